This design comes from an exercise in tuning for small area, a short achievable clock period and few clock cycles on the open sky130 flow, not from production work.
The RTL was checked by simulation tests, not by an equivalence proof against the original design.
Runs are listed by start time; runs that overlapped did not see each other's results, and the first one shown may already differ from the original design.
Some runs may be left out. An edit can pass the tests and still lose a function that they never use.
Power and IR drop assume default switching activity.

**design.v**
```verilog
module stcp_compress (
    input  wire       clk,
    input  wire       rst,           
    input  wire       cmd_valid,
    output wire       cmd_ready,
    input  wire [1:0] cmd_op,        
    input  wire [1:0] cmd_plane,
    input  wire [1:0] cmd_mode,      
    input  wire [5:0] cmd_len,
    input  wire       in_valid,
    output wire       in_ready,
    input  wire [7:0] in_data,
    output wire       out_valid,
    input  wire       out_ready,
    output wire [7:0] out_data,
    output reg        res_valid,
    output reg  [2:0] res_kind,
    output reg  [5:0] res_len,
    output reg  [7:0] res_dsize,
    output reg  [7:0] res_psize,
    output reg        res_degraded,
    output reg        res_err,
    output reg        act_method
);
    localparam SB = 32;              
    localparam OP_COMPRESS = 2'd0, OP_SEEDCLR = 2'd1, OP_CLEAR = 2'd2;
    localparam M_BLOCK = 2'd0, M_DELTA = 2'd1, M_PACK = 2'd2, M_ADAPT = 2'd3;
    localparam K_NONE = 3'd0, K_REPEAT = 3'd1, K_ALLZERO = 3'd2, K_DELTA = 3'd3,
               K_PACK = 3'd4, K_NOGAIN = 3'd5;
    localparam S_IDLE = 3'd0, S_LOAD = 3'd1, S_DELTA = 3'd2, S_PACK = 3'd3,
               S_SEL = 3'd4, S_OUT = 3'd5, S_RES = 3'd6;
    reg [2:0] state;
    reg [1:0] plane;
    reg [1:0] mode;
    reg [5:0] len;
    reg [3*SB*8-1:0] seed;           
    reg [7:0] sbuf [0:SB-1];         
    reg [7:0] dbuf [0:SB-1];         
    reg [7:0] pbuf [0:SB-1];         
    reg [5:0] idx;
    reg       all_eq;
    reg       all_zero;
    reg [5:0] ptrim;                 
    reg [7:0] dlen;
    reg [5:0] doff;                  
    reg [3:0] drun;                  
    reg [7:0] dhdr;                  
    reg [4:0] dhoff;                 
    reg [7:0] plen;
    reg [7:0] pval;                  
    reg [5:0] pseg;                  
    reg [5:0] plit;                  
    reg [7:0] phdr;                  
    reg       out_sel_pack;
    reg [5:0] optr;
    integer k, p;
    assign cmd_ready = (state == S_IDLE);
    assign in_ready  = (state == S_LOAD);
    assign out_valid = (state == S_OUT) && (optr != res_len);
    assign out_data  = out_sel_pack ? pbuf[optr[4:0]] : dbuf[optr[4:0]];
    wire [6:0] pbase = {5'd0, plane} * SB;
    wire [7:0] cur_s    = sbuf[idx[4:0]];
    wire [7:0] cur_r    = seed[({3'd0, pbase} + {4'd0, idx}) * 8 +: 8];
    wire [7:0] in_seed  = cur_r;
    wire has_delta = (mode == M_DELTA) || (mode == M_ADAPT);
    wire has_pack  = (mode == M_PACK)  || (mode == M_ADAPT);
    wire [4:0] dsel_off = (doff > 6'd31) ? 5'd31 : doff[4:0];
    task automatic dwrite(input [7:0] a, input [7:0] v);
        if (a < SB) dbuf[a[4:0]] <= v;
    endtask
    task automatic pwrite(input [7:0] a, input [7:0] v);
        if (a < SB) pbuf[a[4:0]] <= v;
    endtask
    task automatic pack_close;
        if (pseg >= 6'd3) begin
            pwrite(plen, 8'd1 - {2'b00, pseg});
            pwrite(plen + 8'd1, pval);
            plen <= plen + 8'd2;
            plit <= 6'd0;
        end else if (plit == 6'd0) begin
            pwrite(plen, {2'b00, pseg} - 8'd1);
            pwrite(plen + 8'd1, pval);
            if (pseg == 6'd2) pwrite(plen + 8'd2, pval);
            phdr <= plen;
            plit <= pseg;
            plen <= plen + 8'd1 + {2'b00, pseg};
        end else begin
            pwrite(phdr, {2'b00, plit} + {2'b00, pseg} - 8'd1);
            pwrite(plen, pval);
            if (pseg == 6'd2) pwrite(plen + 8'd1, pval);
            plit <= plit + pseg;
            plen <= plen + {2'b00, pseg};
        end
    endtask
    reg  [2:0] sel_kind;
    always @(*) begin
        sel_kind = K_NOGAIN;
        case (mode)
            M_DELTA: if (dlen < {2'b00, len}) sel_kind = K_DELTA;
            M_PACK:  if (plen < {2'b00, len}) sel_kind = K_PACK;
            default: begin
                if (dlen < {2'b00, len} && plen < {2'b00, len}) begin
                    if (dlen < plen)      sel_kind = K_DELTA;
                    else if (plen < dlen) sel_kind = K_PACK;
                    else                  sel_kind = act_method ? K_PACK : K_DELTA;
                end else if (dlen < {2'b00, len}) sel_kind = K_DELTA;
                else if (plen < {2'b00, len})     sel_kind = K_PACK;
            end
        endcase
    end
    always @(posedge clk) begin
        if (rst) begin
            state        <= S_IDLE;
            plane        <= 2'd0;
            mode         <= 2'd0;
            len          <= 6'd0;
            idx          <= 6'd0;
            all_eq       <= 1'b1;
            all_zero     <= 1'b1;
            ptrim        <= 6'd0;
            dlen         <= 8'd0;
            doff         <= 6'd0;
            drun         <= 4'd0;
            dhdr         <= 8'd0;
            dhoff        <= 5'd0;
            plen         <= 8'd0;
            pval         <= 8'd0;
            pseg         <= 6'd0;
            plit         <= 6'd0;
            phdr         <= 8'd0;
            out_sel_pack <= 1'b0;
            optr         <= 6'd0;
            res_valid    <= 1'b0;
            res_kind     <= K_NONE;
            res_len      <= 6'd0;
            res_dsize    <= 8'hFF;
            res_psize    <= 8'hFF;
            res_degraded <= 1'b0;
            res_err      <= 1'b0;
            act_method   <= 1'b0;
            seed <= {3*SB*8{1'b0}};
        end else begin
            res_valid <= 1'b0;
            case (state)
                S_IDLE: if (cmd_valid) begin
                    plane        <= cmd_plane;
                    mode         <= cmd_mode;
                    len          <= cmd_len;
                    idx          <= 6'd0;
                    all_eq       <= 1'b1;
                    all_zero     <= 1'b1;
                    ptrim        <= 6'd0;
                    res_len      <= 6'd0;
                    res_dsize    <= 8'hFF;
                    res_psize    <= 8'hFF;
                    res_degraded <= 1'b0;
                    res_err      <= 1'b0;
                    optr         <= 6'd0;
                    res_kind     <= K_NONE;
                    state        <= S_RES;
                    case (cmd_op)
                        OP_COMPRESS: begin
                            if (cmd_plane == 2'd3) begin
                                res_err <= 1'b1;             
                            end else if (cmd_mode == M_BLOCK) begin
                                res_kind <= K_NOGAIN;
                            end else if (cmd_len > SB) begin
                                res_kind     <= K_NOGAIN;
                                res_degraded <= 1'b1;
                            end else if (cmd_len == 6'd0) begin
                                res_kind <= K_REPEAT;
                            end else begin
                                state <= S_LOAD;
                            end
                        end
                        OP_SEEDCLR: begin
                            res_kind <= K_NONE;
                            seed <= {3*SB*8{1'b0}};
                        end
                        OP_CLEAR: begin
                            res_kind   <= K_NONE;
                            act_method <= 1'b0;
                            seed <= {3*SB*8{1'b0}};
                        end
                        default: res_kind <= K_NONE;
                    endcase
                end
                S_LOAD: if (in_valid) begin
                    sbuf[idx[4:0]] <= in_data;
                    if (in_data != in_seed) all_eq <= 1'b0;
                    if (in_data != 8'd0) begin
                        all_zero <= 1'b0;
                        ptrim    <= idx + 6'd1;
                    end
                    idx <= idx + 6'd1;
                    if (idx + 6'd1 == len) begin
                        idx  <= 6'd0;
                        dlen <= 8'd0; doff <= 6'd0; drun <= 4'd0;
                        plen <= 8'd0; pseg <= 6'd0; plit <= 6'd0;
                        if (all_eq && in_data == in_seed) begin
                            res_kind <= K_REPEAT;
                            state    <= S_RES;
                        end else if (all_zero && in_data == 8'd0) begin
                            res_kind <= K_ALLZERO;
                            for (p = 0; p < 3; p = p + 1)
                                for (k = 0; k < SB; k = k + 1)
                                    if (plane == p && k < len) seed[(p*SB + k)*8 +: 8] <= 8'd0;
                            state    <= S_RES;
                        end else if (has_delta) begin
                            state <= S_DELTA;
                        end else begin
                            state <= S_PACK;
                        end
                    end
                end
                S_DELTA: begin
                    if (cur_s != cur_r) begin
                        if (drun == 4'd0 || drun == 4'd8) begin
                            dhdr  <= dlen;
                            dhoff <= dsel_off;
                            dwrite(dlen, {3'd0, dsel_off});
                            if (doff >= 6'd31) begin
                                dwrite(dlen + 8'd1, {2'b00, doff} - 8'd31);
                                dwrite(dlen + 8'd2, cur_s);
                                dlen <= dlen + 8'd3;
                            end else begin
                                dwrite(dlen + 8'd1, cur_s);
                                dlen <= dlen + 8'd2;
                            end
                            drun <= 4'd1;
                        end else begin
                            dwrite(dhdr, {drun[2:0], dhoff});
                            dwrite(dlen, cur_s);
                            dlen <= dlen + 8'd1;
                            drun <= drun + 4'd1;
                        end
                        doff <= 6'd0;
                    end else begin
                        drun <= 4'd0;
                        doff <= doff + 6'd1;
                    end
                    idx <= idx + 6'd1;
                    if (idx + 6'd1 == len) begin
                        idx   <= 6'd0;
                        state <= has_pack ? S_PACK : S_SEL;
                    end
                end
                S_PACK: begin
                    if (idx == ptrim) begin
                        pack_close;
                        state <= S_SEL;
                    end else if (idx == 6'd0) begin
                        pval <= cur_s;
                        pseg <= 6'd1;
                        idx  <= idx + 6'd1;
                    end else if (cur_s == pval) begin
                        pseg <= pseg + 6'd1;
                        idx  <= idx + 6'd1;
                    end else begin
                        pack_close;
                        pval <= cur_s;
                        pseg <= 6'd1;
                        idx  <= idx + 6'd1;
                    end
                end
                S_SEL: begin
                    res_kind     <= sel_kind;
                    res_dsize    <= has_delta ? dlen : 8'hFF;
                    res_psize    <= has_pack  ? plen : 8'hFF;
                    out_sel_pack <= (sel_kind == K_PACK);
                    if (sel_kind == K_DELTA)     res_len <= dlen[5:0];
                    else if (sel_kind == K_PACK) res_len <= plen[5:0];
                    else                         res_len <= 6'd0;
                    optr  <= 6'd0;
                    state <= S_OUT;
                end
                S_OUT: begin
                    if (optr == res_len) begin
                        if (res_kind == K_DELTA) act_method <= 1'b0;
                        if (res_kind == K_PACK)  act_method <= 1'b1;
                        for (p = 0; p < 3; p = p + 1)
                            for (k = 0; k < SB; k = k + 1)
                                if (plane == p && k < len) seed[(p*SB + k)*8 +: 8] <= sbuf[k];
                        state <= S_RES;
                    end else if (out_ready) begin
                        optr <= optr + 6'd1;
                    end
                end
                S_RES: begin
                    res_valid <= 1'b1;
                    state     <= S_IDLE;
                end
                default: state <= S_IDLE;
            endcase
        end
    end
endmodule
```
**run.sh**
```bash
#!/bin/bash
# synth_recipe.tcl (not shown) runs the flow's synth.tcl, then flattens the netlist and writes it again
# the make line also repeats each setting of config.mk as NAME=value (left out here)
make -C /OpenROAD-flow-scripts/flow DESIGN_CONFIG=/design/flow/config.mk WORK_HOME=/design/flow/orfs CLKGATE_MAP_FILE= SYNTH_SCRIPT=/design/flow/synth_recipe.tcl finish
```
**config.mk**
```make
export PLATFORM = sky130hd
export DESIGN_NAME = stcp_compress
export DESIGN_NICKNAME = stcp_compress
export VERILOG_FILES = /design/flow/design.v
export SDC_FILE = /design/flow/constraint.sdc
export NUM_CORES = 4
export LEC_CHECK = 0
export CAP_MARGIN = 20
export CORE_MARGIN = 2
export CORE_UTILIZATION = 40
export SLEW_MARGIN = 20
```
**constraint.sdc**
```tcl
create_clock -name core_clock -period 8.5 [get_ports {clk}]
set_input_delay 1.7000 -clock core_clock [delete_from_list [all_inputs] [get_ports {clk}]]
set_output_delay 1.7000 -clock core_clock [all_outputs]
set_load 0.01 [all_outputs]
```
==> out/metrics.csv, run 1 <==
metric;value;unit
WP data required;9.06;ns
Post-Place Setup Slack;1.64;ns
max incr delay on CP;1.00;ns
initial core utilization;40.3;%
Clock Skew;0.0475;ns
Num Clock Sinks;1675;
CTS Buffer Depth;3;
final std cell area, no fill;0.0992;mm2
initial antenna violation count;21;
routed wire length on met2;158000;um
gr usage total;30.2;%
top routing layer used;met5;
CTS clk-pin slew, worst paths;0.06;ns
CTS buffer count;181;
GRT Residual Overflow;0;
crit-path most repeated cell;buf_4;
via density per instance;6.31;
placed insts;10900;
VDD IR max;0.238;mV
hold_ws;0.456;ns
Setup Buffers After CTS;0;
crit-path cells;buf_4 > mux4_2 > o22ai_1 > nor4_4 > buf_4 > inv_1 > buf_4 > nand3_1 > o211ai_1 > o31a_1 > or2_4 > buf_12 > nand3_1 > nor2b_1 > mux2i_1;
metal3 WL;31800;um
Fin. Hold Viols;0;
ratio of cells with drive above 1 in the final layout;12.9;%
Worst-Margin Slew;1.19;ns
Worst Path Buf+Inv;5;
Highest Clock Rate;138;MHz
Max-Cap Viols;0;
post-synth cell types;107;
Async SR Flop Fraction;0;%
post-detail-place hpwl;251000;um
DRT Wirelength;356000;um
drt wl/cell;31.8;um
Post-Syn Area;0.0897;mm2
Leak;39.4;nW
via count;70800;
Die W;477;um
#FFs+latches synth;1675;
fin cells;11200;
M1 WL;142000;um
sequential area share after synthesis;46.0;%
FP Rows;173;
drt pass-1 iters;8;
Worst Path Arrival;7.79;ns
status;complete, no violations;
Slew headroom;20.3;%
unrepaired setup endpoints after global routing;false;
Main synth FF type;dfxtp_1;
core area;0.223;mm2
Die Span Y;477;um
root buffer cell;clkbuf_16;
commonest non-fill, non-tap cell in the layout;mux2i_1;
setup ws final;1.28;ns
vias in the first global route;67600;
CP Capture Type;flip-flop;
Worst Hold Class;reg -> reg;
Hold Buf Count CTS;0;
YS warnings;1;
Clk Latency, worst-skew pair;0.87;ns
post_cts resized;0;
Worst Path Max Fanout;160;
CTS tree;built;
Setup Crit Path Kind;reg -> reg;
PortBufs;64;
Mapped Cells;8320;
first-pass GRT wire length;505000;um
most frequent cells in the layout;1587 x mux2i_1, 936 x nor2_1, 897 x dfxtp_1;
Final nets;8171;
fillcell total;20700;
PwrDens;233;mW/mm2
Final setup viols;0;
CP delay by family, top;simple AND/OR/NAND/NOR gates;
Detail Route Antenna Nets;0;
P&R area growth vs syn;10.7;%
H-Tree Depth;4;
Cell Area, Placed;0.0929;mm2
Final Max Slew Viols;0;
full die area;0.228;mm2
slowest CP cell;dfxtp_4;
Setup TNS;0;ns
Detailed Route Iter0 Violations;9427;
I/O pin count;65;
largest net degree at the start of global routing;165;
routability cong.;1.10;
CP Launch Type;flip-flop;
residual DRC count;0;
Period minus WS final;7.22;ns
syn avg cell area;10.8;um2
final worst-path cycle share;85.0;%
Post-synth EDFFs;768;
==> worst min-delay path, stage by stage, from the launching register on <==
cell,delay (ns)
dfxtp_1,0.31
nand2_1,0.05
mux2i_1,0.05
==> routing by layer <==
metal / vias to the layer above / GRT usage [%]
met3: 842 / 5.79
li1: 30300 / -
met4: 14 / 17.8
met5: - / 0
met2: 4030 / 46.7
met1: 35600 / 39.4
==> logic make-up after synthesis <==
kind of cell | synth area share, %
buffers and inverters | 4.00
xor gates and xnor gates | 0.948
adders and majority gates | 1.10
muxes | 25.5
AOI/OAI and AO/OA | 8.54
and+or+nand+nor | 13.9
DFF | 46.0
==> registers in the layout, summed over array words and instances (netlist names), 5 cells and up, named ones only <==
name,flops
seed,768
dbuf,256
pbuf,256
sbuf,256
dhdr,8
dlen,8
phdr,8
plen,8
pval,8
res_dsize,8
res_psize,8
doff,6
idx,6
len,6
optr,6
plit,6
pseg,6
ptrim,6
res_len,6
dhoff,5
==> stage by stage <==
| stage | total power, mW | util [%] |
|---|---|---|
| after floorplan | 12.7 | - |
| after global placement | 14.7 | 41.7 |
| after detailed placement | 14.8 | 41.8 |
| after CTS | 23.0 | 44.6 |
| after global routing | 23.6 | 44.6 |
| final | 23.1 | 44.6 |
==> final cells by class <==
class / instances / area [um2] / area share [%]
Sequential cell: 1675 / 41200 / 41.6
Clock buffer: 246 / 5050 / 5.09
Tap cell: 2975 / 3720 / 3.75
Inverter: 88 / 335 / 0.338
Clock inverter: 92 / 1190 / 1.20
Multi-Input combinational cell: 5835 / 45200 / 45.5
Antenna cell: 11 / 27.5 / 0.0277
Timing Repair Buffer: 288 / 2450 / 2.47
==> Yosys cell counts (51+ instances only) <==
cell	number	area share (%)
nor2_1	944	4.0
nor2b_1	53	0.37
a22oi_1	55	0.46
inv_1	80	0.33
and3_1	274	1.9
nand2_1	557	2.3
dfxtp_1	907	20
nand2b_1	51	0.36
mux4_2	297	7.5
nand4_1	66	0.46
nand3_1	148	0.83
edfxtp_1	768	26
o22ai_1	152	1.1
xnor2_1	70	0.68
mux2i_1	1594	18
nor3_1	102	0.57
ha_1	74	1.0
o21ai_0	316	1.8
clkbuf_1	444	1.9
a21oi_1	248	1.4
buf_2	183	1.0
or3_1	79	0.55
==> where the power goes <==
group          total (mW)  internal (mW)  switching [mW]
Clock                8.36           4.79            3.57
Sequential           8.73           8.53           0.202
Combinational        6.02           1.85            4.18
==> final timing paths <==
path              from     endpoint  slack (ns)  cells past startpoint
max reg2reg  flip-flop  dbuf[14][3]        1.28                     15
min reg2reg   seed[66]     seed[66]        0.46                      2
min           seed[66]     seed[66]        0.46                      2
max          flip-flop  dbuf[14][3]        1.28                     15
Testbench counts, summed over its fixed seeds: cycles 290,471.
==> run 2: changes to the inputs <==
==> design.v (replaced) <==
module stcp_compress (
    input  wire       clk,
    input  wire       rst,           
    input  wire       cmd_valid,
    output wire       cmd_ready,
    input  wire [1:0] cmd_op,        
    input  wire [1:0] cmd_plane,
    input  wire [1:0] cmd_mode,      
    input  wire [5:0] cmd_len,
    input  wire       in_valid,
    output reg        in_ready,
    input  wire [7:0] in_data,
    output wire       out_valid,
    input  wire       out_ready,
    output wire [7:0] out_data,
    output wire       res_valid,
    output wire [2:0] res_kind,
    output wire [5:0] res_len,
    output wire [7:0] res_dsize,
    output wire [7:0] res_psize,
    output wire       res_degraded,
    output wire       res_err,
    output wire       act_method
);
    localparam K_NONE = 3'd0, K_REPEAT = 3'd1, K_ALLZERO = 3'd2, K_DELTA = 3'd3,
               K_PACK = 3'd4, K_NOGAIN = 3'd5;
    localparam FD = 8;               
    integer k;
    reg  [4:0]   ph;
    reg  [255:0] ring0, ring1, ring2;
    reg  [5:0]   zcnt;               
    wire         zact = (zcnt != 6'd0);
    reg          act;                
    reg       cq_v, cq_row;
    reg [1:0] cq_op, cq_plane, cq_mode;
    reg [5:0] cq_len;
    assign cmd_ready = ~cq_v;
    reg       a_v, a_started;
    reg [1:0] a_plane, a_mode;
    reg [5:0] a_len, a_acc;
    reg [7:0] q0d, q1d;
    reg       q0v, q0f, q0l, q1v, q1f, q1l;
    reg        p_v, p_row, p_done;
    reg  [1:0] p_plane, p_mode;
    reg  [5:0] p_len;
    reg        all_eq, all_zero;
    reg  [7:0] dlen;
    reg  [5:0] doff;
    reg  [3:0] drun;
    reg  [7:0] plen, pval;
    reg  [5:0] pseg;
    reg        plit;
    reg  [31:0] dm, em;
    reg  [2:0] t_kind;
    reg        t_err, t_deg, t_clr, t_clract;
    reg        o_act, o_sel, o_rep, o_ehdr;
    reg  [1:0] o_plane;
    reg  [4:0] o_tgt;                
    reg  [5:0] o_left;               
    reg  [5:0] o_ptl;                
    reg  [5:0] o_off;                
    reg  [5:0] o_rem;                
    reg  [31:0] o_mask;
    reg  [7:0] f [0:FD-1];
    reg  [3:0] fc;
    reg        f_ne, f_sp2;
    reg        r0v, r1v, r_done;
    reg [27:0] r0, r1;               
    reg [5:0]  sent;
    assign out_data  = f[0];
    assign out_valid = f_ne & ~r_done;
    assign res_valid = r_done;
    assign {res_kind, res_len, res_dsize, res_psize, res_degraded, res_err, act_method} = r0;
    wire pop_b   = out_valid & out_ready;
    wire r_fire  = r_done;
    wire       o_fin_now;
    wire       o_free   = ~o_act | o_fin_now;
    wire       dec_row  = p_v & p_row & p_done & (ph == 5'd0) & o_free & ~r1v;
    wire       dec_tok  = p_v & ~p_row & ~o_act & ~r1v;
    wire       p_start_ok = ~p_v | dec_row;
    wire       proc     = q0v & (q0f ? ((ph == 5'd0) & p_start_ok) : 1'b1);
    wire       proc_first = proc & q0f;
    wire [1:0] pl   = q0f ? a_plane : p_plane;
    wire [7:0] head0 = ring0[7:0], head1 = ring1[7:0], head2 = ring2[7:0];
    wire [7:0] headp = (pl == 2'd0) ? head0 : (pl == 2'd1) ? head1 : head2;
    wire [7:0] rbyte = zact ? 8'd0 : headp;
    wire       diff  = (q0d != rbyte);
    wire       nz    = (q0d != 8'd0);
    wire       eqp   = ~q0f & (q0d == pval);
    wire [3:0] b_drun = q0f ? 4'd0 : drun;
    wire [5:0] b_doff = q0f ? 6'd0 : doff;
    wire [7:0] b_dlen = q0f ? 8'd0 : dlen;
    reg  [7:0] n_dlen;
    reg  [3:0] n_drun;
    reg  [5:0] n_doff;
    always @(*) begin
        if (diff) begin
            n_doff = 6'd0;
            if (b_drun == 4'd0 || b_drun == 4'd8) begin
                n_dlen = b_dlen + ((b_doff >= 6'd31) ? 8'd3 : 8'd2);
                n_drun = 4'd1;
            end else begin
                n_dlen = b_dlen + 8'd1;
                n_drun = b_drun + 4'd1;
            end
        end else begin
            n_dlen = b_dlen;
            n_drun = 4'd0;
            n_doff = b_doff + 6'd1;
        end
    end
    reg  [7:0] n_plen, n_pval;
    reg  [5:0] n_pseg;
    reg        n_plit;
    always @(*) begin
        n_plen = plen; n_pval = pval; n_pseg = pseg; n_plit = plit;
        if (q0f) begin
            n_plen = 8'd0; n_pval = q0d; n_pseg = 6'd1; n_plit = 1'b0;
        end else if (eqp) begin
            n_pseg = pseg + 6'd1;
        end else begin
            if (pseg >= 6'd3) begin
                n_plen = plen + 8'd2;
                n_plit = 1'b0;
            end else begin
                n_plen = plen + {2'b00, pseg} + {7'd0, ~plit};
                n_plit = 1'b1;
            end
            n_pval = q0d;
            n_pseg = 6'd1;
        end
    end
    wire       has_d  = p_mode[0];                       
    wire       has_p  = p_mode[1];                       
    wire       pnz    = (pval != 8'd0);
    wire [7:0] pcost  = (pseg >= 6'd3) ? 8'd2 : ({2'b00, pseg} + {7'd0, ~plit});
    wire [7:0] plen_f = plen + (pnz ? pcost : 8'd0);
    wire [5:0] ptrim  = pnz ? p_len : (p_len - pseg);
    wire [7:0] lenx   = {2'b00, p_len};
    wire       dg     = has_d & (dlen < lenx);
    wire       pg     = has_p & (plen_f < lenx);
    reg  [2:0] d_kind;
    always @(*) begin
        if (all_eq)        d_kind = K_REPEAT;
        else if (all_zero) d_kind = K_ALLZERO;
        else if (dg & pg)  d_kind = (dlen < plen_f) ? K_DELTA :
                                    (plen_f < dlen) ? K_PACK  : (act ? K_PACK : K_DELTA);
        else if (dg)       d_kind = K_DELTA;
        else if (pg)       d_kind = K_PACK;
        else               d_kind = K_NOGAIN;
    end
    wire       cand   = ~all_eq & ~all_zero;
    wire       d_isd  = (d_kind == K_DELTA);
    wire       d_isp  = (d_kind == K_PACK);
    wire [5:0] d_len  = d_isd ? dlen[5:0] : d_isp ? plen_f[5:0] : 6'd0;
    wire [7:0] d_dsz  = (cand & has_d) ? dlen : 8'hFF;
    wire [7:0] d_psz  = (cand & has_p) ? plen_f : 8'hFF;
    wire       d_act  = d_isd ? 1'b0 : d_isp ? 1'b1 : act;
    wire [27:0] d_res = {d_kind, d_len, d_dsz, d_psz, 1'b0, 1'b0, d_act};
    wire [27:0] t_res = {t_kind, 6'd0, 8'hFF, 8'hFF, t_deg, t_err, act & ~t_clract};
    wire [7:0] tail0 = ring0[255:248], tail1 = ring1[255:248], tail2 = ring2[255:248];
    wire [7:0] sbyte = (o_plane == 2'd0) ? tail0 : (o_plane == 2'd1) ? tail1 : tail2;
    wire       o_now  = o_act & (ph == o_tgt);
    wire       o_step = o_now & f_sp2;
    wire       mk0    = o_mask[31];
    reg  [2:0] dn1;
    always @(*) begin
        dn1 = 3'd7;
        for (k = 6; k >= 0; k = k - 1)
            if (!o_mask[k]) dn1 = k[2:0];            
    end
    reg  [5:0] rcnt;
    always @(*) begin
        rcnt = 6'd31;
        for (k = 30; k >= 0; k = k - 1)
            if (!o_mask[k]) rcnt = k[5:0];
    end
    reg  [5:0] rsd;
    always @(*) begin
        rsd = 6'd32;
        for (k = 29; k >= 1; k = k - 1)
            if (!o_mask[k-1] && o_mask[k] && o_mask[k+1]) rsd = k[5:0];
    end
    wire [5:0] lit_m = (rsd < o_ptl) ? rsd : o_ptl;
    reg  [1:0] npush;
    reg  [7:0] pa, pb;
    reg  [5:0] n_orem, n_ooff;
    reg        n_orep, n_oehdr;
    always @(*) begin
        npush = 2'd0; pa = sbyte; pb = sbyte;
        n_orem = o_rem; n_ooff = o_off; n_orep = o_rep; n_oehdr = o_ehdr;
        if (!o_sel) begin
            if (o_rem != 6'd0) begin
                npush = 2'd1; pa = sbyte; n_orem = o_rem - 6'd1; n_ooff = 6'd0;
            end else if (!mk0) begin
                n_ooff = o_off + 6'd1;
                if (o_mask[0] && o_off == 6'd30) begin
                    npush = 2'd1; pa = 8'h1F; n_oehdr = 1'b1;
                end
            end else begin
                npush = 2'd2;
                pa = o_ehdr ? 8'h00 : {dn1, o_off[4:0]};
                pb = sbyte;
                n_orem = {3'd0, dn1};
                n_ooff = 6'd0;
                n_oehdr = 1'b0;
            end
        end else begin
            if (o_rem != 6'd0) begin
                npush = o_rep ? 2'd0 : 2'd1; pa = sbyte; n_orem = o_rem - 6'd1;
            end else if (o_mask[0] & o_mask[1]) begin
                npush = 2'd2; pa = 8'd0 - {2'b00, rcnt}; pb = sbyte;
                n_orem = rcnt; n_orep = 1'b1;
            end else begin
                npush = 2'd2; pa = {2'b00, lit_m} - 8'd1; pb = sbyte;
                n_orem = lit_m - 6'd1; n_orep = 1'b0;
            end
        end
    end
    wire [1:0] npush_e = o_step ? npush : 2'd0;
    assign o_fin_now = o_step & (o_left == {4'd0, npush});
    wire a_take = in_valid & in_ready;
    wire [5:0] a_acc_n = a_acc + {5'd0, a_take};
    wire a_rel = a_v & (a_acc_n == a_len) & (a_started | (proc_first));
    wire [1:0] cp = cq_plane;
    wire conflict = (p_v & p_row & p_plane == cp) | (o_act & o_plane == cp)
                  | (q0v & q0f & a_plane == cp);
    wire a_disp = cq_v & cq_row & (~a_v | a_rel) & ~conflict;
    wire t_disp = cq_v & ~cq_row & ~a_v & ~q0v & ~q1v & ~p_v;
    wire zc = p_v & p_row & ({1'b0, ph} >= p_len);
    always @(posedge clk) begin
        ring0 <= {((proc && pl == 2'd0) ? q0d : (zact ? 8'd0 : head0)), ring0[255:8]};
        ring1 <= {((proc && pl == 2'd1) ? q0d : (zact ? 8'd0 : head1)), ring1[255:8]};
        ring2 <= {((proc && pl == 2'd2) ? q0d : (zact ? 8'd0 : head2)), ring2[255:8]};
        dm <= {(proc ? diff : (zc ? 1'b0 : dm[0])), dm[31:1]};
        em <= {(proc ? eqp  : (zc ? 1'b0 : em[0])), em[31:1]};
    end
    wire [3:0] wpa = fc, wpb = fc + 4'd1;
    integer j;
    always @(posedge clk) begin
        for (j = 0; j < FD; j = j + 1) begin
            if (pop_b) begin
                if (j + 1 < FD) begin
                    if (npush_e != 2'd0 && wpa == j + 1)       f[j] <= pa;
                    else if (npush_e == 2'd2 && wpb == j + 1)  f[j] <= pb;
                    else                                       f[j] <= f[(j + 1) % FD];
                end
            end else begin
                if (npush_e != 2'd0 && wpa == j)               f[j] <= pa;
                else if (npush_e == 2'd2 && wpb == j)          f[j] <= pb;
            end
        end
    end
    wire [3:0] fc_n = fc + {2'd0, npush_e} - {3'd0, pop_b};
    always @(posedge clk) begin
        if (rst) begin
            ph <= 5'd0;
            zcnt <= 6'd32;
            act <= 1'b0;
            cq_v <= 1'b0;
            a_v <= 1'b0; a_started <= 1'b0; a_acc <= 6'd0;
            in_ready <= 1'b0;
            q0v <= 1'b0; q1v <= 1'b0;
            p_v <= 1'b0; p_done <= 1'b0;
            o_act <= 1'b0;
            fc <= 4'd0; f_ne <= 1'b0; f_sp2 <= 1'b1;
            r0v <= 1'b0; r1v <= 1'b0; r_done <= 1'b0; sent <= 6'd0;
        end else begin
            ph <= ph + 5'd1;
            if (zcnt != 6'd0) zcnt <= zcnt - 6'd1;
            if (cmd_valid & ~cq_v) begin
                cq_v <= 1'b1;
                cq_op <= cmd_op; cq_plane <= cmd_plane; cq_mode <= cmd_mode; cq_len <= cmd_len;
                cq_row <= (cmd_op == 2'd0) && (cmd_plane != 2'd3) && (cmd_mode != 2'd0)
                          && (cmd_len != 6'd0) && (cmd_len <= 6'd32);
            end else if (a_disp | t_disp) begin
                cq_v <= 1'b0;
            end
            if (a_disp) begin
                a_v <= 1'b1; a_started <= 1'b0; a_acc <= 6'd0;
                a_plane <= cq_plane; a_mode <= cq_mode; a_len <= cq_len;
            end else begin
                if (a_rel) a_v <= 1'b0;
                a_acc <= a_acc_n;
                if (proc_first) a_started <= 1'b1;
            end
            begin : iq
                reg v0, v1, f0, f1, l0, l1;
                reg [7:0] d0, d1;
                v0 = q0v; v1 = q1v; f0 = q0f; f1 = q1f; l0 = q0l; l1 = q1l; d0 = q0d; d1 = q1d;
                if (proc) begin v0 = v1; f0 = f1; l0 = l1; d0 = d1; v1 = 1'b0; end
                if (a_take) begin
                    if (!v0) begin v0 = 1'b1; d0 = in_data; f0 = (a_acc == 6'd0); l0 = (a_acc_n == a_len); end
                    else     begin v1 = 1'b1; d1 = in_data; f1 = (a_acc == 6'd0); l1 = (a_acc_n == a_len); end
                end
                q0v <= v0; q1v <= v1; q0f <= f0; q1f <= f1; q0l <= l0; q1l <= l1; q0d <= d0; q1d <= d1;
            end
            begin : ir
                reg       av;
                reg [5:0] acc, len;
                reg [2:0] cnt;
                av  = a_disp ? 1'b1 : (a_v & ~a_rel);
                acc = a_disp ? 6'd0 : a_acc_n;
                len = a_disp ? cq_len : a_len;
                cnt = {2'b00, q0v} + {2'b00, q1v} + {2'b00, a_take} - {2'b00, proc};
                in_ready <= av && (acc < len) && (ph + 5'd2 == acc[4:0]) && (cnt <= 3'd1);
            end
            if (proc) begin
                if (q0f) begin
                    p_v <= 1'b1; p_row <= 1'b1;
                    p_plane <= a_plane; p_mode <= a_mode; p_len <= a_len;
                    all_eq <= ~diff; all_zero <= ~nz;
                end else begin
                    if (diff) all_eq <= 1'b0;
                    if (nz) all_zero <= 1'b0;
                end
                dlen <= n_dlen; drun <= n_drun; doff <= n_doff;
                plen <= n_plen; pval <= n_pval; pseg <= n_pseg; plit <= n_plit;
                p_done <= q0l;
            end else if (dec_row | dec_tok) begin
                p_v <= 1'b0; p_done <= 1'b0;
            end else if (t_disp) begin
                p_v <= 1'b1; p_row <= 1'b0;
                t_err <= 1'b0; t_deg <= 1'b0; t_clr <= 1'b0; t_clract <= 1'b0;
                t_kind <= K_NONE;
                case (cq_op)
                    2'd0: begin
                        if (cq_plane == 2'd3)      t_err <= 1'b1;
                        else if (cq_mode == 2'd0)  t_kind <= K_NOGAIN;
                        else if (cq_len > 6'd32) begin t_kind <= K_NOGAIN; t_deg <= 1'b1; end
                        else                       t_kind <= K_REPEAT;
                    end
                    2'd1: t_clr <= 1'b1;
                    2'd2: begin t_clr <= 1'b1; t_clract <= 1'b1; end
                    default: ;
                endcase
            end
            if (dec_row) begin
                if (d_isd) act <= 1'b0;
                if (d_isp) act <= 1'b1;
            end
            if (dec_tok) begin
                if (t_clr) zcnt <= 6'd32;
                if (t_clract) act <= 1'b0;
            end
            if (dec_row & (d_isd | d_isp)) begin
                o_act <= 1'b1; o_sel <= d_isp; o_plane <= p_plane;
                o_tgt <= 5'd1; o_left <= d_len; o_ptl <= ptrim;
                o_off <= 6'd0; o_rem <= 6'd0; o_rep <= 1'b0; o_ehdr <= 1'b0;
            end else if (o_step) begin
                if (o_fin_now) o_act <= 1'b0;
                o_tgt <= o_tgt + 5'd1;
                o_left <= o_left - {4'd0, npush};
                o_ptl <= o_ptl - 6'd1;
                o_rem <= n_orem; o_off <= n_ooff; o_rep <= n_orep; o_ehdr <= n_oehdr;
            end
            fc <= fc_n;
            f_ne <= (fc_n != 4'd0);
            f_sp2 <= (fc_n <= FD - 2);
            begin : rq
                reg v0, v1;
                reg [27:0] e0, e1;
                reg [5:0] s;
                v0 = r0v; v1 = r1v; e0 = r0; e1 = r1;
                if (r_fire) begin v0 = v1; e0 = e1; v1 = 1'b0; end
                s = r_fire ? 6'd0 : sent + {5'd0, pop_b};
                r_done <= v0 & (s == e0[24:19]);
                if (dec_row | dec_tok) begin
                    if (!v0) begin v0 = 1'b1; e0 = dec_row ? d_res : t_res; end
                    else     begin v1 = 1'b1; e1 = dec_row ? d_res : t_res; end
                end
                r0v <= v0; r1v <= v1; r0 <= e0; r1 <= e1; sent <= s;
            end
        end
    end
    always @(posedge clk) begin
        if (dec_row)
            o_mask <= d_isp ? {em[0], em[31:1]} : {dm[0], dm[31:1]};
        else begin
            o_mask <= {o_mask[0], (o_step ? 1'b0 : o_mask[31]), o_mask[30:1]};
        end
    end
endmodule
==> run 2 against run 1 <==
Net effect: setup slack better by 1.2 ns; via count down 70%; highest routed layer is now met4; count of clock-buffer cells in the layout down 95; sequential share of layout area up 18 points.
==> out/metrics.csv, run 2 <==
metric;value;unit;change
Setup Crit Path Kind;reg -> reg;;
CTS buffer count;104;;-43%
WHS Endpoint;ring2[138];;
fillcell total;8287;;-60%
top-count cell post-synth;dfxtp_1;;
Main synth FF type;dfxtp_1;;
VDD IR max;0.220;mV;-7.2%
Detailed Route Iter0 Violations;1373;;-85%
residual DRC count;0;;unchanged
FP Rows;111;;-36%
drt wl/cell;16.0;um;-50%
Num Clock Sinks;1162;;-31%
via density per instance;4.75;;-25%
P&R area growth vs syn;14.8;%;
Leak;17.1;nW;-56%
core area;0.0918;mm2;-59%
Final Max Slew Viols;0;;unchanged
HP Start;ring2[146];;
Worst-Margin Slew;1.15;ns;-0.0400 ns
routed wire length on met2;30400;um;-81%
most frequent cells in the layout;953 x dfxtp_1, 309 x nand2_1, 208 x edfxtp_1;;
Async SR Flop Fraction;0;%;unchanged
synth cell count leaders;954 x dfxtp_1, 310 x nand2_1, 208 x edfxtp_1, 189 x nor2_1, 171 x o21ai_0;;
reg2reg end;r0[19];;
diode count;0;;-11
Post-Syn Area;0.0371;mm2;-59%
gr usage total;15.0;%;-15 points
routability cong.;0.878;;-20%
Setup Buffers After CTS;0;;unchanged
metal3 WL;3700;um;-88%
initial antenna violation count;2;;-90%
sequential area share after synthesis;68.4;%;+22 points
final std cell area, no fill;0.0425;mm2;-57%
DRT Wirelength;71200;um;-80%
post-synth cell types;98;;-8.4%
CTS Buffer Depth;3;;unchanged
I/O pin count;65;;unchanged
Worst Path Arrival;6.48;ns;-1.31 ns
ranking of synthesized cells by area;dfxtp_1 52%, edfxtp_1 17%, mux2i_1 4.0%;;
ratio of cells with drive above 1 in the final layout;8.76;%;-4.2 points
CP Capture Type;flip-flop;;
largest net degree at the start of global routing;80;;-52%
Worst Reg-to-Reg Cells;21;;+6
GRT Residual Overflow;0;;unchanged
Detail Route Antenna Nets;0;;unchanged
post-detail-place hpwl;47300;um;-81%
leading area contributor after synthesis;dfxtp_1;;
Period minus WS final;6.02;ns;-1.20 ns
Mapped Cells;3026;;-64%
M1 WL;35000;um;-75%
post_cts resized;0;;unchanged
PwrDens;272;mW/mm2;+17%
Setup TNS;0;ns;unchanged
fin util;46.3;%;+1.8 points
launch point of the worst reg-to-reg path;pseg[1];;
Clk Latency, worst-skew pair;0.69;ns;-0.18 ns
WP data required;8.96;ns;-0.10 ns
Worst Path Max Fanout;33;;-79%
Die Span Y;308;um;-35%
drt pass-1 iters;5;;-3
Fin. Hold Viols;0;;unchanged
H-Tree Depth;3;;-1
first-pass GRT wire length;113000;um;-78%
hold path depth;0;;-2
commonest non-fill, non-tap cell in the layout;dfxtp_1;;
unrepaired setup endpoints after global routing;false;;
full die area;0.0951;mm2;-58%
PortBufs;64;;unchanged
Final setup viols;0;;unchanged
CP Launch Type;flip-flop;;
Slew headroom;22.6;%;+2.3 points
final worst-path cycle share;70.8;%;-14 points
Die W;308;um;-35%
#FFs+latches synth;1162;;-31%
initial core utilization;40.4;%;+0.084 points
top routing layer used;met4;;
biggest regs;ring0 (256), ring1 (256), ring2 (256);;
root buffer cell;clkbuf_16;;
Post-synth EDFFs;208;;-73%
Max-Cap Viols;0;;unchanged
flop2flop setup slack;2.48;ns;+1.20 ns
via count;21100;;-70%
Clock Skew;0.0567;ns;+0.00924 ns
vias in the first global route;20200;;-70%
CTS clk-pin slew, worst paths;0.06;ns;about the same
syn avg cell area;12.2;um2;+14%
Final nets;3229;;-60%
Yosys top cell area share;51.5;%;+26 points
CTS tree;built;;
Cell Area, Placed;0.0389;mm2;-58%
Hold Buf Count CTS;0;;unchanged
status;complete, no violations;;
YS warnings;2;;+1
Worst Hold Class;reg -> reg;;
Highest Clock Rate;166;MHz;+20%
==> run 2: worst max-delay path by stage <==
stage	start	to	slack [ns]	cells after the start
after floorplan	o_rem[0]	r1[0]	3.04	15
after global placement	pval[5]	r0[19]	2.65	20
after detailed placement	pseg[1]	r0[19]	2.57	21
after CTS	pseg[1]	r0[19]	2.50	21
after global routing	pseg[1]	r0[19]	1.92	21
final	pseg[1]	r0[19]	2.48	21
==> run 2: kinds of logic (layout without fill, tap and decap cells) <==
family | after synthesis | after routing | share of synthesized area (%)
other cells | 1 | 4 | 0.0101
flops | 1162 | 1162 | 68.4
compound gates | 507 | 507 | 8.79
fa+ha+maj | 94 | 94 | 3.31
xor+xnor | 104 | 104 | 2.46
simple gates | 756 | 756 | 9.51
mux | 175 | 175 | 4.84
buf+inv | 227 | 394 | 2.69
==> run 2: worst max-delay path, stage by stage (launching register included) <==
cell and delay, ns:
edfxtp_1 0.53, ha_1 0.28, nor2_1 0.07, and2_1 0.24
and3_1 0.23, ha_1 0.21, fa_1 0.40, a21o_1 0.17
a21oi_1 0.23, o21bai_1 0.09, a21oi_1 0.17, xor2_1 0.26
inv_1 0.07, ha_1 0.29, a21o_1 0.16, a21oi_1 0.17
a21oi_1 0.11, a2111o_1 0.40, or3_2 0.88, inv_2 0.32
a22oi_1 0.18, o32ai_1 0.33
==> run 2: power breakdown <==
part / leakage, nW / switching [mW] / total (mW) / internal, mW
clock network: 1.78 / 2.04 / 4.74 / 2.70
logic: 5.75 / 0.480 / 0.901 / 0.421
registers: 9.63 / 0.106 / 5.92 / 5.82
==> run 2: area by class of cell <==
type | instances | area [um2] | share of cell area, %
clock buffer | 151 | 3120 | 7.33
inverter | 108 | 405 | 0.953
tap | 1243 | 1560 | 3.66
multi-input combinational | 1640 | 10800 | 25.3
clock inverter | 41 | 484 | 1.14
sequential | 1162 | 25300 | 59.6
timing repair buffer | 94 | 866 | 2.03
==> run 2: routing by layer <==
layer | global-route usage [%] | up-vias
met5 | 0 | -
met4 | 5.50 | 0
met3 | 3.15 | 144
met2 | 22.7 | 425
met1 | 21.2 | 9907
li1 | - | 10600
==> run 2: per-stage QoR <==
stage / std cells / hold slack (ns) / power (mW) / setup WS, ns
floorplan: 3029 / 0.310 / 6.70 / 3.04
global placement: 4246 / 0.310 / 6.93 / 2.65
detailed placement: 4247 / 0.312 / 6.94 / 2.57
CTS: 4439 / 0.308 / 11.7 / 2.50
global route: 4439 / 0.308 / 12.0 / 1.92
finish: 4439 / 0.313 / 11.6 / 2.48
Testbench counts for the RTL of run 2, summed over its fixed seeds: cycles 123,028.
==> run 3: changes to the inputs <==
--- a/design.v
+++ b/design.v
@@ -52,2 +52,4 @@
     reg        plit;
+    reg  [7:0] pf;                   
+    reg  [5:0] ptr;                  
     reg  [31:0] dm, em;
@@ -68,3 +70,3 @@
     reg [27:0] r0, r1;               
-    reg [5:0]  sent;
+    reg [5:0]  rleft;                
     assign out_data  = f[0];
@@ -111,19 +113,23 @@
     end
-    reg  [7:0] n_plen, n_pval;
+    reg  [7:0] n_plen, n_pval, n_pf;
     reg  [5:0] n_pseg;
     reg        n_plit;
+    wire       ps1 = (pseg == 6'd1), ps2 = (pseg == 6'd2);
+    wire [2:0] cold = ps1 ? {2'b00, ~plit} + 3'd1 : ps2 ? {2'b00, ~plit} + 3'd2 : 3'd2;
+    wire [2:0] cnew = nz ? ((ps1 | ps2) ? 3'd1 : 3'd2) : 3'd0;
     always @(*) begin
-        n_plen = plen; n_pval = pval; n_pseg = pseg; n_plit = plit;
+        n_plen = plen; n_pval = pval; n_pseg = pseg; n_plit = plit; n_pf = pf;
         if (q0f) begin
             n_plen = 8'd0; n_pval = q0d; n_pseg = 6'd1; n_plit = 1'b0;
+            n_pf = nz ? 8'd2 : 8'd0;
         end else if (eqp) begin
             n_pseg = pseg + 6'd1;
-        end else begin
-            if (pseg >= 6'd3) begin
-                n_plen = plen + 8'd2;
-                n_plit = 1'b0;
-            end else begin
-                n_plen = plen + {2'b00, pseg} + {7'd0, ~plit};
-                n_plit = 1'b1;
+            if (nz) begin
+                if (ps1) n_pf = pf + 8'd1;
+                else if (ps2 & ~plit) n_pf = pf - 8'd1;
             end
+        end else begin
+            n_plen = plen + {5'd0, cold};
+            n_plit = ps1 | ps2;
+            n_pf   = plen + {5'd0, cold} + {5'd0, cnew};
             n_pval = q0d;
@@ -134,6 +140,4 @@
     wire       has_p  = p_mode[1];                       
-    wire       pnz    = (pval != 8'd0);
-    wire [7:0] pcost  = (pseg >= 6'd3) ? 8'd2 : ({2'b00, pseg} + {7'd0, ~plit});
-    wire [7:0] plen_f = plen + (pnz ? pcost : 8'd0);
-    wire [5:0] ptrim  = pnz ? p_len : (p_len - pseg);
+    wire [7:0] plen_f = pf;
+    wire [5:0] ptrim  = ptr;
     wire [7:0] lenx   = {2'b00, p_len};
@@ -266,3 +270,3 @@
             fc <= 4'd0; f_ne <= 1'b0; f_sp2 <= 1'b1;
-            r0v <= 1'b0; r1v <= 1'b0; r_done <= 1'b0; sent <= 6'd0;
+            r0v <= 1'b0; r1v <= 1'b0; r_done <= 1'b0; rleft <= 6'd0;
         end else begin
@@ -317,3 +321,5 @@
                 dlen <= n_dlen; drun <= n_drun; doff <= n_doff;
-                plen <= n_plen; pval <= n_pval; pseg <= n_pseg; plit <= n_plit;
+                plen <= n_plen; pval <= n_pval; pseg <= n_pseg; plit <= n_plit; pf <= n_pf;
+                if (nz) ptr <= {1'b0, ph} + 6'd1;
+                else if (q0f) ptr <= 6'd0;
                 p_done <= q0l;
@@ -364,10 +370,15 @@
                 v0 = r0v; v1 = r1v; e0 = r0; e1 = r1;
-                if (r_fire) begin v0 = v1; e0 = e1; v1 = 1'b0; end
-                s = r_fire ? 6'd0 : sent + {5'd0, pop_b};
-                r_done <= v0 & (s == e0[24:19]);
+                if (r_fire) begin
+                    v0 = v1; e0 = e1; v1 = 1'b0;
+                    s = r1[24:19];
+                    r_done <= r1v & (r1[24:19] == 6'd0);
+                end else begin
+                    s = rleft - {5'd0, pop_b};
+                    r_done <= r0v & (pop_b ? (rleft == 6'd1) : (rleft == 6'd0));
+                end
                 if (dec_row | dec_tok) begin
-                    if (!v0) begin v0 = 1'b1; e0 = dec_row ? d_res : t_res; end
+                    if (!v0) begin v0 = 1'b1; e0 = dec_row ? d_res : t_res; s = dec_row ? d_len : 6'd0; end
                     else     begin v1 = 1'b1; e1 = dec_row ? d_res : t_res; end
                 end
-                r0v <= v0; r1v <= v1; r0 <= e0; r1 <= e1; sent <= s;
+                r0v <= v0; r1v <= v1; r0 <= e0; r1 <= e1; rleft <= s;
             end
--- a/config.mk
+++ b/config.mk
@@ -9,3 +9,4 @@
 export CORE_MARGIN = 2
-export CORE_UTILIZATION = 40
+export CORE_UTILIZATION = 65
+export SETUP_SLACK_MARGIN = 3.5
 export SLEW_MARGIN = 20
==> run 3 against run 2 <==
Net effect: global-route usage increased by 13 points; largest power group unchanged; maximum frequency increased by 22%; routed wire length increased by 15%; setup slack improved by 1.1 ns; critical path type unchanged.
==> out/metrics.csv, run 3 <==
metric;value;unit;change
drt wl/cell;20.5;um;+28%
#FFs+latches synth;1176;;+1.2%
Max-Cap Viols;0;;unchanged
gr usage total;27.9;%;+13 points
final std cell area, no fill;0.0428;mm2;+0.68%
routability cong.;0.870;;-0.93%
Highest Clock Rate;203;MHz;+22%
WP data required;9.05;ns;+0.09 ns
most frequent cells in the layout;953 x dfxtp_1, 290 x nand2_1, 222 x edfxtp_1;;
Leak;16.4;nW;-4.5%
Clk Latency, worst-skew pair;0.68;ns;about the same
biggest regs;ring0 (256), ring1 (256), ring2 (256);;
status;complete, no violations;;
Final Max Slew Viols;0;;unchanged
Tot Pwr;11.8;mW;+2.2%
Detail Route Antenna Nets;0;;unchanged
first-pass GRT wire length;129000;um;+14%
vias in the first global route;22800;;+13%
VDD IR max;0.236;mV;+7.3%
Final nets;3250;;+0.65%
Gate power share;7.7;%;about the same
initial antenna violation count;2;;unchanged
ranking of synthesized cells by area;dfxtp_1 51%, edfxtp_1 18%, mux2i_1 4.1%;;
ratio of cells with drive above 1 in the final layout;10.5;%;+1.7 points
Main synth FF type;dfxtp_1;;
Sequential Power Share;50.9;%;-0.3 points
Clock Skew;0.0503;ns;-0.00640 ns
P&R area growth vs syn;15.1;%;
I/O pin count;65;;unchanged
Period minus WS final;4.93;ns;-1.09 ns
slowest CP cell;or3b_4;;
Worst Hold Class;reg -> reg;;
FP Rows;87;;-22%
residual DRC count;0;;unchanged
initial core utilization;65.9;%;+25 points
root buffer cell;clkbuf_16;;
via count;22500;;+7.0%
post-detail-place hpwl;49100;um;+3.7%
Worst-Margin Slew;1.09;ns;-0.0586 ns
Mapped Cells;3034;;+0.26%
PortBufs;64;;unchanged
Die Span Y;243;um;-21%
syn avg cell area;12.3;um2;+0.14%
CTS tree;built;;
CTS Buffer Depth;3;;unchanged
Detailed Route Iter0 Violations;1736;;+26%
Internal;9.11;mW;+1.9%
final worst-path cycle share;58.0;%;-13 points
CP delay by family, top;simple AND/OR/NAND/NOR gates;;
Worst Path Buf+Inv;4;;+2
CP Capture Type;flip-flop;;
Post-Syn Area;0.0372;mm2;+0.41%
leading area contributor after synthesis;dfxtp_1;;
via density per instance;5.66;;+19%
CTS clk-pin slew, worst paths;0.06;ns;about the same
CP Launch Type;flip-flop;;
Setup TNS;0;ns;unchanged
drt pass-1 iters;6;;+1
core area;0.0565;mm2;-38%
diode count;0;;unchanged
largest net degree at the start of global routing;78;;-2.5%
unrepaired setup endpoints after global routing;true;;
Num Clock Sinks;1176;;+1.2%
Fin. Hold Viols;0;;unchanged
Yosys top cell area share;51.3;%;-0.21 points
fin util;75.8;%;+29 points
Setup Crit Path Kind;reg -> reg;;
PwrDens;276;mW/mm2;+1.5%
Hold Buf Count CTS;0;;unchanged
CTS buffer count;103;;-0.96%
crit-path cells;inv_1 > ha_2 > or3b_4 > or3_4 > a21oi_2 > o22ai_2 > ha_1 > nand2_1 > nor4b_2 > a41o_1 > a31oi_4 > or2_4 > nand2_4 > nand2_4 > buf_12 > clkinvlp_4 > ha_4 > inv_2 > ha_4 > a21oi_4 > xnor2_2 > a2111oi_4 > nand4_1 > a2111oi_2;;
top-count cell post-synth;dfxtp_1;;
H-Tree Depth;3;;unchanged
Die W;243;um;-21%
GRT Residual Overflow;0;;unchanged
max incr delay on CP;0.41;ns;-0.47 ns
Worst Path Arrival;5.48;ns;-1.00 ns
Slew headroom;26.8;%;+4.2 points
Sw Ratio;23.0;%;+0.24 points
area of the multi-input gates;0.0110;mm2;+2.4%
post-synth cell types;92;;-6.1%
Async SR Flop Fraction;0;%;unchanged
DRT Wirelength;81900;um;+15%
commonest non-fill, non-tap cell in the layout;dfxtp_1;;
register area;0.0258;mm2;+1.7%
sequential area share after synthesis;69.2;%;+0.85 points
Cell Area, Placed;0.0387;mm2;-0.66%
sw power;2.72;mW;+3.3%
Final setup viols;0;;unchanged
YS warnings;2;;unchanged
synth cell count leaders;954 x dfxtp_1, 294 x nand2_1, 222 x edfxtp_1, 200 x nor2_1, 154 x o21ai_0;;
Worst Path Max Fanout;3;;-91%
full die area;0.0592;mm2;-38%
fillcell total;3484;;-58%
Clock power frac;41.3;%;+0.3 points
Post-synth EDFFs;222;;+6.7%
## run 3: cell types whose count changed after synthesis, sizes merged, moves of 9 or more
cell / change
nor2: +15
nand3: +11
and2: -9
a21oi: +14
or2: +9
edfxtp: +14
o21a: -9
nand2: -17
## run 3: worst register-to-register path, delay by kind of cell (launching register included)
family | cells | cell delay (ns)
fa+ha+maj | 4 | 0.91
buf+inv | 4 | 0.38
simple gates | 8 | 1.65
compound gates | 7 | 1.37
flops | 1 | 0.40
xor+xnor | 1 | 0.11
## run 3: repair_timing
action,4_1_cts,5_1_grt
pin swaps,16,18
resized for setup,29,27
setup buffers,13,5
endpoints found under the setup margin,60,73
cloned,2,0
## run 3: through the flow
step	cells	worst slack, ns	hold WS, ns
final	3984	3.57	0.304
after CTS	3978	3.51	0.306
after detailed placement	3770	2.29	0.312
after global routing	3984	3.39	0.307
after floorplan	3034	3.50	0.310
after global placement	3769	2.50	0.310
## run 3: worst paths after layout
check	slack, ns	endpoint	depth (start not counted)	startpoint
worst max-delay path	3.57	in_ready	24	o_rem[0]
worst min-delay path	0.30	em[27]	0	em[28]
worst max register to register	3.57	in_ready	24	o_rem[0]
worst min register to register	0.30	em[27]	0	em[28]
## run 3: power groups by stage
| stage | combinational, mW | sequential [mW] | clock (mW) |
|---|---|---|---|
| 2_1_floorplan | 0.645 | 6.09 | 0 |
| 5_1_grt | 1.00 | 6.04 | 5.17 |
| 6_report | 0.914 | 6.02 | 4.89 |
| 3_5_place_dp | 0.846 | 6.13 | 0 |
| 3_3_place_gp | 0.803 | 6.12 | 0 |
| 4_1_cts | 0.896 | 6.02 | 4.95 |
## run 3: logic make-up (layout without fill, tap and decap cells)
family                     Yosys count  count (layout)  share of synthesized area (%)
AOI/OAI and AO/OA                  504             505                           8.53
xor gates and xnor gates           104             104                           2.45
adders and majority gates           86              86                           3.01
buffers and inverters              215             408                           2.24
DFF                               1176            1176                           69.2
muxes                              177             177                           4.88
and+or+nand+nor                    772             772                           9.67
## run 3: layout make-up
type / count / share of cell area, %
clock inverters: 35 / 1.14
multi-input cells: 1644 / 25.8
flip-flops and latches: 1176 / 60.2
well taps: 756 / 2.21
inverters: 102 / 0.903
repair buffers: 113 / 2.49
clock buffers: 158 / 7.35
## run 3: layer usage
metal | vias up | GRT usage, % | share of wire, %
met5 | - | 0 | 0.021
met3 | 176 | 4.49 | 5.4
met1 | 10900 | 37.5 | 43
li1 | 10700 | - | -
met2 | 748 | 46.7 | 49
met4 | 2 | 8.44 | 2.6
Testbench counts for the RTL of run 3, summed over its fixed seeds: cycles 123,028.
==> run 4: changes to the inputs <==
--- a/config.mk
+++ b/config.mk
@@ -9,4 +9,3 @@
 export CORE_MARGIN = 2
-export CORE_UTILIZATION = 65
-export SETUP_SLACK_MARGIN = 3.5
+export CORE_UTILIZATION = 40
 export SLEW_MARGIN = 20
==> run 4 against run 3 <==
Net effect: count of clock-buffer cells in the layout shrank 4; final area rose by 0.61%; maximum frequency shrank 25%; combinational power shrank 8.4%; total power increased by 0.37%; synthesized area unchanged; sequential cell count unchanged; synthesized cell count stayed put; largest power group unchanged.
==> out/metrics.csv, run 4 <==
metric;value;unit;change
vias in the first global route;20600;;-9.7%
PwrDens;275;mW/mm2;-0.24%
post-detail-place hpwl;47200;um;-3.9%
GRT Residual Overflow;0;;unchanged
post-synth cell types;92;;unchanged
post_cts resized;0;;-100%
Setup Crit Path Kind;reg -> reg;;
WP data required;9.06;ns;about the same
FP Rows;111;;+28%
syn avg cell area;12.3;um2;unchanged
VDD IR max;0.240;mV;+1.7%
Mapped Cells;3034;;unchanged
residual DRC count;0;;unchanged
Detail Route Antenna Nets;0;;unchanged
hold_ws;0.318;ns;+0.0143 ns
unrepaired setup endpoints after global routing;false;;
Highest Clock Rate;152;MHz;-25%
hold path depth;0;;unchanged
CTS buffer count;109;;+5.8%
Detailed Route Iter0 Violations;1378;;-21%
commonest non-fill, non-tap cell in the layout;dfxtp_1;;
leading area contributor after synthesis;dfxtp_1;;
initial core utilization;40.5;%;-25 points
first-pass GRT wire length;115000;um;-11%
Clk Latency, worst-skew pair;0.68;ns;about the same
PortBufs;64;;unchanged
CTS tree;built;;
Setup Buffers After CTS;0;;-13
status;complete, no violations;;
fin util;46.9;%;-29 points
Post-Syn Area;0.0372;mm2;unchanged
Main synth FF type;dfxtp_1;;
I/O pin count;65;;unchanged
top-count cell post-synth;dfxtp_1;;
H-Tree Depth;3;;unchanged
CTS clk-pin slew, worst paths;0.06;ns;about the same
routability cong.;0.822;;-5.6%
biggest regs;ring0 (256), ring1 (256), ring2 (256);;
Period minus WS final;6.56;ns;+1.63 ns
final worst-path cycle share;77.2;%;+19 points
most frequent cells in the layout;953 x dfxtp_1, 294 x nand2_1, 222 x edfxtp_1;;
Slew headroom;26.9;%;+0.059 points
drt wl/cell;16.1;um;-22%
DRT Wirelength;71600;um;-12%
Setup TNS;0;ns;unchanged
drt pass-1 iters;7;;+1
Worst-Margin Slew;1.09;ns;-0.000876 ns
Die W;309;um;+27%
Fin. Hold Viols;0;;unchanged
Final Max Slew Viols;0;;unchanged
core area;0.0919;mm2;+63%
P&R area growth vs syn;15.8;%;
via count;21200;;-5.8%
Worst Hold Class;reg -> reg;;
YS warnings;2;;unchanged
CTS Buffer Depth;3;;unchanged
Worst Path Max Fanout;25;;+22
full die area;0.0955;mm2;+61%
Final setup viols;0;;unchanged
CP Capture Type;flip-flop;;
flop2flop setup slack;1.94;ns;-1.63 ns
via density per instance;4.76;;-16%
fillcell total;8291;;+140%
Leak;16.3;nW;-0.26%
Worst Path Arrival;7.12;ns;+1.64 ns
Post-synth EDFFs;222;;unchanged
Max-Cap Viols;0;;unchanged
CP Launch Type;flip-flop;;
initial antenna violation count;0;;-2
root buffer cell;clkbuf_16;;
#FFs+latches synth;1176;;unchanged
ratio of cells with drive above 1 in the final layout;9.04;%;-1.5 points
gr usage total;15.1;%;-13 points
Clock Skew;0.0538;ns;+0.00351 ns
Final nets;3238;;-0.37%
Num Clock Sinks;1176;;unchanged
Worst Reg-to-Reg Cells;23;;-4.2%
Die Span Y;309;um;+27%
synth cell count leaders;954 x dfxtp_1, 294 x nand2_1, 222 x edfxtp_1, 200 x nor2_1, 154 x o21ai_0;;
Yosys top cell area share;51.3;%;unchanged
ranking of synthesized cells by area;dfxtp_1 51%, edfxtp_1 18%, mux2i_1 4.1%;;
Hold Buf Count CTS;0;;unchanged
Async SR Flop Fraction;0;%;unchanged
sequential area share after synthesis;69.2;%;unchanged
largest net degree at the start of global routing;78;;unchanged
[run 4: cell type report]
| type | instances | area [um2] | share of cell area [%] |
|---|---|---|---|
| flip-flops and latches | 1176 | 25800 | 59.8 |
| multi-input cells | 1643 | 10700 | 24.8 |
| clock buffers | 154 | 3200 | 7.43 |
| well taps | 1243 | 1560 | 3.61 |
| repair buffers | 96 | 881 | 2.04 |
| clock inverters | 47 | 623 | 1.45 |
| inverters | 102 | 383 | 0.888 |
| diodes | 1 | 2.50 | 0.00581 |
[run 4: logic make-up after synthesis]
logic type | share of synthesized area, %
xor gates and xnor gates | 2.45
AOI/OAI and AO/OA | 8.53
muxes | 4.88
adders and majority gates | 3.01
buffers and inverters | 2.24
and+or+nand+nor | 9.67
DFF | 69.2
[run 4: worst paths after layout]
kind	from	to
hold / removal	ring1[26]	ring1[18]
setup reg to reg	o_rem[0]	in_ready
setup / recovery	o_rem[0]	in_ready
hold reg to reg	ring1[26]	ring1[18]
[run 4: metal layers]
layer | track usage (%) | vias up | wire [um]
met5 | 0 | - | 0
met4 | 4.50 | 0 | 1550
met3 | 2.56 | 107 | 2990
met2 | 23.0 | 411 | 31100
met1 | 22.0 | 10000 | 36000
li1 | - | 10700 | -
[run 4: stage by stage]
| step | area, um2 | power (mW) | setup WS, ns | std cells |
|---|---|---|---|---|
| CTS | 43100 | 12.0 | 1.93 | 4461 |
| floorplan | 37200 | 6.73 | 2.88 | 3034 |
| finish | 43100 | 11.9 | 1.94 | 4462 |
| global placement | 39300 | 6.95 | 2.01 | 4260 |
| global route | 43100 | 12.4 | 1.36 | 4461 |
| detailed placement | 39300 | 6.96 | 1.89 | 4260 |
[run 4: critical path: stages (launching register included)]
cell and delay (ns):
edfxtp_1 0.42, inv_1 0.08, ha_1 0.21, or3b_1 0.44, or3_1 0.50, a21oi_1 0.19
o22ai_1 0.15, ha_1 0.34, nand2_1 0.05, nor4b_1 0.24, a41o_1 0.30, a31oi_1 0.15
or2_2 0.31, nand2_1 0.09, nand2_1 0.62, inv_1 0.66, ha_1 0.33, inv_1 0.05
ha_1 0.22, a21oi_1 0.17, xnor2_1 0.10, a2111oi_0 0.37, nand4_1 0.13, a2111oi_0 0.36
[run 4: power by group]
| group | internal (mW) | total (mW) | switching [mW] |
|---|---|---|---|
| registers | 5.90 | 6.01 | 0.105 |
| clock network | 2.96 | 5.03 | 2.07 |
| logic | 0.401 | 0.837 | 0.435 |
| total | 9.26 | 11.9 | 2.61 |
==> run 5: changes to the inputs <==
--- a/design.v
+++ b/design.v
@@ -78,3 +78,3 @@
     wire       o_fin_now;
-    wire       o_free   = ~o_act | o_fin_now;
+    wire       o_free   = ~o_act | ((o_tgt == 5'd0) & f_sp2);
     wire       dec_row  = p_v & p_row & p_done & (ph == 5'd0) & o_free & ~r1v;
@@ -304,3 +304,3 @@
                 reg [5:0] acc, len;
-                reg [2:0] cnt;
+                reg [1:0] cnp;
                 av  = a_disp ? 1'b1 : (a_v & ~a_rel);
@@ -308,4 +308,4 @@
                 len = a_disp ? cq_len : a_len;
-                cnt = {2'b00, q0v} + {2'b00, q1v} + {2'b00, a_take} - {2'b00, proc};
-                in_ready <= av && (acc < len) && (ph + 5'd2 == acc[4:0]) && (cnt <= 3'd1);
+                cnp = {1'b0, q0v} + {1'b0, q1v} + {1'b0, a_take};
+                in_ready <= av && (acc < len) && (ph + 5'd2 == acc[4:0]) && ((cnp <= 2'd1) || (cnp == 2'd2 && proc));
             end
==> run 5 against run 4 <==
Net effect: still clean on timing, DRC and antenna; synthesized area increased by 0.25%; sequential power about the same; utilization down 0.45 points; routed wire length decreased by 1.3%; setup slack improved by 1.1 ns; via count grew 0.32%; clock skew fell by 0.0061 ns; non-clock buffer count is 5 higher; clock power down 2%; cell count is 0.90% higher; total power decreased by 0.68%; combinational power up 2%; highest routed layer is now met5.
==> out/metrics.csv, run 5 <==
metric;value;unit;change
CTS tree;built;;
vias in the first global route;20500;;-0.46%
PortBufs;64;;unchanged
#FFs+latches synth;1176;;unchanged
P&R area growth vs syn;15.6;%;
CTS Buffer Depth;3;;unchanged
Final nets;3263;;+0.77%
leading area contributor after synthesis;dfxtp_1;;
Worst Path Max Fanout;20;;-20%
H-Tree Depth;3;;unchanged
Fin. Hold Viols;0;;unchanged
Detailed Route Iter0 Violations;1353;;-1.8%
Max-Cap Viols;0;;unchanged
Sw Ratio;22.5;%;+0.44 points
PwrDens;273;mW/mm2;-0.76%
unrepaired setup endpoints after global routing;false;;
Slew headroom;30.6;%;+3.7 points
post-synth cell types;96;;+4.3%
Final Max Slew Viols;0;;unchanged
final std cell area, no fill;0.0431;mm2;about the same
post-detail-place hpwl;46800;um;-0.74%
full die area;0.0957;mm2;+0.24%
GRT Residual Overflow;0;;unchanged
routability cong.;0.847;;+3.1%
Async SR Flop Fraction;0;%;unchanged
YS warnings;2;;unchanged
VDD IR max;0.202;mV;-16%
Sequential Power Share;50.9;%;+0.3 points
sequential area share after synthesis;69.1;%;-0.17 points
Die W;309;um;+0.12%
Worst Path Arrival;5.96;ns;-1.16 ns
CP Launch Type;input port;;
Detail Route Antenna Nets;0;;unchanged
Clock power frac;41.8;%;-0.6 points
root buffer cell;clkbuf_16;;
I/O pin count;65;;unchanged
ranking of synthesized cells by area;dfxtp_1 51%, edfxtp_1 18%, mux2i_1 3.8%;;
most frequent cells in the layout;953 x dfxtp_1, 260 x nand2_1, 256 x nor2_1;;
Worst-Margin Slew;1.02;ns;-0.0690 ns
WP data required;9.04;ns;-0.02 ns
Hold Buf Count CTS;0;;unchanged
Cell Area, Placed;0.0393;mm2;+0.22%
first-pass GRT wire length;114000;um;-0.91%
Internal;9.14;mW;-1.2%
initial antenna violation count;2;;+2
status;complete, no violations;;
Yosys top cell area share;51.2;%;-0.13 points
Num Clock Sinks;1176;;unchanged
post_cts resized;0;;unchanged
Mapped Cells;3060;;+0.86%
Clock Skew;0.0477;ns;-0.00612 ns
Highest Clock Rate;185;MHz;+21%
via density per instance;4.73;;-0.57%
Post-synth EDFFs;222;;unchanged
FP Rows;112;;+0.90%
drt wl/cell;15.7;um;-2.2%
DRT Wirelength;70700;um;-1.3%
CTS clk-pin slew, worst paths;0.06;ns;about the same
Clk Latency, worst-skew pair;0.69;ns;about the same
residual DRC count;0;;unchanged
top-count cell post-synth;dfxtp_1;;
syn avg cell area;12.2;um2;-0.61%
CP Capture Type;flip-flop;;
sw power;2.65;mW;+1.3%
core area;0.0929;mm2;+1.1%
fillcell total;8408;;+1.4%
CTS buffer count;109;;unchanged
ratio of cells with drive above 1 in the final layout;9.52;%;+0.47 points
Leak;16.2;nW;-0.91%
Setup Crit Path Kind;in -> reg;;
Post-Syn Area;0.0373;mm2;+0.25%
biggest regs;ring0 (256), ring1 (256), ring2 (256);;
final worst-path cycle share;63.7;%;-13 points
commonest non-fill, non-tap cell in the layout;dfxtp_1;;
Main synth FF type;dfxtp_1;;
fin util;46.4;%;-0.45 points
initial core utilization;40.2;%;-0.32 points
Worst Hold Class;reg -> reg;;
Final setup viols;0;;unchanged
Setup TNS;0;ns;unchanged
synth cell count leaders;954 x dfxtp_1, 261 x nand2_1, 258 x nor2_1, 222 x edfxtp_1, 145 x o21ai_0;;
Gate power share;7.2;%;+0.2 points
gr usage total;14.9;%;-0.24 points
Setup Buffers After CTS;0;;unchanged
via count;21300;;+0.32%
Period minus WS final;5.41;ns;-1.15 ns
drt pass-1 iters;5;;-2
largest net degree at the start of global routing;82;;+5.1%
Die Span Y;309;um;+0.12%
-- run 5: logic make-up after synthesis --
| kind of cell | synth area share, % |
|---|---|
| AO/OA/AOI/OAI | 8.67 |
| XOR/XNOR | 2.52 |
| adder cells (fa/ha/maj) | 2.96 |
| buffers and inverters | 2.28 |
| flip-flops | 69.1 |
| multiplexers | 4.61 |
| AND/OR/NAND/NOR | 9.91 |
-- run 5: final timing paths --
path,start,to,slack [ns],cells past startpoint
hold / removal,ring0[110],ring0[102],0.30,0
setup reg to reg,o_mask[18],f[0][6],3.35,18
setup / recovery,in_valid,in_ready,3.09,19
hold reg to reg,ring0[110],ring0[102],0.30,0
-- run 5: critical path: stages --
cell and delay [ns]:
clkdlybuf4s50_1 0.42, nand2_1 0.16, inv_1 0.08, ha_1 0.22, ha_1 0.22, xnor2_1 0.48
xnor2_1 0.14, nor3_1 0.20, nand4_1 0.16, o21ai_0 0.23, nor2b_1 0.15, buf_4 0.26
mux2i_1 0.26, ha_1 0.27, a21o_1 0.16, a21o_1 0.17, a211oi_1 0.24, nand3_1 0.10
nor4_1 0.32
-- run 5: area by class of cell --
| cell class | instances | area, um2 | share of cell area (%) |
|---|---|---|---|
| flip-flops and latches | 1176 | 25800 | 59.7 |
| multi-input cells | 1666 | 10700 | 24.9 |
| clock buffers | 158 | 3240 | 7.52 |
| well taps | 1254 | 1570 | 3.64 |
| repair buffers | 101 | 913 | 2.12 |
| clock inverters | 46 | 538 | 1.25 |
| inverters | 100 | 375 | 0.870 |
| diodes | 1 | 2.50 | 0.00580 |
-- run 5: power by group through the flow --
stage	clock network (mW)	registers [mW]	logic, mW
2_1_floorplan	0	6.10	0.648
3_3_place_gp	0	6.12	0.842
3_5_place_dp	0	6.13	0.855
4_1_cts	5.06	6.01	0.863
5_1_grt	5.28	6.02	0.978
6_report	4.93	6.01	0.854
-- run 5: per-stage QoR --
stage	setup WS (ns)	hold WS, ns	cells	power, mW
after floorplan	2.94	0.310	3060	6.75
after global placement	2.55	0.309	4297	6.97
after detailed placement	2.48	0.312	4297	6.98
after CTS	3.15	0.304	4501	11.9
after global routing	2.72	0.314	4501	12.3
final	3.09	0.303	4502	11.8
-- run 5: routing by layer --
metal / vias to the layer above / part of all wire, % / global-route usage [%]
met4: 2 / 1.8 / 4.12
met1: 10100 / 50 / 21.6
met2: 339 / 44 / 22.6
met5: - / 0.017 / 0
li1: 10800 / - / -
met3: 102 / 4.6 / 2.94
Testbench counts for the RTL of run 5, summed over its fixed seeds: cycles 123,028.
==> run 6: changes to the inputs <==
--- a/config.mk
+++ b/config.mk
@@ -9,3 +9,4 @@
 export CORE_MARGIN = 2
-export CORE_UTILIZATION = 40
+export CORE_UTILIZATION = 65
+export SETUP_SLACK_MARGIN = 5
 export SLEW_MARGIN = 20
==> run 6 against run 5 <==
Net effect: still clean on timing, DRC and antenna; maximum frequency is 25% higher; routed wire length grew 25%; synthesized area is the same; sequential cell count unchanged; setup slack better by 1.1 ns; largest cell class unchanged.
==> out/metrics.csv, run 6 <==
metric;value;unit;change
final std cell area, no fill;0.0448;mm2;+3.9%
status;complete, no violations;;
Highest Clock Rate;231;MHz;+25%
Detail Route Antenna Nets;0;;unchanged
synth cell count leaders;954 x dfxtp_1, 261 x nand2_1, 258 x nor2_1, 222 x edfxtp_1, 145 x o21ai_0;;
Detailed Route Iter0 Violations;2084;;+54%
ratio of cells with drive above 1 in the final layout;17.5;%;+8.0 points
unrepaired setup endpoints after global routing;true;;
Post-synth EDFFs;222;;unchanged
leading area contributor after synthesis;dfxtp_1;;
Mapped Cells;3060;;unchanged
root buffer cell;clkbuf_16;;
biggest regs;ring0 (256), ring1 (256), ring2 (256);;
placed insts;3788;;-12%
sequential area share after synthesis;69.1;%;unchanged
H-Tree Depth;3;;unchanged
Worst Path Arrival;4.92;ns;-1.04 ns
post-detail-place hpwl;48900;um;+4.4%
CP Launch Type;input port;;
routability cong.;0.898;;+6.0%
Leak;17.0;nW;+4.8%
Setup TNS;0;ns;unchanged
fillcell total;3162;;-62%
flop2flop setup slack;4.28;ns;+0.93 ns
CTS Buffer Depth;3;;unchanged
drt pass-1 iters;5;;unchanged
syn avg cell area;12.2;um2;unchanged
residual DRC count;0;;unchanged
crit path capture;in_ready;;
Worst Hold Class;reg -> reg;;
final worst-path cycle share;50.9;%;-13 points
Sw Ratio;24.1;%;+1.6 points
full die area;0.0593;mm2;-38%
CTS buffer count;104;;-4.6%
via density per instance;5.75;;+22%
gr usage total;29.0;%;+14 points
commonest non-fill, non-tap cell in the layout;dfxtp_1;;
most frequent cells in the layout;925 x dfxtp_1, 254 x nand2_1, 240 x nor2_1;;
Sequential Power Share;49.9;%;-1.0 points
via count;23500;;+11%
CTS clk-pin slew, worst paths;0.07;ns;about the same
Worst-Margin Slew;1.02;ns;-0.000939 ns
Setup Crit Path Kind;in -> reg;;
core area;0.0566;mm2;-39%
YS warnings;2;;unchanged
Fin. Hold Viols;0;;unchanged
Worst Path Max Fanout;4;;-80%
Yosys top cell area share;51.2;%;unchanged
Gate power share;9.6;%;+2.4 points
initial core utilization;65.9;%;+26 points
Clock Skew;0.0455;ns;-0.00215 ns
Period minus WS final;4.33;ns;-1.09 ns
largest net degree at the start of global routing;82;;unchanged
Final nets;3354;;+2.8%
launch point of the worst reg-to-reg path;o_mask[12];;
origin of the worst setup path;in_valid;;
DRT Wirelength;88400;um;+25%
reg2reg end;f[0][4];;
top-count cell post-synth;dfxtp_1;;
Post-Place Setup Slack;2.67;ns;+0.187 ns
I/O pin count;65;;unchanged
#FFs+latches synth;1176;;unchanged
fin cells;4092;;-9.1%
Main synth FF type;dfxtp_1;;
Clk Latency, worst-skew pair;0.68;ns;about the same
Die W;244;um;-21%
Num Clock Sinks;1176;;unchanged
vias in the first global route;23800;;+16%
CTS tree;built;;
CP Capture Type;flip-flop;;
PortBufs;64;;unchanged
VDD IR max;0.299;mV;+48%
WP data required;9.09;ns;+0.05 ns
diode count;0;;-1
FP Rows;87;;-22%
P&R area growth vs syn;20.1;%;
Final setup viols;0;;unchanged
Async SR Flop Fraction;0;%;unchanged
PwrDens;270;mW/mm2;-1.2%
Cell Area, Placed;0.0390;mm2;-0.82%
post-synth cell types;96;;unchanged
first-pass GRT wire length;134000;um;+18%
fin util;79.2;%;+33 points
Slew headroom;31.5;%;+0.95 points
Clock power frac;40.5;%;-1.3 points
Max-Cap Viols;0;;unchanged
ranking of synthesized cells by area;dfxtp_1 51%, edfxtp_1 18%, mux2i_1 3.8%;;
Die Span Y;244;um;-21%
Final Max Slew Viols;0;;unchanged
Hold Buf Count CTS;0;;unchanged
drt wl/cell;21.6;um;+38%
initial antenna violation count;3;;+1
setup ws final;4.17;ns;+1.09 ns
GRT Residual Overflow;0;;unchanged
Internal;9.18;mW;+0.46%
Post-Syn Area;0.0373;mm2;unchanged
Worst Reg-to-Reg Cells;19;;+1
sw power;2.91;mW;+10%
run 6: cell counts after synthesis:
Identical to the previous run, type by type.
run 6: repair_timing:
| item | in CTS | in global routing |
|---|---|---|
| setup buffers | 62 | 38 |
| pin swaps | 45 | 52 |
| cloned | 6 | 1 |
| setup endpoints to repair | 272 | 209 |
| hold endpoints to repair | 0 | 0 |
| gates resized for setup | 166 | 131 |
run 6: power by group through the flow:
stage | logic (mW) | registers (mW) | clock network, mW
6_report | 1.17 | 6.03 | 4.90
3_3_place_gp | 0.856 | 6.13 | 0
4_1_cts | 1.02 | 6.02 | 4.96
5_1_grt | 1.25 | 6.04 | 5.16
3_5_place_dp | 0.899 | 6.14 | 0
2_1_floorplan | 0.699 | 6.10 | 0
run 6: kinds of logic after synthesis:
group / after synthesis / share of synthesized area, %
flops: 1176 / 69.1
simple gates: 794 / 9.91
compound gates: 515 / 8.67
buf+inv: 218 / 2.28
mux: 168 / 4.61
xor+xnor: 105 / 2.52
fa+ha+maj: 84 / 2.96
run 6: layout make-up:
class	instances	area, um2	area share (%)
flip-flops and latches	1176	25800	57.6
multi-input cells	1669	12200	27.2
clock buffers	147	2960	6.60
repair buffers	192	1870	4.18
well taps	756	946	2.11
clock inverters	50	629	1.40
inverters	100	398	0.888
repair inverters	2	17.5	0.0391
run 6: per-layer routing:
| layer | vias to the layer above | global-route usage, % | wire [um] |
|---|---|---|---|
| met1 | 11500 | 37.9 | 36200 |
| met3 | 221 | 4.53 | 5570 |
| met4 | 0 | 10.1 | 2890 |
| li1 | 10900 | - | - |
| met5 | - | 0 | 0 |
| met2 | 873 | 49.4 | 43800 |
run 6: metrics by stage:
step	power, mW	hold WS, ns
after global routing	12.5	0.321
after global placement	6.98	0.310
after CTS	12.0	0.298
after floorplan	6.80	0.310
after detailed placement	7.04	0.312
final	12.1	0.308
run 6: how the worst min path moves through the flow:
stage / startpoint / to / slack (ns) / cells past startpoint
floorplan: ring0[8] / ring0[0] / 0.31 / 0
finish: ring1[14] / ring1[6] / 0.31 / 0
global placement: ring2[169] / ring2[161] / 0.31 / 0
detailed placement: ring0[158] / ring0[150] / 0.31 / 0
CTS: ring1[14] / ring1[6] / 0.30 / 0
global route: ring1[14] / ring1[6] / 0.32 / 0
run 6: worst max-delay path: stages:
cell and delay (ns):
buf_8 0.10, nand2_8 0.08, inv_6 0.04, ha_4 0.16
nand3_1 0.10, xor2_1 0.31, xor2_1 0.23, nand4_1 0.18
o21ai_2 0.21, nor2b_4 0.29, mux2i_2 0.28, ha_1 0.28
a21o_1 0.16, a21o_1 0.18, a211oi_2 0.22, nand3_1 0.11
nor4_1 0.27
==> run 7: changes to the inputs <==
--- a/design.v
+++ b/design.v
@@ -26,4 +26,4 @@
                K_PACK = 3'd4, K_NOGAIN = 3'd5;
-    localparam FD = 8;               
-    integer k;
+    localparam FD = 7;               
+    integer k, jj;
     reg  [4:0]   ph;
@@ -62,2 +62,3 @@
     reg  [5:0] o_ptl;                
+    wire [32:0] o_ptd;               
     reg  [5:0] o_off;                
@@ -65,2 +66,3 @@
     reg  [31:0] o_mask;
+    assign o_ptd = 33'd1 << o_ptl;
     reg  [7:0] f [0:FD-1];
@@ -176,14 +178,15 @@
     reg  [5:0] rcnt;
+    reg  [7:0] rhdr;
     always @(*) begin
-        rcnt = 6'd31;
+        rcnt = 6'd31; rhdr = 8'd0 - 8'd31;
         for (k = 30; k >= 0; k = k - 1)
-            if (!o_mask[k]) rcnt = k[5:0];
+            if (!o_mask[k]) begin rcnt = k[5:0]; rhdr = 8'd0 - k; end
     end
-    reg  [5:0] rsd;
+    reg  [5:0] lm1;                  
     always @(*) begin
-        rsd = 6'd32;
-        for (k = 29; k >= 1; k = k - 1)
-            if (!o_mask[k-1] && o_mask[k] && o_mask[k+1]) rsd = k[5:0];
+        lm1 = 6'd31;
+        for (k = 31; k >= 1; k = k - 1)
+            if (o_ptd[k] || (k <= 29 && !o_mask[k-1] && o_mask[k] && o_mask[(k+1) % 32]))
+                lm1 = k - 1;
     end
-    wire [5:0] lit_m = (rsd < o_ptl) ? rsd : o_ptl;
     reg  [1:0] npush;
@@ -215,7 +218,7 @@
             end else if (o_mask[0] & o_mask[1]) begin
-                npush = 2'd2; pa = 8'd0 - {2'b00, rcnt}; pb = sbyte;
+                npush = 2'd2; pa = rhdr; pb = sbyte;
                 n_orem = rcnt; n_orep = 1'b1;
             end else begin
-                npush = 2'd2; pa = {2'b00, lit_m} - 8'd1; pb = sbyte;
-                n_orem = lit_m - 6'd1; n_orep = 1'b0;
+                npush = 2'd2; pa = {2'b00, lm1}; pb = sbyte;
+                n_orem = lm1; n_orep = 1'b0;
             end
@@ -226,4 +229,6 @@
     wire a_take = in_valid & in_ready;
-    wire [5:0] a_acc_n = a_acc + {5'd0, a_take};
-    wire a_rel = a_v & (a_acc_n == a_len) & (a_started | (proc_first));
+    wire [5:0] a_acc1 = a_acc + 6'd1;
+    wire [5:0] a_acc_n = a_take ? a_acc1 : a_acc;
+    wire a_end1 = (a_acc1 == a_len), a_end0 = (a_acc == a_len);
+    wire a_rel = a_v & (a_take ? a_end1 : a_end0) & (a_started | (proc_first));
     wire [1:0] cp = cq_plane;
@@ -296,4 +301,4 @@
                 if (a_take) begin
-                    if (!v0) begin v0 = 1'b1; d0 = in_data; f0 = (a_acc == 6'd0); l0 = (a_acc_n == a_len); end
-                    else     begin v1 = 1'b1; d1 = in_data; f1 = (a_acc == 6'd0); l1 = (a_acc_n == a_len); end
+                    if (!v0) begin v0 = 1'b1; d0 = in_data; f0 = (a_acc == 6'd0); l0 = a_end1; end
+                    else     begin v1 = 1'b1; d1 = in_data; f1 = (a_acc == 6'd0); l1 = a_end1; end
                 end
@@ -302,10 +307,11 @@
             begin : ir
-                reg       av;
-                reg [5:0] acc, len;
-                reg [1:0] cnp;
-                av  = a_disp ? 1'b1 : (a_v & ~a_rel);
-                acc = a_disp ? 6'd0 : a_acc_n;
-                len = a_disp ? cq_len : a_len;
-                cnp = {1'b0, q0v} + {1'b0, q1v} + {1'b0, a_take};
-                in_ready <= av && (acc < len) && (ph + 5'd2 == acc[4:0]) && ((cnp <= 2'd1) || (cnp == 2'd2 && proc));
+                reg c0, c1, sp0, sp1;
+                c0  = (a_acc < a_len) && (ph + 5'd2 == a_acc[4:0]);
+                c1  = (a_acc1 < a_len) && (ph + 5'd2 == a_acc1[4:0]);
+                sp0 = ~(q0v & q1v) | proc;               
+                sp1 = ~(q0v | q1v) | (~(q0v & q1v) & proc);
+                if (a_disp)
+                    in_ready <= (ph == 5'd30) && (a_take ? sp1 : sp0);
+                else
+                    in_ready <= a_v && (a_take ? (c1 && sp1) : (c0 && sp0));
             end
--- a/config.mk
+++ b/config.mk
@@ -10,2 +10,3 @@
 export CORE_UTILIZATION = 65
+export CTS_BUF_LIST = sky130_fd_sc_hd__clkbuf_8
 export SETUP_SLACK_MARGIN = 5
==> run 7 against run 6 <==
Net effect: setup slack gained 0.89 ns; global-route usage shrank 1.8 points; first-iteration DRC count shrank 22%; final area shrank 5.4%; utilization shrank 3.8 points; synthesized area shrank 1.2%; critical endpoint is now res_dsize[0]; largest cell class unchanged; highest routed layer is now met5.
==> out/metrics.csv, run 7 <==
metric;value;unit;change
CTS tree;built;;
drt pass-1 iters;6;;+1
most frequent cells in the layout;944 x dfxtp_1, 313 x nand2_1, 222 x edfxtp_1;;
CP Capture Type;output pin;;
core area;0.0563;mm2;-0.58%
Fin. Hold Viols;0;;unchanged
Post-Syn Area;0.0369;mm2;-1.2%
drt wl/cell;19.5;um;-9.9%
vias in the first global route;22900;;-3.5%
full die area;0.0587;mm2;-1.1%
placed insts;3727;;-1.6%
Leak;16.5;nW;-2.7%
Die Span Y;242;um;-0.57%
Final Max Slew Viols;0;;unchanged
routability cong.;0.876;;-2.4%
#FFs+latches synth;1168;;-0.68%
setup ws final;5.06;ns;+0.890 ns
area of the multi-input gates;0.0107;mm2;-12%
unrepaired setup endpoints after global routing;true;;
PortBufs;64;;unchanged
Yosys top cell area share;51.4;%;+0.16 points
Final setup viols;0;;unchanged
via density per instance;5.59;;-2.9%
Clock Skew;0.0591;ns;+0.0135 ns
register area;0.0256;mm2;-0.84%
leading area contributor after synthesis;dfxtp_1;;
initial antenna violation count;3;;unchanged
slowest CP cell;clkdlybuf4s50_1;;
Period minus WS final;3.44;ns;-0.890 ns
Clk Latency, worst-skew pair;0.85;ns;+0.17 ns
fin cells;4081;;-0.27%
CTS Buffer Depth;3;;unchanged
CP Launch Type;flip-flop;;
I/O pin count;65;;unchanged
H-Tree Depth;4;;+1
Final nets;3306;;-1.4%
crit-path cells;clkdlybuf4s50_1;;
syn avg cell area;12.2;um2;+0.29%
FP Rows;87;;unchanged
post-synth cell types;96;;unchanged
status;complete, no violations;;
Mapped Cells;3016;;-1.4%
Setup Crit Path Kind;reg -> out;;
Worst-Margin Slew;1.11;ns;+0.0879 ns
GRT Residual Overflow;0;;unchanged
final worst-path cycle share;40.4;%;-10 points
Max-Cap Viols;0;;unchanged
Worst Path Max Fanout;2;;-2
Post-Place Setup Slack;3.93;ns;+1.27 ns
VDD IR max;0.192;mV;-36%
Main synth FF type;dfxtp_1;;
DRT Wirelength;79400;um;-10%
Highest Clock Rate;291;MHz;+26%
post-detail-place hpwl;49800;um;+2.0%
ratio of cells with drive above 1 in the final layout;12.8;%;-4.8 points
top-count cell post-synth;dfxtp_1;;
CTS buffer count;165;;+59%
synth cell count leaders;946 x dfxtp_1, 315 x nand2_1, 222 x edfxtp_1, 209 x nor2_1, 163 x o21ai_0;;
root buffer cell;clkbuf_8;;
Worst Hold Class;reg -> reg;;
Die W;242;um;-0.57%
max incr delay on CP;0.55;ns;+0.24 ns
Async SR Flop Fraction;0;%;unchanged
via count;22800;;-3.2%
YS warnings;2;;unchanged
first-pass GRT wire length;125000;um;-6.8%
fillcell total;3494;;+10%
sequential area share after synthesis;69.4;%;+0.37 points
Slew headroom;25.6;%;-5.9 points
commonest non-fill, non-tap cell in the layout;dfxtp_1;;
Worst Path Buf+Inv;1;;-1
Detail Route Antenna Nets;0;;unchanged
CP delay by family, top;buffers and inverters;;
initial core utilization;65.5;%;-0.38 points
Detailed Route Iter0 Violations;1633;;-22%
Setup TNS;0;ns;unchanged
biggest regs;ring0 (256), ring1 (256), ring2 (256);;
P&R area growth vs syn;15.0;%;
Worst Path Arrival;1.74;ns;-3.18 ns
CTS clk-pin slew, worst paths;0.06;ns;about the same
Num Clock Sinks;1168;;-0.68%
residual DRC count;0;;unchanged
WP data required;6.80;ns;-2.29 ns
largest net degree at the start of global routing;72;;-12%
ranking of synthesized cells by area;dfxtp_1 51%, edfxtp_1 18%, mux2i_1 3.6%;;
Post-synth EDFFs;222;;unchanged
PwrDens;266;mW/mm2;-1.6%
gr usage total;27.2;%;-1.8 points
[run 7: changes by cell type in the layout (fill, tap and decap cells not counted), moves of 27 or more]
cell       previous run  this run
nor2_1              240       204
inv_1                91       155
o21ai_0             122       161
nand2_1             254       313
clkbuf_16           108         0
clkbuf_8             13       204
clkbuf_1             27         0
[run 7: where the power goes]
| part | total [mW] | internal (mW) | switching [mW] |
|---|---|---|---|
| combinational | 0.812 | 0.364 | 0.449 |
| sequential | 5.96 | 5.84 | 0.115 |
| clock | 4.49 | 2.37 | 2.13 |
[run 7: per-stage QoR]
step	hold WS (ns)	utilization (%)	total power [mW]	instance area [um2]
global placement	0.309	67.9	6.78	38200
global route	0.291	75.3	11.7	42400
detailed placement	0.312	67.9	6.83	38200
CTS	0.288	74.4	11.3	41900
finish	0.290	75.3	11.3	42400
floorplan	0.310	-	6.61	37000
[run 7: logic make-up (layout without fill, tap and decap cells)]
group	after synthesis	in the layout	synth area share (%)
muxes	147	147	4.05
DFF	1168	1168	69.4
buffers and inverters	228	535	2.46
xor gates and xnor gates	104	104	2.47
AOI/OAI and AO/OA	496	496	8.42
other	0	1	0
and+or+nand+nor	783	784	10.0
adders and majority gates	90	90	3.17
[run 7: path summary, 6_finish.rpt]
| check | from | to | slack [ns] | cells after the start |
|---|---|---|---|---|
| worst min register to register | ring2[70] | ring2[62] | 0.29 | 0 |
| worst max-delay path | r0[11] | res_dsize[0] | 5.06 | 1 |
| worst min-delay path | ring2[70] | ring2[62] | 0.29 | 0 |
| worst max register to register | o_plane[0] | f[1][7] | 5.07 | 7 |
[run 7: what timing repair did]
action	in CTS	in global routing
setup buffers	5	45
resized for setup	41	39
pin swaps	1	13
setup endpoints to repair	82	120
hold buffers	0	0
gates cloned	2	2
[run 7: cell type report]
type / count / share of cell area, %
multi-input cells: 1621 / 25.3
repair inverters: 1 / 0.0207
clock inverters: 95 / 1.63
inverters: 100 / 0.947
clock buffers: 204 / 6.62
well taps: 756 / 2.23
flip-flops and latches: 1168 / 60.4
repair buffers: 135 / 2.87
diodes: 1 / 0.00590
[run 7: per-layer routing]
metal | wire length (um) | global-route usage, % | vias to the layer above
met4 | 2540 | 11.4 | 2
li1 | - | - | 10800
met3 | 4910 | 5.51 | 171
met2 | 36800 | 43.1 | 835
met1 | 35100 | 36.8 | 11000
met5 | 13 | 0 | -
Testbench counts for the RTL of run 7, summed over its fixed seeds: cycles 123,060.
==> run 8: changes to the inputs <==
--- a/config.mk
+++ b/config.mk
@@ -10,3 +10,2 @@
 export CORE_UTILIZATION = 65
-export CTS_BUF_LIST = sky130_fd_sc_hd__clkbuf_8
 export SETUP_SLACK_MARGIN = 5
==> run 8 against run 7 <==
Net effect: synthesized cell count is the same; critical endpoint is now f_ne; clock power is 5.3% higher; non-clock buffer count shrank 16; die area is the same; register-to-register slack barely moved; still clean on timing, DRC and antenna; clock skew up 0.0057 ns; cell count decreased by 3.0%; maximum frequency down 0.42%; sequential cell count unchanged; sequential power about the same; total power up 2.3%; via count fell by 1.1%.
==> out/metrics.csv, run 8 <==
metric;value;unit;change
Hold Buf Count CTS;0;;unchanged
Post-synth EDFFs;222;;unchanged
reg2reg end;f_ne;;
Post-Place Setup Slack;3.93;ns;unchanged
CTS clk-pin slew, worst paths;0.06;ns;about the same
core area;0.0563;mm2;unchanged
sequential area share after synthesis;69.4;%;unchanged
CTS Buffer Depth;3;;unchanged
launch point of the worst reg-to-reg path;o_off[0];;
WHS Endpoint;ring2[174];;
initial antenna violation count;2;;-1
gr usage total;27.9;%;+0.74 points
FP Rows;87;;unchanged
drt pass-1 iters;6;;unchanged
YS warnings;2;;unchanged
P&R area growth vs syn;14.6;%;
Period minus WS final;3.45;ns;+0.0145 ns
hold_ws;0.279;ns;-0.0110 ns
PwrDens;273;mW/mm2;+2.7%
top-count cell post-synth;dfxtp_1;;
Clk Latency, worst-skew pair;0.68;ns;-0.17 ns
HP Start;ring2[182];;
Die W;242;um;unchanged
Final setup viols;0;;unchanged
residual DRC count;0;;unchanged
placed insts;3727;;unchanged
first-pass GRT wire length;129000;um;+3.0%
register area;0.0256;mm2;about the same
full die area;0.0587;mm2;unchanged
Yosys top cell area share;51.4;%;unchanged
syn avg cell area;12.2;um2;unchanged
drt wl/cell;20.7;um;+6.2%
initial core utilization;65.5;%;unchanged
hold path depth;0;;unchanged
fillcell total;3537;;+1.2%
Fin. Hold Viols;0;;unchanged
VDD IR max;0.204;mV;+6.6%
Worst Reg-to-Reg Cells;14;;+7
Final Max Slew Viols;0;;unchanged
Async SR Flop Fraction;0;%;unchanged
Post-Syn Area;0.0369;mm2;unchanged
Detail Route Antenna Nets;0;;unchanged
GRT Residual Overflow;0;;unchanged
final std cell area, no fill;0.0422;mm2;-0.37%
Clock Skew;0.0648;ns;+0.00574 ns
Worst Path Max Fanout;23;;+21
area of the multi-input gates;0.0107;mm2;-0.35%
#FFs+latches synth;1168;;unchanged
largest net degree at the start of global routing;72;;unchanged
DRT Wirelength;81800;um;+3.0%
post-detail-place hpwl;49800;um;unchanged
I/O pin count;65;;unchanged
Main synth FF type;dfxtp_1;;
PortBufs;64;;unchanged
CTS tree;built;;
fin cells;3958;;-3.0%
Worst-Margin Slew;1.11;ns;+0.00272 ns
Final nets;3228;;-2.4%
setup ws final;5.05;ns;-0.0145 ns
post-synth cell types;96;;unchanged
final worst-path cycle share;40.6;%;+0.17 points
routability cong.;0.876;;unchanged
status;complete, no violations;;
ranking of synthesized cells by area;dfxtp_1 51%, edfxtp_1 18%, mux2i_1 3.6%;;
ratio of cells with drive above 1 in the final layout;10.4;%;-2.3 points
Die Span Y;242;um;unchanged
fin util;75.1;%;-0.28 points
unrepaired setup endpoints after global routing;false;;
CP Capture Type;flip-flop;;
biggest regs;ring0 (256), ring1 (256), ring2 (256);;
Worst Path Arrival;3.99;ns;+2.25 ns
via count;22500;;-1.1%
Tot Pwr;11.5;mW;+2.3%
leading area contributor after synthesis;dfxtp_1;;
via density per instance;5.69;;+2.0%
Worst Hold Class;reg -> reg;;
Setup TNS;0;ns;unchanged
synth cell count leaders;946 x dfxtp_1, 315 x nand2_1, 222 x edfxtp_1, 209 x nor2_1, 163 x o21ai_0;;
Cell Area, Placed;0.0382;mm2;unchanged
Mapped Cells;3016;;unchanged
Leak;16.1;nW;-2.8%
Detailed Route Iter0 Violations;2080;;+27%
flop2flop setup slack;5.07;ns;about the same
WP data required;9.03;ns;+2.23 ns
root buffer cell;clkbuf_16;;
Highest Clock Rate;290;MHz;-0.42%
vias in the first global route;23000;;+0.33%
commonest non-fill, non-tap cell in the layout;dfxtp_1;;
Slew headroom;25.5;%;-0.18 points
origin of the worst setup path;out_ready;;
CP Launch Type;input port;;
Max-Cap Viols;0;;unchanged
most frequent cells in the layout;945 x dfxtp_1, 313 x nand2_1, 222 x edfxtp_1;;
Setup Crit Path Kind;in -> reg;;
Num Clock Sinks;1168;;unchanged
CTS buffer count;103;;-38%
H-Tree Depth;3;;-1
-- run 8: cell count changes in the layout (fill, tap and decap cells not counted), sizes merged --
cell	before	now
dlymetal6s2s	3	0
clkinvlp	2	5
clkinv	17	27
dlygate4sd2	15	2
bufbuf	1	0
clkdlybuf4s50	43	60
buf	71	56
inv	172	108
clkbuf	205	148
-- run 8: power by group --
group / total (mW) / switching (mW) / internal [mW] / leakage, nW
registers: 5.96 / 0.119 / 5.84 / 9.68
logic: 0.833 / 0.464 / 0.368 / 4.67
clock network: 4.73 / 2.11 / 2.62 / 1.71
total: 11.5 / 2.70 / 8.82 / 16.1
-- run 8: timing repair --
item	4_1_cts	5_1_grt
gates cloned	2	1
setup endpoints to repair	68	103
resized for setup	31	26
pin swaps	3	9
setup buffers	4	31
-- run 8: worst max-delay path by stage --
stage	end	slack [ns]	cells after the start
after floorplan	r1[0]	4.96	2
after global placement	f_ne	3.98	11
after detailed placement	f_ne	3.93	11
after CTS	out_valid	4.93	3
after global routing	f_ne	4.98	14
final	f_ne	5.05	11
-- run 8: kinds of logic (layout without fill, tap and decap cells) --
kind of cell               count (synthesis)  after routing  share of synthesized area (%)
AOI/OAI and AO/OA                        496            496                           8.42
xor gates and xnor gates                 104            104                           2.47
adders and majority gates                 90             90                           3.17
buffers and inverters                    228            412                           2.46
DFF                                     1168           1168                           69.4
muxes                                    147            147                           4.05
other                                      0              1                              0
and+or+nand+nor                          783            784                           10.0
-- run 8: area by class of cell --
| type | count | area share, % |
|---|---|---|
| flip-flops and latches | 1168 | 60.6 |
| multi-input cells | 1621 | 25.3 |
| clock buffers | 148 | 6.98 |
| repair buffers | 119 | 2.60 |
| well taps | 756 | 2.24 |
| clock inverters | 44 | 1.30 |
| inverters | 100 | 0.951 |
| repair inverters | 1 | 0.0207 |
| diodes | 1 | 0.00592 |
-- run 8: layer usage --
layer / global-route usage, % / vias to the layer above / wire length (um)
met1: 37.7 / 10900 / 34700
met4: 10.8 / 0 / 2980
li1: - / 10600 / -
met3: 4.32 / 199 / 5300
met5: 0 / - / 0
met2: 45.8 / 895 / 38800
-- run 8: worst max-delay path, stage by stage --
cell and delay [ns]:
clkdlybuf4s15_2 0.30, nand2_8 0.18, inv_16 0.18, ha_4 0.22, inv_2 0.06, ha_4 0.13, inv_2 0.04, fa_2 0.33
xor2_1 0.18, nor2_1 0.09, or4_1 0.57
==> run 9: changes to the inputs <==
--- a/design.v
+++ b/design.v
@@ -69,3 +69,3 @@
     reg  [3:0] fc;
-    reg        f_ne, f_sp2;
+    reg        f_ne, f_sp2, ov;
     reg        r0v, r1v, r_done;
@@ -74,3 +74,3 @@
     assign out_data  = f[0];
-    assign out_valid = f_ne & ~r_done;
+    assign out_valid = ov;             
     assign res_valid = r_done;
@@ -262,3 +262,7 @@
     end
-    wire [3:0] fc_n = fc + {2'd0, npush_e} - {3'd0, pop_b};
+    wire [3:0] fc_np = fc + {2'd0, npush_e};
+    wire [3:0] fc_p  = fc_np - 4'd1;
+    wire [3:0] fc_n  = pop_b ? fc_p : fc_np;
+    wire       fne_n = pop_b ? (fc_p != 4'd0) : (fc_np != 4'd0);
+    wire       fsp_n = pop_b ? (fc_p <= FD - 2) : (fc_np <= FD - 2);
     always @(posedge clk) begin
@@ -274,3 +278,3 @@
             o_act <= 1'b0;
-            fc <= 4'd0; f_ne <= 1'b0; f_sp2 <= 1'b1;
+            fc <= 4'd0; f_ne <= 1'b0; f_sp2 <= 1'b1; ov <= 1'b0;
             r0v <= 1'b0; r1v <= 1'b0; r_done <= 1'b0; rleft <= 6'd0;
@@ -369,4 +373,4 @@
             fc <= fc_n;
-            f_ne <= (fc_n != 4'd0);
-            f_sp2 <= (fc_n <= FD - 2);
+            f_ne <= fne_n;
+            f_sp2 <= fsp_n;
             begin : rq
@@ -375,2 +379,3 @@
                 reg [5:0] s;
+                reg rd;
                 v0 = r0v; v1 = r1v; e0 = r0; e1 = r1;
@@ -379,7 +384,9 @@
                     s = r1[24:19];
-                    r_done <= r1v & (r1[24:19] == 6'd0);
+                    rd = r1v & (r1[24:19] == 6'd0);
                 end else begin
                     s = rleft - {5'd0, pop_b};
-                    r_done <= r0v & (pop_b ? (rleft == 6'd1) : (rleft == 6'd0));
+                    rd = r0v & (pop_b ? (rleft == 6'd1) : (rleft == 6'd0));
                 end
+                r_done <= rd;
+                ov <= fne_n & ~rd;
                 if (dec_row | dec_tok) begin
==> run 9 against run 8 <==
Net effect: still clean; register-to-register slack worse by 0.03 ns; critical path depth down 1; count of clock-buffer cells in the layout down 8; routed wire length up 2.6%; synthesized cell count down 0.13%; via count up 0.75%; final area up 0.92%; global-route usage down 0.20 points; total power down 1.5%; first-iteration DRC count down 6.8%; setup slack worse by 0.011 ns; critical endpoint is now f[0][0].
==> out/metrics.csv, run 9 <==
metric;value;unit;change
register area;0.0256;mm2;about the same
biggest regs;ring0 (256), ring1 (256), ring2 (256);;
CTS clk-pin slew, worst paths;0.07;ns;about the same
fillcell total;3476;;-1.7%
CP Capture Type;flip-flop;;
area of the multi-input gates;0.0109;mm2;+2.3%
core area;0.0564;mm2;+0.19%
reg2reg end;f[0][0];;
#FFs+latches synth;1168;;unchanged
Cell Area, Placed;0.0383;mm2;+0.40%
Clock Skew;0.0248;ns;-0.0400 ns
commonest non-fill, non-tap cell in the layout;dfxtp_1;;
synth cell count leaders;946 x dfxtp_1, 290 x nand2_1, 222 x edfxtp_1, 208 x nor2_1, 139 x o21ai_0;;
hold path depth;0;;unchanged
Fin. Hold Viols;0;;unchanged
Max-Cap Viols;0;;unchanged
Die W;243;um;+0.28%
Final Max Slew Viols;0;;unchanged
Worst Path Arrival;3.87;ns;-0.12 ns
H-Tree Depth;3;;unchanged
Mapped Cells;3012;;-0.13%
WHS Endpoint;ring1[177];;
initial core utilization;65.8;%;+0.25 points
main combinational cell family by area after synthesis;simple AND/OR/NAND/NOR gates;;
Setup Crit Path Kind;reg -> reg;;
DRT Wirelength;83900;um;+2.6%
CTS tree;built;;
Worst Reg-to-Reg Cells;10;;-4
Worst Hold Class;reg -> reg;;
full die area;0.0590;mm2;+0.57%
final std cell area, no fill;0.0426;mm2;+0.92%
Leak;16.0;nW;-0.13%
Worst-Margin Slew;1.22;ns;+0.111 ns
VDD IR max;0.291;mV;+43%
sequential area share after synthesis;69.0;%;-0.40 points
post-detail-place hpwl;50100;um;+0.48%
flop2flop setup slack;5.04;ns;-0.03 ns
Setup TNS;0;ns;unchanged
post-synthesis mux area share;4.50;%;+0.45 points
Worst Path Max Fanout;13;;-43%
Clk Latency, worst-skew pair;0.66;ns;-0.02 ns
Post-Syn Area;0.0371;mm2;+0.58%
Main synth FF type;dfxtp_1;;
final worst-path cycle share;40.7;%;+0.13 points
I/O pin count;65;;unchanged
PwrDens;266;mW/mm2;-2.4%
Num Clock Sinks;1168;;unchanged
largest net degree at the start of global routing;82;;+14%
drt pass-1 iters;6;;unchanged
HP Start;ring1[185];;
diode count;0;;-1
GRT Residual Overflow;0;;unchanged
hold_ws;0.317;ns;+0.0374 ns
CP Launch Type;flip-flop;;
syn avg cell area;12.3;um2;+0.71%
Final nets;3242;;+0.43%
Detail Route Antenna Nets;0;;unchanged
P&R area growth vs syn;15.0;%;
XOR/XNOR Fraction of Synth Area;2.50;%;+0.033 points
Slew headroom;18.0;%;-7.4 points
CTS Buffer Depth;3;;unchanged
unrepaired setup endpoints after global routing;true;;
post-synth cell types;100;;+4.2%
first-pass GRT wire length;128000;um;-0.62%
YS warnings;2;;unchanged
routability cong.;0.905;;+3.3%
post-synthesis compound-gate area fraction;8.42;%;about the same
gr usage total;27.7;%;-0.20 points
initial antenna violation count;1;;-1
FP Rows;87;;unchanged
via density per instance;5.72;;+0.50%
drt wl/cell;21.1;um;+2.3%
most frequent cells in the layout;941 x dfxtp_1, 289 x nand2_1, 222 x edfxtp_1;;
status;complete, no violations;;
Adder-Cell Fraction of Synth Area;3.09;%;-0.079 points
Hold Buf Count CTS;0;;unchanged
Yosys top cell area share;51.1;%;-0.29 points
launch point of the worst reg-to-reg path;o_ptl[0];;
Final setup viols;0;;unchanged
Detailed Route Iter0 Violations;1939;;-6.8%
PortBufs;64;;unchanged
Period minus WS final;3.46;ns;+0.0106 ns
root buffer cell;clkbuf_16;;
top-count cell post-synth;dfxtp_1;;
Highest Clock Rate;289;MHz;-0.31%
fin util;75.6;%;+0.55 points
Async SR Flop Fraction;0;%;unchanged
via count;22700;;+0.75%
WP data required;8.91;ns;-0.12 ns
Die Span Y;243;um;+0.28%
residual DRC count;0;;unchanged
area fraction in and, or, nand and nor cells after synthesis;10.1;%;+0.067 points
Post-synth EDFFs;222;;unchanged
ranking of synthesized cells by area;dfxtp_1 51%, edfxtp_1 18%, mux2i_1 3.4%;;
CTS buffer count;102;;-0.97%
ratio of cells with drive above 1 in the final layout;11.7;%;+1.3 points
vias in the first global route;22600;;-1.8%
leading area contributor after synthesis;dfxtp_1;;
==> run 9: how the worst max path moves through the flow <==
| stage | startpoint | to | slack, ns | cells after the start |
|---|---|---|---|---|
| final | o_ptl[0] | f[0][0] | 5.04 | 10 |
| after global routing | pseg[5] | pf[7] | 4.96 | 13 |
| after CTS | pf[1] | o_rem[3] | 5.00 | 11 |
| after detailed placement | out_ready | rleft[4] | 4.12 | 12 |
| after global placement | out_ready | rleft[4] | 4.17 | 12 |
| after floorplan | out_ready | rleft[4] | 5.02 | 11 |
==> run 9: power breakdown <==
group,leakage [nW],switching [mW],internal [mW]
logic,4.66,0.401,0.320
clock network,1.70,2.07,2.63
registers,9.68,0.103,5.82
total,16.0,2.58,8.77
==> run 9: cells by family (layout without fill, tap and decap cells) <==
kind of cell / Yosys count / count (layout)
AO/OA/AOI/OAI: 500 / 501
XOR/XNOR: 106 / 106
adder cells (fa/ha/maj): 88 / 88
buffers and inverters: 217 / 415
flip-flops: 1168 / 1168
multiplexers: 161 / 161
AND/OR/NAND/NOR: 772 / 773
==> run 9: critical path, cell delays in order, from the launching register on <==
cell	delay, ns
edfxtp_1	0.48
ha_2	0.42
nor2b_1	0.31
o21a_1	0.16
o221a_2	0.19
o2111a_1	0.19
nor4_1	0.07
o31ai_1	0.67
a211o_2	0.35
nand2_1	0.10
a22o_1	0.27
==> run 9: layout make-up <==
class                      instances  area share [%]
clock buffer                     140            6.82
sequential                      1168            60.1
multi-input combinational       1629            25.6
tap                              756            2.22
timing repair buffer             140            3.18
clock inverter                    47            1.29
inverter                          88           0.783
==> run 9: metal layers <==
metal  global-route usage (%)  wire length, um
met1                     37.6            35600
met2                     46.6            40700
met3                     4.43             5470
met4                     7.60             2120
met5                        0               12
==> run 9: metrics by stage <==
step / cells / power (mW) / worst slack [ns]
final: 3968 / 11.3 / 5.04
after global routing: 3968 / 11.7 / 4.96
after CTS: 3927 / 11.4 / 5.00
after detailed placement: 3726 / 6.69 / 4.12
after global placement: 3726 / 6.65 / 4.17
after floorplan: 3012 / 6.49 / 5.02
==> run 9: what timing repair did <==
action	CTS	global route
pin swaps	4	9
resized for setup	30	37
gates cloned	3	4
endpoints found under the setup margin	149	122
setup buffers	11	37
Testbench counts for the RTL of run 9, summed over its fixed seeds: cycles 123,060.
==> run 10: changes to the inputs <==
--- a/design.v
+++ b/design.v
@@ -46,9 +46,10 @@
     reg        all_eq, all_zero;
-    reg  [7:0] dlen;
+    reg  [5:0] dlen;                 
     reg  [5:0] doff;
     reg  [3:0] drun;
-    reg  [7:0] plen, pval;
-    reg  [5:0] pseg;
+    reg  [5:0] plen;
+    reg  [7:0] pval;
+    reg  [1:0] pseg;                 
     reg        plit;
-    reg  [7:0] pf;                   
+    reg  [5:0] pf;                   
     reg  [5:0] ptr;                  
@@ -60,7 +61,7 @@
     reg  [4:0] o_tgt;                
-    reg  [5:0] o_left;               
-    reg  [5:0] o_ptl;                
+    reg  [4:0] o_left;               
+    reg  [4:0] o_ptl;                
     wire [32:0] o_ptd;               
-    reg  [5:0] o_off;                
-    reg  [5:0] o_rem;                
+    reg  [4:0] o_off;                
+    reg  [4:0] o_rem;                
     reg  [31:0] o_mask;
@@ -95,4 +96,4 @@
     wire [5:0] b_doff = q0f ? 6'd0 : doff;
-    wire [7:0] b_dlen = q0f ? 8'd0 : dlen;
-    reg  [7:0] n_dlen;
+    wire [5:0] b_dlen = q0f ? 6'd0 : dlen;
+    reg  [5:0] n_dlen;
     reg  [3:0] n_drun;
@@ -103,6 +104,6 @@
             if (b_drun == 4'd0 || b_drun == 4'd8) begin
-                n_dlen = b_dlen + ((b_doff >= 6'd31) ? 8'd3 : 8'd2);
+                n_dlen = b_dlen + ((b_doff >= 6'd31) ? 6'd3 : 6'd2);
                 n_drun = 4'd1;
             end else begin
-                n_dlen = b_dlen + 8'd1;
+                n_dlen = b_dlen + 6'd1;
                 n_drun = b_drun + 4'd1;
@@ -115,6 +116,7 @@
     end
-    reg  [7:0] n_plen, n_pval, n_pf;
-    reg  [5:0] n_pseg;
+    reg  [5:0] n_plen, n_pf;
+    reg  [7:0] n_pval;
+    reg  [1:0] n_pseg;
     reg        n_plit;
-    wire       ps1 = (pseg == 6'd1), ps2 = (pseg == 6'd2);
+    wire       ps1 = (pseg == 2'd1), ps2 = (pseg == 2'd2);
     wire [2:0] cold = ps1 ? {2'b00, ~plit} + 3'd1 : ps2 ? {2'b00, ~plit} + 3'd2 : 3'd2;
@@ -124,16 +126,16 @@
         if (q0f) begin
-            n_plen = 8'd0; n_pval = q0d; n_pseg = 6'd1; n_plit = 1'b0;
-            n_pf = nz ? 8'd2 : 8'd0;
+            n_plen = 6'd0; n_pval = q0d; n_pseg = 2'd1; n_plit = 1'b0;
+            n_pf = nz ? 6'd2 : 6'd0;
         end else if (eqp) begin
-            n_pseg = pseg + 6'd1;
+            n_pseg = (pseg == 2'd3) ? 2'd3 : pseg + 2'd1;
             if (nz) begin
-                if (ps1) n_pf = pf + 8'd1;
-                else if (ps2 & ~plit) n_pf = pf - 8'd1;
+                if (ps1) n_pf = pf + 6'd1;
+                else if (ps2 & ~plit) n_pf = pf - 6'd1;
             end
         end else begin
-            n_plen = plen + {5'd0, cold};
+            n_plen = plen + {3'd0, cold};
             n_plit = ps1 | ps2;
-            n_pf   = plen + {5'd0, cold} + {5'd0, cnew};
+            n_pf   = plen + {3'd0, cold} + {3'd0, cnew};
             n_pval = q0d;
-            n_pseg = 6'd1;
+            n_pseg = 2'd1;
         end
@@ -142,5 +144,5 @@
     wire       has_p  = p_mode[1];                       
-    wire [7:0] plen_f = pf;
+    wire [5:0] plen_f = pf;
     wire [5:0] ptrim  = ptr;
-    wire [7:0] lenx   = {2'b00, p_len};
+    wire [5:0] lenx   = p_len;
     wire       dg     = has_d & (dlen < lenx);
@@ -160,5 +162,5 @@
     wire       d_isp  = (d_kind == K_PACK);
-    wire [5:0] d_len  = d_isd ? dlen[5:0] : d_isp ? plen_f[5:0] : 6'd0;
-    wire [7:0] d_dsz  = (cand & has_d) ? dlen : 8'hFF;
-    wire [7:0] d_psz  = (cand & has_p) ? plen_f : 8'hFF;
+    wire [5:0] d_len  = d_isd ? dlen : d_isp ? plen_f : 6'd0;
+    wire [7:0] d_dsz  = (cand & has_d) ? {2'b00, dlen} : 8'hFF;
+    wire [7:0] d_psz  = (cand & has_p) ? {2'b00, plen_f} : 8'hFF;
     wire       d_act  = d_isd ? 1'b0 : d_isp ? 1'b1 : act;
@@ -193,3 +195,3 @@
     reg  [7:0] pa, pb;
-    reg  [5:0] n_orem, n_ooff;
+    reg  [4:0] n_orem, n_ooff;
     reg        n_orep, n_oehdr;
@@ -199,7 +201,7 @@
         if (!o_sel) begin
-            if (o_rem != 6'd0) begin
-                npush = 2'd1; pa = sbyte; n_orem = o_rem - 6'd1; n_ooff = 6'd0;
+            if (o_rem != 5'd0) begin
+                npush = 2'd1; pa = sbyte; n_orem = o_rem - 5'd1; n_ooff = 5'd0;
             end else if (!mk0) begin
-                n_ooff = o_off + 6'd1;
-                if (o_mask[0] && o_off == 6'd30) begin
+                n_ooff = o_off + 5'd1;
+                if (o_mask[0] && o_off == 5'd30) begin
                     npush = 2'd1; pa = 8'h1F; n_oehdr = 1'b1;
@@ -208,6 +210,6 @@
                 npush = 2'd2;
-                pa = o_ehdr ? 8'h00 : {dn1, o_off[4:0]};
+                pa = o_ehdr ? 8'h00 : {dn1, o_off};
                 pb = sbyte;
-                n_orem = {3'd0, dn1};
-                n_ooff = 6'd0;
+                n_orem = {2'd0, dn1};
+                n_ooff = 5'd0;
                 n_oehdr = 1'b0;
@@ -215,10 +217,10 @@
         end else begin
-            if (o_rem != 6'd0) begin
-                npush = o_rep ? 2'd0 : 2'd1; pa = sbyte; n_orem = o_rem - 6'd1;
+            if (o_rem != 5'd0) begin
+                npush = o_rep ? 2'd0 : 2'd1; pa = sbyte; n_orem = o_rem - 5'd1;
             end else if (o_mask[0] & o_mask[1]) begin
                 npush = 2'd2; pa = rhdr; pb = sbyte;
-                n_orem = rcnt; n_orep = 1'b1;
+                n_orem = rcnt[4:0]; n_orep = 1'b1;
             end else begin
                 npush = 2'd2; pa = {2'b00, lm1}; pb = sbyte;
-                n_orem = lm1; n_orep = 1'b0;
+                n_orem = lm1[4:0]; n_orep = 1'b0;
             end
@@ -227,3 +229,3 @@
     wire [1:0] npush_e = o_step ? npush : 2'd0;
-    assign o_fin_now = o_step & (o_left == {4'd0, npush});
+    assign o_fin_now = o_step & (o_left == {3'd0, npush});
     wire a_take = in_valid & in_ready;
@@ -363,4 +365,4 @@
                 o_act <= 1'b1; o_sel <= d_isp; o_plane <= p_plane;
-                o_tgt <= 5'd1; o_left <= d_len; o_ptl <= ptrim;
-                o_off <= 6'd0; o_rem <= 6'd0; o_rep <= 1'b0; o_ehdr <= 1'b0;
+                o_tgt <= 5'd1; o_left <= d_len[4:0]; o_ptl <= ptrim[4:0];
+                o_off <= 5'd0; o_rem <= 5'd0; o_rep <= 1'b0; o_ehdr <= 1'b0;
             end else if (o_step) begin
@@ -368,4 +370,4 @@
                 o_tgt <= o_tgt + 5'd1;
-                o_left <= o_left - {4'd0, npush};
-                o_ptl <= o_ptl - 6'd1;
+                o_left <= o_left - {3'd0, npush};
+                o_ptl <= o_ptl - 5'd1;
                 o_rem <= n_orem; o_off <= n_ooff; o_rep <= n_orep; o_ehdr <= n_oehdr;
==> run 10 against run 9 <==
Net effect: still clean on timing, DRC and antenna; via count is 2.1% lower; total power barely moved; sequential cell count down 17; sequential power fell by 2%; setup slack gained 0.033 ns; cell count down 4.9%; clock skew increased by 0.015 ns; clock power grew 2%; die area down 4.0%; critical path type unchanged; highest routed layer unchanged.
==> out/metrics.csv, run 10 <==
metric;value;unit;change
Async SR Flop Fraction;0;%;unchanged
vias in the first global route;22900;;+1.3%
initial antenna violation count;1;;unchanged
unrepaired setup endpoints after global routing;true;;
main combinational cell family by area after synthesis;simple AND/OR/NAND/NOR gates;;
PortBufs;64;;unchanged
full die area;0.0567;mm2;-4.0%
Clock power frac;42.2;%;+0.7 points
sw power;2.61;mW;+1.4%
post-synth cell types;74;;-26%
Setup TNS;0;ns;unchanged
most frequent cells in the layout;945 x dfxtp_1, 263 x nand2_1, 205 x edfxtp_1;;
Worst Path Arrival;3.78;ns;-0.09 ns
commonest non-fill, non-tap cell in the layout;dfxtp_1;;
post-detail-place hpwl;49400;um;-1.4%
top-count cell post-synth;dfxtp_1;;
CTS clk-pin slew, worst paths;0.06;ns;about the same
leading area contributor after synthesis;dfxtp_1;;
Post-synth EDFFs;205;;-7.7%
gr usage total;30.1;%;+2.4 points
Worst-Margin Slew;1.07;ns;-0.154 ns
H-Tree Depth;3;;unchanged
drt wl/cell;22.6;um;+6.7%
via density per instance;5.89;;+3.0%
Clk Latency, worst-skew pair;0.68;ns;+0.02 ns
Final setup viols;0;;unchanged
ratio of cells with drive above 1 in the final layout;11.0;%;-0.72 points
Leak;15.5;nW;-3.2%
Die Span Y;238;um;-2.0%
Post-Place Setup Slack;4.03;ns;-0.0854 ns
via count;22200;;-2.1%
setup ws final;5.07;ns;+0.0328 ns
post-synthesis compound-gate area fraction;7.87;%;-0.55 points
Mapped Cells;2878;;-4.4%
CP Capture Type;flip-flop;;
Gate power share;6.5;%;about the same
Slew headroom;28.3;%;+10 points
Die W;238;um;-2.0%
Period minus WS final;3.43;ns;-0.0328 ns
DRT Wirelength;85200;um;+1.5%
XOR/XNOR Fraction of Synth Area;2.29;%;-0.21 points
final worst-path cycle share;40.4;%;-0.39 points
CTS tree;built;;
synth cell count leaders;946 x dfxtp_1, 265 x nand2_1, 205 x edfxtp_1, 196 x nor2_1, 156 x o21ai_0;;
drt pass-1 iters;6;;unchanged
status;complete, no violations;;
biggest regs;ring0 (256), ring1 (256), ring2 (256);;
VDD IR max;0.309;mV;+6.0%
WP data required;8.85;ns;-0.06 ns
Final Max Slew Viols;0;;unchanged
Internal;8.74;mW;-0.34%
Post-Syn Area;0.0356;mm2;-4.0%
residual DRC count;0;;unchanged
GRT Residual Overflow;0;;unchanged
#FFs+latches synth;1151;;-1.5%
area fraction in and, or, nand and nor cells after synthesis;9.36;%;-0.71 points
Worst Hold Class;reg -> reg;;
Fin. Hold Viols;0;;unchanged
post-synthesis mux area share;4.61;%;+0.10 points
largest net degree at the start of global routing;77;;-6.1%
CTS buffer count;100;;-2.0%
Max-Cap Viols;0;;unchanged
hold_ws;0.294;ns;-0.0229 ns
core area;0.0540;mm2;-4.2%
Adder-Cell Fraction of Synth Area;3.14;%;+0.045 points
first-pass GRT wire length;132000;um;+3.0%
fillcell total;3104;;-11%
Detailed Route Iter0 Violations;1946;;+0.36%
initial core utilization;65.9;%;+0.11 points
Sequential Power Share;51.3;%;-0.9 points
CP Launch Type;flip-flop;;
diode count;0;;unchanged
I/O pin count;65;;unchanged
root buffer cell;clkbuf_16;;
Highest Clock Rate;292;MHz;+0.96%
YS warnings;2;;unchanged
Detail Route Antenna Nets;0;;unchanged
routability cong.;0.947;;+4.7%
Num Clock Sinks;1151;;-1.5%
Sw Ratio;23.0;%;+0.30 points
Yosys top cell area share;53.2;%;+2.1 points
sequential area share after synthesis;70.5;%;+1.5 points
CTS Buffer Depth;3;;unchanged
FP Rows;85;;-2.3%
Setup Crit Path Kind;reg -> reg;;
Final nets;3104;;-4.3%
P&R area growth vs syn;15.4;%;
Worst Path Max Fanout;38;;+25
Clock Skew;0.0396;ns;+0.0148 ns
Main synth FF type;dfxtp_1;;
ranking of synthesized cells by area;dfxtp_1 53%, edfxtp_1 17%, mux2i_1 3.7%;;
syn avg cell area;12.4;um2;+0.44%
PwrDens;276;mW/mm2;+3.9%
-- run 10: cells by family after synthesis --
logic type / count (synthesis)
AOI/OAI and AO/OA: 465
buffers and inverters: 205
adders and majority gates: 86
and+or+nand+nor: 718
DFF: 1151
muxes: 160
xor gates and xnor gates: 93
-- run 10: per-layer routing --
layer	track usage (%)	wire [um]	up-vias
li1	-	-	10100
met1	38.7	34200	10700
met2	50.7	41500	1075
met3	4.99	5630	301
met4	13.0	3840	2
met5	0	13	-
-- run 10: worst paths after layout --
path | start | to | slack (ns) | depth (start not counted)
max | o_tgt[1] | o_tgt[0] | 5.07 | 13
min | ring2[154] | ring2[146] | 0.29 | 0
max reg2reg | o_tgt[1] | o_tgt[0] | 5.07 | 13
min reg2reg | ring2[154] | ring2[146] | 0.29 | 0
-- run 10: cell type report --
type	count	area (um2)	area share [%]
Clock inverter	50	614	1.50
Clock buffer	135	2920	7.11
Timing Repair Buffer	128	1260	3.07
Multi-Input combinational cell	1523	9960	24.3
Sequential cell	1151	25100	61.1
Inverter	91	345	0.841
Tap cell	696	871	2.12
-- run 10: worst max-delay path: stages, from the launching register on --
cell and delay, ns:
edfxtp_1 0.45, inv_1 0.09, ha_1 0.13, or4b_1 0.46
o21ai_1 0.20, nand3b_1 0.15, or3_4 0.48, buf_12 0.20
nor3_4 0.20, buf_4 0.15, o21ai_1 0.09, buf_6 0.19
a21oi_4 0.15, buf_12 0.17
-- run 10: power by group through the flow --
stage	Combinational, mW	Clock (mW)	Sequential (mW)
2_1_floorplan	0.502	0	5.90
3_3_place_gp	0.637	0	5.93
3_5_place_dp	0.669	0	5.94
4_1_cts	0.721	4.84	5.82
5_1_grt	0.807	5.04	5.83
6_report	0.741	4.79	5.83
-- run 10: metrics by stage --
stage,area (um2),cells,power (mW),utilization [%]
floorplan,35600,2878,6.41,-
finish,41100,3774,11.4,76.0
global placement,36900,3546,6.57,68.2
CTS,40700,3753,11.4,75.4
global route,41100,3774,11.7,76.0
detailed placement,36900,3546,6.60,68.2
-- run 10: what timing repair did --
action / CTS / global route
resized for setup: 24 / 44
hold buffers: 0 / 0
endpoints found under the setup margin: 195 / 185
gates cloned: 3 / 1
pin swaps: 5 / 8
setup buffers: 19 / 20
Testbench counts for the RTL of run 10, summed over its fixed seeds: cycles 123,060.
==> run 11: changes to the inputs <==
==> flow/run.sh (new file) <==
#!/bin/bash
set -euo pipefail
sed 's/SETUP_SLACK_MARGIN=[^ ]*/SETUP_SLACK_MARGIN=5.3/' standard.sh > standard_m.sh
bash standard_m.sh > flow_make.log 2>&1
==> standard.sh (new file) <==
#!/bin/bash
# synth_recipe.tcl (not shown) runs the flow's synth.tcl, then flattens the netlist and writes it again
# the make line also repeats each setting of config.mk as NAME=value (left out here)
make -C /OpenROAD-flow-scripts/flow DESIGN_CONFIG=/design/flow/config.mk WORK_HOME=/design/flow/orfs CLKGATE_MAP_FILE= SYNTH_SCRIPT=/design/flow/synth_recipe.tcl "${@:-finish}"
removed: run.sh
==> run 11 against run 10 <==
Net effect: still clean on timing, DRC and antenna; non-clock buffer count rose by 95; combinational power grew 16%; sequential share of layout area is 2.1 points lower; critical endpoint is now dlen[5].
==> out/metrics.csv, run 11 <==
metric;value;unit;change
synth cell count leaders;946 x dfxtp_1, 265 x nand2_1, 205 x edfxtp_1, 196 x nor2_1, 156 x o21ai_0;;
CTS buffer count;100;;unchanged
CTS tree;built;;
residual DRC count;0;;unchanged
Worst Path Max Fanout;33;;-13%
origin of the worst setup path;zcnt[0];;
slowest CP cell;a221oi_1;;
placed insts;3544;;-0.056%
Worst Reg-to-Reg Cells;11;;-2
PwrDens;272;mW/mm2;-1.6%
#FFs+latches synth;1151;;unchanged
Worst-Margin Slew;1.28;ns;+0.210 ns
YS warnings;2;;unchanged
Final nets;3201;;+3.1%
I/O pin count;65;;unchanged
Detailed Route Iter0 Violations;2167;;+11%
Final Max Slew Viols;0;;unchanged
first-pass GRT wire length;135000;um;+2.9%
Die W;238;um;unchanged
Setup Crit Path Kind;reg -> reg;;
Worst Path Arrival;3.94;ns;+0.16 ns
register area;0.0251;mm2;about the same
syn avg cell area;12.4;um2;unchanged
CTS Buffer Depth;3;;unchanged
Async SR Flop Fraction;0;%;unchanged
Fin. Hold Viols;0;;unchanged
H-Tree Depth;3;;unchanged
Post-Syn Area;0.0356;mm2;unchanged
drt wl/cell;25.0;um;+11%
Max-Cap Viols;0;;unchanged
crit-path cells;inv_1 > ha_1 > nor2b_1 > and2_0 > buf_6 > o21ai_0 > a221oi_1 > nor4_2 > buf_6 > nor4_2 > mux2i_1;;
sequential area share after synthesis;70.5;%;unchanged
commonest non-fill, non-tap cell in the layout;dfxtp_1;;
ratio of cells with drive above 1 in the final layout;17.1;%;+6.1 points
full die area;0.0567;mm2;unchanged
diode count;0;;unchanged
P&R area growth vs syn;19.5;%;
Yosys top cell area share;53.2;%;unchanged
Leak;16.3;nW;+4.8%
via count;23500;;+5.4%
reg2reg end;dlen[5];;
Num Clock Sinks;1151;;unchanged
Highest Clock Rate;291;MHz;-0.34%
via density per instance;6.06;;+2.7%
Final setup viols;0;;unchanged
max incr delay on CP;0.46;ns;-0.02 ns
Clk Latency, worst-skew pair;0.71;ns;+0.03 ns
GRT Residual Overflow;0;;unchanged
biggest regs;ring0 (256), ring1 (256), ring2 (256);;
Setup TNS;0;ns;unchanged
Hold Buf Count CTS;0;;unchanged
core area;0.0540;mm2;unchanged
CTS clk-pin slew, worst paths;0.07;ns;about the same
Worst Hold Class;reg -> reg;;
Clock Skew;0.0749;ns;+0.0353 ns
gr usage total;31.2;%;+1.1 points
Mapped Cells;2878;;unchanged
vias in the first global route;23100;;+1.1%
Period minus WS final;3.44;ns;+0.0117 ns
ranking of synthesized cells by area;dfxtp_1 53%, edfxtp_1 17%, mux2i_1 3.7%;;
Post-synth EDFFs;205;;unchanged
routability cong.;0.912;;-3.7%
Die Span Y;238;um;unchanged
final worst-path cycle share;40.5;%;+0.14 points
largest net degree at the start of global routing;49;;-36%
initial core utilization;65.9;%;unchanged
Slew headroom;13.9;%;-14 points
WP data required;8.99;ns;+0.14 ns
status;complete, no violations;;
initial antenna violation count;4;;+3
fin cells;3873;;+2.6%
post-synth cell types;74;;unchanged
PortBufs;64;;unchanged
area of the multi-input gates;0.0106;mm2;+6.4%
DRT Wirelength;96600;um;+13%
launch point of the worst reg-to-reg path;zcnt[0];;
CP Capture Type;flip-flop;;
crit path capture;dlen[5];;
unrepaired setup endpoints after global routing;true;;
root buffer cell;clkbuf_16;;
Main synth FF type;dfxtp_1;;
CP Launch Type;flip-flop;;
most frequent cells in the layout;941 x dfxtp_1, 254 x nand2_1, 205 x edfxtp_1;;
top-count cell post-synth;dfxtp_1;;
Detail Route Antenna Nets;0;;unchanged
fillcell total;2910;;-6.3%
VDD IR max;0.293;mV;-5.2%
leading area contributor after synthesis;dfxtp_1;;
post-detail-place hpwl;49100;um;-0.51%
drt pass-1 iters;6;;unchanged
flop2flop setup slack;5.06;ns;about the same
FP Rows;85;;unchanged
==> run 11: power breakdown <==
part / internal [mW] / switching [mW]
combinational: 0.373 / 0.487
sequential: 5.73 / 0.112
clock: 2.68 / 2.19
==> run 11: worst min-delay path by stage <==
stage | endpoint | depth (start not counted) | slack (ns) | startpoint
finish | ring1[13] | 0 | 0.29 | ring1[21]
global route | ring2[170] | 0 | 0.29 | ring2[178]
detailed placement | ring0[23] | 0 | 0.31 | ring0[31]
floorplan | ring0[0] | 0 | 0.31 | ring0[8]
global placement | ring2[137] | 0 | 0.31 | ring2[145]
CTS | ring1[13] | 0 | 0.29 | ring1[21]
==> run 11: through the flow <==
stage | hold slack (ns) | total power [mW] | instance area, um2 | setup WS [ns] | utilization (%)
finish | 0.291 | 11.6 | 42500 | 5.06 | 78.7
global placement | 0.310 | 6.56 | 36800 | 4.16 | 68.2
global route | 0.294 | 11.8 | 42500 | 5.00 | 78.7
CTS | 0.290 | 11.4 | 41500 | 5.21 | 76.8
floorplan | 0.310 | 6.41 | 35600 | 5.23 | -
detailed placement | 0.312 | 6.60 | 36900 | 4.01 | 68.3
==> run 11: layout make-up <==
class | instances | area share [%]
flip-flops and latches | 1151 | 59.0
multi-input cells | 1525 | 24.9
clock buffers | 142 | 6.87
repair buffers | 223 | 4.98
well taps | 696 | 2.05
clock inverters | 45 | 1.36
inverters | 91 | 0.818
==> run 11: metal layers <==
layer	vias to the layer above	GRT usage (%)	part of all wire [%]	routed length [um]
met3	399	5.96	8.2	7970
li1	10300	-	-	-
met5	-	0	0.012	12
met4	2	13.9	5.1	4940
met1	11300	39.4	37	36000
met2	1429	52.6	49	47700
==> run 11: kinds of logic (layout without fill, tap and decap cells) <==
logic type / count (synthesis) / in the layout / share of synthesized area (%)
DFF: 1151 / 1151 / 70.5
and+or+nand+nor: 718 / 719 / 9.36
AOI/OAI and AO/OA: 465 / 467 / 7.87
buffers and inverters: 205 / 501 / 2.25
muxes: 160 / 160 / 4.61
xor gates and xnor gates: 93 / 93 / 2.29
adders and majority gates: 86 / 86 / 3.14
==> run 11: critical path: cells and delay by family (launching register included) <==
| family | cells | cell delay, ns |
|---|---|---|
| flip-flops | 1 | 0.33 |
| AO/OA/AOI/OAI | 2 | 0.63 |
| buffers and inverters | 3 | 0.67 |
| AND/OR/NAND/NOR | 4 | 0.98 |
| adder cells (fa/ha/maj) | 1 | 0.33 |
| multiplexers | 1 | 0.27 |
==> run 11: what timing repair did <==
item | CTS | global route
pin swaps | 34 | 51
setup buffers | 80 | 55
gates resized for setup | 163 | 139
gates cloned | 5 | 2
setup endpoints to repair | 339 | 265
==> run 12: changes to the inputs <==
==> run.sh (new file) <==
#!/bin/bash
# synth_recipe.tcl (not shown) runs the flow's synth.tcl, then flattens the netlist and writes it again
# the make line also repeats each setting of config.mk as NAME=value (left out here)
make -C /OpenROAD-flow-scripts/flow DESIGN_CONFIG=/design/flow/config.mk WORK_HOME=/design/flow/orfs CLKGATE_MAP_FILE= SYNTH_SCRIPT=/design/flow/synth_recipe.tcl finish
--- a/config.mk
+++ b/config.mk
@@ -7,2 +7,3 @@
 export LEC_CHECK = 0
+export ABC_AREA = 1
 export CAP_MARGIN = 20
removed: flow/run.sh
removed: standard.sh
==> run 12 against run 11 <==
Net effect: largest power group unchanged; largest cell class unchanged; combinational power fell by 11%; critical path type unchanged; cell count rose by 5.2%; synthesized area fell by 1.2%; die area fell by 1.2%; utilization fell by 2.3 points.
==> out/metrics.csv, run 12 <==
metric;value;unit;change
top-count cell post-synth;dfxtp_1;;
launch point of the worst reg-to-reg path;o_ptl[0];;
final worst-path cycle share;40.8;%;+0.35 points
Final Max Slew Viols;0;;unchanged
placed insts;3816;;+7.7%
CP Capture Type;flip-flop;;
CTS buffer count;100;;unchanged
#FFs+latches synth;1151;;unchanged
WHS Endpoint;ring0[139];;
Post-Syn Area;0.0352;mm2;-1.2%
initial antenna violation count;2;;-2
HP Start;ring0[147];;
commonest non-fill, non-tap cell in the layout;dfxtp_1;;
Worst Reg-to-Reg Cells;39;;+28
CTS Buffer Depth;3;;unchanged
Die Span Y;237;um;-0.58%
via count;23100;;-1.5%
CTS tree;built;;
first-pass GRT wire length;129000;um;-5.0%
vias in the first global route;22600;;-2.5%
GRT Residual Overflow;0;;unchanged
syn avg cell area;11.3;um2;-8.6%
routability cong.;0.977;;+7.0%
Detail Route Antenna Nets;0;;unchanged
Setup Crit Path Kind;reg -> reg;;
unrepaired setup endpoints after global routing;true;;
PortBufs;64;;unchanged
I/O pin count;65;;unchanged
Worst Path Buf+Inv;1;;-2
via density per instance;5.67;;-6.3%
Die W;237;um;-0.58%
Period minus WS final;3.47;ns;+0.0297 ns
Final setup viols;0;;unchanged
Post-synth EDFFs;205;;unchanged
Final nets;3400;;+6.2%
crit-path most repeated cell;nand2_1;;
biggest regs;ring0 (256), ring1 (256), ring2 (256);;
largest net degree at the start of global routing;61;;+24%
status;complete, no violations;;
max incr delay on CP;0.51;ns;+0.05 ns
reg2reg end;f[0][0];;
hold path depth;0;;unchanged
Detailed Route Iter0 Violations;2614;;+21%
Clk Latency, worst-skew pair;0.68;ns;-0.03 ns
PwrDens;274;mW/mm2;+0.91%
residual DRC count;0;;unchanged
Worst Path Arrival;3.83;ns;-0.11 ns
diode count;0;;unchanged
H-Tree Depth;3;;unchanged
fin cells;4073;;+5.2%
WP depth;39;;+28
post-synth cell types;65;;-12%
drt wl/cell;20.8;um;-17%
Leak;17.0;nW;+4.5%
most frequent cells in the layout;942 x dfxtp_1, 444 x nand2_1, 275 x inv_1;;
flop2flop setup slack;5.03;ns;-0.03 ns
CTS clk-pin slew, worst paths;0.07;ns;about the same
synth cell count leaders;946 x dfxtp_1, 457 x nand2_1, 284 x inv_1, 254 x nor2_1, 249 x o21ai_0;;
Mapped Cells;3113;;+8.2%
leading area contributor after synthesis;dfxtp_1;;
Worst-Margin Slew;1.09;ns;-0.184 ns
Worst Hold Class;reg -> reg;;
post-detail-place hpwl;50700;um;+3.1%
sequential area share after synthesis;71.3;%;+0.85 points
initial core utilization;65.5;%;-0.39 points
root buffer cell;clkbuf_16;;
full die area;0.0560;mm2;-1.2%
Hold Buf Count CTS;0;;unchanged
CP delay by family, top;simple AND/OR/NAND/NOR gates;;
Clock Skew;0.0611;ns;-0.0138 ns
P&R area growth vs syn;16.6;%;
Main synth FF type;dfxtp_1;;
Fin. Hold Viols;0;;unchanged
Setup TNS;0;ns;unchanged
ranking of synthesized cells by area;dfxtp_1 54%, edfxtp_1 18%, nand2_1 4.9%;;
WP data required;8.86;ns;-0.13 ns
Worst Path Max Fanout;4;;-88%
Slew headroom;27.1;%;+13 points
FP Rows;85;;unchanged
VDD IR max;0.261;mV;-11%
Max-Cap Viols;0;;unchanged
core area;0.0537;mm2;-0.59%
Yosys top cell area share;53.8;%;+0.64 points
slowest CP cell;edfxtp_1;;
YS warnings;2;;unchanged
gr usage total;29.9;%;-1.3 points
DRT Wirelength;84600;um;-12%
Tot Pwr;11.3;mW;-2.7%
Async SR Flop Fraction;0;%;unchanged
ratio of cells with drive above 1 in the final layout;10.9;%;-6.2 points
Highest Clock Rate;288;MHz;-0.86%
CP Launch Type;flip-flop;;
drt pass-1 iters;6;;unchanged
Num Clock Sinks;1151;;unchanged
run 12: cell count changes in the layout (fill, tap and decap cells not counted), sizes merged, moves of 33 or more:
cell           change
inv              +211
nand2            +197
mux2i            -127
o21ai             +86
buf               -75
nor2              +66
nand3             +42
clkdlybuf4s50     +41
o211ai            +41
dlygate4sd2       -40
nor2b             -38
xnor2             -33
run 12: stage by stage:
stage               utilization, %  cell area [um2]  worst slack (ns)  hold WS [ns]
finish                        76.4            41000              5.03         0.290
global route                  76.4            41000              4.78         0.298
CTS                           75.0            40300              5.00         0.293
detailed placement            68.0            36500              3.41         0.312
global placement              68.0            36500              3.57         0.310
floorplan                        -            35200              4.99         0.310
run 12: cells by family after synthesis:
group / Yosys count / synth area share, %
XOR/XNOR: 62 / 1.54
AND/OR/NAND/NOR: 888 / 10.5
AO/OA/AOI/OAI: 544 / 9.19
buffers and inverters: 375 / 4.10
multiplexers: 8 / 0.228
flip-flops: 1151 / 71.3
adder cells (fa/ha/maj): 85 / 3.14
run 12: final cells by class:
type,count,area [um2]
flip-flops and latches,1151,25100
fillers,3381,12700
inverters,301,1150
multi-input cells,1590,9060
well taps,696,871
clock buffers,139,2830
repair buffers,147,1460
clock inverters,49,558
run 12: repair_timing:
item                                    in CTS  in global routing
cloned                                       4                  2
endpoints found under the setup margin     322                159
resized for setup                           56                 67
pin swaps                                   10                 27
setup buffers                               12                 51
run 12: layer usage:
metal	part of all wire (%)	routed length [um]	vias to the layer above	GRT usage, %
met4	3.3	2780	0	10.2
met2	48	40600	1039	48.9
li1	-	-	10700	-
met5	0	0	-	0
met3	6.6	5570	217	4.90
met1	42	35700	11100	40.7
run 12: worst reg2reg max path: cells and delay by family, from the launching register on:
| kind | cells | cell delay [ns] |
|---|---|---|
| fa+ha+maj | 1 | 0.16 |
| buf+inv | 1 | 0.16 |
| flops | 1 | 0.51 |
| simple gates | 37 | 2.34 |
run 12: worst max-delay path by stage:
stage	start	endpoint
2_1_floorplan	rst	plen[0]
3_5_place_dp	ph[1]	pval[1]
5_1_grt	o_ptl[0]	f[6][0]
3_3_place_gp	pf[1]	o_ehdr
4_1_cts	o_plane[1]	f[0][1]
6_report	o_ptl[0]	f[0][0]
run 12: where the power goes:
group          total, mW  switching (mW)  internal (mW)
Sequential          5.84          0.0995           5.74
Combinational      0.769           0.464          0.304
Clock               4.65            2.07           2.58
Total               11.3            2.64           8.62
==> run 13: changes to the inputs <==
--- a/config.mk
+++ b/config.mk
@@ -7,3 +7,2 @@
 export LEC_CHECK = 0
-export ABC_AREA = 1
 export CAP_MARGIN = 20
@@ -11,2 +10,4 @@
 export CORE_UTILIZATION = 65
+export CTS_CLUSTER_DIAMETER = 100
+export CTS_CLUSTER_SIZE = 30
 export SETUP_SLACK_MARGIN = 5
==> run 13 against run 12 <==
Net effect: clock skew shrank 0.015 ns; global-route usage fell by 2.4 points; worst hold slack gained 0.020 ns; critical endpoint is now out_valid; setup slack better by 0.075 ns.
==> out/metrics.csv, run 13 <==
metric;value;unit;change
Hold Buf Count CTS;0;;unchanged
unrepaired setup endpoints after global routing;true;;
Highest Clock Rate;294;MHz;+2.2%
max incr delay on CP;0.58;ns;+0.07 ns
FP Rows;85;;unchanged
Die W;238;um;+0.59%
Leak;14.4;nW;-15%
via density per instance;5.81;;+2.4%
I/O pin count;65;;unchanged
diode count;0;;unchanged
vias in the first global route;21100;;-6.3%
CTS buffer count;44;;-56%
sequential area share after synthesis;70.5;%;-0.85 points
ratio of cells with drive above 1 in the final layout;7.31;%;-3.6 points
Num Clock Sinks;1151;;unchanged
Clock Skew;0.0459;ns;-0.0152 ns
Setup Crit Path Kind;reg -> out;;
Final nets;3047;;-10%
PwrDens;235;mW/mm2;-14%
Post-synth EDFFs;205;;unchanged
CTS tree;built;;
Post-Syn Area;0.0356;mm2;+1.2%
initial core utilization;65.9;%;+0.39 points
drt pass-1 iters;7;;+1
Final setup viols;0;;unchanged
most frequent cells in the layout;945 x dfxtp_1, 263 x nand2_1, 205 x edfxtp_1;;
Async SR Flop Fraction;0;%;unchanged
Period minus WS final;3.40;ns;-0.0749 ns
P&R area growth vs syn;9.13;%;
Main synth FF type;dfxtp_1;;
slowest CP cell;clkdlybuf4s50_1;;
setup ws final;5.10;ns;+0.0749 ns
core area;0.0540;mm2;+0.59%
CP delay by family, top;buffers and inverters;;
Mapped Cells;2878;;-7.5%
DRT Wirelength;77800;um;-8.1%
Worst Path Max Fanout;2;;-2
routability cong.;0.947;;-3.0%
Worst-Margin Slew;1.03;ns;-0.0663 ns
Cell Area, Placed;0.0369;mm2;+0.88%
Clk Latency, worst-skew pair;0.65;ns;-0.03 ns
post-detail-place hpwl;49400;um;-2.5%
GRT Residual Overflow;0;;unchanged
via count;21200;;-8.2%
full die area;0.0567;mm2;+1.2%
ranking of synthesized cells by area;dfxtp_1 53%, edfxtp_1 17%, mux2i_1 3.7%;;
status;complete, no violations;;
final std cell area, no fill;0.0388;mm2;-5.3%
biggest regs;ring0 (256), ring1 (256), ring2 (256);;
fin util;71.9;%;-4.5 points
crit-path cells;clkdlybuf4s50_1;;
Detail Route Antenna Nets;0;;unchanged
Yosys top cell area share;53.2;%;-0.64 points
top-count cell post-synth;dfxtp_1;;
Tot Pwr;9.13;mW;-19%
Max-Cap Viols;0;;unchanged
CP Capture Type;output pin;;
Worst Path Buf+Inv;1;;unchanged
Worst Hold Class;reg -> reg;;
root buffer cell;clkbuf_16;;
fillcell total;3477;;+2.8%
residual DRC count;0;;unchanged
initial antenna violation count;2;;unchanged
Die Span Y;238;um;+0.59%
VDD IR max;0.297;mV;+14%
first-pass GRT wire length;121000;um;-6.0%
YS warnings;2;;unchanged
Final Max Slew Viols;0;;unchanged
Detailed Route Iter0 Violations;1791;;-31%
drt wl/cell;21.3;um;+2.6%
Post-Place Setup Slack;4.03;ns;+0.620 ns
largest net degree at the start of global routing;77;;+26%
CP Launch Type;flip-flop;;
gr usage total;27.5;%;-2.4 points
CTS clk-pin slew, worst paths;0.12;ns;+0.05 ns
CTS Buffer Depth;3;;unchanged
Setup TNS;0;ns;unchanged
commonest non-fill, non-tap cell in the layout;dfxtp_1;;
leading area contributor after synthesis;dfxtp_1;;
syn avg cell area;12.4;um2;+9.5%
H-Tree Depth;2;;-1
Worst Path Arrival;1.70;ns;-2.13 ns
WP data required;6.80;ns;-2.06 ns
Slew headroom;30.8;%;+3.7 points
Fin. Hold Viols;0;;unchanged
final worst-path cycle share;40.0;%;-0.88 points
post-synth cell types;74;;+14%
#FFs+latches synth;1151;;unchanged
PortBufs;64;;unchanged
synth cell count leaders;946 x dfxtp_1, 265 x nand2_1, 205 x edfxtp_1, 196 x nor2_1, 156 x o21ai_0;;
## run 13: cell types whose count changed after synthesis, moves of 19 or more
cell	change
o21ai_0	-93
and2_1	+19
nand2b_1	+22
nand3_1	-39
nor2b_1	+38
nand2_1	-192
mux2_2	+25
a21oi_1	+30
nor2_1	-58
mux2i_1	+125
xnor2_1	+33
inv_1	-195
clkbuf_1	+27
o211ai_1	-41
## run 13: worst paths after layout
path	depth (start not counted)	slack (ns)	start	end
worst max register to register	11	5.16	o_tgt[0]	f[0][5]
worst min-delay path	0	0.31	ring0[11]	ring0[3]
worst min register to register	0	0.31	ring0[11]	ring0[3]
worst max-delay path	1	5.10	ov	out_valid
## run 13: area by class of cell
class / count / area (um2) / area share [%]
Sequential cell: 1151 / 25100 / 64.6
Inverter: 91 / 345 / 0.889
Timing Repair Buffer: 127 / 1290 / 3.31
Tap cell: 696 / 871 / 2.24
Clock buffer: 58 / 1150 / 2.97
Multi-Input combinational cell: 1523 / 9970 / 25.7
Clock inverter: 5 / 123 / 0.316
## run 13: kinds of logic after synthesis
kind of cell,share of synthesized area (%)
flip-flops,70.5
multiplexers,4.61
XOR/XNOR,2.29
AO/OA/AOI/OAI,7.87
buffers and inverters,2.25
AND/OR/NAND/NOR,9.36
adder cells (fa/ha/maj),3.14
## run 13: through the flow
stage	cells	hold slack, ns
final	3651	0.310
after global placement	3546	0.311
after floorplan	2878	0.310
after global routing	3651	0.318
after CTS	3631	0.319
after detailed placement	3546	0.312
## run 13: timing repair
| action | in CTS | in global routing |
|---|---|---|
| endpoints found under the setup margin | 187 | 166 |
| gates resized for setup | 25 | 40 |
| pin swaps | 5 | 10 |
| setup buffers | 19 | 19 |
| gates cloned | 3 | 1 |
## run 13: layer usage
metal / routed length (um) / vias to the layer above / GRT usage (%) / part of all wire (%)
met5: 30 / - / 0 / 0.039
met2: 38100 / 803 / 47.0 / 49
met1: 32400 / 10300 / 36.4 / 42
li1: - / 9948 / - / -
met4: 2720 / 4 / 9.38 / 3.5
met3: 4530 / 183 / 3.54 / 5.8
## run 13: power breakdown
group          total [mW]  internal, mW  switching (mW)
Clock                2.62          1.04            1.58
Combinational       0.699         0.324           0.375
Sequential           5.82          5.72          0.0930
Total                9.13          7.09            2.05
==> run 14: changes to the inputs <==
--- a/design.v
+++ b/design.v
@@ -42,2 +42,4 @@
     reg       q0v, q0f, q0l, q1v, q1f, q1l;
+    reg       q0x, q0z, q0e, q1x, q1z, q1e;   
+    reg [7:0] a_last;                        
     reg        p_v, p_row, p_done;
@@ -50,3 +52,2 @@
     reg  [5:0] plen;
-    reg  [7:0] pval;
     reg  [1:0] pseg;                 
@@ -81,7 +82,9 @@
     wire       o_fin_now;
-    wire       o_free   = ~o_act | ((o_tgt == 5'd0) & f_sp2);
-    wire       dec_row  = p_v & p_row & p_done & (ph == 5'd0) & o_free & ~r1v;
+    reg        ph0;                  
+    reg        o_now;                
+    wire       o_free   = ~o_act | (o_now & f_sp2);
+    wire       dec_row  = p_v & p_row & p_done & ph0 & o_free & ~r1v;
     wire       dec_tok  = p_v & ~p_row & ~o_act & ~r1v;
     wire       p_start_ok = ~p_v | dec_row;
-    wire       proc     = q0v & (q0f ? ((ph == 5'd0) & p_start_ok) : 1'b1);
+    wire       proc     = q0v & (q0f ? (ph0 & p_start_ok) : 1'b1);
     wire       proc_first = proc & q0f;
@@ -91,5 +94,5 @@
     wire [7:0] rbyte = zact ? 8'd0 : headp;
-    wire       diff  = (q0d != rbyte);
-    wire       nz    = (q0d != 8'd0);
-    wire       eqp   = ~q0f & (q0d == pval);
+    wire       diff  = q0x;
+    wire       nz    = q0z;
+    wire       eqp   = q0e;
     wire [3:0] b_drun = q0f ? 4'd0 : drun;
@@ -117,3 +120,2 @@
     reg  [5:0] n_plen, n_pf;
-    reg  [7:0] n_pval;
     reg  [1:0] n_pseg;
@@ -124,5 +126,5 @@
     always @(*) begin
-        n_plen = plen; n_pval = pval; n_pseg = pseg; n_plit = plit; n_pf = pf;
+        n_plen = plen; n_pseg = pseg; n_plit = plit; n_pf = pf;
         if (q0f) begin
-            n_plen = 6'd0; n_pval = q0d; n_pseg = 2'd1; n_plit = 1'b0;
+            n_plen = 6'd0; n_pseg = 2'd1; n_plit = 1'b0;
             n_pf = nz ? 6'd2 : 6'd0;
@@ -138,3 +140,2 @@
             n_pf   = plen + {3'd0, cold} + {3'd0, cnew};
-            n_pval = q0d;
             n_pseg = 2'd1;
@@ -170,3 +171,2 @@
     wire [7:0] sbyte = (o_plane == 2'd0) ? tail0 : (o_plane == 2'd1) ? tail1 : tail2;
-    wire       o_now  = o_act & (ph == o_tgt);
     wire       o_step = o_now & f_sp2;
@@ -231,2 +231,6 @@
     wire a_take = in_valid & in_ready;
+    wire [7:0] nhead = (a_plane == 2'd0) ? ring0[15:8] : (a_plane == 2'd1) ? ring1[15:8] : ring2[15:8];
+    wire       in_x  = (in_data != ((zcnt > 6'd1) ? 8'd0 : nhead));
+    wire       in_z  = (in_data != 8'd0);
+    wire       in_e  = (a_acc != 6'd0) && (in_data == a_last);
     wire [5:0] a_acc1 = a_acc + 6'd1;
@@ -238,3 +242,3 @@
                   | (q0v & q0f & a_plane == cp);
-    wire a_disp = cq_v & cq_row & (~a_v | a_rel) & ~conflict;
+    wire a_disp = cq_v & cq_row & (~a_v | a_rel) & ~conflict & ~(p_v & ~p_row);
     wire t_disp = cq_v & ~cq_row & ~a_v & ~q0v & ~q1v & ~p_v;
@@ -271,3 +275,3 @@
         if (rst) begin
-            ph <= 5'd0;
+            ph <= 5'd0; ph0 <= 1'b1; o_now <= 1'b0;
             zcnt <= 6'd32;
@@ -284,2 +288,3 @@
             ph <= ph + 5'd1;
+            ph0 <= (ph == 5'd31);
             if (zcnt != 6'd0) zcnt <= zcnt - 6'd1;
@@ -302,11 +307,14 @@
             begin : iq
-                reg v0, v1, f0, f1, l0, l1;
+                reg v0, v1, f0, f1, l0, l1, x0, x1, z0, z1, e0, e1;
                 reg [7:0] d0, d1;
                 v0 = q0v; v1 = q1v; f0 = q0f; f1 = q1f; l0 = q0l; l1 = q1l; d0 = q0d; d1 = q1d;
-                if (proc) begin v0 = v1; f0 = f1; l0 = l1; d0 = d1; v1 = 1'b0; end
+                x0 = q0x; x1 = q1x; z0 = q0z; z1 = q1z; e0 = q0e; e1 = q1e;
+                if (proc) begin v0 = v1; f0 = f1; l0 = l1; d0 = d1; x0 = x1; z0 = z1; e0 = e1; v1 = 1'b0; end
                 if (a_take) begin
-                    if (!v0) begin v0 = 1'b1; d0 = in_data; f0 = (a_acc == 6'd0); l0 = a_end1; end
-                    else     begin v1 = 1'b1; d1 = in_data; f1 = (a_acc == 6'd0); l1 = a_end1; end
+                    if (!v0) begin v0 = 1'b1; d0 = in_data; f0 = (a_acc == 6'd0); l0 = a_end1; x0 = in_x; z0 = in_z; e0 = in_e; end
+                    else     begin v1 = 1'b1; d1 = in_data; f1 = (a_acc == 6'd0); l1 = a_end1; x1 = in_x; z1 = in_z; e1 = in_e; end
+                    a_last <= in_data;
                 end
                 q0v <= v0; q1v <= v1; q0f <= f0; q1f <= f1; q0l <= l0; q1l <= l1; q0d <= d0; q1d <= d1;
+                q0x <= x0; q1x <= x1; q0z <= z0; q1z <= z1; q0e <= e0; q1e <= e1;
             end
@@ -333,3 +341,3 @@
                 dlen <= n_dlen; drun <= n_drun; doff <= n_doff;
-                plen <= n_plen; pval <= n_pval; pseg <= n_pseg; plit <= n_plit; pf <= n_pf;
+                plen <= n_plen; pseg <= n_pseg; plit <= n_plit; pf <= n_pf;
                 if (nz) ptr <= {1'b0, ph} + 6'd1;
@@ -363,2 +371,4 @@
             end
+            o_now <= (dec_row & (d_isd | d_isp)) |
+                     (o_act & ~o_fin_now & (o_now ? f_sp2 : (o_tgt == ph + 5'd1)));
             if (dec_row & (d_isd | d_isp)) begin
--- a/config.mk
+++ b/config.mk
@@ -10,4 +10,2 @@
 export CORE_UTILIZATION = 65
-export CTS_CLUSTER_DIAMETER = 100
-export CTS_CLUSTER_SIZE = 30
 export SETUP_SLACK_MARGIN = 5
==> run 14 against run 13 <==
Net effect: routed wire length is 15% higher; die area rose by 1.7%; non-clock buffer count shrank 28; register-to-register slack got worse by 0.05 ns; largest cell class unchanged; global-route usage up 2.5 points.
==> out/metrics.csv, run 14 <==
metric;value;unit;change
Num Clock Sinks;1159;;+0.70%
Setup TNS;0;ns;unchanged
crit-path cells;clkdlybuf4s50_1 > nor4b_1 > a31oi_1 > o32a_1 > or4_1 > o21a_1;;
Worst Path Max Fanout;8;;+6
CP Launch Type;input port;;
Mapped Cells;2901;;+0.80%
Period minus WS final;3.76;ns;+0.359 ns
P&R area growth vs syn;13.7;%;
routability cong.;0.901;;-4.9%
GRT Residual Overflow;0;;unchanged
WP data required;8.91;ns;+2.11 ns
via density per instance;5.89;;+1.3%
Detail Route Antenna Nets;0;;unchanged
Detailed Route Iter0 Violations;2419;;+35%
Final nets;3094;;+1.5%
ratio of cells with drive above 1 in the final layout;9.19;%;+1.9 points
Clock Skew;0.0563;ns;+0.0105 ns
full die area;0.0576;mm2;+1.7%
root buffer cell;clkbuf_16;;
Worst-Margin Slew;1.09;ns;+0.0605 ns
VDD IR max;0.293;mV;-1.2%
Die W;240;um;+0.84%
first-pass GRT wire length;132000;um;+9.0%
post-synth cell types;96;;+30%
Worst Path Arrival;4.16;ns;+2.46 ns
initial core utilization;65.7;%;-0.16 points
#FFs+latches synth;1159;;+0.70%
YS warnings;2;;unchanged
status;complete, no violations;;
CP Capture Type;flip-flop;;
PwrDens;278;mW/mm2;+18%
most frequent cells in the layout;947 x dfxtp_1, 244 x nand2_1, 211 x edfxtp_1;;
Clk Latency, worst-skew pair;0.70;ns;+0.05 ns
Hold Buf Count CTS;0;;unchanged
CP delay by family, top;simple AND/OR/NAND/NOR gates;;
Main synth FF type;dfxtp_1;;
Final Max Slew Viols;0;;unchanged
Setup Crit Path Kind;in -> reg;;
top-count cell post-synth;dfxtp_1;;
unrepaired setup endpoints after global routing;true;;
drt wl/cell;23.4;um;+9.8%
syn avg cell area;12.5;um2;+0.92%
Die Span Y;240;um;+0.84%
Worst Path Buf+Inv;1;;unchanged
Async SR Flop Fraction;0;%;unchanged
PortBufs;64;;unchanged
CTS tree;built;;
Post-synth EDFFs;211;;+2.9%
post-detail-place hpwl;48900;um;-0.97%
vias in the first global route;22600;;+6.9%
initial antenna violation count;7;;+5
max incr delay on CP;0.77;ns;+0.19 ns
Cell Area, Placed;0.0374;mm2;+1.4%
commonest non-fill, non-tap cell in the layout;dfxtp_1;;
CTS buffer count;99;;+130%
Worst Hold Class;reg -> reg;;
FP Rows;86;;+1.2%
Final setup viols;0;;unchanged
Fin. Hold Viols;0;;unchanged
core area;0.0551;mm2;+2.0%
largest net degree at the start of global routing;79;;+2.6%
Yosys top cell area share;52.4;%;-0.79 points
DRT Wirelength;89400;um;+15%
via count;22500;;+6.0%
Max-Cap Viols;0;;unchanged
final worst-path cycle share;44.2;%;+4.2 points
biggest regs;ring0 (256), ring1 (256), ring2 (256);;
ranking of synthesized cells by area;dfxtp_1 52%, edfxtp_1 17%, mux2i_1 3.8%;;
slowest CP cell;clkdlybuf4s50_1;;
CTS Buffer Depth;3;;unchanged
leading area contributor after synthesis;dfxtp_1;;
I/O pin count;65;;unchanged
Leak;15.9;nW;+9.9%
residual DRC count;0;;unchanged
hold_ws;0.291;ns;-0.0189 ns
sequential area share after synthesis;69.9;%;-0.59 points
CTS clk-pin slew, worst paths;0.08;ns;-0.04 ns
H-Tree Depth;3;;+1
synth cell count leaders;948 x dfxtp_1, 245 x nand2_1, 211 x edfxtp_1, 175 x nor2_1, 139 x mux2i_1;;
final std cell area, no fill;0.0412;mm2;+6.0%
gr usage total;29.9;%;+2.5 points
Post-Syn Area;0.0362;mm2;+1.7%
Highest Clock Rate;266;MHz;-9.6%
drt pass-1 iters;6;;-1
Slew headroom;27.0;%;-3.8 points
run 14: repair_timing:
action,4_1_cts,5_1_grt
endpoints found under the setup margin,51,52
setup buffers,3,13
gates resized for setup,12,25
pin swaps,0,3
cloned,2,0
run 14: kinds of logic after synthesis:
group           synth area share [%]
compound gates                  8.53
xor+xnor                        2.27
fa+ha+maj                       3.09
buf+inv                         2.39
flops                           69.9
mux                             4.29
simple gates                    9.52
run 14: worst paths after layout:
check	from	to	slack, ns	cells past startpoint
setup / recovery	in_data[2]	q0x	4.74	6
hold / removal	ring1[24]	ring1[16]	0.29	0
setup reg to reg	o_ptl[0]	f[0][2]	5.11	10
hold reg to reg	ring1[24]	ring1[16]	0.29	0
run 14: power by group:
group	leakage (nW)	internal [mW]	switching (mW)
logic	4.54	0.325	0.432
clock network	1.71	2.63	2.17
registers	9.61	5.77	0.0992
run 14: stage by stage:
step	power [mW]	worst slack (ns)	std cells	utilization (%)
3_3_place_gp	6.64	4.56	3611	67.8
6_report	11.4	4.74	3821	74.8
2_1_floorplan	6.49	5.02	2901	-
4_1_cts	11.4	4.98	3803	74.3
3_5_place_dp	6.69	4.46	3612	67.8
5_1_grt	11.7	4.78	3820	74.8
run 14: final cells by class:
class / instances / area (um2)
antenna: 4 / 10.0
clock buffer: 148 / 3000
clock inverter: 38 / 464
fill: 3314 / 13900
inverter: 78 / 294
multi-input combinational: 1547 / 10200
sequential: 1159 / 25300
tap: 748 / 936
timing repair buffer: 99 / 981
run 14: worst register-to-register path, stage by stage (launching register included):
cell and delay, ns:
edfxtp_1 0.48, inv_1 0.15, ha_1 0.28, nand2b_1 0.23
o22ai_1 0.29, or3_1 0.29, o21ba_2 0.20, o31ai_1 0.42
o211ai_2 0.37, o21ai_1 0.31, o22ai_1 0.12
run 14: routing by layer:
metal | global-route usage, % | share of wire [%] | vias to the layer above
met4 | 12.9 | 4.2 | 2
li1 | - | - | 10200
met2 | 49.6 | 48 | 1043
met3 | 4.97 | 6.6 | 291
met5 | 0 | 0.018 | -
met1 | 39.0 | 41 | 10900
Testbench counts for the RTL of run 14, summed over its fixed seeds: cycles 123,060.
==> run 15: changes to the inputs <==
--- a/design.v
+++ b/design.v
@@ -42,4 +42,2 @@
     reg       q0v, q0f, q0l, q1v, q1f, q1l;
-    reg       q0x, q0z, q0e, q1x, q1z, q1e;   
-    reg [7:0] a_last;                        
     reg        p_v, p_row, p_done;
@@ -52,2 +50,3 @@
     reg  [5:0] plen;
+    reg  [7:0] pval;
     reg  [1:0] pseg;                 
@@ -94,5 +93,5 @@
     wire [7:0] rbyte = zact ? 8'd0 : headp;
-    wire       diff  = q0x;
-    wire       nz    = q0z;
-    wire       eqp   = q0e;
+    wire       diff  = (q0d != rbyte);
+    wire       nz    = (q0d != 8'd0);
+    wire       eqp   = ~q0f & (q0d == pval);
     wire [3:0] b_drun = q0f ? 4'd0 : drun;
@@ -120,2 +119,3 @@
     reg  [5:0] n_plen, n_pf;
+    reg  [7:0] n_pval;
     reg  [1:0] n_pseg;
@@ -126,5 +126,5 @@
     always @(*) begin
-        n_plen = plen; n_pseg = pseg; n_plit = plit; n_pf = pf;
+        n_plen = plen; n_pval = pval; n_pseg = pseg; n_plit = plit; n_pf = pf;
         if (q0f) begin
-            n_plen = 6'd0; n_pseg = 2'd1; n_plit = 1'b0;
+            n_plen = 6'd0; n_pval = q0d; n_pseg = 2'd1; n_plit = 1'b0;
             n_pf = nz ? 6'd2 : 6'd0;
@@ -140,2 +140,3 @@
             n_pf   = plen + {3'd0, cold} + {3'd0, cnew};
+            n_pval = q0d;
             n_pseg = 2'd1;
@@ -231,6 +232,2 @@
     wire a_take = in_valid & in_ready;
-    wire [7:0] nhead = (a_plane == 2'd0) ? ring0[15:8] : (a_plane == 2'd1) ? ring1[15:8] : ring2[15:8];
-    wire       in_x  = (in_data != ((zcnt > 6'd1) ? 8'd0 : nhead));
-    wire       in_z  = (in_data != 8'd0);
-    wire       in_e  = (a_acc != 6'd0) && (in_data == a_last);
     wire [5:0] a_acc1 = a_acc + 6'd1;
@@ -242,3 +239,3 @@
                   | (q0v & q0f & a_plane == cp);
-    wire a_disp = cq_v & cq_row & (~a_v | a_rel) & ~conflict & ~(p_v & ~p_row);
+    wire a_disp = cq_v & cq_row & (~a_v | a_rel) & ~conflict;
     wire t_disp = cq_v & ~cq_row & ~a_v & ~q0v & ~q1v & ~p_v;
@@ -307,14 +304,11 @@
             begin : iq
-                reg v0, v1, f0, f1, l0, l1, x0, x1, z0, z1, e0, e1;
+                reg v0, v1, f0, f1, l0, l1;
                 reg [7:0] d0, d1;
                 v0 = q0v; v1 = q1v; f0 = q0f; f1 = q1f; l0 = q0l; l1 = q1l; d0 = q0d; d1 = q1d;
-                x0 = q0x; x1 = q1x; z0 = q0z; z1 = q1z; e0 = q0e; e1 = q1e;
-                if (proc) begin v0 = v1; f0 = f1; l0 = l1; d0 = d1; x0 = x1; z0 = z1; e0 = e1; v1 = 1'b0; end
+                if (proc) begin v0 = v1; f0 = f1; l0 = l1; d0 = d1; v1 = 1'b0; end
                 if (a_take) begin
-                    if (!v0) begin v0 = 1'b1; d0 = in_data; f0 = (a_acc == 6'd0); l0 = a_end1; x0 = in_x; z0 = in_z; e0 = in_e; end
-                    else     begin v1 = 1'b1; d1 = in_data; f1 = (a_acc == 6'd0); l1 = a_end1; x1 = in_x; z1 = in_z; e1 = in_e; end
-                    a_last <= in_data;
+                    if (!v0) begin v0 = 1'b1; d0 = in_data; f0 = (a_acc == 6'd0); l0 = a_end1; end
+                    else     begin v1 = 1'b1; d1 = in_data; f1 = (a_acc == 6'd0); l1 = a_end1; end
                 end
                 q0v <= v0; q1v <= v1; q0f <= f0; q1f <= f1; q0l <= l0; q1l <= l1; q0d <= d0; q1d <= d1;
-                q0x <= x0; q1x <= x1; q0z <= z0; q1z <= z1; q0e <= e0; q1e <= e1;
             end
@@ -341,3 +335,3 @@
                 dlen <= n_dlen; drun <= n_drun; doff <= n_doff;
-                plen <= n_plen; pseg <= n_pseg; plit <= n_plit; pf <= n_pf;
+                plen <= n_plen; pval <= n_pval; pseg <= n_pseg; plit <= n_plit; pf <= n_pf;
                 if (nz) ptr <= {1'b0, ph} + 6'd1;
--- a/config.mk
+++ b/config.mk
@@ -10,2 +10,4 @@
 export CORE_UTILIZATION = 65
+export CTS_CLUSTER_DIAMETER = 100
+export CTS_CLUSTER_SIZE = 30
 export SETUP_SLACK_MARGIN = 5
==> run 15 against run 14 <==
Net effect: still clean; register-to-register slack lost 0.13 ns; critical path depth grew 9; non-clock buffer count increased by 1; sequential power is 0.7% lower; cell count shrank 4.1%; maximum frequency up 6.6%.
==> out/metrics.csv, run 15 <==
metric;value;unit;change
status;complete, no violations;;
H-Tree Depth;2;;-1
Max-Cap Viols;0;;unchanged
gr usage total;26.5;%;-3.5 points
Setup TNS;0;ns;unchanged
Worst Path Max Fanout;6;;-2
final worst-path cycle share;41.5;%;-2.7 points
HP Start;ring0[124];;
Die Span Y;238;um;-0.65%
drt pass-1 iters;5;;-1
DRT Wirelength;74900;um;-16%
full die area;0.0569;mm2;-1.3%
Tot Pwr;9.13;mW;-20%
CTS tree;built;;
Clock Skew;0.0293;ns;-0.0271 ns
via density per instance;5.76;;-2.1%
Mapped Cells;2915;;+0.48%
GRT Residual Overflow;0;;unchanged
Clk Latency, worst-skew pair;0.63;ns;-0.07 ns
syn avg cell area;12.3;um2;-1.8%
largest net degree at the start of global routing;78;;-1.3%
drt wl/cell;20.4;um;-13%
Worst Hold Class;reg -> reg;;
Die W;238;um;-0.65%
core area;0.0541;mm2;-1.7%
root buffer cell;clkbuf_16;;
CP Capture Type;flip-flop;;
Post-Place Setup Slack;4.18;ns;-0.283 ns
Final setup viols;0;;unchanged
Num Clock Sinks;1153;;-0.52%
Worst-Margin Slew;1.12;ns;+0.0279 ns
first-pass GRT wire length;118000;um;-11%
leading area contributor after synthesis;dfxtp_1;;
Fin. Hold Viols;0;;unchanged
diode count;0;;-4
Worst Path Arrival;4.03;ns;-0.13 ns
Final Max Slew Viols;0;;unchanged
most frequent cells in the layout;945 x dfxtp_1, 263 x nand2_1, 218 x nor2_1;;
#FFs+latches synth;1153;;-0.52%
FP Rows;85;;-1.2%
vias in the first global route;21000;;-7.1%
fin cells;3665;;-4.1%
CP Launch Type;flip-flop;;
GR Layer Usage met1;36.1;%;-3.0 points
Post-Syn Area;0.0357;mm2;-1.3%
Final nets;3055;;-1.3%
post-detail-place hpwl;49000;um;+0.17%
Leak;14.6;nW;-8.1%
origin of the worst setup path;o_rem[0];;
CTS buffer count;45;;-55%
initial core utilization;66.0;%;+0.29 points
unrepaired setup endpoints after global routing;true;;
ratio of cells with drive above 1 in the final layout;6.10;%;-3.1 points
post-synth cell types;84;;-13%
routability cong.;0.935;;+3.7%
synth cell count leaders;948 x dfxtp_1, 264 x nand2_1, 223 x nor2_1, 205 x edfxtp_1, 148 x o21ai_0;;
Highest Clock Rate;284;MHz;+6.6%
launch point of the worst reg-to-reg path;o_rem[0];;
commonest non-fill, non-tap cell in the layout;dfxtp_1;;
busiest grt layer;met2;;
biggest regs;ring0 (256), ring1 (256), ring2 (256);;
Worst Reg-to-Reg Cells;15;;+5
VDD IR max;0.237;mV;-19%
Main synth FF type;dfxtp_1;;
I/O pin count;65;;unchanged
residual DRC count;0;;unchanged
Yosys top cell area share;53.1;%;+0.70 points
met3 Resource Use GR;3.63;%;-1.3 points
Post-synth EDFFs;205;;-2.8%
P&R area growth vs syn;8.23;%;
Period minus WS final;3.52;ns;-0.232 ns
Detail Route Antenna Nets;0;;unchanged
placed insts;3580;;-0.89%
Detailed Route Iter0 Violations;1943;;-20%
sequential area share after synthesis;70.3;%;+0.43 points
PortBufs;64;;unchanged
hold path depth;0;;unchanged
via count;21100;;-6.1%
CTS clk-pin slew, worst paths;0.11;ns;+0.03 ns
Async SR Flop Fraction;0;%;unchanged
CTS Buffer Depth;3;;unchanged
PwrDens;236;mW/mm2;-15%
top-count cell post-synth;dfxtp_1;;
setup ws final;4.98;ns;+0.232 ns
initial antenna violation count;1;;-6
WP data required;9.01;ns;+0.10 ns
Setup Crit Path Kind;reg -> reg;;
YS warnings;2;;unchanged
ranking of synthesized cells by area;dfxtp_1 53%, edfxtp_1 17%, mux2i_1 3.4%;;
Slew headroom;25.6;%;-1.4 points
M2 GR Usage;44.4;%;-5.3 points
-- run 15: path summary, 6_finish.rpt --
kind | to | slack (ns)
worst max-delay path | ov | 4.98
worst min-delay path | ring0[116] | 0.32
worst max register to register | ov | 4.98
worst min register to register | ring0[116] | 0.32
-- run 15: where the power goes --
group	internal [mW]	switching (mW)
Clock	1.03	1.58
Sequential	5.73	0.0972
Combinational	0.311	0.371
-- run 15: final cells by class --
cell class	count	area, um2
Sequential cell	1153	25100
Fill cell	3612	15500
Multi-Input combinational cell	1562	10000
Clock buffer	63	1210
Timing Repair Buffer	100	1010
Tap cell	696	871
Inverter	84	319
Clock inverter	6	87.6
Timing Repair inverter	1	7.51
-- run 15: cells by family (layout without fill, tap and decap cells) --
family	count (synthesis)	in the layout	synth area share (%)
adder cells (fa/ha/maj)	84	84	3.06
multiplexers	141	141	4.06
flip-flops	1153	1153	70.3
AO/OA/AOI/OAI	500	500	8.59
AND/OR/NAND/NOR	755	755	9.78
XOR/XNOR	82	82	2.01
buffers and inverters	200	254	2.17
-- run 15: critical path, stage by stage, from the launching register on --
cell and delay [ns]:
edfxtp_1 0.42, inv_2 0.10, ha_4 0.15, or4b_4 0.50, nor2_2 0.14, o22ai_2 0.12, nor2b_2 0.20, ha_2 0.21
fa_2 0.41, xor2_4 0.19, nor3_2 0.22, xnor2_1 0.13, nor2_1 0.09, nand2_1 0.11, nor3_1 0.05, a2111oi_1 0.36
-- run 15: per-layer routing --
metal	share of wire [%]	routed length (um)
met1	44	33200
met2	48	35900
met3	5.4	4060
met4	2.3	1730
met5	0	0
-- run 15: repair_timing --
| item | 4_1_cts | 5_1_grt |
|---|---|---|
| cloned | 2 | 2 |
| setup endpoints to repair | 62 | 84 |
| setup buffers | 4 | 8 |
| resized for setup | 18 | 37 |
| pin swaps | 1 | 9 |
| hold buffers | 0 | 0 |
-- run 15: per-stage QoR --
stage / hold WS [ns] / utilization (%) / area (um2)
floorplan: 0.310 / - / 35700
global placement: 0.310 / 68.3 / 37000
detailed placement: 0.312 / 68.3 / 37000
CTS: 0.329 / 71.0 / 38400
global route: 0.331 / 71.5 / 38700
finish: 0.324 / 71.5 / 38700
Testbench counts for the RTL of run 15, summed over its fixed seeds: cycles 123,060.
==> run 16: changes to the inputs <==
==> flow/run.sh (new file) <==
#!/bin/bash
set -euo pipefail
sed 's/SETUP_SLACK_MARGIN=[^ ]*/SETUP_SLACK_MARGIN=5.4/' standard.sh > standard_m.sh
bash standard_m.sh > flow_make.log 2>&1
==> standard.sh (new file) <==
#!/bin/bash
# synth_recipe.tcl (not shown) runs the flow's synth.tcl, then flattens the netlist and writes it again
# the make line also repeats each setting of config.mk as NAME=value (left out here)
make -C /OpenROAD-flow-scripts/flow DESIGN_CONFIG=/design/flow/config.mk WORK_HOME=/design/flow/orfs CLKGATE_MAP_FILE= SYNTH_SCRIPT=/design/flow/synth_recipe.tcl "${@:-finish}"
removed: run.sh
==> run 16 against run 15 <==
Net effect: still clean on timing, DRC and antenna; synthesized cell count did not move; count of clock-buffer cells in the layout down 1; critical path depth decreased by 2; via count up 1.2%; clock power about the same; setup slack improved by 0.27 ns; combinational power increased by 4.4%; highest routed layer is now met5.
==> out/metrics.csv, run 16 <==
metric;value;unit;change
status;complete, no violations;;
Die Span Y;238;um;unchanged
ratio of cells with drive above 1 in the final layout;10.8;%;+4.7 points
initial core utilization;66.0;%;unchanged
FP Rows;85;;unchanged
CTS buffer count;45;;unchanged
H-Tree Depth;2;;unchanged
setup ws final;5.24;ns;+0.267 ns
routability cong.;0.912;;-2.4%
Clock Skew;0.0407;ns;+0.0114 ns
PwrDens;231;mW/mm2;-2.0%
VDD IR max;0.268;mV;+13%
syn avg cell area;12.3;um2;unchanged
drt wl/cell;20.8;um;+1.6%
CTS tree;built;;
Final Max Slew Viols;0;;unchanged
via count;21400;;+1.2%
CTS Buffer Depth;3;;unchanged
root buffer cell;clkbuf_16;;
Worst-Margin Slew;0.957;ns;-0.160 ns
synth cell count leaders;948 x dfxtp_1, 264 x nand2_1, 223 x nor2_1, 205 x edfxtp_1, 148 x o21ai_0;;
Worst Path Arrival;3.77;ns;-0.26 ns
crit-path cells;inv_2 > ha_4 > or4b_4 > nor2_4 > o22ai_2 > nor2b_4 > ha_4 > fa_2 > inv_1 > ha_2 > nand2_1 > o21ai_1 > a2111oi_2;;
Sw Ratio;22.9;%;+0.43 points
Post-synth EDFFs;205;;unchanged
CTS clk-pin slew, worst paths;0.12;ns;about the same
biggest regs;ring0 (256), ring1 (256), ring2 (256);;
unrepaired setup endpoints after global routing;true;;
core area;0.0541;mm2;unchanged
Leak;15.0;nW;+3.1%
residual DRC count;0;;unchanged
Final setup viols;0;;unchanged
#FFs+latches synth;1153;;unchanged
PortBufs;64;;unchanged
CP delay by family, top;adder cells;;
Die W;238;um;unchanged
CP Launch Type;flip-flop;;
Main synth FF type;dfxtp_1;;
CP Capture Type;flip-flop;;
ranking of synthesized cells by area;dfxtp_1 53%, edfxtp_1 17%, mux2i_1 3.4%;;
fillcell total;3503;;-3.0%
Mapped Cells;2915;;unchanged
commonest non-fill, non-tap cell in the layout;dfxtp_1;;
first-pass GRT wire length;121000;um;+2.3%
leading area contributor after synthesis;dfxtp_1;;
Yosys top cell area share;53.1;%;unchanged
post-detail-place hpwl;48900;um;-0.29%
Detail Route Antenna Nets;0;;unchanged
sequential area share after synthesis;70.3;%;unchanged
most frequent cells in the layout;942 x dfxtp_1, 255 x nand2_1, 213 x nor2_1;;
Max-Cap Viols;0;;unchanged
fin util;73.3;%;+1.8 points
slowest CP cell;fa_2;;
Final nets;3120;;+2.1%
origin of the worst setup path;o_rem[0];;
I/O pin count;65;;unchanged
Fin. Hold Viols;0;;unchanged
largest net degree at the start of global routing;78;;unchanged
GRT Residual Overflow;0;;unchanged
fin cells;3732;;+1.8%
Sequential Power Share;63.6;%;-0.3 points
top-count cell post-synth;dfxtp_1;;
Worst Hold Class;reg -> reg;;
YS warnings;2;;unchanged
drt pass-1 iters;7;;+2
gr usage total;27.2;%;+0.73 points
Num Clock Sinks;1153;;unchanged
HP Start;ring0[15];;
Detailed Route Iter0 Violations;1561;;-20%
Clk Latency, worst-skew pair;0.65;ns;+0.02 ns
initial antenna violation count;3;;+2
Highest Clock Rate;307;MHz;+8.2%
WP data required;9.01;ns;about the same
register area;0.0251;mm2;about the same
max incr delay on CP;0.64;ns;+0.14 ns
Slew headroom;35.9;%;+10 points
Setup TNS;0;ns;unchanged
via density per instance;5.72;;-0.63%
placed insts;3577;;-0.084%
area of the multi-input gates;0.0105;mm2;+4.2%
vias in the first global route;21300;;+1.6%
P&R area growth vs syn;11.0;%;
Post-Syn Area;0.0357;mm2;unchanged
final worst-path cycle share;38.3;%;-3.1 points
Internal;7.07;mW;-0.11%
crit-path most repeated cell;ha_4;;
Post-Place Setup Slack;4.20;ns;+0.0177 ns
Setup Crit Path Kind;reg -> reg;;
launch point of the worst reg-to-reg path;o_rem[0];;
Worst Path Buf+Inv;2;;+1
post-synth cell types;84;;unchanged
Worst Path Max Fanout;4;;-2
Async SR Flop Fraction;0;%;unchanged
sw power;2.10;mW;+2.3%
Clock power frac;28.6;%;about the same
Gate power share;7.7;%;+0.2 points
Period minus WS final;3.26;ns;-0.267 ns
DRT Wirelength;77400;um;+3.4%
full die area;0.0569;mm2;unchanged
==> run 16: changes by cell type in the layout (fill, tap and decap cells not counted), moves of 8 or more <==
cell	change
dlygate4sd2_1	+12
buf_4	+54
clkdlybuf4s15_1	+26
clkdlybuf4s50_1	-43
ha_1	-9
nand2_1	-8
==> run 16: cell families (layout without fill, tap and decap cells) <==
| family | after synthesis | after routing | share of synthesized area [%] |
|---|---|---|---|
| flops | 1153 | 1153 | 70.3 |
| simple gates | 755 | 756 | 9.78 |
| compound gates | 500 | 500 | 8.59 |
| buf+inv | 200 | 319 | 2.17 |
| mux | 141 | 141 | 4.06 |
| fa+ha+maj | 84 | 84 | 3.06 |
| xor+xnor | 82 | 82 | 2.01 |
| other cells | 0 | 1 | 0 |
==> run 16: metal layers <==
layer,track usage [%],part of all wire [%],vias to the layer above
met5,0,0.021,-
met4,9.22,3.3,2
met3,3.22,4.6,181
met2,46.7,49,670
met1,36.1,43,10300
li1,-,-,10200
==> run 16: final cells by class <==
class | instances | area share (%)
repair buffers | 163 | 3.82
flip-flops and latches | 1153 | 63.4
repair inverters | 2 | 0.0315
clock inverters | 8 | 0.293
multi-input cells | 1563 | 26.4
well taps | 696 | 2.20
diodes | 1 | 0.00631
inverters | 84 | 0.887
clock buffers | 62 | 3.00
==> run 16: path summary, 6_finish.rpt <==
path	end	slack, ns	cells past startpoint
setup / recovery	ov	5.24	13
setup reg to reg	ov	5.24	13
hold / removal	ring0[7]	0.32	0
hold reg to reg	ring0[7]	0.32	0
==> run 16: repair_timing <==
item	CTS	global route
gates resized for setup	132	87
pin swaps	33	28
cloned	3	3
hold buffers	0	0
setup buffers	46	31
endpoints found under the setup margin	235	200
==> run 16: through the flow <==
step | total power, mW | area, um2 | hold WS [ns]
finish | 9.17 | 39700 | 0.321
global route | 9.50 | 39700 | 0.331
CTS | 9.18 | 39000 | 0.328
detailed placement | 6.61 | 37000 | 0.312
global placement | 6.57 | 37000 | 0.310
floorplan | 6.41 | 35900 | 0.310
==> run 16: power by group through the flow <==
stage	Combinational [mW]	Clock [mW]	Sequential, mW
after floorplan	0.491	0	5.92
after global placement	0.623	0	5.94
after detailed placement	0.655	0	5.95
after CTS	0.672	2.67	5.83
after global routing	0.791	2.85	5.85
final	0.711	2.62	5.84
==> run 17: changes to the inputs <==
--- a/design.v
+++ b/design.v
@@ -66,2 +66,3 @@
     reg  [4:0] o_rem;                
+    reg        o_rnz;                
     reg  [31:0] o_mask;
@@ -202,3 +203,3 @@
         if (!o_sel) begin
-            if (o_rem != 5'd0) begin
+            if (o_rnz) begin
                 npush = 2'd1; pa = sbyte; n_orem = o_rem - 5'd1; n_ooff = 5'd0;
@@ -218,3 +219,3 @@
         end else begin
-            if (o_rem != 5'd0) begin
+            if (o_rnz) begin
                 npush = o_rep ? 2'd0 : 2'd1; pa = sbyte; n_orem = o_rem - 5'd1;
@@ -268,4 +269,9 @@
     wire [3:0] fc_n  = pop_b ? fc_p : fc_np;
-    wire       fne_n = pop_b ? (fc_p != 4'd0) : (fc_np != 4'd0);
-    wire       fsp_n = pop_b ? (fc_p <= FD - 2) : (fc_np <= FD - 2);
+    wire [1:0] npe   = npush_e;
+    wire       fne_np = (fc != 4'd0) | (npe != 2'd0);
+    wire       fne_p  = (fc >= 4'd2) | ((fc == 4'd1) & (npe != 2'd0)) | (npe == 2'd2);
+    wire       fsp_np = (npe == 2'd0) ? (fc <= FD - 2) : (npe == 2'd1) ? (fc <= FD - 3) : (fc <= FD - 4);
+    wire       fsp_p  = (npe == 2'd0) ? (fc <= FD - 1) : (npe == 2'd1) ? (fc <= FD - 2) : (fc <= FD - 3);
+    wire       fne_n = pop_b ? fne_p : fne_np;
+    wire       fsp_n = pop_b ? fsp_p : fsp_np;
     always @(posedge clk) begin
@@ -370,3 +376,3 @@
                 o_tgt <= 5'd1; o_left <= d_len[4:0]; o_ptl <= ptrim[4:0];
-                o_off <= 5'd0; o_rem <= 5'd0; o_rep <= 1'b0; o_ehdr <= 1'b0;
+                o_off <= 5'd0; o_rem <= 5'd0; o_rnz <= 1'b0; o_rep <= 1'b0; o_ehdr <= 1'b0;
             end else if (o_step) begin
@@ -376,3 +382,3 @@
                 o_ptl <= o_ptl - 5'd1;
-                o_rem <= n_orem; o_off <= n_ooff; o_rep <= n_orep; o_ehdr <= n_oehdr;
+                o_rem <= n_orem; o_rnz <= (n_orem != 5'd0); o_off <= n_ooff; o_rep <= n_orep; o_ehdr <= n_oehdr;
             end
==> run.sh (new file) <==
#!/bin/bash
# synth_recipe.tcl (not shown) runs the flow's synth.tcl, then flattens the netlist and writes it again
# the make line also repeats each setting of config.mk as NAME=value (left out here)
make -C /OpenROAD-flow-scripts/flow DESIGN_CONFIG=/design/flow/config.mk WORK_HOME=/design/flow/orfs CLKGATE_MAP_FILE= SYNTH_SCRIPT=/design/flow/synth_recipe.tcl finish
removed: flow/run.sh
removed: standard.sh
==> run 17 against run 16 <==
Net effect: final area is 3.2% lower; clock skew is 0.0029 ns lower; non-clock buffer count is 66 lower; die area is 0.37% lower; sequential share of layout area is 2.1 points higher; worst hold slack worse by 0.0022 ns.
==> out/metrics.csv, run 17 <==
metric;value;unit;change
status;complete, no violations;;
Final setup viols;0;;unchanged
Hold Buf Count CTS;0;;unchanged
Highest Clock Rate;290;MHz;-5.5%
Period minus WS final;3.45;ns;+0.191 ns
launch point of the worst reg-to-reg path;q0f;;
Fin. Hold Viols;0;;unchanged
initial antenna violation count;0;;-3
via count;20600;;-3.6%
most frequent cells in the layout;947 x dfxtp_1, 207 x nor2_1, 206 x edfxtp_1;;
ranking of synthesized cells by area;dfxtp_1 53%, edfxtp_1 17%, mux2i_1 2.7%;;
YS warnings;2;;unchanged
Final Max Slew Viols;0;;unchanged
PortBufs;64;;unchanged
VDD IR max;0.198;mV;-26%
Clock Skew;0.0378;ns;-0.00287 ns
sequential area share after synthesis;70.7;%;+0.35 points
ratio of cells with drive above 1 in the final layout;5.19;%;-5.6 points
#FFs+latches synth;1154;;+0.087%
flop2flop setup slack;5.09;ns;-0.15 ns
largest net degree at the start of global routing;76;;-2.6%
Final nets;2998;;-3.9%
Clk Latency, worst-skew pair;0.62;ns;-0.03 ns
top-count cell post-synth;dfxtp_1;;
unrepaired setup endpoints after global routing;true;;
setup ws final;5.05;ns;-0.191 ns
biggest regs;ring0 (256), ring1 (256), ring2 (256);;
Worst-Margin Slew;1.03;ns;+0.0715 ns
CP Capture Type;output pin;;
post-synth cell types;87;;+3.6%
metal3 WL;3840;um;+8.4%
Yosys top cell area share;53.3;%;+0.20 points
Main synth FF type;dfxtp_1;;
WHS Endpoint;ring0[157];;
routability cong.;0.925;;+1.4%
leading area contributor after synthesis;dfxtp_1;;
Slew headroom;30.8;%;-5.1 points
Post-Syn Area;0.0356;mm2;-0.38%
Post-Place Setup Slack;3.80;ns;-0.395 ns
root buffer cell;clkbuf_16;;
I/O pin count;65;;unchanged
GRT Residual Overflow;0;;unchanged
top routing layer used;met4;;
reg2reg end;all_eq;;
routed wire length on met2;33600;um;-12%
P&R area growth vs syn;7.85;%;
max incr delay on CP;0.55;ns;-0.09 ns
CTS clk-pin slew, worst paths;0.12;ns;about the same
CTS tree;built;;
Worst Path Max Fanout;12;;+8
vias in the first global route;20100;;-5.7%
Setup Crit Path Kind;reg -> out;;
crit-path cells;buf_12 > clkdlybuf4s50_1;;
Die W;238;um;-0.19%
Worst Hold Class;reg -> reg;;
drt wl/cell;19.7;um;-5.1%
Detail Route Antenna Nets;0;;unchanged
area of the multi-input gates;0.00979;mm2;-6.3%
Setup TNS;0;ns;unchanged
synth cell count leaders;948 x dfxtp_1, 211 x nor2_1, 206 x edfxtp_1, 205 x nand2_1, 150 x o21ai_0;;
slowest CP cell;clkdlybuf4s50_1;;
Detailed Route Iter0 Violations;1639;;+5.0%
Async SR Flop Fraction;0;%;unchanged
Worst Path Arrival;1.75;ns;-2.02 ns
fillcell total;3798;;+8.4%
PwrDens;232;mW/mm2;+0.37%
CTS buffer count;44;;-2.2%
Worst Reg-to-Reg Cells;11;;-2
CTS Buffer Depth;3;;unchanged
DRT Wirelength;71000;um;-8.3%
post-detail-place hpwl;47900;um;-2.1%
gr usage total;24.9;%;-2.3 points
CP Launch Type;flip-flop;;
Post-synth EDFFs;206;;+0.49%
HP Start;ring0[165];;
residual DRC count;0;;unchanged
Tot Pwr;8.91;mW;-2.8%
diode count;0;;-1
Mapped Cells;2857;;-2.0%
H-Tree Depth;2;;unchanged
WP data required;6.80;ns;-2.21 ns
syn avg cell area;12.5;um2;+1.6%
via density per instance;5.71;;-0.16%
core area;0.0540;mm2;-0.20%
drt pass-1 iters;5;;-2
FP Rows;85;;unchanged
hold path depth;0;;unchanged
Num Clock Sinks;1154;;+0.087%
Die Span Y;238;um;-0.19%
first-pass GRT wire length;111000;um;-8.2%
register area;0.0252;mm2;about the same
final worst-path cycle share;40.6;%;+2.2 points
initial core utilization;65.9;%;-0.12 points
full die area;0.0567;mm2;-0.37%
Max-Cap Viols;0;;unchanged
Leak;14.4;nW;-4.0%
commonest non-fill, non-tap cell in the layout;dfxtp_1;;
M1 WL;31900;um;-4.3%
run 17: changes by cell type after synthesis, sizes merged, moves of 8 or more:
cell	before	now
buf	17	33
nor3	31	23
clkbuf	99	77
nand3	54	74
o21ai	156	164
nand2	264	205
mux2i	125	98
a21oi	138	129
o32ai	1	9
nor2	223	212
o211ai	14	57
run 17: per-layer routing:
| layer | vias to the layer above | track usage [%] |
|---|---|---|
| met2 | 572 | 40.8 |
| met1 | 9944 | 34.9 |
| li1 | 9980 | - |
| met3 | 106 | 3.27 |
| met4 | 0 | 7.25 |
| met5 | - | 0 |
run 17: per-stage QoR:
step | instances | cell area [um2] | utilization (%) | hold WS [ns]
6_report | 3605 | 38400 | 71.1 | 0.319
5_1_grt | 3605 | 38400 | 71.1 | 0.336
4_1_cts | 3595 | 38200 | 70.7 | 0.331
3_5_place_dp | 3526 | 36800 | 68.1 | 0.312
3_3_place_gp | 3526 | 36800 | 68.1 | 0.310
2_1_floorplan | 2857 | 35600 | - | 0.310
run 17: how the worst max path moves through the flow:
stage / from / to / slack, ns / depth (start not counted)
finish: r_done / res_valid / 5.05 / 2
global placement: out_ready / rleft[4] / 3.79 / 12
global route: q0f / all_eq / 4.91 / 11
detailed placement: out_ready / rleft[4] / 3.80 / 12
CTS: r_done / res_valid / 5.01 / 2
floorplan: out_ready / rleft[3] / 5.04 / 11
run 17: what timing repair did:
item / CTS / global route
hold endpoints to repair: 0 / 0
pin swaps: 2 / 1
setup endpoints to repair: 136 / 114
resized for setup: 20 / 28
gates cloned: 3 / 1
setup buffers: 3 / 9
run 17: worst max-delay path, delay by kind of cell (launching register included):
family                 cells  cell delay [ns]
buffers and inverters      2             0.72
DFF                        1             0.41
run 17: cell families (layout without fill, tap and decap cells):
| kind of cell | count (synthesis) | after routing | share of synthesized area (%) |
|---|---|---|---|
| compound gates | 542 | 543 | 9.78 |
| xor+xnor | 92 | 92 | 2.26 |
| fa+ha+maj | 83 | 83 | 3.03 |
| buf+inv | 199 | 249 | 2.28 |
| flops | 1154 | 1154 | 70.7 |
| mux | 108 | 109 | 3.11 |
| simple gates | 679 | 679 | 8.85 |
run 17: final cells by class:
type | instances | share of cell area, %
clock inverter | 5 | 0.134
inverter | 89 | 0.886
timing repair buffer | 97 | 2.67
multi-input combinational | 1506 | 25.5
tap | 696 | 2.27
clock buffer | 58 | 3.00
sequential | 1154 | 65.5
run 17: power breakdown:
| group | switching (mW) | total (mW) | internal [mW] |
|---|---|---|---|
| clock network | 1.52 | 2.49 | 0.974 |
| logic | 0.324 | 0.601 | 0.278 |
| registers | 0.0866 | 5.82 | 5.73 |
Testbench counts for the RTL of run 17, summed over its fixed seeds: cycles 123,060.
==> run 18: changes to the inputs <==
--- a/config.mk
+++ b/config.mk
@@ -9,3 +9,3 @@
 export CORE_MARGIN = 2
-export CORE_UTILIZATION = 65
+export CORE_UTILIZATION = 75
 export CTS_CLUSTER_DIAMETER = 100
==> run 18 against run 17 <==
Net effect: synthesized area did not move; setup slack worse by 0.026 ns; sequential cell count unchanged; die area fell by 13%; count of clock-buffer cells in the layout is 1 higher; sequential share of layout area is 0.16 points lower; still clean on timing, DRC and antenna; non-clock buffer count rose by 22; clock skew fell by 0.0046 ns; sequential power hardly changed; clock power grew 4%; routed wire length grew 20%; first-iteration DRC count is 98% higher; critical path type is now reg -> reg.
==> out/metrics.csv, run 18 <==
metric;value;unit;change
most frequent cells in the layout;945 x dfxtp_1, 207 x nor2_1, 206 x edfxtp_1;;
GRT Residual Overflow;0;;unchanged
WP data required;8.88;ns;+2.08 ns
biggest regs;ring0 (256), ring1 (256), ring2 (256);;
Async SR Flop Fraction;0;%;unchanged
sequential area share after synthesis;70.7;%;unchanged
Post-Place Setup Slack;4.23;ns;+0.425 ns
CP Launch Type;flip-flop;;
Clk Latency, worst-skew pair;0.63;ns;about the same
#FFs+latches synth;1154;;unchanged
final worst-path cycle share;40.9;%;+0.31 points
launch point of the worst reg-to-reg path;o_ptl[0];;
Worst Hold Class;reg -> reg;;
CP Capture Type;flip-flop;;
CTS Buffer Depth;3;;unchanged
ratio of cells with drive above 1 in the final layout;6.31;%;+1.1 points
post-detail-place hpwl;56400;um;+18%
Detailed Route Iter0 Violations;3250;;+98%
setup ws final;5.03;ns;-0.0265 ns
via density per instance;6.38;;+12%
Final setup viols;0;;unchanged
Final Max Slew Viols;0;;unchanged
CTS tree;built;;
Highest Clock Rate;288;MHz;-0.76%
Yosys top cell area share;53.3;%;unchanged
full die area;0.0492;mm2;-13%
via count;22600;;+9.5%
CTS clk-pin slew, worst paths;0.12;ns;about the same
fillcell total;2412;;-36%
Period minus WS final;3.47;ns;+0.0265 ns
top-count cell post-synth;dfxtp_1;;
P&R area growth vs syn;8.12;%;
drt pass-1 iters;6;;+1
PwrDens;235;mW/mm2;+1.4%
syn avg cell area;12.5;um2;unchanged
leading area contributor after synthesis;dfxtp_1;;
Post-Syn Area;0.0356;mm2;unchanged
vias in the first global route;22300;;+11%
reg2reg end;f[0][2];;
DRT Wirelength;85500;um;+20%
status;complete, no violations;;
residual DRC count;0;;unchanged
core area;0.0467;mm2;-14%
first-pass GRT wire length;129000;um;+17%
Worst Path Max Fanout;8;;-4
Setup Crit Path Kind;reg -> reg;;
Main synth FF type;dfxtp_1;;
Mapped Cells;2857;;unchanged
Worst-Margin Slew;1.11;ns;+0.0820 ns
Worst Reg-to-Reg Cells;10;;-1
Fin. Hold Viols;0;;unchanged
FP Rows;79;;-7.1%
slowest CP cell;or3b_4;;
Hold Buf Count CTS;0;;unchanged
ranking of synthesized cells by area;dfxtp_1 53%, edfxtp_1 17%, mux2i_1 2.7%;;
gr usage total;34.3;%;+9.5 points
crit-path cells;inv_1 > ha_2 > mux2i_2 > o32ai_1 > a211oi_1 > o311ai_1 > a21oi_1 > or3b_4 > o21ai_1 > o21ai_0;;
Final nets;3021;;+0.77%
H-Tree Depth;2;;unchanged
max incr delay on CP;0.52;ns;-0.03 ns
hold path depth;0;;unchanged
VDD IR max;0.219;mV;+10%
fin cells;3538;;-1.9%
Slew headroom;25.3;%;-5.5 points
Die Span Y;222;um;-6.8%
Max-Cap Viols;0;;unchanged
Clock Skew;0.0332;ns;-0.00457 ns
PortBufs;64;;unchanged
I/O pin count;65;;unchanged
routability cong.;0.899;;-2.8%
Post-synth EDFFs;206;;unchanged
largest net degree at the start of global routing;76;;unchanged
initial core utilization;76.3;%;+10 points
origin of the worst setup path;o_ptl[0];;
Num Clock Sinks;1154;;unchanged
CTS buffer count;44;;unchanged
final std cell area, no fill;0.0385;mm2;+0.24%
synth cell count leaders;948 x dfxtp_1, 211 x nor2_1, 206 x edfxtp_1, 205 x nand2_1, 150 x o21ai_0;;
drt wl/cell;24.2;um;+23%
commonest non-fill, non-tap cell in the layout;dfxtp_1;;
Setup TNS;0;ns;unchanged
Leak;14.5;nW;+0.68%
unrepaired setup endpoints after global routing;true;;
Cell Area, Placed;0.0367;mm2;-0.30%
fin util;82.5;%;+11 points
Die W;222;um;-6.8%
Worst Path Arrival;3.85;ns;+2.10 ns
flop2flop setup slack;5.03;ns;-0.06 ns
YS warnings;2;;unchanged
initial antenna violation count;0;;unchanged
Detail Route Antenna Nets;0;;unchanged
placed insts;3436;;-2.6%
root buffer cell;clkbuf_16;;
diode count;0;;unchanged
crit path capture;f[0][2];;
post-synth cell types;87;;unchanged
## run 18: cell counts after synthesis
No cell type changed its count.
## run 18: kinds of logic after synthesis
kind of cell | Yosys count | synth area share, %
flip-flops | 1154 | 70.7
AND/OR/NAND/NOR | 679 | 8.85
AO/OA/AOI/OAI | 542 | 9.78
buffers and inverters | 199 | 2.28
multiplexers | 108 | 3.11
XOR/XNOR | 92 | 2.26
adder cells (fa/ha/maj) | 83 | 3.03
## run 18: worst min path at each step
| stage | end | start | slack, ns |
|---|---|---|---|
| after floorplan | ring0[0] | ring0[8] | 0.31 |
| after global placement | ring2[220] | ring2[228] | 0.31 |
| after detailed placement | ring0[11] | ring0[19] | 0.31 |
| after CTS | ring1[15] | ring1[23] | 0.33 |
| after global routing | ring2[234] | ring2[242] | 0.33 |
| final | ring1[15] | ring1[23] | 0.32 |
## run 18: power by group
group / switching, mW / total (mW) / internal, mW
combinational: 0.362 / 0.637 / 0.276
sequential: 0.101 / 5.83 / 5.73
clock: 1.59 / 2.59 / 0.999
## run 18: critical path: cells and delay by family, from the launching register on
kind                       cells  cell delay (ns)
AOI/OAI and AO/OA              6             1.58
DFF                            1             0.50
muxes                          1             0.15
buffers and inverters          1             0.15
adders and majority gates      1             0.32
and+or+nand+nor                1             0.52
## run 18: final cells by class
cell class	count	area, um2	area share (%)
Timing Repair Buffer	119	1150	2.98
Sequential cell	1154	25200	65.4
Multi-Input combinational cell	1507	9840	25.6
Clock buffer	59	1180	3.06
Clock inverter	3	62.6	0.163
Inverter	89	335	0.871
Tap cell	607	759	1.97
## run 18: metrics by stage
step                      power [mW]  hold WS, ns
after floorplan                 6.35        0.310
after global placement          6.48        0.310
after detailed placement        6.55        0.312
after CTS                       9.03        0.327
after global routing            9.30        0.328
final                           9.06        0.324
## run 18: metal layers
metal	global-route usage (%)	vias to the layer above	share of wire, %
met5	0	-	0
met4	16.8	0	5.5
met3	4.55	346	8.3
met2	58.9	1340	49
met1	43.4	10900	37
li1	-	10000	-
## run 18: repair_timing
| action | 4_1_cts | 5_1_grt |
|---|---|---|
| setup endpoints to repair | 131 | 149 |
| setup buffers | 5 | 31 |
| pin swaps | 3 | 4 |
| cloned | 3 | 1 |
| resized for setup | 19 | 32 |
==> run 19: changes to the inputs <==
==> flow/run.sh (new file) <==
#!/bin/bash
set -euo pipefail
sed 's/SETUP_SLACK_MARGIN=[^ ]*/SETUP_SLACK_MARGIN=5.4/' standard.sh > standard_m.sh
bash standard_m.sh > flow_make.log 2>&1
==> standard.sh (new file) <==
#!/bin/bash
# synth_recipe.tcl (not shown) runs the flow's synth.tcl, then flattens the netlist and writes it again
# the make line also repeats each setting of config.mk as NAME=value (left out here)
make -C /OpenROAD-flow-scripts/flow DESIGN_CONFIG=/design/flow/config.mk WORK_HOME=/design/flow/orfs CLKGATE_MAP_FILE= SYNTH_SCRIPT=/design/flow/synth_recipe.tcl "${@:-finish}"
--- a/config.mk
+++ b/config.mk
@@ -9,3 +9,3 @@
 export CORE_MARGIN = 2
-export CORE_UTILIZATION = 75
+export CORE_UTILIZATION = 65
 export CTS_CLUSTER_DIAMETER = 100
removed: run.sh
==> run 19 against run 18 <==
Net effect: count of clock-buffer cells in the layout increased by 2; via count fell by 4.2%; total power up 0.17%; register-to-register slack better by 0.35 ns; sequential share of layout area shrank 2.1 points; final area up 3.4%; largest cell class unchanged; highest routed layer unchanged.
==> out/metrics.csv, run 19 <==
metric;value;unit;change
status;complete, no violations;;
I/O pin count;65;;unchanged
Clk Latency, worst-skew pair;0.63;ns;about the same
PortBufs;64;;unchanged
Post-synth EDFFs;206;;unchanged
Hold Buf Count CTS;0;;unchanged
post-detail-place hpwl;51000;um;-9.5%
Fin. Hold Viols;0;;unchanged
Final Max Slew Viols;0;;unchanged
Mapped Cells;2857;;unchanged
P&R area growth vs syn;11.8;%;
#FFs+latches synth;1154;;unchanged
Max-Cap Viols;0;;unchanged
CTS tree;built;;
sequential area share after synthesis;70.7;%;unchanged
via density per instance;5.84;;-8.5%
Yosys top cell area share;53.3;%;unchanged
PwrDens;228;mW/mm2;-3.1%
Worst Reg-to-Reg Cells;11;;+1
Main synth FF type;dfxtp_1;;
ranking of synthesized cells by area;dfxtp_1 53%, edfxtp_1 17%, mux2i_1 2.7%;;
Leak;15.1;nW;+4.0%
routability cong.;0.906;;+0.77%
Clock Skew;0.0343;ns;+0.00102 ns
initial core utilization;65.9;%;-10 points
Num Clock Sinks;1154;;unchanged
Final setup viols;0;;unchanged
drt pass-1 iters;5;;-1
Die Span Y;238;um;+7.3%
syn avg cell area;12.5;um2;unchanged
CP Capture Type;flip-flop;;
Die W;238;um;+7.3%
gr usage total;27.5;%;-6.9 points
Detail Route Antenna Nets;0;;unchanged
Setup TNS;0;ns;unchanged
Worst Path Arrival;3.49;ns;-0.36 ns
unrepaired setup endpoints after global routing;true;;
final worst-path cycle share;36.8;%;-4.1 points
fillcell total;3571;;+48%
fin cells;3703;;+4.7%
FP Rows;85;;+7.6%
Highest Clock Rate;320;MHz;+11%
GRT Residual Overflow;0;;unchanged
core area;0.0540;mm2;+16%
leading area contributor after synthesis;dfxtp_1;;
launch point of the worst reg-to-reg path;pf[1];;
Slew headroom;36.7;%;+11 points
crit path capture;r0[19];;
first-pass GRT wire length;121000;um;-6.7%
CP Launch Type;flip-flop;;
initial antenna violation count;1;;+1
via count;21600;;-4.2%
Worst-Margin Slew;0.950;ns;-0.160 ns
synth cell count leaders;948 x dfxtp_1, 211 x nor2_1, 206 x edfxtp_1, 205 x nand2_1, 150 x o21ai_0;;
placed insts;3523;;+2.5%
origin of the worst setup path;pf[1];;
drt wl/cell;21.4;um;-11%
CTS clk-pin slew, worst paths;0.12;ns;about the same
Period minus WS final;3.13;ns;-0.349 ns
Final nets;3095;;+2.4%
post-synth cell types;87;;unchanged
Post-Syn Area;0.0356;mm2;unchanged
flop2flop setup slack;5.37;ns;+0.35 ns
full die area;0.0567;mm2;+15%
Tot Pwr;9.07;mW;+0.17%
CTS Buffer Depth;3;;unchanged
Async SR Flop Fraction;0;%;unchanged
vias in the first global route;21100;;-5.2%
hold_ws;0.323;ns;-0.000513 ns
commonest non-fill, non-tap cell in the layout;dfxtp_1;;
WP data required;8.86;ns;-0.02 ns
Detailed Route Iter0 Violations;2048;;-37%
diode count;0;;unchanged
H-Tree Depth;2;;unchanged
Worst Path Max Fanout;11;;+3
VDD IR max;0.237;mV;+8.3%
largest net degree at the start of global routing;71;;-6.6%
top-count cell post-synth;dfxtp_1;;
most frequent cells in the layout;940 x dfxtp_1, 206 x edfxtp_1, 204 x nor2_1;;
CTS buffer count;45;;+2.3%
YS warnings;2;;unchanged
ratio of cells with drive above 1 in the final layout;11.4;%;+5.1 points
root buffer cell;clkbuf_16;;
reg2reg end;r0[19];;
biggest regs;ring0 (256), ring1 (256), ring2 (256);;
Setup Crit Path Kind;reg -> reg;;
DRT Wirelength;79300;um;-7.3%
residual DRC count;0;;unchanged
Worst Hold Class;reg -> reg;;
[run 19: cell count changes in the layout (fill, tap and decap cells not counted), moves of 6 or more]
cell / before / now
inv_2: 1 / 8
ha_4: 0 / 7
inv_1: 85 / 75
clkdlybuf4s50_1: 63 / 21
a21oi_1: 128 / 122
buf_4: 47 / 104
dlygate4sd2_1: 1 / 30
buf_6: 2 / 9
[run 19: area by class of cell]
class                      count  area [um2]  area share (%)
tap                          696         871            2.19
clock inverter                 4        68.8           0.173
inverter                      89         375           0.943
clock buffer                  61        1210            3.03
multi-input combinational   1511       10400            26.0
timing repair buffer         188        1750            4.39
sequential                  1154       25200            63.3
[run 19: worst min-delay path by stage]
stage,cells past startpoint,slack (ns),start,endpoint
after CTS,0,0.33,ring2[37],ring2[29]
final,0,0.32,ring2[37],ring2[29]
after global placement,0,0.31,ring2[123],ring2[115]
after floorplan,0,0.31,ring0[8],ring0[0]
after detailed placement,0,0.31,ring0[35],ring0[27]
after global routing,0,0.33,ring2[37],ring2[29]
[run 19: worst max-delay path: stages, from the launching register on]
cell and delay, ns:
edfxtp_1 0.51, ha_1 0.35, nor2b_1 0.15, o21a_1 0.13
o21a_1 0.11, o21ai_0 0.08, a211o_1 0.38, o211a_4 0.28
buf_12 0.14, clkbuf_16 0.18, a22oi_2 0.39, o22ai_1 0.15
[run 19: kinds of logic after synthesis]
group / Yosys count / share of synthesized area (%)
xor gates and xnor gates: 92 / 2.26
DFF: 1154 / 70.7
muxes: 108 / 3.11
AOI/OAI and AO/OA: 542 / 9.78
adders and majority gates: 83 / 3.03
and+or+nand+nor: 679 / 8.85
buffers and inverters: 199 / 2.28
[run 19: metal layers]
metal | track usage [%] | wire, um | vias up | part of all wire, %
met5 | 0 | 0 | - | 0
met4 | 8.30 | 2380 | 0 | 3.0
met3 | 3.17 | 4780 | 165 | 6.0
met2 | 46.5 | 38100 | 769 | 48
met1 | 37.5 | 34000 | 10500 | 43
li1 | - | - | 10200 | -
[run 19: report_power, final]
part	internal (mW)	switching (mW)	total [mW]
Sequential	5.73	0.0906	5.82
Clock	1.03	1.59	2.62
Combinational	0.285	0.351	0.636
Total	7.04	2.03	9.07
[run 19: through the flow]
step | setup WS [ns] | area, um2 | utilization (%)
2_1_floorplan | 5.31 | 35700 | -
3_3_place_gp | 4.14 | 36800 | 68.1
3_5_place_dp | 4.03 | 36800 | 68.1
4_1_cts | 5.18 | 39000 | 72.2
5_1_grt | 5.21 | 39800 | 73.7
6_report | 5.37 | 39800 | 73.7
[run 19: repair_timing]
action | 4_1_cts | 5_1_grt
setup buffers | 62 | 42
pin swaps | 19 | 44
resized for setup | 128 | 94
setup endpoints to repair | 292 | 221
hold endpoints to repair | 0 | 0
gates cloned | 7 | 4
==> run 20: changes to the inputs <==
--- a/design.v
+++ b/design.v
@@ -125,3 +125,5 @@
     wire [2:0] cold = ps1 ? {2'b00, ~plit} + 3'd1 : ps2 ? {2'b00, ~plit} + 3'd2 : 3'd2;
-    wire [2:0] cnew = nz ? ((ps1 | ps2) ? 3'd1 : 3'd2) : 3'd0;
+    wire [2:0] cnz  = cold + ((ps1 | ps2) ? 3'd1 : 3'd2);    
+    wire [5:0] pfa  = plen + {3'd0, cold};                   
+    wire [5:0] pfb  = plen + {3'd0, cnz};
     always @(*) begin
@@ -138,5 +140,5 @@
         end else begin
-            n_plen = plen + {3'd0, cold};
+            n_plen = pfa;
             n_plit = ps1 | ps2;
-            n_pf   = plen + {3'd0, cold} + {3'd0, cnew};
+            n_pf   = nz ? pfb : pfa;
             n_pval = q0d;
==> run.sh (new file) <==
#!/bin/bash
# synth_recipe.tcl (not shown) runs the flow's synth.tcl, then flattens the netlist and writes it again
# the make line also repeats each setting of config.mk as NAME=value (left out here)
make -C /OpenROAD-flow-scripts/flow DESIGN_CONFIG=/design/flow/config.mk WORK_HOME=/design/flow/orfs CLKGATE_MAP_FILE= SYNTH_SCRIPT=/design/flow/synth_recipe.tcl finish
removed: flow/run.sh
removed: standard.sh
==> run 20 against run 19 <==
Net effect: setup slack got worse by 0.37 ns; clock power grew 2%; register-to-register slack got worse by 0.22 ns; synthesized area increased by 0.71%; count of clock-buffer cells in the layout down 2; total power about the same; first-iteration DRC count shrank 5.4%; sequential cell count stayed put; die area is 0.69% higher; cell count decreased by 1.9%.
==> out/metrics.csv, run 20 <==
metric;value;unit;change
status;complete, no violations;;
Yosys top cell area share;52.9;%;-0.37 points
Worst Hold Class;reg -> reg;;
sequential area share after synthesis;70.2;%;-0.50 points
Clock Skew;0.0362;ns;+0.00190 ns
CTS buffer count;45;;unchanged
full die area;0.0571;mm2;+0.69%
GRT Residual Overflow;0;;unchanged
gr usage total;26.5;%;-0.94 points
core area;0.0548;mm2;+1.4%
diode count;0;;unchanged
Detailed Route Iter0 Violations;1938;;-5.4%
Mapped Cells;2894;;+1.3%
final std cell area, no fill;0.0385;mm2;-3.2%
sw power;2.03;mW;-0.18%
Final nets;3020;;-2.4%
residual DRC count;0;;unchanged
WP data required;6.80;ns;-2.06 ns
largest net degree at the start of global routing;81;;+14%
synth cell count leaders;948 x dfxtp_1, 262 x nor2_1, 206 x edfxtp_1, 201 x nand2_1, 176 x a21oi_1;;
via density per instance;5.79;;-0.81%
final worst-path cycle share;41.1;%;+4.3 points
P&R area growth vs syn;7.44;%;
Final Max Slew Viols;0;;unchanged
fillcell total;3610;;+1.1%
Main synth FF type;dfxtp_1;;
Tot Pwr;9.07;mW;about the same
post-synth cell types;101;;+16%
slowest CP cell;clkdlybuf4s50_1;;
drt pass-1 iters;6;;+1
Die W;239;um;+0.35%
PortBufs;64;;unchanged
Post-Place Setup Slack;4.31;ns;+0.274 ns
CTS tree;built;;
H-Tree Depth;2;;unchanged
crit-path cells;clkdlybuf4s50_1;;
Internal;7.04;mW;about the same
Post-Syn Area;0.0359;mm2;+0.71%
Worst-Margin Slew;1.02;ns;+0.0721 ns
Gate power share;6.4;%;-0.6 points
placed insts;3558;;+0.99%
ratio of cells with drive above 1 in the final layout;5.70;%;-5.7 points
initial antenna violation count;0;;-1
fin util;70.3;%;-3.3 points
Worst Path Arrival;1.79;ns;-1.70 ns
CP Launch Type;flip-flop;;
Worst Path Buf+Inv;1;;-1
syn avg cell area;12.4;um2;-0.58%
Clock power frac;29.3;%;+0.5 points
Slew headroom;31.4;%;-5.3 points
Worst Path Max Fanout;2;;-9
first-pass GRT wire length;117000;um;-2.6%
Highest Clock Rate;286;MHz;-11%
#FFs+latches synth;1154;;unchanged
most frequent cells in the layout;947 x dfxtp_1, 259 x nor2_1, 206 x edfxtp_1;;
Sequential Power Share;64.3;%;about the same
max incr delay on CP;0.62;ns;+0.11 ns
PwrDens;235;mW/mm2;+3.3%
FP Rows;86;;+1.2%
Async SR Flop Fraction;0;%;unchanged
CP delay by family, top;buffers and inverters;;
Setup TNS;0;ns;unchanged
Sw Ratio;22.4;%;-0.025 points
routability cong.;0.927;;+2.3%
unrepaired setup endpoints after global routing;false;;
CTS Buffer Depth;3;;unchanged
initial core utilization;65.5;%;-0.43 points
root buffer cell;clkbuf_16;;
via count;21000;;-2.7%
Die Span Y;239;um;+0.35%
Fin. Hold Viols;0;;unchanged
CP Capture Type;output pin;;
top-count cell post-synth;dfxtp_1;;
fin cells;3632;;-1.9%
Period minus WS final;3.49;ns;+0.368 ns
Setup Crit Path Kind;reg -> out;;
hold_ws;0.319;ns;-0.00359 ns
commonest non-fill, non-tap cell in the layout;dfxtp_1;;
Cell Area, Placed;0.0370;mm2;+0.51%
DRT Wirelength;76200;um;-3.9%
Num Clock Sinks;1154;;unchanged
Post-synth EDFFs;206;;unchanged
leading area contributor after synthesis;dfxtp_1;;
Leak;14.3;nW;-5.4%
I/O pin count;65;;unchanged
Clk Latency, worst-skew pair;0.65;ns;+0.02 ns
ranking of synthesized cells by area;dfxtp_1 53%, edfxtp_1 17%, nor2_1 2.7%;;
biggest regs;ring0 (256), ring1 (256), ring2 (256);;
Final setup viols;0;;unchanged
VDD IR max;0.173;mV;-27%
Detail Route Antenna Nets;0;;unchanged
drt wl/cell;21.0;um;-2.0%
setup ws final;5.01;ns;-0.368 ns
Max-Cap Viols;0;;unchanged
CTS clk-pin slew, worst paths;0.12;ns;about the same
YS warnings;2;;unchanged
vias in the first global route;20700;;-2.0%
post-detail-place hpwl;49600;um;-2.8%
[run 20: cell types whose count changed after synthesis, moves of 18 or more]
cell | previous run | this run
clkbuf_1 | 77 | 95
nand3_1 | 73 | 54
a211oi_1 | 15 | 37
o211ai_1 | 57 | 6
o21ai_0 | 150 | 103
a21oi_1 | 129 | 176
nor2_1 | 211 | 262
[run 20: repair_timing]
item,in CTS,in global routing
resized for setup,8,25
setup buffers,1,7
setup endpoints to repair,40,167
hold buffers,0,0
cloned,0,2
pin swaps,0,1
hold endpoints to repair,0,0
[run 20: cells by family (layout without fill, tap and decap cells)]
group / count (synthesis) / count (layout) / share of synthesized area [%]
xor gates and xnor gates: 90 / 90 / 2.20
AOI/OAI and AO/OA: 531 / 532 / 9.75
buffers and inverters: 204 / 237 / 2.38
muxes: 102 / 102 / 2.96
adders and majority gates: 84 / 84 / 3.06
and+or+nand+nor: 729 / 729 / 9.46
DFF: 1154 / 1154 / 70.2
[run 20: worst paths after layout]
| kind | from | endpoint | slack [ns] | cells past startpoint |
|---|---|---|---|---|
| worst min register to register | ring1[213] | ring1[205] | 0.32 | 0 |
| worst max-delay path | r0[24] | res_len[5] | 5.01 | 1 |
| worst max register to register | pf[1] | o_mask[1] | 5.15 | 9 |
| worst min-delay path | ring1[213] | ring1[205] | 0.32 | 0 |
[run 20: final cells by class]
cell class / count / area [um2] / area share (%)
inverter: 82 / 315 / 0.819
tap: 704 / 881 / 2.29
timing repair inverter: 1 / 5.00 / 0.0130
sequential: 1154 / 25200 / 65.3
clock inverter: 5 / 120 / 0.312
clock buffer: 59 / 1180 / 3.06
timing repair buffer: 90 / 867 / 2.25
multi-input combinational: 1537 / 9990 / 25.9
[run 20: metal layers]
metal  vias to the layer above  part of all wire [%]  global-route usage [%]
li1                      10000                     -                       -
met1                     10200                    43                    35.2
met2                       659                    49                    45.7
met3                       145                   5.1                    2.89
met4                         0                   3.2                    8.62
met5                         -                     0                       0
[run 20: power by group through the flow]
stage                     clock [mW]  combinational (mW)  sequential, mW
after global routing            2.88               0.644            5.85
after CTS                       2.70               0.571            5.83
after detailed placement           0               0.563            5.95
final                           2.66               0.581            5.83
after floorplan                    0               0.417            5.92
after global placement             0               0.537            5.94
Testbench counts for the RTL of run 20, summed over its fixed seeds: cycles 123,060.
==> run 21: changes to the inputs <==
==> flow/run.sh (new file) <==
#!/bin/bash
set -euo pipefail
sed 's/SETUP_SLACK_MARGIN=[^ ]*/SETUP_SLACK_MARGIN=5.4/' standard.sh > standard_m.sh
bash standard_m.sh > flow_make.log 2>&1
==> standard.sh (new file) <==
#!/bin/bash
# synth_recipe.tcl (not shown) runs the flow's synth.tcl, then flattens the netlist and writes it again
# the make line also repeats each setting of config.mk as NAME=value (left out here)
make -C /OpenROAD-flow-scripts/flow DESIGN_CONFIG=/design/flow/config.mk WORK_HOME=/design/flow/orfs CLKGATE_MAP_FILE= SYNTH_SCRIPT=/design/flow/synth_recipe.tcl "${@:-finish}"
--- a/config.mk
+++ b/config.mk
@@ -11,3 +11,3 @@
 export CTS_CLUSTER_DIAMETER = 100
-export CTS_CLUSTER_SIZE = 30
+export CTS_CLUSTER_SIZE = 25
 export SETUP_SLACK_MARGIN = 5
removed: run.sh
==> run 21 against run 20 <==
Net effect: setup slack better by 0.41 ns; non-clock buffer count is 33 higher; critical endpoint unchanged; utilization is 1.5 points higher; sequential cell count stayed put; still clean on timing, DRC and antenna; sequential share of layout area is 1.4 points lower; first-iteration DRC count is 11% lower.
==> out/metrics.csv, run 21 <==
metric;value;unit;change
Highest Clock Rate;325;MHz;+13%
max incr delay on CP;0.52;ns;-0.10 ns
first-pass GRT wire length;118000;um;+0.79%
ratio of cells with drive above 1 in the final layout;9.33;%;+3.6 points
commonest non-fill, non-tap cell in the layout;dfxtp_1;;
full die area;0.0571;mm2;unchanged
drt wl/cell;20.7;um;-1.2%
Clock Skew;0.0363;ns;+0.000102 ns
synth cell count leaders;948 x dfxtp_1, 262 x nor2_1, 206 x edfxtp_1, 201 x nand2_1, 176 x a21oi_1;;
post-synth cell types;101;;unchanged
Post-synth EDFFs;206;;unchanged
Num Clock Sinks;1154;;unchanged
ranking of synthesized cells by area;dfxtp_1 53%, edfxtp_1 17%, nor2_1 2.7%;;
Async SR Flop Fraction;0;%;unchanged
diode count;0;;unchanged
Slew headroom;38.6;%;+7.2 points
syn avg cell area;12.4;um2;unchanged
Worst-Margin Slew;0.918;ns;-0.104 ns
most frequent cells in the layout;945 x dfxtp_1, 257 x nor2_1, 206 x edfxtp_1;;
WP data required;6.80;ns;about the same
Mapped Cells;2894;;unchanged
Max-Cap Viols;0;;unchanged
Final nets;3060;;+1.3%
CP Capture Type;output pin;;
PortBufs;64;;unchanged
drt pass-1 iters;5;;-1
Period minus WS final;3.08;ns;-0.415 ns
Worst Hold Class;reg -> reg;;
PwrDens;234;mW/mm2;-0.47%
initial core utilization;65.5;%;unchanged
gr usage total;26.6;%;+0.067 points
Worst Reg-to-Reg Cells;10;;+1
slowest CP cell;edfxtp_1;;
leading area contributor after synthesis;dfxtp_1;;
CTS buffer count;52;;+16%
Setup TNS;0;ns;unchanged
CTS tree;built;;
CTS clk-pin slew, worst paths;0.10;ns;-0.02 ns
CP delay by family, top;flip-flops;;
Setup Crit Path Kind;reg -> out;;
Main synth FF type;dfxtp_1;;
initial antenna violation count;1;;+1
Worst Path Arrival;1.38;ns;-0.41 ns
top-count cell post-synth;dfxtp_1;;
Detail Route Antenna Nets;0;;unchanged
routability cong.;0.924;;-0.35%
Post-Syn Area;0.0359;mm2;unchanged
Die W;239;um;unchanged
hold path depth;0;;unchanged
Final setup viols;0;;unchanged
VDD IR max;0.194;mV;+12%
Hold Buf Count CTS;0;;unchanged
via count;21100;;+0.22%
unrepaired setup endpoints after global routing;true;;
CP Launch Type;flip-flop;;
biggest regs;ring0 (256), ring1 (256), ring2 (256);;
Worst Path Max Fanout;2;;unchanged
Detailed Route Iter0 Violations;1720;;-11%
Yosys top cell area share;52.9;%;unchanged
core area;0.0548;mm2;unchanged
WP depth;1;;unchanged
CTS Buffer Depth;3;;unchanged
final worst-path cycle share;36.2;%;-4.9 points
register area;0.0252;mm2;about the same
Worst Path Buf+Inv;1;;unchanged
#FFs+latches synth;1154;;unchanged
status;complete, no violations;;
DRT Wirelength;76100;um;-0.14%
I/O pin count;65;;unchanged
H-Tree Depth;2;;unchanged
FP Rows;86;;unchanged
largest net degree at the start of global routing;77;;-4.9%
YS warnings;2;;unchanged
Fin. Hold Viols;0;;unchanged
Clk Latency, worst-skew pair;0.66;ns;about the same
crit-path cells;buf_2;;
Final Max Slew Viols;0;;unchanged
post-detail-place hpwl;49000;um;-1.1%
area of the multi-input gates;0.0104;mm2;+3.9%
via density per instance;5.74;;-0.87%
sequential area share after synthesis;70.2;%;unchanged
Die Span Y;239;um;unchanged
vias in the first global route;21000;;+1.5%
GRT Residual Overflow;0;;unchanged
Leak;14.7;nW;+2.7%
residual DRC count;0;;unchanged
Tot Pwr;9.22;mW;+1.7%
root buffer cell;clkbuf_16;;
P&R area growth vs syn;9.79;%;
fillcell total;3579;;-0.86%
[run 21: cell types whose count changed in the layout (fill, tap and decap cells not counted), sizes merged, moves of 2 or more]
cell	delta
buf	+42
bufbuf	+2
clkbuf	+15
clkdlybuf4s15	+10
clkdlybuf4s50	-40
dlygate4sd2	+13
[run 21: cell families after synthesis]
kind of cell	after synthesis	synth area share, %
xor+xnor	90	2.20
simple gates	729	9.46
flops	1154	70.2
buf+inv	204	2.38
compound gates	531	9.75
fa+ha+maj	84	3.06
mux	102	2.96
[run 21: layer usage]
metal / global-route usage (%) / up-vias / wire length [um]
met5: 0 / - / 0
li1: - / 10100 / -
met3: 3.34 / 137 / 3710
met1: 35.2 / 10200 / 33000
met4: 9.77 / 0 / 2520
met2: 45.1 / 587 / 36900
[run 21: layout make-up]
| cell class | instances | area share (%) |
|---|---|---|
| flip-flops and latches | 1154 | 63.9 |
| multi-input cells | 1537 | 26.4 |
| clock buffers | 68 | 3.57 |
| repair buffers | 123 | 2.92 |
| well taps | 704 | 2.24 |
| inverters | 82 | 0.807 |
| clock inverters | 3 | 0.153 |
| repair inverters | 1 | 0.0127 |
[run 21: power breakdown]
| group | switching [mW] | total, mW | internal, mW |
|---|---|---|---|
| sequential | 0.0973 | 5.83 | 5.73 |
| combinational | 0.324 | 0.590 | 0.266 |
| clock | 1.63 | 2.81 | 1.18 |
| total | 2.05 | 9.22 | 7.17 |
[run 21: worst paths after layout]
path	start	end	slack [ns]
max	r0[24]	res_len[5]	5.42
min	ring0[228]	ring0[220]	0.31
max reg2reg	o_ptl[0]	o_rnz	5.48
min reg2reg	ring0[228]	ring0[220]	0.31
[run 21: metrics by stage]
stage	hold WS, ns	area (um2)	setup slack (ns)	cells	utilization, %
finish	0.315	39400	5.42	3672	71.9
global route	0.314	39400	5.36	3672	71.9
CTS	0.319	38900	5.22	3651	71.0
detailed placement	0.312	37000	4.63	3556	67.6
global placement	0.311	37000	4.66	3556	67.6
floorplan	0.310	35900	5.04	2894	-
[run 21: what timing repair did]
action	in CTS	in global routing
gates cloned	4	1
gates resized for setup	131	76
hold endpoints to repair	0	0
pin swaps	3	15
setup buffers	20	20
endpoints found under the setup margin	226	240
==> run 22: changes to the inputs <==
==> flow/run.sh (replaced) <==
#!/bin/bash
set -euo pipefail
sed 's/SETUP_SLACK_MARGIN=[^ ]*/SETUP_SLACK_MARGIN=5.5/' standard.sh > standard_m.sh
bash standard_m.sh > flow_make.log 2>&1
==> run 22 against run 21 <==
Net effect: routed wire length grew 11%; first-iteration DRC count grew 19%; still clean on timing, DRC and antenna; combinational power grew 9.3%; largest cell class unchanged; count of clock-buffer cells in the layout shrank 1.
==> out/metrics.csv, run 22 <==
metric;value;unit;change
drt wl/cell;22.7;um;+9.3%
Worst Reg-to-Reg Cells;8;;-2
slowest CP cell;edfxtp_1;;
Yosys top cell area share;52.9;%;unchanged
Detail Route Antenna Nets;0;;unchanged
via count;22100;;+4.9%
Cell Area, Placed;0.0370;mm2;about the same
Setup Crit Path Kind;reg -> out;;
status;complete, no violations;;
Post-Place Setup Slack;4.18;ns;-0.451 ns
YS warnings;2;;unchanged
CTS clk-pin slew, worst paths;0.10;ns;about the same
Slew headroom;40.8;%;+2.2 points
Worst Path Buf+Inv;1;;unchanged
fin util;73.5;%;+1.7 points
leading area contributor after synthesis;dfxtp_1;;
Final setup viols;0;;unchanged
post-synth cell types;101;;unchanged
GRT Residual Overflow;0;;unchanged
Period minus WS final;3.06;ns;-0.0165 ns
I/O pin count;65;;unchanged
Worst Path Max Fanout;2;;unchanged
setup ws final;5.44;ns;+0.0165 ns
ranking of synthesized cells by area;dfxtp_1 53%, edfxtp_1 17%, nor2_1 2.7%;;
WP depth;1;;unchanged
root buffer cell;clkbuf_16;;
unrepaired setup endpoints after global routing;true;;
FP Rows;86;;unchanged
WP data required;6.80;ns;about the same
CTS buffer count;52;;unchanged
Main synth FF type;dfxtp_1;;
CTS tree;built;;
Post-Syn Area;0.0359;mm2;unchanged
gr usage total;27.8;%;+1.2 points
Post-synth EDFFs;206;;unchanged
#FFs+latches synth;1154;;unchanged
post-detail-place hpwl;48800;um;-0.42%
Worst Path Arrival;1.36;ns;-0.02 ns
initial core utilization;65.5;%;unchanged
Leak;15.1;nW;+2.9%
PwrDens;232;mW/mm2;-0.99%
DRT Wirelength;84700;um;+11%
placed insts;3557;;+0.028%
Detailed Route Iter0 Violations;2044;;+19%
Clock Skew;0.0536;ns;+0.0173 ns
Final Max Slew Viols;0;;unchanged
H-Tree Depth;2;;unchanged
Die Span Y;239;um;unchanged
final worst-path cycle share;36.0;%;-0.19 points
synth cell count leaders;948 x dfxtp_1, 262 x nor2_1, 206 x edfxtp_1, 201 x nand2_1, 176 x a21oi_1;;
hold path depth;0;;unchanged
Highest Clock Rate;327;MHz;+0.54%
Max-Cap Viols;0;;unchanged
Final nets;3126;;+2.2%
full die area;0.0571;mm2;unchanged
crit-path cells;buf_6;;
CP Launch Type;flip-flop;;
top-count cell post-synth;dfxtp_1;;
Mapped Cells;2894;;unchanged
CTS Buffer Depth;3;;unchanged
sequential area share after synthesis;70.2;%;unchanged
routability cong.;0.893;;-3.3%
PortBufs;64;;unchanged
initial antenna violation count;0;;-1
Clk Latency, worst-skew pair;0.68;ns;+0.02 ns
biggest regs;ring0 (256), ring1 (256), ring2 (256);;
commonest non-fill, non-tap cell in the layout;dfxtp_1;;
fin cells;3739;;+1.8%
core area;0.0548;mm2;unchanged
fillcell total;3453;;-3.5%
Die W;239;um;unchanged
CP Capture Type;output pin;;
Fin. Hold Viols;0;;unchanged
max incr delay on CP;0.52;ns;about the same
Worst Hold Class;reg -> reg;;
VDD IR max;0.224;mV;+15%
CP delay by family, top;flip-flops;;
Async SR Flop Fraction;0;%;unchanged
final std cell area, no fill;0.0403;mm2;+2.3%
largest net degree at the start of global routing;81;;+5.2%
most frequent cells in the layout;941 x dfxtp_1, 257 x nor2_1, 206 x edfxtp_1;;
syn avg cell area;12.4;um2;unchanged
via density per instance;5.91;;+3.0%
Num Clock Sinks;1154;;unchanged
drt pass-1 iters;5;;unchanged
diode count;0;;unchanged
ratio of cells with drive above 1 in the final layout;13.6;%;+4.3 points
Worst-Margin Slew;0.884;ns;-0.0342 ns
vias in the first global route;21700;;+3.2%
residual DRC count;0;;unchanged
Setup TNS;0;ns;unchanged
first-pass GRT wire length;123000;um;+3.8%
P&R area growth vs syn;12.4;%;
Hold Buf Count CTS;0;;unchanged
## run 22: cell count changes in the layout (fill, tap and decap cells not counted), sizes merged
| cell | delta |
|---|---|
| a32o | +1 |
| buf | +80 |
| bufbuf | +2 |
| bufinv | +1 |
| clkbuf | -2 |
| clkdlybuf4s15 | -5 |
| clkinv | -1 |
| dlygate4sd2 | -14 |
| inv | +2 |
| nor2 | +1 |
| o22ai | +1 |
| o41a | +1 |
## run 22: metal layers
metal  global-route usage, %  part of all wire, %
met1                    36.8                   41
met2                    47.3                   49
met3                    2.56                  5.7
met4                    11.0                  4.2
met5                       0                    0
## run 22: metrics by stage
stage	hold slack, ns	power (mW)
after floorplan	0.310	6.34
after global placement	0.310	6.48
after detailed placement	0.312	6.51
after CTS	0.313	9.29
after global routing	0.329	9.62
final	0.309	9.35
## run 22: repair_timing
item / in CTS / in global routing
gates resized for setup: 228 / 109
pin swaps: 4 / 32
cloned: 6 / 8
setup buffers: 44 / 52
endpoints found under the setup margin: 238 / 229
## run 22: area by class of cell
cell class                 instances  area [um2]  area share (%)
clock inverter                     5        80.1           0.199
timing repair buffer             185        1700            4.23
multi-input combinational       1541       10700            26.6
tap                              704         881            2.19
inverter                          82         324           0.804
timing repair inverter             1        7.51          0.0186
sequential                      1154       25200            62.5
clock buffer                      67        1380            3.42
## run 22: worst paths after layout
path	slack, ns	endpoint	from
min reg2reg	0.31	ring1[117]	ring1[125]
max	5.44	res_psize[6]	r0[9]
max reg2reg	5.47	f[0][1]	o_plane[0]
min	0.31	ring1[117]	ring1[125]
## run 22: power breakdown
group	switching, mW	total, mW	internal (mW)
clock	1.69	2.87	1.18
sequential	0.0999	5.83	5.73
combinational	0.356	0.645	0.289
## run 22: cell families after synthesis
family / count (synthesis) / share of synthesized area [%]
AOI/OAI and AO/OA: 531 / 9.75
xor gates and xnor gates: 90 / 2.20
adders and majority gates: 84 / 3.06
buffers and inverters: 204 / 2.38
DFF: 1154 / 70.2
muxes: 102 / 2.96
and+or+nand+nor: 729 / 9.46
==> run 23: changes to the inputs <==
==> run.sh (new file) <==
#!/bin/bash
# synth_recipe.tcl (not shown) runs the flow's synth.tcl, then flattens the netlist and writes it again
# the make line also repeats each setting of config.mk as NAME=value (left out here)
make -C /OpenROAD-flow-scripts/flow DESIGN_CONFIG=/design/flow/config.mk WORK_HOME=/design/flow/orfs CLKGATE_MAP_FILE= SYNTH_SCRIPT=/design/flow/synth_recipe.tcl finish
removed: flow/run.sh
removed: standard.sh
==> run 23 against run 22 <==
Net effect: worst hold slack worse by 0.0057 ns; synthesized cell count is the same; global-route usage is 0.89 points lower; routed wire length shrank 9.3%; critical path depth is the same; register-to-register slack got worse by 0.31 ns; first-iteration DRC count shrank 11%; total power fell by 1.5%; maximum frequency decreased by 12%; cell count is 2.5% lower; via count decreased by 4.6%; largest cell class unchanged; largest power group unchanged.
==> out/metrics.csv, run 23 <==
metric;value;unit;change
met3 Resource Use GR;3.23;%;+0.67 points
syn avg cell area;12.4;um2;unchanged
Post-Syn Area;0.0359;mm2;unchanged
leading area contributor after synthesis;dfxtp_1;;
Die Span Y;239;um;unchanged
#FFs+latches synth;1154;;unchanged
fin util;70.6;%;-2.9 points
Setup TNS;0;ns;unchanged
crit-path cells;clkdlybuf4s50_1;;
drt pass-1 iters;6;;+1
YS warnings;2;;unchanged
Async SR Flop Fraction;0;%;unchanged
post-detail-place hpwl;49600;um;+1.6%
Fin. Hold Viols;0;;unchanged
GRT Residual Overflow;0;;unchanged
H-Tree Depth;2;;unchanged
CTS Buffer Depth;3;;unchanged
Die W;239;um;unchanged
fillcell total;3594;;+4.1%
most frequent cells in the layout;947 x dfxtp_1, 259 x nor2_1, 206 x edfxtp_1;;
first-pass GRT wire length;119000;um;-3.1%
XOR/XNOR Fraction of Synth Area;2.20;%;unchanged
Post-synth EDFFs;206;;unchanged
biggest regs;ring0 (256), ring1 (256), ring2 (256);;
fin cells;3644;;-2.5%
Worst Path Max Fanout;2;;unchanged
full die area;0.0571;mm2;unchanged
residual DRC count;0;;unchanged
GR Layer Usage met1;35.9;%;-0.94 points
CTS clk-pin slew, worst paths;0.10;ns;about the same
CP delay by family, top;buffers and inverters;;
post-synthesis mux area share;2.96;%;unchanged
Clk Latency, worst-skew pair;0.66;ns;-0.02 ns
Detail Route Antenna Nets;0;;unchanged
busiest grt layer;met2;;
max incr delay on CP;0.61;ns;+0.09 ns
Leak;14.4;nW;-4.9%
area of the multi-input gates;0.00998;mm2;-7.0%
Num Clock Sinks;1154;;unchanged
Adder-Cell Fraction of Synth Area;3.06;%;unchanged
Max-Cap Viols;0;;unchanged
hold path depth;0;;unchanged
final worst-path cycle share;40.8;%;+4.8 points
via density per instance;5.78;;-2.1%
M2 GR Usage;46.4;%;-0.96 points
Worst Path Arrival;1.77;ns;+0.41 ns
Tot Pwr;9.20;mW;-1.5%
routability cong.;0.927;;+3.8%
CTS tree;built;;
slowest CP cell;clkdlybuf4s50_1;;
post-synth cell types;101;;unchanged
I/O pin count;65;;unchanged
Worst-Margin Slew;0.996;ns;+0.112 ns
Final setup viols;0;;unchanged
DRT Wirelength;76900;um;-9.3%
Worst Hold Class;reg -> reg;;
drt wl/cell;21.1;um;-6.9%
largest net degree at the start of global routing;81;;unchanged
Main synth FF type;dfxtp_1;;
root buffer cell;clkbuf_16;;
Worst Path Buf+Inv;1;;unchanged
gr usage total;26.9;%;-0.89 points
Yosys top cell area share;52.9;%;unchanged
synth cell count leaders;948 x dfxtp_1, 262 x nor2_1, 206 x edfxtp_1, 201 x nand2_1, 176 x a21oi_1;;
sequential area share after synthesis;70.2;%;unchanged
status;complete, no violations;;
Setup Crit Path Kind;reg -> out;;
CP Capture Type;output pin;;
CTS buffer count;52;;unchanged
unrepaired setup endpoints after global routing;false;;
P&R area growth vs syn;7.89;%;
Final Max Slew Viols;0;;unchanged
Mapped Cells;2894;;unchanged
Clock Skew;0.0559;ns;+0.00232 ns
core area;0.0548;mm2;unchanged
Slew headroom;33.1;%;-7.7 points
FP Rows;86;;unchanged
VDD IR max;0.184;mV;-18%
via count;21100;;-4.6%
register area;0.0252;mm2;about the same
placed insts;3558;;+0.028%
area fraction in and, or, nand and nor cells after synthesis;9.46;%;unchanged
initial antenna violation count;1;;+1
ranking of synthesized cells by area;dfxtp_1 53%, edfxtp_1 17%, nor2_1 2.7%;;
vias in the first global route;20800;;-4.0%
initial core utilization;65.5;%;unchanged
Worst Reg-to-Reg Cells;10;;+2
PortBufs;64;;unchanged
post-synthesis compound-gate area fraction;9.75;%;unchanged
PwrDens;238;mW/mm2;+2.6%
commonest non-fill, non-tap cell in the layout;dfxtp_1;;
ratio of cells with drive above 1 in the final layout;5.96;%;-7.7 points
WP depth;1;;unchanged
Highest Clock Rate;288;MHz;-12%
main combinational cell family by area after synthesis;compound AO/OA/AOI/OAI gates;;
Detailed Route Iter0 Violations;1822;;-11%
CP Launch Type;flip-flop;;
Period minus WS final;3.47;ns;+0.410 ns
Final nets;3029;;-3.1%
top-count cell post-synth;dfxtp_1;;
WP data required;6.80;ns;about the same
-- run 23: cell counts after synthesis --
Identical to the previous run, type by type.
-- run 23: final timing paths --
path / to / startpoint / slack, ns
max: res_len[5] / r0[24] / 5.03
min: ring2[196] / ring2[204] / 0.30
max reg2reg: f[0][2] / o_ptl[0] / 5.16
min reg2reg: ring2[196] / ring2[204] / 0.30
-- run 23: layout make-up --
type	count	share of cell area, %
diodes	2	0.0129
clock buffers	68	3.57
clock inverters	4	0.175
inverters	82	0.815
multi-input cells	1537	25.8
flip-flops and latches	1154	65.1
well taps	704	2.28
repair buffers	92	2.28
repair inverters	1	0.0129
-- run 23: report_power, final --
part | leakage, nW | internal [mW] | switching (mW) | total, mW
clock | 0.703 | 1.16 | 1.63 | 2.79
combinational | 4.11 | 0.268 | 0.314 | 0.583
sequential | 9.55 | 5.73 | 0.0987 | 5.83
-- run 23: routing by layer --
layer | part of all wire, % | vias to the layer above
li1 | - | 10100
met3 | 4.9 | 131
met1 | 43 | 10200
met5 | 0 | -
met2 | 50 | 644
met4 | 2.9 | 0
-- run 23: logic make-up after synthesis --
group	after synthesis
buf+inv	204
compound gates	531
xor+xnor	90
simple gates	729
flops	1154
fa+ha+maj	84
mux	102
-- run 23: stage by stage --
stage	area [um2]	worst slack, ns	hold slack [ns]
global route	38700	5.00	0.322
CTS	38500	5.01	0.311
detailed placement	37000	4.31	0.312
floorplan	35900	5.03	0.310
finish	38700	5.03	0.303
global placement	37000	4.37	0.310
-- run 23: timing repair --
| action | CTS | global route |
|---|---|---|
| pin swaps | 0 | 1 |
| setup endpoints to repair | 42 | 153 |
| setup buffers | 0 | 10 |
| gates resized for setup | 8 | 23 |
| gates cloned | 0 | 2 |
| hold buffers | 0 | 0 |

-- static timing again, ports no longer ideal --
No port has a modelled driver above. Below, the same layouts with a new extraction and two added sets of constraints. Step 1 assumes that a clkbuf_16 drives the clock port and a buf_2 every other input. Step 2 adds t to the input delays and takes it off the output delays; t is the mean of the earliest and latest rising clock arrival at the registers after step 1. Input paths then give back, and output paths get back, about the clock's delay inside the block. Three values: ideal ports, drivers, drivers and shift; two values: the first two.
| run | shift t [ns] | slack for setup (ns) | hold slack, ns | worst setup path after step 2 | worst slew at a driven data input, ns |
|---|---|---|---|---|---|
| run 1 | 0.943 | 1.277 / 1.277 / 1.277 | 0.456 / 0.456 / 0.456 | register to register | 0.05 |
| run 2 | 0.728 | 2.479 / 2.479 / 2.479 | 0.313 / 0.313 / 0.313 | register to register | 0.06 |
| run 3 | 0.720 | 3.574 / 3.574 / 2.994 | 0.304 / 0.304 / 0.304 | input to register | 0.05 |
| run 4 | 0.718 | 1.940 / 1.940 / 1.940 | 0.318 / 0.318 / 0.318 | register to register | 0.06 |
| run 5 | 0.731 | 3.086 / 3.121 / 2.390 | 0.303 / 0.303 / 0.303 | input to register | 0.07 |
| run 6 | 0.721 | 4.172 / 4.193 / 3.472 | 0.308 / 0.308 / 0.308 | input to register | 0.09 |
| run 7 | 0.879 | 5.062 / 5.001 / 4.359 | 0.290 / 0.290 / 0.290 | input to register | 0.08 |
| run 8 | 0.714 | 5.048 / 4.994 / 4.371 | 0.279 / 0.279 / 0.279 | input to register | 0.08 |
| run 9 | 0.716 | 5.037 / 4.982 / 4.419 | 0.317 / 0.317 / 0.317 | input to register | 0.04 |
| run 10 | 0.724 | 5.070 / 5.032 / 4.493 | 0.294 / 0.294 / 0.294 | input to register | 0.05 |
| run 11 | 0.736 | 5.058 / 5.058 / 4.589 | 0.291 / 0.291 / 0.291 | input to register | 0.05 |
| run 12 | 0.713 | 5.028 / 4.979 / 4.416 | 0.290 / 0.290 / 0.290 | input to register | 0.05 |
| run 13 | 0.692 | 5.103 / 5.038 / 4.528 | 0.310 / 0.310 / 0.310 | input to register | 0.05 |
| run 14 | 0.737 | 4.744 / 4.756 / 4.019 | 0.291 / 0.291 / 0.291 | input to register | 0.10 |
| run 15 | 0.678 | 4.976 / 4.976 / 4.532 | 0.324 / 0.324 / 0.324 | input to register | 0.06 |
| run 16 | 0.691 | 5.243 / 5.243 / 4.921 | 0.321 / 0.321 / 0.321 | input to register | 0.04 |
| run 17 | 0.665 | 5.052 / 4.992 / 4.456 | 0.319 / 0.319 / 0.319 | input to register | 0.05 |
| run 18 | 0.680 | 5.026 / 5.026 / 4.507 | 0.324 / 0.324 / 0.324 | input to register | 0.04 |
| run 19 | 0.669 | 5.375 / 5.363 / 4.866 | 0.323 / 0.323 / 0.323 | input to register | 0.03 |
| run 20 | 0.690 | 5.007 / 4.942 / 4.461 | 0.319 / 0.319 / 0.319 | input to register | 0.04 |
| run 21 | 0.700 | 5.422 / 5.357 / 4.833 | 0.315 / 0.315 / 0.315 | input to register | 0.04 |
| run 22 | 0.710 | 5.438 / 5.378 / 4.849 | 0.309 / 0.309 / 0.309 | input to register | 0.04 |
| run 23 | 0.691 | 5.028 / 4.964 / 4.434 | 0.303 / 0.303 / 0.303 | input to register | 0.04 |
After both steps every run listed still meets setup and hold. For run 14, which loses most, drivers alone change the setup slack by +0.012 ns; drivers and shift together by -0.725 ns.
